Context: an optimization exercise on an open-source flow, tuned for small area. The choices shown serve that exercise and are no tape-out recipe. Function was checked by simulation only, so behaviour that the tests miss may differ from the original. Order is by start time. A run may have started before the one above it ended, and the first run may already hold edits. The series may have gaps, and a smaller design here may also do less where the tests do not look. The clock port is modelled as an ideal driver; clocking choices that lean on that would not hold on a real chip. Power figures rest on the tool's default switching activity, not on a simulated workload.

$ cat flow/config.mk
export PLATFORM = sky130hd
export DESIGN_NAME = keyer_core
export DESIGN_NICKNAME = keyer_core
export VERILOG_FILES = /design/flow/design.v
export SDC_FILE = /design/flow/constraint.sdc
export NUM_CORES = 4
export LEC_CHECK = 0
export CAP_MARGIN = 20
export CORE_MARGIN = 2
export CORE_UTILIZATION = 40
export SLEW_MARGIN = 20
$ cat flow/constraint.sdc
create_clock -name core_clock -period 10.0 [get_ports {clk}]
set_input_delay 2.0000 -clock core_clock [delete_from_list [all_inputs] [get_ports {clk}]]
set_output_delay 2.0000 -clock core_clock [all_outputs]
set_load 0.01 [all_outputs]
$ cat flow/design.v
module keyer_codec (
    input  wire [7:0] enc_char,    
    output reg  [7:0] enc_pat,     
    input  wire [7:0] dec_pat,     
    output reg        dec_found,   
    output reg  [7:0] dec_char     
);
    localparam [7:0] UNKNOWN_CHAR = 8'h00;
    wire [7:0] enc_fold = (enc_char >= 8'h61 && enc_char <= 8'h7A) ? enc_char - 8'h20 : enc_char;
    always @* begin
        case (enc_fold)
            8'h41: enc_pat = 8'h06;   
            8'h42: enc_pat = 8'h11;   
            8'h43: enc_pat = 8'h15;   
            8'h44: enc_pat = 8'h09;   
            8'h45: enc_pat = 8'h02;   
            8'h46: enc_pat = 8'h14;   
            8'h47: enc_pat = 8'h0B;   
            8'h48: enc_pat = 8'h10;   
            8'h49: enc_pat = 8'h04;   
            8'h4A: enc_pat = 8'h1E;   
            8'h4B: enc_pat = 8'h0D;   
            8'h4C: enc_pat = 8'h12;   
            8'h4D: enc_pat = 8'h07;   
            8'h4E: enc_pat = 8'h05;   
            8'h4F: enc_pat = 8'h0F;   
            8'h50: enc_pat = 8'h16;   
            8'h51: enc_pat = 8'h1B;   
            8'h52: enc_pat = 8'h0A;   
            8'h53: enc_pat = 8'h08;   
            8'h54: enc_pat = 8'h03;   
            8'h55: enc_pat = 8'h0C;   
            8'h56: enc_pat = 8'h18;   
            8'h57: enc_pat = 8'h0E;   
            8'h58: enc_pat = 8'h19;   
            8'h59: enc_pat = 8'h1D;   
            8'h5A: enc_pat = 8'h13;   
            8'h30: enc_pat = 8'h3F;   
            8'h31: enc_pat = 8'h3E;   
            8'h32: enc_pat = 8'h3C;   
            8'h33: enc_pat = 8'h38;   
            8'h34: enc_pat = 8'h30;   
            8'h35: enc_pat = 8'h20;   
            8'h36: enc_pat = 8'h21;   
            8'h37: enc_pat = 8'h23;   
            8'h38: enc_pat = 8'h27;   
            8'h39: enc_pat = 8'h2F;   
            8'h2E: enc_pat = 8'h6A;   
            8'h2C: enc_pat = 8'h73;   
            8'h3F: enc_pat = 8'h4C;   
            8'h2F: enc_pat = 8'h29;   
            default: enc_pat = 8'h00;
        endcase
    end
    always @* begin
        dec_found = 1'b1;
        case (dec_pat)
            8'h06: dec_char = 8'h41;   
            8'h11: dec_char = 8'h42;   
            8'h15: dec_char = 8'h43;   
            8'h09: dec_char = 8'h44;   
            8'h02: dec_char = 8'h45;   
            8'h14: dec_char = 8'h46;   
            8'h0B: dec_char = 8'h47;   
            8'h10: dec_char = 8'h48;   
            8'h04: dec_char = 8'h49;   
            8'h1E: dec_char = 8'h4A;   
            8'h0D: dec_char = 8'h4B;   
            8'h12: dec_char = 8'h4C;   
            8'h07: dec_char = 8'h4D;   
            8'h05: dec_char = 8'h4E;   
            8'h0F: dec_char = 8'h4F;   
            8'h16: dec_char = 8'h50;   
            8'h1B: dec_char = 8'h51;   
            8'h0A: dec_char = 8'h52;   
            8'h08: dec_char = 8'h53;   
            8'h03: dec_char = 8'h54;   
            8'h0C: dec_char = 8'h55;   
            8'h18: dec_char = 8'h56;   
            8'h0E: dec_char = 8'h57;   
            8'h19: dec_char = 8'h58;   
            8'h1D: dec_char = 8'h59;   
            8'h13: dec_char = 8'h5A;   
            8'h3F: dec_char = 8'h30;   
            8'h3E: dec_char = 8'h31;   
            8'h3C: dec_char = 8'h32;   
            8'h38: dec_char = 8'h33;   
            8'h30: dec_char = 8'h34;   
            8'h20: dec_char = 8'h35;   
            8'h21: dec_char = 8'h36;   
            8'h23: dec_char = 8'h37;   
            8'h27: dec_char = 8'h38;   
            8'h2F: dec_char = 8'h39;   
            8'h6A: dec_char = 8'h2E;   
            8'h73: dec_char = 8'h2C;   
            8'h4C: dec_char = 8'h3F;   
            8'h29: dec_char = 8'h2F;   
            default: begin
                dec_char  = UNKNOWN_CHAR;
                dec_found = 1'b0;
            end
        endcase
    end
endmodule
module keyer_queue #(
    parameter integer QCAP = 16,
    parameter integer IW   = 4,     
    parameter integer CW   = 5      
) (
    input  wire          clk,
    input  wire          rst,
    input  wire          rx_valid,
    input  wire [7:0]    rx_data,
    output wire          rx_ready,
    output wire          rx_overflow,
    input  wire          pop,         
    output wire [7:0]    head_data,   
    output wire [CW-1:0] count
);
    reg [7:0]    mem [0:QCAP-1];
    reg [IW-1:0] head, tail;
    reg [CW-1:0] cnt;
    wire not_full  = (cnt < QCAP);
    wire push_fire = rx_valid && not_full && !rst;
    wire pop_fire  = pop && !rst;
    wire [7:0] folded = (rx_data >= 8'h61 && rx_data <= 8'h7A) ? rx_data - 8'h20 : rx_data;
    assign rx_ready    = not_full && !rst;
    assign rx_overflow = rx_valid && !not_full && !rst;
    assign head_data   = mem[head];
    assign count       = cnt;
    always @(posedge clk) begin
        if (push_fire)
            mem[tail] <= folded;
    end
    always @(posedge clk) begin
        if (rst) begin
            head <= {IW{1'b0}};
            tail <= {IW{1'b0}};
            cnt  <= {CW{1'b0}};
        end else begin
            if (push_fire)
                tail <= (tail == QCAP - 1) ? {IW{1'b0}} : tail + 1'b1;
            if (pop_fire)
                head <= (head == QCAP - 1) ? {IW{1'b0}} : head + 1'b1;
            if (push_fire && !pop_fire)
                cnt <= cnt + 1'b1;
            else if (pop_fire && !push_fire)
                cnt <= cnt - 1'b1;
        end
    end
endmodule
module keyer_core (
    input  wire       clk,
    input  wire       rst,
    input  wire       tick_ms,       
    input  wire       dit_n,         
    input  wire       dah_n,         
    input  wire       rx_valid,
    input  wire [7:0] rx_data,
    output wire       rx_ready,
    output wire       rx_overflow,
    output reg        tx_valid,
    output reg  [7:0] tx_data,
    output reg        err_unknown,
    output wire       key,
    output wire       tone_en,
    output wire [4:0] q_count
);
    localparam integer WPM    = 12;
    localparam integer DIT_MS = 1200 / WPM;
    localparam integer QCAP   = 16;
    localparam integer TW     = 14;
    localparam [TW-1:0] T_DIT        = DIT_MS;
    localparam [TW-1:0] T_DAH        = 3 * DIT_MS;
    localparam [TW-1:0] T_SPACE      = DIT_MS;
    localparam [TW-1:0] T_CHAR_GAP   = 2 * DIT_MS;
    localparam [TW-1:0] T_WORD_WAIT  = 4 * DIT_MS;
    localparam [TW-1:0] T_RELAY_HOLD = 7 * DIT_MS;
    localparam [7:0] ACC_LIMIT = 8'h40;
    localparam [2:0] M_START    = 3'd0;
    localparam [2:0] M_DIT      = 3'd1;
    localparam [2:0] M_DAH      = 3'd2;
    localparam [2:0] M_END_CHAR = 3'd3;
    localparam [2:0] M_END_WORD = 3'd4;
    localparam [2:0] M_RELAY    = 3'd5;
    localparam [1:0] P_ENTER = 2'd0;
    localparam [1:0] P_MARK  = 2'd1;
    localparam [1:0] P_SPACE = 2'd2;
    localparam [1:0] P_WAIT  = 2'd3;
    reg [2:0]    mode;
    reg [1:0]    phase;
    reg [7:0]    acc;
    reg [7:0]    accbit;
    reg [TW-1:0] tmr;
    reg          key_r;
    reg          tone_r;
    reg [7:0]    rbyte;
    reg [7:0]    rpat;
    wire dit_closed = !dit_n;
    wire dah_closed = !dah_n;
    wire at_limit   = (accbit == ACC_LIMIT);
    wire done       = (tmr == {TW{1'b0}}) || (tick_ms && tmr == {{(TW-1){1'b0}}, 1'b1});
    wire [7:0] q_head;
    wire       pop = (mode == M_RELAY) && (phase == P_ENTER);
    keyer_queue #(.QCAP(QCAP), .IW(4), .CW(5)) u_queue (
        .clk        (clk),
        .rst        (rst),
        .rx_valid   (rx_valid),
        .rx_data    (rx_data),
        .rx_ready   (rx_ready),
        .rx_overflow(rx_overflow),
        .pop        (pop),
        .head_data  (q_head),
        .count      (q_count)
    );
    wire q_nonempty = (q_count != 5'd0);
    wire [7:0] enc_pat;
    wire       dec_found;
    wire [7:0] dec_char;
    keyer_codec u_codec (
        .enc_char (q_head),
        .enc_pat  (enc_pat),
        .dec_pat  (acc | accbit),
        .dec_found(dec_found),
        .dec_char (dec_char)
    );
    assign key     = key_r;
    assign tone_en = tone_r;
    always @* begin
        tx_valid    = 1'b0;
        tx_data     = 8'h00;
        err_unknown = 1'b0;
        if (!rst && done && phase == P_WAIT) begin
            if (mode == M_END_CHAR) begin
                tx_valid    = 1'b1;
                tx_data     = dec_char;
                err_unknown = !dec_found;
            end else if (mode == M_RELAY) begin
                tx_valid    = 1'b1;
                tx_data     = rbyte;
            end
        end
    end
    wire [7:0]    relay_next = rpat >> 1;
    wire [7:0]    relay_pat  = (phase == P_ENTER) ? enc_pat : relay_next;
    wire          relay_last = (relay_pat == 8'h01);
    wire [TW-1:0] relay_tmr  = relay_last ? T_CHAR_GAP : (relay_pat[0] ? T_DAH : T_DIT);
    wire [TW-1:0] tmr_count = tick_ms ? tmr - 1'b1 : tmr;
    always @(posedge clk) begin
        if (rst) begin
            mode   <= M_START;
            phase  <= P_ENTER;
            acc    <= 8'h00;
            accbit <= 8'h01;
            tmr    <= {TW{1'b0}};
            key_r  <= 1'b0;
            tone_r <= 1'b0;
            rbyte  <= 8'h00;
            rpat   <= 8'h00;
        end else begin
            case (mode)
                M_START: begin
                    acc    <= 8'h00;
                    accbit <= 8'h01;
                    phase  <= P_ENTER;
                    if (q_nonempty)      mode <= M_RELAY;
                    else if (dit_closed) mode <= M_DIT;
                    else if (dah_closed) mode <= M_DAH;
                    else                 mode <= M_START;
                end
                M_DIT, M_DAH: begin
                    case (phase)
                        P_ENTER: begin
                            if (mode == M_DAH) begin
                                acc <= acc | accbit;
                                tmr <= T_DAH;
                            end else begin
                                tmr <= T_DIT;
                            end
                            accbit <= accbit << 1;
                            key_r  <= 1'b1;
                            tone_r <= 1'b1;
                            phase  <= P_MARK;
                        end
                        P_MARK: begin
                            if (done) begin
                                key_r  <= 1'b0;
                                tone_r <= 1'b0;
                                tmr    <= T_SPACE;
                                phase  <= P_SPACE;
                            end else begin
                                tmr <= tmr_count;
                            end
                        end
                        P_SPACE: begin
                            if (done) begin
                                tmr   <= {TW{1'b0}};
                                phase <= P_ENTER;
                                if (at_limit)
                                    mode <= M_END_CHAR;
                                else if (mode == M_DIT)
                                    mode <= dah_closed ? M_DAH : (dit_closed ? M_DIT : M_END_CHAR);
                                else
                                    mode <= dit_closed ? M_DIT : (dah_closed ? M_DAH : M_END_CHAR);
                            end else begin
                                tmr <= tmr_count;
                            end
                        end
                        default: begin   
                            key_r  <= 1'b0;
                            tone_r <= 1'b0;
                            tmr    <= {TW{1'b0}};
                            phase  <= P_ENTER;
                            mode   <= M_START;
                        end
                    endcase
                end
                M_END_CHAR, M_END_WORD: begin
                    case (phase)
                        P_ENTER: begin
                            tmr   <= (mode == M_END_CHAR) ? T_CHAR_GAP : T_WORD_WAIT;
                            phase <= P_WAIT;
                        end
                        P_WAIT: begin
                            if (done) begin
                                tmr   <= {TW{1'b0}};
                                phase <= P_ENTER;
                                if (mode == M_END_CHAR) begin
                                    acc    <= 8'h00;
                                    accbit <= 8'h01;
                                    if (dit_closed)      mode <= M_DIT;
                                    else if (dah_closed) mode <= M_DAH;
                                    else                 mode <= M_END_WORD;
                                end else begin
                                    mode <= M_START;
                                end
                            end else begin
                                tmr <= tmr_count;
                            end
                        end
                        default: begin   
                            key_r  <= 1'b0;
                            tone_r <= 1'b0;
                            tmr    <= {TW{1'b0}};
                            phase  <= P_ENTER;
                            mode   <= M_START;
                        end
                    endcase
                end
                M_RELAY: begin
                    case (phase)
                        P_ENTER: begin
                            rbyte <= q_head;
                            rpat  <= enc_pat;
                            if (enc_pat == 8'h00) begin
                                tmr   <= T_RELAY_HOLD;
                                phase <= P_WAIT;
                            end else if (relay_last) begin
                                tmr   <= relay_tmr;
                                phase <= P_WAIT;
                            end else begin
                                key_r  <= 1'b1;
                                tone_r <= 1'b1;
                                tmr    <= relay_tmr;
                                phase  <= P_MARK;
                            end
                        end
                        P_MARK: begin
                            if (done) begin
                                key_r  <= 1'b0;
                                tone_r <= 1'b0;
                                tmr    <= T_SPACE;
                                phase  <= P_SPACE;
                            end else begin
                                tmr <= tmr_count;
                            end
                        end
                        P_SPACE: begin
                            if (done) begin
                                rpat <= relay_next;
                                if (relay_last) begin
                                    tmr   <= relay_tmr;
                                    phase <= P_WAIT;
                                end else begin
                                    key_r  <= 1'b1;
                                    tone_r <= 1'b1;
                                    tmr    <= relay_tmr;
                                    phase  <= P_MARK;
                                end
                            end else begin
                                tmr <= tmr_count;
                            end
                        end
                        P_WAIT: begin
                            if (done) begin
                                tmr   <= {TW{1'b0}};
                                phase <= P_ENTER;
                                mode  <= q_nonempty ? M_RELAY : M_START;
                            end else begin
                                tmr <= tmr_count;
                            end
                        end
                    endcase
                end
                default: begin   
                    key_r  <= 1'b0;
                    tone_r <= 1'b0;
                    tmr    <= {TW{1'b0}};
                    phase  <= P_ENTER;
                    mode   <= M_START;
                end
            endcase
        end
    end
endmodule
$ cat flow/run.sh
#!/bin/bash
# synth_recipe.tcl (not shown) runs the flow's synth.tcl, then flattens the netlist and writes it again
# the make line also repeats each setting of config.mk as NAME=value (left out here)
make -C /OpenROAD-flow-scripts/flow DESIGN_CONFIG=/design/flow/config.mk WORK_HOME=/design/flow/orfs CLKGATE_MAP_FILE= SYNTH_SCRIPT=/design/flow/synth_recipe.tcl finish
==> impl_metrics.env, run 1 <==
export IMPL_cts_buffers=17
export IMPL_worstPathRequired_ns=8.00
export IMPL_synth_cell_type_count=79
export IMPL_vias=8021
export IMPL_synth_edff_count=128
export IMPL_synth_comb_area_leader="compound AO/OA/AOI/OAI gates"
export IMPL_antenna_found_initial=0
export IMPL_cts_tree="built"
export IMPL_synth_seq_cells=196
export IMPL_io_buffer_count=32
export IMPL_drc=0
export IMPL_finClkSkew_ns=0.0189
export IMPL_drt_iter0_markers=777
export IMPL_peakVddDrop_mv=0.196
export IMPL_most_common_layout_cells="edfxtp_1, nand2_1, nor2_1, a21oi_1, dfxtp_1"
export IMPL_grtUsageTotal_pct=19.1
export IMPL_cp_data_arrival_time_ns=4.44
export IMPL_drive_gt1_share_pct=10.3
export IMPL_n_antenna_cell=0
export IMPL_max_freq_ghz=0.155
export IMPL_syn_cell_area_mm2=0.0105
export IMPL_grt_pass1_vias=7793
export IMPL_grt_overflow=0
export IMPL_yosysSeqAreaShare_pct=49.4
export IMPL_crit_type="in2out"
export IMPL_grt_max_degree=57
export IMPL_cts_resized=0
export IMPL_cts_max_path_buffers=2
export IMPL_relSlewSlack_pct=29.1
export IMPL_synth_adder_area_share_pct=3.99
export IMPL_gp_congestion=0.878
export IMPL_rsz0062_at_grt="false"
export IMPL_syn2layout_area_growth_pct=11.4
export IMPL_grt_first_pass_wirelength_mm=42.4
export IMPL_routed_wl_mm=26.1
export IMPL_crit_chain="clkdlybuf4s50_1 -> a21oi_1 -> nor4_2 -> buf_4 -> nand2_1 -> nor2_1 -> o21ai_1 -> a21oi_1 -> clkdlybuf4s50_1"
export IMPL_synth_compound_area_share_pct=16.1
export IMPL_cts_clk_slew_worst_paths_ns=0.08
export IMPL_die_x_um=166
export IMPL_setup_tns_ns=0
export IMPL_ant_nets=0
export IMPL_cap_violations=0
export IMPL_final_hold_viol_count=0
export IMPL_clock_sinks=196
export IMPL_cpPeakStageDelay_ns=0.56
export IMPL_die_area_mm2=0.0276
export IMPL_syn_num_nets=1060
export IMPL_cts_setup_buffers=0
export IMPL_hold_buffers=0
export IMPL_synth_cells=1013
export IMPL_nNetsFinal=1061
export IMPL_ys_warn_count=3
export IMPL_ys_flop_type="edfxtp_1"
export IMPL_wl_per_cell_um=19.2
export IMPL_rows=59
export IMPL_tightest_slew_ns=1.06
export IMPL_end_kind="primary output"
export IMPL_coreArea_mm2=0.0260
export IMPL_start_kind="input port"
export IMPL_p_leak_uw=0.00398
export IMPL_setup_violations=0
export IMPL_hp_class="reg2reg"
export IMPL_cts_root_buf="clkbuf_16"
export IMPL_insertion_delay_ns=0.45
export IMPL_post_dp_hpwl_mm=17.5
export IMPL_setup_ws_ns=3.56
export IMPL_status="finished clean"
export IMPL_synth_xor_area_share_pct=1.50
export IMPL_synthArstFlopShare_pct=0
export IMPL_start_util_pct=40.5
export IMPL_synth_simple_gate_area_share_pct=15.2
export IMPL_first_pass_iters=5
export IMPL_top_level_ports=33
export IMPL_layout_min_cycle_time_ns=6.44
export IMPL_htreeDepth=4
export IMPL_synth_mux_area_share_pct=9.64
export IMPL_fill_cells=2465
export IMPL_die_height_um=166
export IMPL_period_share_pct=64.4
export IMPL_cp_max_fo=13
export IMPL_dp_worst_setup_slack_ns=3.56
export IMPL_mostFrequentLayoutCell="edfxtp_1"
export IMPL_p_per_area_mw_per_mm2=228
export IMPL_syn_area_per_cell_um2=10.4
export IMPL_slew_viol_final=0
export IMPL_vias_per_cell=5.89
export IMPL_critPathSlowestCell="clkdlybuf4s50_1"
path summary, 6_finish.rpt:
| check | depth (start not counted) | slack [ns] | end | start |
|---|---|---|---|---|
| max | 9 | 3.56 | tx_data[5] | tick_ms |
| min | 2 | 0.46 | rbyte[5] | rbyte[5] |
| max reg2reg | 15 | 4.92 | key_r | register |
| min reg2reg | 2 | 0.46 | rbyte[5] | rbyte[5] |
critical path: cells and delay by family:
family	cells	cell delay [ns]
and+or+nand+nor	3	0.59
AOI/OAI and AO/OA	3	0.51
buffers and inverters	3	1.33
state kept, by name (all words and copies together), names as in the netlist, named ones only:
register      cells
acc               8
accbit            8
key_r             1
mode              3
phase             2
rbyte             8
rpat              6
tmr              14
tone_r            1
u_queue.cnt       5
u_queue.head      4
u_queue.mem     128
u_queue.tail      4
metal layers:
metal | vias to the layer above | track usage (%) | share of wire, %
met4 | 0 | 5.40 | 1.5
met5 | - | 0 | 0
met3 | 29 | 3.17 | 4.5
met1 | 3947 | 25.9 | 46
li1 | 3832 | - | -
met2 | 213 | 31.8 | 48
synthesized netlist by cell type (all sizes together) (4+ instances only):
master,instances,area [um2]
edfxtp,128,3840
nand2,114,428
nor2,107,402
a21oi,78,390
dfxtp,68,1360
o21ai,48,240
clkbuf,41,154
nand3,36,180
mux4,33,766
ha,32,400
nor3,32,165
inv,30,113
buf,22,155
mux2i,16,160
o22ai,16,100
a22oi,15,113
a211oi,13,103
or2,12,77.6
a31oi,11,68.8
nand2b,11,68.8
xnor2,11,96.3
o211ai,10,75.1
mux2,8,90.1
nor4,8,56.3
a32oi,7,61.3
or4,7,52.6
xor2,7,61.3
a21o,6,45.0
a21boi,5,37.5
a311oi,5,43.8
nor2b,5,31.3
or3,5,31.3
a221oi,4,35.0
and3,4,25.0
nand4,4,25.0
o221ai,4,35.0
o311ai,4,35.0
o31ai,4,30.0
report_power, final:
| group | switching, uW | internal (uW) | total (uW) |
|---|---|---|---|
| combinational | 592 | 330 | 922 |
| clock | 399 | 362 | 761 |
| sequential | 74.4 | 912 | 987 |
| total | 1070 | 1600 | 2670 |
per-stage QoR:
step | util (%) | hold WS (ns) | cells | area, um2 | power (uW)
global route | 45.2 | 0.490 | 1362 | 11700 | 2820
global placement | 42.6 | 0.445 | 1329 | 11100 | 1900
CTS | 45.2 | 0.459 | 1362 | 11700 | 2670
finish | 45.2 | 0.460 | 1362 | 11700 | 2670
floorplan | - | 0.432 | 1013 | 10500 | 1670
detailed placement | 42.6 | 0.447 | 1330 | 11100 | 1910
cell type report:
type                            instances  area [um2]  area share, %
Sequential cell                       196        5210           44.4
Multi-Input combinational cell        721        4910           41.9
Clock buffer                           17         425           3.63
Tap cell                              335         419           3.57
Timing Repair Buffer                   45         410           3.50
Clock inverter                         15         234           1.99
Inverter                               33         125           1.07
logic make-up (layout without fill, tap and decap cells):
family                     Yosys count  after routing
DFF                                196            196
muxes                               57             57
adders and majority gates           33             33
xor gates and xnor gates            18             18
AOI/OAI and AO/OA                  260            260
and+or+nand+nor                    353            353
buffers and inverters               96            110
==> run 2, diff against run 1 <==
==> flow/design.v (replaced) <==
module kc_a2111oi_0 (input wire A1, input wire A2, input wire B1, input wire C1, input wire D1, output wire Y);
  assign Y = (~A1&~B1&~C1&~D1) | (~A2&~B1&~C1&~D1);
endmodule
module kc_a211oi_1 (input wire A1, input wire A2, input wire B1, input wire C1, output wire Y);
  assign Y = (~A1&~B1&~C1) | (~A2&~B1&~C1);
endmodule
module kc_a21oi_1 (input wire A1, input wire A2, input wire B1, output wire Y);
  assign Y = (~A1&~B1) | (~A2&~B1);
endmodule
module kc_a222oi_1 (input wire A1, input wire A2, input wire B1, input wire B2, input wire C1, input wire C2, output wire Y);
  assign Y = (~A1&~B1&~C1) | (~A1&~B1&~C2) | (~A1&~B2&~C1) | (~A2&~B1&~C1) | (~A1&~B2&~C2) | (~A2&~B1&~C2) | (~A2&~B2&~C1) | (~A2&~B2&~C2);
endmodule
module kc_a22oi_1 (input wire A1, input wire A2, input wire B1, input wire B2, output wire Y);
  assign Y = (~A1&~B1) | (~A1&~B2) | (~A2&~B1) | (~A2&~B2);
endmodule
module kc_a31oi_1 (input wire A1, input wire A2, input wire A3, input wire B1, output wire Y);
  assign Y = (~A1&~B1) | (~A2&~B1) | (~A3&~B1);
endmodule
module kc_a32oi_1 (input wire A1, input wire A2, input wire A3, input wire B1, input wire B2, output wire Y);
  assign Y = (~A1&~B1) | (~A1&~B2) | (~A2&~B1) | (~A3&~B1) | (~A2&~B2) | (~A3&~B2);
endmodule
module kc_a41oi_1 (input wire A1, input wire A2, input wire A3, input wire A4, input wire B1, output wire Y);
  assign Y = (~A1&~B1) | (~A2&~B1) | (~A3&~B1) | (~A4&~B1);
endmodule
module kc_and2_2 (input wire A, input wire B, output wire X);
  assign X = (A&B);
endmodule
module kc_clkinv_1 (input wire A, output wire Y);
  assign Y = (~A);
endmodule
module kc_nand2_1 (input wire A, input wire B, output wire Y);
  assign Y = (~A) | (~B);
endmodule
module kc_nand3_1 (input wire A, input wire B, input wire C, output wire Y);
  assign Y = (~A) | (~B) | (~C);
endmodule
module kc_nand4_1 (input wire A, input wire B, input wire C, input wire D, output wire Y);
  assign Y = (~A) | (~B) | (~C) | (~D);
endmodule
module kc_nor2_1 (input wire A, input wire B, output wire Y);
  assign Y = (~A&~B);
endmodule
module kc_nor3_1 (input wire A, input wire B, input wire C, output wire Y);
  assign Y = (~A&~B&~C);
endmodule
module kc_nor3b_1 (input wire A, input wire B, input wire C_N, output wire Y);
  assign Y = (~A&~B&C_N);
endmodule
module kc_nor4_1 (input wire A, input wire B, input wire C, input wire D, output wire Y);
  assign Y = (~A&~B&~C&~D);
endmodule
module kc_o2111ai_1 (input wire A1, input wire A2, input wire B1, input wire C1, input wire D1, output wire Y);
  assign Y = (~A1&~A2) | (~B1) | (~C1) | (~D1);
endmodule
module kc_o211ai_1 (input wire A1, input wire A2, input wire B1, input wire C1, output wire Y);
  assign Y = (~A1&~A2) | (~B1) | (~C1);
endmodule
module kc_o21a_1 (input wire A1, input wire A2, input wire B1, output wire X);
  assign X = (A1&B1) | (A2&B1);
endmodule
module kc_o21ai_0 (input wire A1, input wire A2, input wire B1, output wire Y);
  assign Y = (~A1&~A2) | (~B1);
endmodule
module kc_o221ai_1 (input wire A1, input wire A2, input wire B1, input wire B2, input wire C1, output wire Y);
  assign Y = (~B1&~B2) | (~A1&~A2) | (~C1);
endmodule
module kc_o22ai_1 (input wire A1, input wire A2, input wire B1, input wire B2, output wire Y);
  assign Y = (~B1&~B2) | (~A1&~A2);
endmodule
module kc_o311ai_0 (input wire A1, input wire A2, input wire A3, input wire B1, input wire C1, output wire Y);
  assign Y = (~A1&~A2&~A3) | (~B1) | (~C1);
endmodule
module kc_o31ai_1 (input wire A1, input wire A2, input wire A3, input wire B1, output wire Y);
  assign Y = (~A1&~A2&~A3) | (~B1);
endmodule
module kc_o32ai_1 (input wire A1, input wire A2, input wire A3, input wire B1, input wire B2, output wire Y);
  assign Y = (~A1&~A2&~A3) | (~B1&~B2);
endmodule
module kc_xor2_1 (input wire A, input wire B, output wire X);
  assign X = (A&~B) | (~A&B);
endmodule
module keyer_core(clk, rst, tick_ms, dit_n, dah_n, rx_valid, rx_data, rx_ready, rx_overflow, tx_valid, tx_data, err_unknown, key, tone_en, q_count);
  input clk;
  input rst;
  input tick_ms;
  input dit_n;
  input dah_n;
  input rx_valid;
  input [7:0] rx_data;
  output rx_ready;
  output rx_overflow;
  output tx_valid;
  output [7:0] tx_data;
  output err_unknown;
  output key;
  output tone_en;
  output [4:0] q_count;
  wire [7:0] _000_;
  wire _001_;
  wire _002_;
  wire _003_;
  wire _004_;
  wire _005_;
  wire _006_;
  wire _007_;
  wire _008_;
  wire _009_;
  wire _010_;
  wire _011_;
  wire _012_;
  wire _013_;
  wire _014_;
  wire _015_;
  wire _016_;
  wire _017_;
  wire _018_;
  wire _019_;
  wire _020_;
  wire _021_;
  wire _022_;
  wire _023_;
  wire _024_;
  wire _025_;
  wire _026_;
  wire _027_;
  wire _028_;
  wire _029_;
  wire _030_;
  wire _031_;
  wire _032_;
  wire _033_;
  wire _034_;
  wire _035_;
  wire _036_;
  wire _037_;
  wire _038_;
  wire _039_;
  wire _040_;
  wire _041_;
  wire _042_;
  wire _043_;
  wire _044_;
  wire _045_;
  wire _046_;
  wire _047_;
  wire _048_;
  wire _049_;
  wire _050_;
  wire _051_;
  wire _052_;
  wire _053_;
  wire _054_;
  wire _055_;
  wire _056_;
  wire _057_;
  wire _058_;
  wire _059_;
  wire _060_;
  wire _061_;
  wire _062_;
  wire _063_;
  wire _064_;
  wire _065_;
  wire _066_;
  wire _067_;
  wire _068_;
  wire _069_;
  wire _070_;
  wire _071_;
  wire _072_;
  wire _073_;
  wire _074_;
  wire _075_;
  wire _076_;
  wire _077_;
  wire _078_;
  wire _079_;
  wire _080_;
  wire _081_;
  wire _082_;
  wire _083_;
  wire _084_;
  wire _085_;
  wire _086_;
  wire _087_;
  wire _088_;
  wire _089_;
  wire _090_;
  wire _091_;
  wire _092_;
  wire _093_;
  wire _094_;
  wire _095_;
  wire _096_;
  wire _097_;
  wire _098_;
  wire _099_;
  wire _100_;
  wire _101_;
  wire _102_;
  wire _103_;
  wire _104_;
  wire _105_;
  wire _106_;
  wire _107_;
  wire _108_;
  wire _109_;
  wire _110_;
  wire _111_;
  wire _112_;
  wire _113_;
  wire _114_;
  wire _115_;
  wire _116_;
  wire _117_;
  wire _118_;
  wire _119_;
  wire _120_;
  wire _121_;
  wire _122_;
  wire _123_;
  wire _124_;
  wire _125_;
  wire _126_;
  wire _127_;
  wire _128_;
  wire _129_;
  wire _130_;
  wire _131_;
  wire _132_;
  wire _133_;
  wire _134_;
  wire _135_;
  wire _136_;
  wire _137_;
  wire _138_;
  wire _139_;
  wire _140_;
  wire _141_;
  wire _142_;
  wire _143_;
  wire _144_;
  wire _145_;
  wire _146_;
  wire _147_;
  wire _148_;
  wire _149_;
  wire _150_;
  wire _151_;
  wire _152_;
  wire _153_;
  wire _154_;
  wire _155_;
  wire _156_;
  wire _157_;
  wire _158_;
  wire _159_;
  wire _160_;
  wire _161_;
  wire _162_;
  wire _163_;
  wire _164_;
  wire _165_;
  wire _166_;
  wire _167_;
  wire _168_;
  wire _169_;
  wire _170_;
  wire _171_;
  wire _172_;
  wire _173_;
  wire _174_;
  wire _175_;
  wire _176_;
  wire _177_;
  wire _178_;
  wire _179_;
  wire _180_;
  wire _181_;
  wire _182_;
  wire _183_;
  wire _184_;
  wire _185_;
  wire _186_;
  wire _187_;
  wire _188_;
  wire _189_;
  wire _190_;
  wire _191_;
  wire _192_;
  wire _193_;
  wire _194_;
  wire _195_;
  wire _196_;
  wire _197_;
  wire _198_;
  wire _199_;
  wire _200_;
  wire _201_;
  wire _202_;
  wire _203_;
  wire _204_;
  wire _205_;
  wire _206_;
  wire _207_;
  wire _208_;
  wire _209_;
  wire _210_;
  wire _211_;
  wire _212_;
  wire _213_;
  wire _214_;
  wire _215_;
  wire _216_;
  wire _217_;
  wire _218_;
  wire _219_;
  wire _220_;
  wire _221_;
  wire _222_;
  wire _223_;
  wire _224_;
  wire _225_;
  wire _226_;
  wire _227_;
  wire _228_;
  wire _229_;
  wire _230_;
  wire _231_;
  wire _232_;
  wire _233_;
  wire _234_;
  wire _235_;
  wire _236_;
  wire _237_;
  wire _238_;
  wire _239_;
  wire _240_;
  wire _241_;
  wire _242_;
  wire _243_;
  wire _244_;
  wire _245_;
  wire _246_;
  wire _247_;
  wire _248_;
  wire _249_;
  wire _250_;
  wire _251_;
  wire _252_;
  wire _253_;
  wire _254_;
  wire _255_;
  wire _256_;
  wire _257_;
  wire _258_;
  wire _259_;
  wire _260_;
  wire _261_;
  wire _262_;
  wire _263_;
  wire _264_;
  wire _265_;
  wire _266_;
  wire _267_;
  wire _268_;
  wire _269_;
  wire _270_;
  wire _271_;
  wire _272_;
  wire _273_;
  wire _274_;
  wire _275_;
  wire _276_;
  wire _277_;
  wire _278_;
  wire _279_;
  wire _280_;
  wire _281_;
  wire _282_;
  wire _283_;
  wire _284_;
  wire _285_;
  wire _286_;
  wire _287_;
  wire _288_;
  wire _289_;
  wire _290_;
  wire _291_;
  wire _292_;
  wire _293_;
  wire _294_;
  wire _295_;
  wire _296_;
  wire _297_;
  wire _298_;
  wire _299_;
  wire _300_;
  wire _301_;
  wire _302_;
  wire _303_;
  wire _304_;
  wire _305_;
  wire _306_;
  wire _307_;
  wire _308_;
  wire _309_;
  wire _310_;
  wire _311_;
  wire _312_;
  wire _313_;
  wire _314_;
  wire _315_;
  wire _316_;
  wire _317_;
  wire _318_;
  wire _319_;
  wire _320_;
  wire _321_;
  wire _322_;
  wire _323_;
  wire _324_;
  wire _325_;
  wire _326_;
  wire _327_;
  wire _328_;
  wire _329_;
  wire _330_;
  wire _331_;
  wire _332_;
  wire _333_;
  wire _334_;
  wire _335_;
  wire _336_;
  wire _337_;
  wire _338_;
  wire _339_;
  wire _340_;
  wire _341_;
  wire _342_;
  wire _343_;
  wire _344_;
  wire _345_;
  wire _346_;
  wire _347_;
  wire _348_;
  wire _349_;
  wire _350_;
  wire _351_;
  wire _352_;
  wire _353_;
  wire _354_;
  wire _355_;
  wire _356_;
  wire _357_;
  wire _358_;
  wire _359_;
  wire _360_;
  wire _361_;
  wire _362_;
  wire _363_;
  wire _364_;
  wire _365_;
  wire _366_;
  wire _367_;
  wire _368_;
  wire _369_;
  wire _370_;
  reg elem_now;
  reg [7:0] enc_in;
  wire [7:0] folded;
  reg full;
  wire [4:0] g_rd_0__t;
  wire [4:0] g_rd_1__t;
  wire [4:0] g_rd_2__t;
  wire [4:0] g_rd_3__t;
  wire [4:0] g_rd_4__t;
  wire [4:0] g_rd_5__t;
  wire [4:0] g_rd_6__t;
  wire [4:0] g_rd_7__t;
  reg hand_full;
  wire [15:0] hsel;
  reg [2:0] mode;
  wire [6:0] pat;
  reg [6:0] pre;
  wire push;
  reg [7:0] q0;
  reg [7:0] q1;
  reg [7:0] q10;
  reg [7:0] q11;
  reg [7:0] q12;
  reg [7:0] q13;
  reg [7:0] q14;
  reg [7:0] q15;
  reg [7:0] q2;
  reg [7:0] q3;
  reg [7:0] q4;
  reg [7:0] q5;
  reg [7:0] q6;
  reg [7:0] q7;
  reg [7:0] q8;
  reg [7:0] q9;
  reg space;
  reg [2:0] units;
  reg wt;
  reg r_q_count_0_;
  assign q_count[0] = r_q_count_0_;
  reg r_q_count_1_;
  assign q_count[1] = r_q_count_1_;
  reg r_q_count_2_;
  assign q_count[2] = r_q_count_2_;
  reg r_q_count_3_;
  assign q_count[3] = r_q_count_3_;
  reg r_pat_4_;
  assign pat[4] = r_pat_4_;
  reg r_pat_3_;
  assign pat[3] = r_pat_3_;
  reg r_pat_2_;
  assign pat[2] = r_pat_2_;
  reg r_pat_1_;
  assign pat[1] = r_pat_1_;
  reg r_pat_5_;
  assign pat[5] = r_pat_5_;
  reg r_key;
  assign key = r_key;
  assign { pat[6], pat[0] } = { hand_full, elem_now };
  assign hsel[15] = full;
  assign { folded[7:6], folded[4:0] } = { rx_data[7:6], rx_data[4:0] };
  assign q_count[4] = full;
  assign tone_en = key;
  always @(posedge clk) elem_now <= _020_;
  always @(posedge clk) if (_001_) enc_in[0] <= _000_[0];
  always @(posedge clk) if (_001_) enc_in[1] <= _000_[1];
  always @(posedge clk) if (_001_) enc_in[2] <= _000_[2];
  always @(posedge clk) if (_001_) enc_in[3] <= _000_[3];
  always @(posedge clk) if (_001_) enc_in[4] <= _000_[4];
  always @(posedge clk) if (_001_) enc_in[5] <= _000_[5];
  always @(posedge clk) if (_001_) enc_in[6] <= _000_[6];
  always @(posedge clk) if (_001_) enc_in[7] <= _024_;
  always @(posedge clk) full <= _023_;
  always @(posedge clk) hand_full <= _026_;
  always @(posedge clk) r_key <= _030_;
  always @(posedge clk) mode[0] <= _005_;
  always @(posedge clk) mode[1] <= _004_;
  always @(posedge clk) mode[2] <= _002_;
  always @(posedge clk) r_pat_1_ <= _018_;
  always @(posedge clk) r_pat_2_ <= _019_;
  always @(posedge clk) r_pat_3_ <= _003_;
  always @(posedge clk) r_pat_4_ <= _029_;
  always @(posedge clk) r_pat_5_ <= _025_;
  always @(posedge clk) pre[0] <= _015_;
  always @(posedge clk) pre[1] <= _014_;
  always @(posedge clk) pre[2] <= _013_;
  always @(posedge clk) pre[3] <= _012_;
  always @(posedge clk) pre[4] <= _011_;
  always @(posedge clk) pre[5] <= _010_;
  always @(posedge clk) pre[6] <= _022_;
  always @(posedge clk) if (push) q0[0] <= rx_data[0];
  always @(posedge clk) if (push) q0[1] <= rx_data[1];
  always @(posedge clk) if (push) q0[2] <= rx_data[2];
  always @(posedge clk) if (push) q0[3] <= rx_data[3];
  always @(posedge clk) if (push) q0[4] <= rx_data[4];
  always @(posedge clk) if (push) q0[5] <= folded[5];
  always @(posedge clk) if (push) q0[6] <= rx_data[6];
  always @(posedge clk) if (push) q0[7] <= rx_data[7];
  always @(posedge clk) if (push) q10[0] <= q9[0];
  always @(posedge clk) if (push) q10[1] <= q9[1];
  always @(posedge clk) if (push) q10[2] <= q9[2];
  always @(posedge clk) if (push) q10[3] <= q9[3];
  always @(posedge clk) if (push) q10[4] <= q9[4];
  always @(posedge clk) if (push) q10[5] <= q9[5];
  always @(posedge clk) if (push) q10[6] <= q9[6];
  always @(posedge clk) if (push) q10[7] <= q9[7];
  always @(posedge clk) if (push) q11[0] <= q10[0];
  always @(posedge clk) if (push) q11[1] <= q10[1];
  always @(posedge clk) if (push) q11[2] <= q10[2];
  always @(posedge clk) if (push) q11[3] <= q10[3];
  always @(posedge clk) if (push) q11[4] <= q10[4];
  always @(posedge clk) if (push) q11[5] <= q10[5];
  always @(posedge clk) if (push) q11[6] <= q10[6];
  always @(posedge clk) if (push) q11[7] <= q10[7];
  always @(posedge clk) if (push) q12[0] <= q11[0];
  always @(posedge clk) if (push) q12[1] <= q11[1];
  always @(posedge clk) if (push) q12[2] <= q11[2];
  always @(posedge clk) if (push) q12[3] <= q11[3];
  always @(posedge clk) if (push) q12[4] <= q11[4];
  always @(posedge clk) if (push) q12[5] <= q11[5];
  always @(posedge clk) if (push) q12[6] <= q11[6];
  always @(posedge clk) if (push) q12[7] <= q11[7];
  always @(posedge clk) if (push) q13[0] <= q12[0];
  always @(posedge clk) if (push) q13[1] <= q12[1];
  always @(posedge clk) if (push) q13[2] <= q12[2];
  always @(posedge clk) if (push) q13[3] <= q12[3];
  always @(posedge clk) if (push) q13[4] <= q12[4];
  always @(posedge clk) if (push) q13[5] <= q12[5];
  always @(posedge clk) if (push) q13[6] <= q12[6];
  always @(posedge clk) if (push) q13[7] <= q12[7];
  always @(posedge clk) if (push) q14[0] <= q13[0];
  always @(posedge clk) if (push) q14[1] <= q13[1];
  always @(posedge clk) if (push) q14[2] <= q13[2];
  always @(posedge clk) if (push) q14[3] <= q13[3];
  always @(posedge clk) if (push) q14[4] <= q13[4];
  always @(posedge clk) if (push) q14[5] <= q13[5];
  always @(posedge clk) if (push) q14[6] <= q13[6];
  always @(posedge clk) if (push) q14[7] <= q13[7];
  always @(posedge clk) if (push) q15[0] <= q14[0];
  always @(posedge clk) if (push) q15[1] <= q14[1];
  always @(posedge clk) if (push) q15[2] <= q14[2];
  always @(posedge clk) if (push) q15[3] <= q14[3];
  always @(posedge clk) if (push) q15[4] <= q14[4];
  always @(posedge clk) if (push) q15[5] <= q14[5];
  always @(posedge clk) if (push) q15[6] <= q14[6];
  always @(posedge clk) if (push) q15[7] <= q14[7];
  always @(posedge clk) if (push) q1[0] <= q0[0];
  always @(posedge clk) if (push) q1[1] <= q0[1];
  always @(posedge clk) if (push) q1[2] <= q0[2];
  always @(posedge clk) if (push) q1[3] <= q0[3];
  always @(posedge clk) if (push) q1[4] <= q0[4];
  always @(posedge clk) if (push) q1[5] <= q0[5];
  always @(posedge clk) if (push) q1[6] <= q0[6];
  always @(posedge clk) if (push) q1[7] <= q0[7];
  always @(posedge clk) if (push) q2[0] <= q1[0];
  always @(posedge clk) if (push) q2[1] <= q1[1];
  always @(posedge clk) if (push) q2[2] <= q1[2];
  always @(posedge clk) if (push) q2[3] <= q1[3];
  always @(posedge clk) if (push) q2[4] <= q1[4];
  always @(posedge clk) if (push) q2[5] <= q1[5];
  always @(posedge clk) if (push) q2[6] <= q1[6];
  always @(posedge clk) if (push) q2[7] <= q1[7];
  always @(posedge clk) if (push) q3[0] <= q2[0];
  always @(posedge clk) if (push) q3[1] <= q2[1];
  always @(posedge clk) if (push) q3[2] <= q2[2];
  always @(posedge clk) if (push) q3[3] <= q2[3];
  always @(posedge clk) if (push) q3[4] <= q2[4];
  always @(posedge clk) if (push) q3[5] <= q2[5];
  always @(posedge clk) if (push) q3[6] <= q2[6];
  always @(posedge clk) if (push) q3[7] <= q2[7];
  always @(posedge clk) if (push) q4[0] <= q3[0];
  always @(posedge clk) if (push) q4[1] <= q3[1];
  always @(posedge clk) if (push) q4[2] <= q3[2];
  always @(posedge clk) if (push) q4[3] <= q3[3];
  always @(posedge clk) if (push) q4[4] <= q3[4];
  always @(posedge clk) if (push) q4[5] <= q3[5];
  always @(posedge clk) if (push) q4[6] <= q3[6];
  always @(posedge clk) if (push) q4[7] <= q3[7];
  always @(posedge clk) if (push) q5[0] <= q4[0];
  always @(posedge clk) if (push) q5[1] <= q4[1];
  always @(posedge clk) if (push) q5[2] <= q4[2];
  always @(posedge clk) if (push) q5[3] <= q4[3];
  always @(posedge clk) if (push) q5[4] <= q4[4];
  always @(posedge clk) if (push) q5[5] <= q4[5];
  always @(posedge clk) if (push) q5[6] <= q4[6];
  always @(posedge clk) if (push) q5[7] <= q4[7];
  always @(posedge clk) if (push) q6[0] <= q5[0];
  always @(posedge clk) if (push) q6[1] <= q5[1];
  always @(posedge clk) if (push) q6[2] <= q5[2];
  always @(posedge clk) if (push) q6[3] <= q5[3];
  always @(posedge clk) if (push) q6[4] <= q5[4];
  always @(posedge clk) if (push) q6[5] <= q5[5];
  always @(posedge clk) if (push) q6[6] <= q5[6];
  always @(posedge clk) if (push) q6[7] <= q5[7];
  always @(posedge clk) if (push) q7[0] <= q6[0];
  always @(posedge clk) if (push) q7[1] <= q6[1];
  always @(posedge clk) if (push) q7[2] <= q6[2];
  always @(posedge clk) if (push) q7[3] <= q6[3];
  always @(posedge clk) if (push) q7[4] <= q6[4];
  always @(posedge clk) if (push) q7[5] <= q6[5];
  always @(posedge clk) if (push) q7[6] <= q6[6];
  always @(posedge clk) if (push) q7[7] <= q6[7];
  always @(posedge clk) if (push) q8[0] <= q7[0];
  always @(posedge clk) if (push) q8[1] <= q7[1];
  always @(posedge clk) if (push) q8[2] <= q7[2];
  always @(posedge clk) if (push) q8[3] <= q7[3];
  always @(posedge clk) if (push) q8[4] <= q7[4];
  always @(posedge clk) if (push) q8[5] <= q7[5];
  always @(posedge clk) if (push) q8[6] <= q7[6];
  always @(posedge clk) if (push) q8[7] <= q7[7];
  always @(posedge clk) if (push) q9[0] <= q8[0];
  always @(posedge clk) if (push) q9[1] <= q8[1];
  always @(posedge clk) if (push) q9[2] <= q8[2];
  always @(posedge clk) if (push) q9[3] <= q8[3];
  always @(posedge clk) if (push) q9[4] <= q8[4];
  always @(posedge clk) if (push) q9[5] <= q8[5];
  always @(posedge clk) if (push) q9[6] <= q8[6];
  always @(posedge clk) if (push) q9[7] <= q8[7];
  always @(posedge clk) r_q_count_0_ <= _009_;
  always @(posedge clk) r_q_count_1_ <= _008_;
  always @(posedge clk) r_q_count_2_ <= _007_;
  always @(posedge clk) r_q_count_3_ <= _006_;
  always @(posedge clk) space <= _028_;
  always @(posedge clk) units[0] <= _017_;
  always @(posedge clk) units[1] <= _016_;
  always @(posedge clk) units[2] <= _021_;
  always @(posedge clk) wt <= _027_;
  kc_clkinv_1 _371_ (.A(mode[2]), .Y(_031_));
  kc_nor2_1 _372_ (.A(mode[0]), .B(mode[1]), .Y(_032_));
  kc_clkinv_1 _373_ (.A(mode[0]), .Y(_033_));
  kc_nor3_1 _374_ (.A(mode[1]), .B(_033_), .C(_031_), .Y(_034_));
  kc_clkinv_1 _375_ (.A(units[1]), .Y(_035_));
  kc_clkinv_1 _376_ (.A(key), .Y(_036_));
  kc_nor2_1 _377_ (.A(mode[0]), .B(mode[2]), .Y(_037_));
  kc_nand2_1 _378_ (.A(_037_), .B(mode[1]), .Y(_038_));
  kc_clkinv_1 _379_ (.A(_038_), .Y(_039_));
  kc_a21oi_1 _380_ (.A1(_034_), .A2(elem_now), .B1(_039_), .Y(_040_));
  kc_nor2_1 _381_ (.A(key), .B(space), .Y(_041_));
  kc_clkinv_1 _382_ (.A(_041_), .Y(_042_));
  kc_clkinv_1 _383_ (.A(elem_now), .Y(_043_));
  kc_clkinv_1 _384_ (.A(_032_), .Y(_044_));
  kc_nor2_1 _385_ (.A(_031_), .B(_044_), .Y(_045_));
  kc_nor2_1 _386_ (.A(mode[2]), .B(_033_), .Y(_046_));
  kc_nand2_1 _387_ (.A(_046_), .B(mode[1]), .Y(_047_));
  kc_a21oi_1 _388_ (.A1(_043_), .A2(_047_), .B1(_045_), .Y(_048_));
  kc_o22ai_1 _389_ (.A1(_036_), .A2(_040_), .B1(_042_), .B2(_048_), .Y(_049_));
  kc_xor2_1 _390_ (.A(_035_), .B(_049_), .X(_050_));
  kc_clkinv_1 _391_ (.A(pre[2]), .Y(_051_));
  kc_and2_2 _392_ (.A(tick_ms), .B(pre[0]), .X(_052_));
  kc_nand2_1 _393_ (.A(_052_), .B(pre[1]), .Y(_053_));
  kc_clkinv_1 _394_ (.A(_053_), .Y(_054_));
  kc_nor3b_1 _395_ (.A(pre[3]), .B(pre[4]), .C_N(pre[5]), .Y(_055_));
  kc_nand4_1 _396_ (.A(_054_), .B(pre[6]), .C(_051_), .D(_055_), .Y(_056_));
  kc_o21ai_0 _397_ (.A1(units[2]), .A2(units[0]), .B1(_041_), .Y(_057_));
  kc_clkinv_1 _398_ (.A(units[2]), .Y(_058_));
  kc_clkinv_1 _399_ (.A(units[0]), .Y(_059_));
  kc_nand3_1 _400_ (.A(_042_), .B(_058_), .C(_059_), .Y(_060_));
  kc_a21oi_1 _401_ (.A1(_057_), .A2(_060_), .B1(_056_), .Y(_061_));
  kc_clkinv_1 _402_ (.A(_047_), .Y(_062_));
  kc_nor2_1 _403_ (.A(_045_), .B(_062_), .Y(_063_));
  kc_a21oi_1 _404_ (.A1(_063_), .A2(_043_), .B1(_058_), .Y(_064_));
  kc_a31oi_1 _405_ (.A1(_043_), .A2(units[0]), .A3(_063_), .B1(_064_), .Y(_065_));
  kc_nand3_1 _406_ (.A(_050_), .B(_061_), .C(_065_), .Y(_066_));
  kc_clkinv_1 _407_ (.A(_066_), .Y(_067_));
  kc_a32oi_1 _408_ (.A1(_067_), .A2(wt), .A3(_034_), .B1(_031_), .B2(_032_), .Y(_068_));
  kc_nand3_1 _409_ (.A(g_rd_6__t [3]), .B(g_rd_6__t [2]), .C(g_rd_6__t [4]), .Y(_069_));
  kc_nand2_1 _410_ (.A(g_rd_6__t [1]), .B(g_rd_6__t [0]), .Y(_070_));
  kc_a2111oi_0 _411_ (.A1(full), .A2(q15[6]), .B1(_069_), .C1(_070_), .D1(_068_), .Y(_071_));
  kc_clkinv_1 _412_ (.A(enc_in[4]), .Y(_072_));
  kc_clkinv_1 _413_ (.A(enc_in[2]), .Y(_073_));
  kc_clkinv_1 _414_ (.A(enc_in[0]), .Y(_074_));
  kc_clkinv_1 _415_ (.A(enc_in[1]), .Y(_075_));
  kc_nor2_1 _416_ (.A(_074_), .B(_075_), .Y(_076_));
  kc_clkinv_1 _417_ (.A(_076_), .Y(_077_));
  kc_nor2_1 _418_ (.A(_073_), .B(_077_), .Y(_078_));
  kc_nand2_1 _419_ (.A(_078_), .B(enc_in[3]), .Y(_079_));
  kc_nor2_1 _420_ (.A(_072_), .B(_079_), .Y(_080_));
  kc_nand2_1 _421_ (.A(_080_), .B(enc_in[5]), .Y(_081_));
  kc_xor2_1 _422_ (.A(enc_in[6]), .B(_081_), .X(_082_));
  kc_a21oi_1 _423_ (.A1(_068_), .A2(_082_), .B1(_071_), .Y(_000_[6]));
  kc_clkinv_1 _424_ (.A(enc_in[5]), .Y(_083_));
  kc_o21ai_0 _425_ (.A1(_072_), .A2(_079_), .B1(_083_), .Y(_084_));
  kc_nand2_1 _426_ (.A(_081_), .B(_084_), .Y(_085_));
  kc_nand3_1 _427_ (.A(g_rd_5__t [3]), .B(g_rd_5__t [2]), .C(g_rd_5__t [4]), .Y(_086_));
  kc_nand2_1 _428_ (.A(g_rd_5__t [1]), .B(g_rd_5__t [0]), .Y(_087_));
  kc_a2111oi_0 _429_ (.A1(full), .A2(q15[5]), .B1(_086_), .C1(_087_), .D1(_068_), .Y(_088_));
  kc_a21oi_1 _430_ (.A1(_068_), .A2(_085_), .B1(_088_), .Y(_000_[5]));
  kc_nand3_1 _431_ (.A(g_rd_4__t [3]), .B(g_rd_4__t [2]), .C(g_rd_4__t [4]), .Y(_089_));
  kc_nand2_1 _432_ (.A(g_rd_4__t [1]), .B(g_rd_4__t [0]), .Y(_090_));
  kc_a211oi_1 _433_ (.A1(full), .A2(q15[4]), .B1(_090_), .C1(_089_), .Y(_091_));
  kc_clkinv_1 _434_ (.A(_079_), .Y(_092_));
  kc_nor2_1 _435_ (.A(enc_in[4]), .B(_092_), .Y(_093_));
  kc_nor2_1 _436_ (.A(_080_), .B(_093_), .Y(_094_));
  kc_nand2_1 _437_ (.A(_068_), .B(_094_), .Y(_095_));
  kc_o21ai_0 _438_ (.A1(_068_), .A2(_091_), .B1(_095_), .Y(_000_[4]));
  kc_nand3_1 _439_ (.A(g_rd_3__t [3]), .B(g_rd_3__t [2]), .C(g_rd_3__t [4]), .Y(_096_));
  kc_nand2_1 _440_ (.A(g_rd_3__t [1]), .B(g_rd_3__t [0]), .Y(_097_));
  kc_a211oi_1 _441_ (.A1(full), .A2(q15[3]), .B1(_097_), .C1(_096_), .Y(_098_));
  kc_nor2_1 _442_ (.A(enc_in[3]), .B(_078_), .Y(_099_));
  kc_nor2_1 _443_ (.A(_099_), .B(_092_), .Y(_100_));
  kc_nand2_1 _444_ (.A(_068_), .B(_100_), .Y(_101_));
  kc_o21ai_0 _445_ (.A1(_068_), .A2(_098_), .B1(_101_), .Y(_000_[3]));
  kc_nand2_1 _446_ (.A(g_rd_2__t [1]), .B(g_rd_2__t [0]), .Y(_102_));
  kc_a21oi_1 _447_ (.A1(full), .A2(q15[2]), .B1(_102_), .Y(_103_));
  kc_nand4_1 _448_ (.A(_103_), .B(g_rd_2__t [3]), .C(g_rd_2__t [2]), .D(g_rd_2__t [4]), .Y(_104_));
  kc_nor2_1 _449_ (.A(enc_in[2]), .B(_076_), .Y(_105_));
  kc_o21ai_0 _450_ (.A1(_078_), .A2(_105_), .B1(_068_), .Y(_106_));
  kc_o21a_1 _451_ (.A1(_068_), .A2(_104_), .B1(_106_), .X(_000_[2]));
  kc_nand3_1 _452_ (.A(g_rd_1__t [3]), .B(g_rd_1__t [2]), .C(g_rd_1__t [4]), .Y(_107_));
  kc_nand2_1 _453_ (.A(g_rd_1__t [1]), .B(g_rd_1__t [0]), .Y(_108_));
  kc_a2111oi_0 _454_ (.A1(full), .A2(q15[1]), .B1(_107_), .C1(_108_), .D1(_068_), .Y(_109_));
  kc_nor2_1 _455_ (.A(enc_in[1]), .B(_074_), .Y(_110_));
  kc_nor2_1 _456_ (.A(enc_in[0]), .B(_075_), .Y(_111_));
  kc_nor2_1 _457_ (.A(_110_), .B(_111_), .Y(_112_));
  kc_a21oi_1 _458_ (.A1(_068_), .A2(_112_), .B1(_109_), .Y(_000_[1]));
  kc_nand3_1 _459_ (.A(g_rd_0__t [3]), .B(g_rd_0__t [2]), .C(g_rd_0__t [4]), .Y(_113_));
  kc_nand2_1 _460_ (.A(g_rd_0__t [1]), .B(g_rd_0__t [0]), .Y(_114_));
  kc_a211oi_1 _461_ (.A1(full), .A2(q15[0]), .B1(_114_), .C1(_113_), .Y(_115_));
  kc_nand2_1 _462_ (.A(_068_), .B(_074_), .Y(_116_));
  kc_o21ai_0 _463_ (.A1(_068_), .A2(_115_), .B1(_116_), .Y(_000_[0]));
  kc_clkinv_1 _464_ (.A(enc_in[6]), .Y(_117_));
  kc_clkinv_1 _465_ (.A(_034_), .Y(_118_));
  kc_clkinv_1 _466_ (.A(hand_full), .Y(_119_));
  kc_nor3_1 _467_ (.A(enc_in[5]), .B(enc_in[7]), .C(_117_), .Y(_120_));
  kc_clkinv_1 _468_ (.A(_120_), .Y(_121_));
  kc_nor2_1 _469_ (.A(enc_in[3]), .B(_072_), .Y(_122_));
  kc_nand2_1 _470_ (.A(_122_), .B(_074_), .Y(_123_));
  kc_clkinv_1 _471_ (.A(_123_), .Y(_124_));
  kc_clkinv_1 _472_ (.A(enc_in[3]), .Y(_125_));
  kc_nor2_1 _473_ (.A(_125_), .B(_073_), .Y(_126_));
  kc_clkinv_1 _474_ (.A(_126_), .Y(_127_));
  kc_nand2_1 _475_ (.A(enc_in[2]), .B(enc_in[0]), .Y(_128_));
  kc_nand2_1 _476_ (.A(_127_), .B(_128_), .Y(_129_));
  kc_a21oi_1 _477_ (.A1(_129_), .A2(_072_), .B1(_124_), .Y(_130_));
  kc_nor2_1 _478_ (.A(enc_in[2]), .B(_072_), .Y(_131_));
  kc_clkinv_1 _479_ (.A(_131_), .Y(_132_));
  kc_nor2_1 _480_ (.A(enc_in[1]), .B(_132_), .Y(_133_));
  kc_nor2_1 _481_ (.A(_122_), .B(_133_), .Y(_134_));
  kc_o31ai_1 _482_ (.A1(enc_in[4]), .A2(_110_), .A3(_127_), .B1(_134_), .Y(_135_));
  kc_nor3_1 _483_ (.A(enc_in[6]), .B(enc_in[7]), .C(_083_), .Y(_136_));
  kc_nand2_1 _484_ (.A(_135_), .B(_136_), .Y(_137_));
  kc_clkinv_1 _485_ (.A(_137_), .Y(_138_));
  kc_nor2_1 _486_ (.A(enc_in[0]), .B(_125_), .Y(_139_));
  kc_clkinv_1 _487_ (.A(_139_), .Y(_140_));
  kc_nand2_1 _488_ (.A(_125_), .B(enc_in[0]), .Y(_141_));
  kc_o21ai_0 _489_ (.A1(_075_), .A2(_140_), .B1(_141_), .Y(_142_));
  kc_a21oi_1 _490_ (.A1(_120_), .A2(_142_), .B1(_138_), .Y(_143_));
  kc_nor2_1 _491_ (.A(enc_in[2]), .B(enc_in[1]), .Y(_144_));
  kc_nor2_1 _492_ (.A(_144_), .B(_100_), .Y(_145_));
  kc_o22ai_1 _493_ (.A1(_121_), .A2(_130_), .B1(_145_), .B2(_143_), .Y(_146_));
  kc_nand2_1 _494_ (.A(_111_), .B(enc_in[2]), .Y(_147_));
  kc_o2111ai_1 _495_ (.A1(_072_), .A2(enc_in[0]), .B1(enc_in[1]), .C1(_126_), .D1(_136_), .Y(_148_));
  kc_clkinv_1 _496_ (.A(_148_), .Y(_149_));
  kc_o21ai_0 _497_ (.A1(_147_), .A2(_149_), .B1(_146_), .Y(_150_));
  kc_clkinv_1 _498_ (.A(_150_), .Y(_151_));
  kc_nor3_1 _499_ (.A(enc_in[3]), .B(enc_in[0]), .C(enc_in[1]), .Y(_152_));
  kc_nand2_1 _500_ (.A(_073_), .B(enc_in[3]), .Y(_153_));
  kc_nand2_1 _501_ (.A(_153_), .B(_128_), .Y(_154_));
  kc_a22oi_1 _502_ (.A1(enc_in[2]), .A2(_152_), .B1(_154_), .B2(enc_in[1]), .Y(_155_));
  kc_o22ai_1 _503_ (.A1(enc_in[4]), .A2(_155_), .B1(_152_), .B2(_134_), .Y(_156_));
  kc_nand2_1 _504_ (.A(_156_), .B(_120_), .Y(_157_));
  kc_o311ai_0 _505_ (.A1(enc_in[2]), .A2(_139_), .A3(_137_), .B1(_148_), .C1(_157_), .Y(_158_));
  kc_nor2_1 _506_ (.A(_158_), .B(_151_), .Y(_159_));
  kc_nor3_1 _507_ (.A(_083_), .B(_094_), .C(_159_), .Y(_160_));
  kc_xor2_1 _508_ (.A(_119_), .B(_160_), .X(_161_));
  kc_nand2_1 _509_ (.A(_152_), .B(enc_in[2]), .Y(_162_));
  kc_o21ai_0 _510_ (.A1(_110_), .A2(_139_), .B1(_131_), .Y(_163_));
  kc_nand4_1 _511_ (.A(_140_), .B(_147_), .C(_072_), .D(enc_in[1]), .Y(_164_));
  kc_o211ai_1 _512_ (.A1(enc_in[0]), .A2(enc_in[1]), .B1(_072_), .C1(_126_), .Y(_165_));
  kc_a41oi_1 _513_ (.A1(_164_), .A2(_162_), .A3(_163_), .A4(_165_), .B1(_121_), .Y(_166_));
  kc_a21oi_1 _514_ (.A1(enc_in[2]), .A2(_111_), .B1(_154_), .Y(_167_));
  kc_a21oi_1 _515_ (.A1(_127_), .A2(_075_), .B1(enc_in[4]), .Y(_168_));
  kc_a21oi_1 _516_ (.A1(_139_), .A2(_073_), .B1(_133_), .Y(_169_));
  kc_o21ai_0 _517_ (.A1(enc_in[3]), .A2(_147_), .B1(_169_), .Y(_170_));
  kc_a21oi_1 _518_ (.A1(_168_), .A2(_167_), .B1(_170_), .Y(_171_));
  kc_nand2_1 _519_ (.A(_171_), .B(_099_), .Y(_172_));
  kc_a31oi_1 _520_ (.A1(_077_), .A2(_142_), .A3(_153_), .B1(_137_), .Y(_173_));
  kc_a21oi_1 _521_ (.A1(_173_), .A2(_172_), .B1(_166_), .Y(_174_));
  kc_xor2_1 _522_ (.A(_043_), .B(_174_), .X(_175_));
  kc_xor2_1 _523_ (.A(pat[3]), .B(_158_), .X(_176_));
  kc_clkinv_1 _524_ (.A(pat[4]), .Y(_177_));
  kc_nand2_1 _525_ (.A(_138_), .B(_167_), .Y(_178_));
  kc_o21ai_0 _526_ (.A1(_121_), .A2(_171_), .B1(_178_), .Y(_179_));
  kc_clkinv_1 _527_ (.A(pat[5]), .Y(_180_));
  kc_xor2_1 _528_ (.A(_180_), .B(_137_), .X(_181_));
  kc_a21oi_1 _529_ (.A1(_179_), .A2(_177_), .B1(_181_), .Y(_182_));
  kc_o21ai_0 _530_ (.A1(_177_), .A2(_179_), .B1(_182_), .Y(_183_));
  kc_a21oi_1 _531_ (.A1(pat[1]), .A2(_150_), .B1(_183_), .Y(_184_));
  kc_o21ai_0 _532_ (.A1(pat[1]), .A2(_150_), .B1(_184_), .Y(_185_));
  kc_nor3_1 _533_ (.A(_175_), .B(_176_), .C(_185_), .Y(_186_));
  kc_clkinv_1 _534_ (.A(pat[2]), .Y(_187_));
  kc_nand2_1 _535_ (.A(_133_), .B(_124_), .Y(_188_));
  kc_o221ai_1 _536_ (.A1(enc_in[0]), .A2(enc_in[1]), .B1(_072_), .B2(_144_), .C1(enc_in[3]), .Y(_189_));
  kc_o211ai_1 _537_ (.A1(_073_), .A2(_122_), .B1(enc_in[0]), .C1(_132_), .Y(_190_));
  kc_o2111ai_1 _538_ (.A1(enc_in[4]), .A2(_147_), .B1(_189_), .C1(_190_), .D1(_188_), .Y(_191_));
  kc_nand2_1 _539_ (.A(_191_), .B(_120_), .Y(_192_));
  kc_o211ai_1 _540_ (.A1(_075_), .A2(_141_), .B1(enc_in[4]), .C1(_117_), .Y(_193_));
  kc_o21ai_0 _541_ (.A1(_193_), .A2(_159_), .B1(_192_), .Y(_194_));
  kc_xor2_1 _542_ (.A(_187_), .B(_194_), .X(_195_));
  kc_nand3_1 _543_ (.A(_161_), .B(_195_), .C(_186_), .Y(_196_));
  kc_nand2_1 _544_ (.A(_196_), .B(_118_), .Y(_197_));
  kc_clkinv_1 _545_ (.A(wt), .Y(_198_));
  kc_nor2_1 _546_ (.A(rst), .B(_198_), .Y(_199_));
  kc_nand2_1 _547_ (.A(_067_), .B(_199_), .Y(_200_));
  kc_a21oi_1 _548_ (.A1(_118_), .A2(_047_), .B1(_200_), .Y(tx_valid));
  kc_nand2_1 _549_ (.A(_197_), .B(tx_valid), .Y(_201_));
  kc_nor2_1 _550_ (.A(_117_), .B(_201_), .Y(tx_data[6]));
  kc_nor2_1 _551_ (.A(_083_), .B(_201_), .Y(tx_data[5]));
  kc_nor2_1 _552_ (.A(_072_), .B(_201_), .Y(tx_data[4]));
  kc_nor2_1 _553_ (.A(_125_), .B(_201_), .Y(tx_data[3]));
  kc_nor2_1 _554_ (.A(_073_), .B(_201_), .Y(tx_data[2]));
  kc_nor2_1 _555_ (.A(_075_), .B(_201_), .Y(tx_data[1]));
  kc_nor2_1 _556_ (.A(_074_), .B(_201_), .Y(tx_data[0]));
  kc_clkinv_1 _557_ (.A(rx_valid), .Y(_202_));
  kc_nor3_1 _558_ (.A(full), .B(rst), .C(_202_), .Y(push));
  kc_nand2_1 _559_ (.A(_197_), .B(_068_), .Y(_001_));
  kc_clkinv_1 _560_ (.A(q_count[0]), .Y(_203_));
  kc_clkinv_1 _561_ (.A(q_count[1]), .Y(_204_));
  kc_nor2_1 _562_ (.A(_203_), .B(_204_), .Y(_205_));
  kc_clkinv_1 _563_ (.A(_205_), .Y(_206_));
  kc_nand2_1 _564_ (.A(q_count[2]), .B(q_count[3]), .Y(_207_));
  kc_nor2_1 _565_ (.A(_207_), .B(_206_), .Y(hsel[14]));
  kc_nand2_1 _566_ (.A(_203_), .B(q_count[1]), .Y(_208_));
  kc_nor2_1 _567_ (.A(_207_), .B(_208_), .Y(hsel[13]));
  kc_nand2_1 _568_ (.A(_204_), .B(q_count[0]), .Y(_209_));
  kc_nor2_1 _569_ (.A(_207_), .B(_209_), .Y(hsel[12]));
  kc_nor2_1 _570_ (.A(q_count[0]), .B(q_count[1]), .Y(_210_));
  kc_clkinv_1 _571_ (.A(_210_), .Y(_211_));
  kc_nor2_1 _572_ (.A(_207_), .B(_211_), .Y(hsel[11]));
  kc_clkinv_1 _573_ (.A(q_count[2]), .Y(_212_));
  kc_nand2_1 _574_ (.A(_212_), .B(q_count[3]), .Y(_213_));
  kc_nor2_1 _575_ (.A(_213_), .B(_206_), .Y(hsel[10]));
  kc_nor2_1 _576_ (.A(_208_), .B(_213_), .Y(hsel[9]));
  kc_nor2_1 _577_ (.A(_209_), .B(_213_), .Y(hsel[8]));
  kc_nor2_1 _578_ (.A(_213_), .B(_211_), .Y(hsel[7]));
  kc_clkinv_1 _579_ (.A(q_count[3]), .Y(_214_));
  kc_nand2_1 _580_ (.A(_214_), .B(q_count[2]), .Y(_215_));
  kc_nor2_1 _581_ (.A(_215_), .B(_206_), .Y(hsel[6]));
  kc_nor2_1 _582_ (.A(_208_), .B(_215_), .Y(hsel[5]));
  kc_nor2_1 _583_ (.A(_209_), .B(_215_), .Y(hsel[4]));
  kc_nor2_1 _584_ (.A(_215_), .B(_211_), .Y(hsel[3]));
  kc_nor2_1 _585_ (.A(q_count[2]), .B(q_count[3]), .Y(_216_));
  kc_clkinv_1 _586_ (.A(_216_), .Y(_217_));
  kc_nor2_1 _587_ (.A(_217_), .B(_206_), .Y(hsel[2]));
  kc_nor2_1 _588_ (.A(_208_), .B(_217_), .Y(hsel[1]));
  kc_nor2_1 _589_ (.A(_209_), .B(_217_), .Y(hsel[0]));
  kc_nor3b_1 _590_ (.A(_047_), .B(_200_), .C_N(_196_), .Y(err_unknown));
  kc_clkinv_1 _591_ (.A(enc_in[7]), .Y(_218_));
  kc_nor2_1 _592_ (.A(_218_), .B(_201_), .Y(tx_data[7]));
  kc_clkinv_1 _593_ (.A(rst), .Y(_219_));
  kc_nand2_1 _594_ (.A(_219_), .B(full), .Y(_220_));
  kc_nor2_1 _595_ (.A(_202_), .B(_220_), .Y(rx_overflow));
  kc_nor2_1 _596_ (.A(full), .B(rst), .Y(rx_ready));
  kc_clkinv_1 _597_ (.A(rx_data[5]), .Y(_221_));
  kc_clkinv_1 _598_ (.A(rx_data[7]), .Y(_222_));
  kc_clkinv_1 _599_ (.A(rx_data[2]), .Y(_223_));
  kc_nand2_1 _600_ (.A(rx_data[0]), .B(rx_data[1]), .Y(_224_));
  kc_nand2_1 _601_ (.A(_224_), .B(_223_), .Y(_225_));
  kc_nand3_1 _602_ (.A(_225_), .B(rx_data[4]), .C(rx_data[3]), .Y(_226_));
  kc_nor2_1 _603_ (.A(rx_data[4]), .B(rx_data[0]), .Y(_227_));
  kc_nor2_1 _604_ (.A(rx_data[1]), .B(rx_data[3]), .Y(_228_));
  kc_nand3_1 _605_ (.A(_227_), .B(_228_), .C(_223_), .Y(_229_));
  kc_a41oi_1 _606_ (.A1(_226_), .A2(_229_), .A3(rx_data[6]), .A4(_222_), .B1(_221_), .Y(folded[5]));
  kc_nor2_1 _607_ (.A(wt), .B(_042_), .Y(_230_));
  kc_clkinv_1 _608_ (.A(space), .Y(_231_));
  kc_o21ai_0 _609_ (.A1(_231_), .A2(_031_), .B1(_036_), .Y(_232_));
  kc_nor2_1 _610_ (.A(_032_), .B(_062_), .Y(_233_));
  kc_a21oi_1 _611_ (.A1(_233_), .A2(_232_), .B1(_230_), .Y(_234_));
  kc_nand2_1 _612_ (.A(_067_), .B(_234_), .Y(_235_));
  kc_clkinv_1 _613_ (.A(_235_), .Y(_236_));
  kc_clkinv_1 _614_ (.A(dit_n), .Y(_237_));
  kc_nor2_1 _615_ (.A(_237_), .B(_047_), .Y(_238_));
  kc_nand3_1 _616_ (.A(_236_), .B(dah_n), .C(_238_), .Y(_239_));
  kc_nand2_1 _617_ (.A(_235_), .B(mode[2]), .Y(_240_));
  kc_nor3_1 _618_ (.A(full), .B(_211_), .C(_217_), .Y(_241_));
  kc_clkinv_1 _619_ (.A(_241_), .Y(_242_));
  kc_clkinv_1 _620_ (.A(mode[1]), .Y(_243_));
  kc_nand2_1 _621_ (.A(_046_), .B(_243_), .Y(_244_));
  kc_clkinv_1 _622_ (.A(_244_), .Y(_245_));
  kc_nor2_1 _623_ (.A(_039_), .B(_245_), .Y(_246_));
  kc_nand3_1 _624_ (.A(_063_), .B(_246_), .C(_242_), .Y(_247_));
  kc_a31oi_1 _625_ (.A1(_239_), .A2(_240_), .A3(_247_), .B1(rst), .Y(_002_));
  kc_clkinv_1 _626_ (.A(_246_), .Y(_248_));
  kc_clkinv_1 _627_ (.A(_045_), .Y(_249_));
  kc_clkinv_1 _628_ (.A(_233_), .Y(_250_));
  kc_o22ai_1 _629_ (.A1(_230_), .A2(_250_), .B1(_047_), .B2(_236_), .Y(_251_));
  kc_nand2_1 _630_ (.A(_050_), .B(_061_), .Y(_252_));
  kc_nor4_1 _631_ (.A(key), .B(_231_), .C(_031_), .D(_252_), .Y(_253_));
  kc_clkinv_1 _632_ (.A(_253_), .Y(_254_));
  kc_nand2_1 _633_ (.A(_251_), .B(_254_), .Y(_255_));
  kc_nand2_1 _634_ (.A(_255_), .B(_249_), .Y(_256_));
  kc_nand3_1 _635_ (.A(_177_), .B(_119_), .C(_180_), .Y(_257_));
  kc_a21oi_1 _636_ (.A1(_248_), .A2(_257_), .B1(_256_), .Y(_258_));
  kc_clkinv_1 _637_ (.A(_230_), .Y(_259_));
  kc_nor2_1 _638_ (.A(_031_), .B(_259_), .Y(_260_));
  kc_nand2_1 _639_ (.A(_158_), .B(_260_), .Y(_261_));
  kc_nand2_1 _640_ (.A(_259_), .B(mode[2]), .Y(_262_));
  kc_clkinv_1 _641_ (.A(pat[3]), .Y(_263_));
  kc_nand3_1 _642_ (.A(_248_), .B(pat[2]), .C(_263_), .Y(_264_));
  kc_o211ai_1 _643_ (.A1(_177_), .A2(_262_), .B1(_264_), .C1(_261_), .Y(_265_));
  kc_nand2_1 _644_ (.A(_258_), .B(_038_), .Y(_266_));
  kc_a22oi_1 _645_ (.A1(_258_), .A2(_265_), .B1(_266_), .B2(pat[3]), .Y(_267_));
  kc_nor2_1 _646_ (.A(rst), .B(_267_), .Y(_003_));
  kc_clkinv_1 _647_ (.A(dah_n), .Y(_268_));
  kc_o21ai_0 _648_ (.A1(_245_), .A2(_238_), .B1(_268_), .Y(_269_));
  kc_nor2_1 _649_ (.A(hand_full), .B(dit_n), .Y(_270_));
  kc_o21ai_0 _650_ (.A1(_270_), .A2(_246_), .B1(_269_), .Y(_271_));
  kc_nand2_1 _651_ (.A(_236_), .B(_271_), .Y(_272_));
  kc_nand2_1 _652_ (.A(_235_), .B(mode[1]), .Y(_273_));
  kc_nand4_1 _653_ (.A(_241_), .B(dit_n), .C(_268_), .D(_037_), .Y(_274_));
  kc_a31oi_1 _654_ (.A1(_272_), .A2(_273_), .A3(_274_), .B1(rst), .Y(_004_));
  kc_nand2_1 _655_ (.A(_235_), .B(mode[0]), .Y(_275_));
  kc_nand3_1 _656_ (.A(_271_), .B(_119_), .C(_268_), .Y(_276_));
  kc_a21oi_1 _657_ (.A1(_032_), .A2(dit_n), .B1(mode[2]), .Y(_277_));
  kc_nor2_1 _658_ (.A(_045_), .B(_238_), .Y(_278_));
  kc_o2111ai_1 _659_ (.A1(_242_), .A2(_277_), .B1(_276_), .C1(_278_), .D1(_273_), .Y(_279_));
  kc_a21oi_1 _660_ (.A1(_279_), .A2(_275_), .B1(rst), .Y(_005_));
  kc_nor2_1 _661_ (.A(q_count[0]), .B(push), .Y(_280_));
  kc_clkinv_1 _662_ (.A(_260_), .Y(_281_));
  kc_nor3_1 _663_ (.A(_033_), .B(mode[1]), .C(_281_), .Y(_282_));
  kc_clkinv_1 _664_ (.A(_282_), .Y(_283_));
  kc_nand2_1 _665_ (.A(push), .B(q_count[0]), .Y(_284_));
  kc_nand2_1 _666_ (.A(_283_), .B(_284_), .Y(_285_));
  kc_o21ai_0 _667_ (.A1(_280_), .A2(_283_), .B1(_285_), .Y(_286_));
  kc_clkinv_1 _668_ (.A(_286_), .Y(_287_));
  kc_nand2_1 _669_ (.A(_206_), .B(q_count[2]), .Y(_288_));
  kc_o211ai_1 _670_ (.A1(q_count[2]), .A2(_210_), .B1(_288_), .C1(_287_), .Y(_289_));
  kc_o21ai_0 _671_ (.A1(_214_), .A2(_289_), .B1(_219_), .Y(_290_));
  kc_a21oi_1 _672_ (.A1(_214_), .A2(_289_), .B1(_290_), .Y(_006_));
  kc_o21ai_0 _673_ (.A1(_205_), .A2(_210_), .B1(_287_), .Y(_291_));
  kc_o21ai_0 _674_ (.A1(_212_), .A2(_291_), .B1(_219_), .Y(_292_));
  kc_a21oi_1 _675_ (.A1(_212_), .A2(_291_), .B1(_292_), .Y(_007_));
  kc_o21ai_0 _676_ (.A1(q_count[1]), .A2(_287_), .B1(_219_), .Y(_293_));
  kc_a21oi_1 _677_ (.A1(q_count[1]), .A2(_287_), .B1(_293_), .Y(_008_));
  kc_clkinv_1 _678_ (.A(_284_), .Y(_294_));
  kc_nor2_1 _679_ (.A(_280_), .B(_294_), .Y(_295_));
  kc_o21ai_0 _680_ (.A1(_295_), .A2(_282_), .B1(_219_), .Y(_296_));
  kc_a21oi_1 _681_ (.A1(_282_), .A2(_295_), .B1(_296_), .Y(_009_));
  kc_nor3_1 _682_ (.A(rst), .B(_230_), .C(_067_), .Y(_297_));
  kc_nand2_1 _683_ (.A(_297_), .B(_056_), .Y(_298_));
  kc_clkinv_1 _684_ (.A(pre[4]), .Y(_299_));
  kc_nor2_1 _685_ (.A(_051_), .B(_053_), .Y(_300_));
  kc_nand2_1 _686_ (.A(_300_), .B(pre[3]), .Y(_301_));
  kc_nor2_1 _687_ (.A(_299_), .B(_301_), .Y(_302_));
  kc_nand2_1 _688_ (.A(_302_), .B(pre[5]), .Y(_303_));
  kc_clkinv_1 _689_ (.A(_303_), .Y(_304_));
  kc_nor2_1 _690_ (.A(pre[5]), .B(_302_), .Y(_305_));
  kc_nor3_1 _691_ (.A(_304_), .B(_305_), .C(_298_), .Y(_010_));
  kc_clkinv_1 _692_ (.A(_297_), .Y(_306_));
  kc_a21oi_1 _693_ (.A1(_300_), .A2(pre[3]), .B1(pre[4]), .Y(_307_));
  kc_nor3_1 _694_ (.A(_302_), .B(_307_), .C(_306_), .Y(_011_));
  kc_nor2_1 _695_ (.A(pre[3]), .B(_300_), .Y(_308_));
  kc_nor3b_1 _696_ (.A(_308_), .B(_306_), .C_N(_301_), .Y(_012_));
  kc_nor2_1 _697_ (.A(pre[2]), .B(_054_), .Y(_309_));
  kc_nor3_1 _698_ (.A(_300_), .B(_309_), .C(_298_), .Y(_013_));
  kc_nor2_1 _699_ (.A(pre[1]), .B(_052_), .Y(_310_));
  kc_nor3_1 _700_ (.A(_054_), .B(_310_), .C(_306_), .Y(_014_));
  kc_nor2_1 _701_ (.A(tick_ms), .B(pre[0]), .Y(_311_));
  kc_nor3_1 _702_ (.A(_052_), .B(_311_), .C(_306_), .Y(_015_));
  kc_clkinv_1 _703_ (.A(_056_), .Y(_312_));
  kc_nand2_1 _704_ (.A(_312_), .B(units[0]), .Y(_313_));
  kc_nor2_1 _705_ (.A(_035_), .B(_313_), .Y(_314_));
  kc_a21oi_1 _706_ (.A1(_312_), .A2(units[0]), .B1(units[1]), .Y(_315_));
  kc_nor3_1 _707_ (.A(_314_), .B(_315_), .C(_306_), .Y(_016_));
  kc_nand2_1 _708_ (.A(_056_), .B(_059_), .Y(_316_));
  kc_nand2_1 _709_ (.A(_313_), .B(_316_), .Y(_317_));
  kc_nor2_1 _710_ (.A(_317_), .B(_306_), .Y(_017_));
  kc_nor2_1 _711_ (.A(pat[3]), .B(_257_), .Y(_318_));
  kc_clkinv_1 _712_ (.A(_318_), .Y(_319_));
  kc_a21oi_1 _713_ (.A1(_248_), .A2(_319_), .B1(_256_), .Y(_320_));
  kc_clkinv_1 _714_ (.A(_320_), .Y(_321_));
  kc_a21oi_1 _715_ (.A1(_187_), .A2(_243_), .B1(_246_), .Y(_322_));
  kc_o21ai_0 _716_ (.A1(_322_), .A2(_321_), .B1(pat[1]), .Y(_323_));
  kc_clkinv_1 _717_ (.A(pat[1]), .Y(_324_));
  kc_nand4_1 _718_ (.A(_248_), .B(elem_now), .C(_187_), .D(_324_), .Y(_325_));
  kc_o221ai_1 _719_ (.A1(_187_), .A2(_262_), .B1(_281_), .B2(_150_), .C1(_325_), .Y(_326_));
  kc_nand2_1 _720_ (.A(_320_), .B(_326_), .Y(_327_));
  kc_a21oi_1 _721_ (.A1(_323_), .A2(_327_), .B1(rst), .Y(_018_));
  kc_clkinv_1 _722_ (.A(_194_), .Y(_328_));
  kc_nor2_1 _723_ (.A(_281_), .B(_328_), .Y(_329_));
  kc_o32ai_1 _724_ (.A1(pat[2]), .A2(_324_), .A3(_246_), .B1(_263_), .B2(_262_), .Y(_330_));
  kc_o21ai_0 _725_ (.A1(_330_), .A2(_329_), .B1(_320_), .Y(_331_));
  kc_o21ai_0 _726_ (.A1(_039_), .A2(_321_), .B1(pat[2]), .Y(_332_));
  kc_a21oi_1 _727_ (.A1(_332_), .A2(_331_), .B1(rst), .Y(_019_));
  kc_nand3_1 _728_ (.A(_230_), .B(_187_), .C(_046_), .Y(_333_));
  kc_nand2_1 _729_ (.A(_262_), .B(_333_), .Y(_334_));
  kc_a22oi_1 _730_ (.A1(_324_), .A2(_334_), .B1(_174_), .B2(_260_), .Y(_335_));
  kc_nor2_1 _731_ (.A(_335_), .B(_321_), .Y(_336_));
  kc_nor2_1 _732_ (.A(_039_), .B(_256_), .Y(_337_));
  kc_a21oi_1 _733_ (.A1(_337_), .A2(_244_), .B1(elem_now), .Y(_338_));
  kc_o21ai_0 _734_ (.A1(_338_), .A2(_336_), .B1(_219_), .Y(_020_));
  kc_xor2_1 _735_ (.A(_058_), .B(_314_), .X(_339_));
  kc_nor2_1 _736_ (.A(_339_), .B(_306_), .Y(_021_));
  kc_xor2_1 _737_ (.A(pre[6]), .B(_303_), .X(_340_));
  kc_nor2_1 _738_ (.A(_340_), .B(_298_), .Y(_022_));
  kc_a21oi_1 _739_ (.A1(_241_), .A2(_219_), .B1(hsel[14]), .Y(_341_));
  kc_nor3_1 _740_ (.A(q_count[1]), .B(_217_), .C(_286_), .Y(_342_));
  kc_o22ai_1 _741_ (.A1(_286_), .A2(_341_), .B1(_220_), .B2(_342_), .Y(_023_));
  kc_nand2_1 _742_ (.A(g_rd_7__t [1]), .B(g_rd_7__t [0]), .Y(_343_));
  kc_a21oi_1 _743_ (.A1(full), .A2(q15[7]), .B1(_343_), .Y(_344_));
  kc_a41oi_1 _744_ (.A1(g_rd_7__t [3]), .A2(g_rd_7__t [2]), .A3(g_rd_7__t [4]), .A4(_344_), .B1(_068_), .Y(_024_));
  kc_clkinv_1 _745_ (.A(_337_), .Y(_345_));
  kc_nand2_1 _746_ (.A(_345_), .B(pat[5]), .Y(_346_));
  kc_nand2_1 _747_ (.A(_248_), .B(pat[5]), .Y(_347_));
  kc_o21ai_0 _748_ (.A1(_032_), .A2(_254_), .B1(_347_), .Y(_348_));
  kc_nor4_1 _749_ (.A(_177_), .B(hand_full), .C(pat[5]), .D(_246_), .Y(_349_));
  kc_a21oi_1 _750_ (.A1(_138_), .A2(_260_), .B1(_349_), .Y(_350_));
  kc_nor2_1 _751_ (.A(_350_), .B(_256_), .Y(_351_));
  kc_a21oi_1 _752_ (.A1(hand_full), .A2(_348_), .B1(_351_), .Y(_352_));
  kc_a21oi_1 _753_ (.A1(_346_), .A2(_352_), .B1(rst), .Y(_025_));
  kc_nand2_1 _754_ (.A(_160_), .B(_260_), .Y(_353_));
  kc_o21ai_0 _755_ (.A1(hand_full), .A2(_347_), .B1(_353_), .Y(_354_));
  kc_nand3_1 _756_ (.A(_354_), .B(_249_), .C(_255_), .Y(_355_));
  kc_nand2_1 _757_ (.A(_345_), .B(hand_full), .Y(_356_));
  kc_a21oi_1 _758_ (.A1(_356_), .A2(_355_), .B1(rst), .Y(_026_));
  kc_nor2_1 _759_ (.A(_259_), .B(_179_), .Y(_357_));
  kc_nand4_1 _760_ (.A(_159_), .B(_137_), .C(_192_), .D(_357_), .Y(_358_));
  kc_a21oi_1 _761_ (.A1(_358_), .A2(_198_), .B1(_031_), .Y(_359_));
  kc_nor3_1 _762_ (.A(pat[2]), .B(_324_), .C(_319_), .Y(_360_));
  kc_a2111oi_0 _763_ (.A1(_253_), .A2(_360_), .B1(_045_), .C1(_062_), .D1(_359_), .Y(_361_));
  kc_o21ai_0 _764_ (.A1(_235_), .A2(_361_), .B1(_199_), .Y(_362_));
  kc_o31ai_1 _765_ (.A1(rst), .A2(_234_), .A3(_361_), .B1(_362_), .Y(_027_));
  kc_nor2_1 _766_ (.A(_250_), .B(_252_), .Y(_363_));
  kc_o21ai_0 _767_ (.A1(space), .A2(_363_), .B1(_219_), .Y(_364_));
  kc_a21oi_1 _768_ (.A1(_036_), .A2(_363_), .B1(_364_), .Y(_028_));
  kc_a211oi_1 _769_ (.A1(_180_), .A2(_259_), .B1(_031_), .C1(_357_), .Y(_365_));
  kc_o22ai_1 _770_ (.A1(pat[4]), .A2(_258_), .B1(_365_), .B2(_321_), .Y(_366_));
  kc_a211oi_1 _771_ (.A1(_337_), .A2(_349_), .B1(rst), .C1(_366_), .Y(_029_));
  kc_o21ai_0 _772_ (.A1(_360_), .A2(_254_), .B1(_259_), .Y(_367_));
  kc_nand2_1 _773_ (.A(_367_), .B(_233_), .Y(_368_));
  kc_o21ai_0 _774_ (.A1(_250_), .A2(_252_), .B1(key), .Y(_369_));
  kc_o21ai_0 _775_ (.A1(_248_), .A2(_358_), .B1(_219_), .Y(_370_));
  kc_a21oi_1 _776_ (.A1(_368_), .A2(_369_), .B1(_370_), .Y(_030_));
  kc_a222oi_1 g_rd_0__m0 (.A1(hsel[0]), .A2(q0[0]), .B1(hsel[1]), .B2(q1[0]), .C1(hsel[2]), .C2(q2[0]), .Y(g_rd_0__t [0]));
  kc_a222oi_1 g_rd_0__m1 (.A1(hsel[3]), .A2(q3[0]), .B1(hsel[4]), .B2(q4[0]), .C1(hsel[5]), .C2(q5[0]), .Y(g_rd_0__t [1]));
  kc_a222oi_1 g_rd_0__m2 (.A1(hsel[6]), .A2(q6[0]), .B1(hsel[7]), .B2(q7[0]), .C1(hsel[8]), .C2(q8[0]), .Y(g_rd_0__t [2]));
  kc_a222oi_1 g_rd_0__m3 (.A1(hsel[9]), .A2(q9[0]), .B1(hsel[10]), .B2(q10[0]), .C1(hsel[11]), .C2(q11[0]), .Y(g_rd_0__t [3]));
  kc_a222oi_1 g_rd_0__m4 (.A1(hsel[12]), .A2(q12[0]), .B1(hsel[13]), .B2(q13[0]), .C1(hsel[14]), .C2(q14[0]), .Y(g_rd_0__t [4]));
  kc_a222oi_1 g_rd_1__m0 (.A1(hsel[0]), .A2(q0[1]), .B1(hsel[1]), .B2(q1[1]), .C1(hsel[2]), .C2(q2[1]), .Y(g_rd_1__t [0]));
  kc_a222oi_1 g_rd_1__m1 (.A1(hsel[3]), .A2(q3[1]), .B1(hsel[4]), .B2(q4[1]), .C1(hsel[5]), .C2(q5[1]), .Y(g_rd_1__t [1]));
  kc_a222oi_1 g_rd_1__m2 (.A1(hsel[6]), .A2(q6[1]), .B1(hsel[7]), .B2(q7[1]), .C1(hsel[8]), .C2(q8[1]), .Y(g_rd_1__t [2]));
  kc_a222oi_1 g_rd_1__m3 (.A1(hsel[9]), .A2(q9[1]), .B1(hsel[10]), .B2(q10[1]), .C1(hsel[11]), .C2(q11[1]), .Y(g_rd_1__t [3]));
  kc_a222oi_1 g_rd_1__m4 (.A1(hsel[12]), .A2(q12[1]), .B1(hsel[13]), .B2(q13[1]), .C1(hsel[14]), .C2(q14[1]), .Y(g_rd_1__t [4]));
  kc_a222oi_1 g_rd_2__m0 (.A1(hsel[0]), .A2(q0[2]), .B1(hsel[1]), .B2(q1[2]), .C1(hsel[2]), .C2(q2[2]), .Y(g_rd_2__t [0]));
  kc_a222oi_1 g_rd_2__m1 (.A1(hsel[3]), .A2(q3[2]), .B1(hsel[4]), .B2(q4[2]), .C1(hsel[5]), .C2(q5[2]), .Y(g_rd_2__t [1]));
  kc_a222oi_1 g_rd_2__m2 (.A1(hsel[6]), .A2(q6[2]), .B1(hsel[7]), .B2(q7[2]), .C1(hsel[8]), .C2(q8[2]), .Y(g_rd_2__t [2]));
  kc_a222oi_1 g_rd_2__m3 (.A1(hsel[9]), .A2(q9[2]), .B1(hsel[10]), .B2(q10[2]), .C1(hsel[11]), .C2(q11[2]), .Y(g_rd_2__t [3]));
  kc_a222oi_1 g_rd_2__m4 (.A1(hsel[12]), .A2(q12[2]), .B1(hsel[13]), .B2(q13[2]), .C1(hsel[14]), .C2(q14[2]), .Y(g_rd_2__t [4]));
  kc_a222oi_1 g_rd_3__m0 (.A1(hsel[0]), .A2(q0[3]), .B1(hsel[1]), .B2(q1[3]), .C1(hsel[2]), .C2(q2[3]), .Y(g_rd_3__t [0]));
  kc_a222oi_1 g_rd_3__m1 (.A1(hsel[3]), .A2(q3[3]), .B1(hsel[4]), .B2(q4[3]), .C1(hsel[5]), .C2(q5[3]), .Y(g_rd_3__t [1]));
  kc_a222oi_1 g_rd_3__m2 (.A1(hsel[6]), .A2(q6[3]), .B1(hsel[7]), .B2(q7[3]), .C1(hsel[8]), .C2(q8[3]), .Y(g_rd_3__t [2]));
  kc_a222oi_1 g_rd_3__m3 (.A1(hsel[9]), .A2(q9[3]), .B1(hsel[10]), .B2(q10[3]), .C1(hsel[11]), .C2(q11[3]), .Y(g_rd_3__t [3]));
  kc_a222oi_1 g_rd_3__m4 (.A1(hsel[12]), .A2(q12[3]), .B1(hsel[13]), .B2(q13[3]), .C1(hsel[14]), .C2(q14[3]), .Y(g_rd_3__t [4]));
  kc_a222oi_1 g_rd_4__m0 (.A1(hsel[0]), .A2(q0[4]), .B1(hsel[1]), .B2(q1[4]), .C1(hsel[2]), .C2(q2[4]), .Y(g_rd_4__t [0]));
  kc_a222oi_1 g_rd_4__m1 (.A1(hsel[3]), .A2(q3[4]), .B1(hsel[4]), .B2(q4[4]), .C1(hsel[5]), .C2(q5[4]), .Y(g_rd_4__t [1]));
  kc_a222oi_1 g_rd_4__m2 (.A1(hsel[6]), .A2(q6[4]), .B1(hsel[7]), .B2(q7[4]), .C1(hsel[8]), .C2(q8[4]), .Y(g_rd_4__t [2]));
  kc_a222oi_1 g_rd_4__m3 (.A1(hsel[9]), .A2(q9[4]), .B1(hsel[10]), .B2(q10[4]), .C1(hsel[11]), .C2(q11[4]), .Y(g_rd_4__t [3]));
  kc_a222oi_1 g_rd_4__m4 (.A1(hsel[12]), .A2(q12[4]), .B1(hsel[13]), .B2(q13[4]), .C1(hsel[14]), .C2(q14[4]), .Y(g_rd_4__t [4]));
  kc_a222oi_1 g_rd_5__m0 (.A1(hsel[0]), .A2(q0[5]), .B1(hsel[1]), .B2(q1[5]), .C1(hsel[2]), .C2(q2[5]), .Y(g_rd_5__t [0]));
  kc_a222oi_1 g_rd_5__m1 (.A1(hsel[3]), .A2(q3[5]), .B1(hsel[4]), .B2(q4[5]), .C1(hsel[5]), .C2(q5[5]), .Y(g_rd_5__t [1]));
  kc_a222oi_1 g_rd_5__m2 (.A1(hsel[6]), .A2(q6[5]), .B1(hsel[7]), .B2(q7[5]), .C1(hsel[8]), .C2(q8[5]), .Y(g_rd_5__t [2]));
  kc_a222oi_1 g_rd_5__m3 (.A1(hsel[9]), .A2(q9[5]), .B1(hsel[10]), .B2(q10[5]), .C1(hsel[11]), .C2(q11[5]), .Y(g_rd_5__t [3]));
  kc_a222oi_1 g_rd_5__m4 (.A1(hsel[12]), .A2(q12[5]), .B1(hsel[13]), .B2(q13[5]), .C1(hsel[14]), .C2(q14[5]), .Y(g_rd_5__t [4]));
  kc_a222oi_1 g_rd_6__m0 (.A1(hsel[0]), .A2(q0[6]), .B1(hsel[1]), .B2(q1[6]), .C1(hsel[2]), .C2(q2[6]), .Y(g_rd_6__t [0]));
  kc_a222oi_1 g_rd_6__m1 (.A1(hsel[3]), .A2(q3[6]), .B1(hsel[4]), .B2(q4[6]), .C1(hsel[5]), .C2(q5[6]), .Y(g_rd_6__t [1]));
  kc_a222oi_1 g_rd_6__m2 (.A1(hsel[6]), .A2(q6[6]), .B1(hsel[7]), .B2(q7[6]), .C1(hsel[8]), .C2(q8[6]), .Y(g_rd_6__t [2]));
  kc_a222oi_1 g_rd_6__m3 (.A1(hsel[9]), .A2(q9[6]), .B1(hsel[10]), .B2(q10[6]), .C1(hsel[11]), .C2(q11[6]), .Y(g_rd_6__t [3]));
  kc_a222oi_1 g_rd_6__m4 (.A1(hsel[12]), .A2(q12[6]), .B1(hsel[13]), .B2(q13[6]), .C1(hsel[14]), .C2(q14[6]), .Y(g_rd_6__t [4]));
  kc_a222oi_1 g_rd_7__m0 (.A1(hsel[0]), .A2(q0[7]), .B1(hsel[1]), .B2(q1[7]), .C1(hsel[2]), .C2(q2[7]), .Y(g_rd_7__t [0]));
  kc_a222oi_1 g_rd_7__m1 (.A1(hsel[3]), .A2(q3[7]), .B1(hsel[4]), .B2(q4[7]), .C1(hsel[5]), .C2(q5[7]), .Y(g_rd_7__t [1]));
  kc_a222oi_1 g_rd_7__m2 (.A1(hsel[6]), .A2(q6[7]), .B1(hsel[7]), .B2(q7[7]), .C1(hsel[8]), .C2(q8[7]), .Y(g_rd_7__t [2]));
  kc_a222oi_1 g_rd_7__m3 (.A1(hsel[9]), .A2(q9[7]), .B1(hsel[10]), .B2(q10[7]), .C1(hsel[11]), .C2(q11[7]), .Y(g_rd_7__t [3]));
  kc_a222oi_1 g_rd_7__m4 (.A1(hsel[12]), .A2(q12[7]), .B1(hsel[13]), .B2(q13[7]), .C1(hsel[14]), .C2(q14[7]), .Y(g_rd_7__t [4]));
endmodule
--- a/flow/config.mk
+++ b/flow/config.mk
@@ -8,4 +8,5 @@
 export CAP_MARGIN = 20
 export CORE_MARGIN = 2
-export CORE_UTILIZATION = 40
+export CORE_UTILIZATION = 55
 export SLEW_MARGIN = 20
+export SYNTH_HIERARCHICAL = 1
==> impl_metrics.env, run 2 <==
export IMPL_fin_area_mm2=0.00852
export IMPL_final_hold_viol_count=0
export IMPL_relSlewSlack_pct=38.4
export IMPL_gp_congestion=0.870
export IMPL_rsz0062_at_grt="false"
export IMPL_crit_start="tick_ms"
export IMPL_placement_cell_area_mm2=0.00795
export IMPL_reg2reg_depth=18
export IMPL_ys_flop_type="edfxtp_1"
export IMPL_antenna_found_initial=0
export IMPL_hold_buffers=0
export IMPL_syn_area_per_cell_um2=12.1
export IMPL_routed_wl_mm=17.2
export IMPL_finalNonFillerCells=851
export IMPL_cts_setup_buffers=0
export IMPL_hold_end="q6[2]"
export IMPL_yosysTopAreaCellShare_pct=55.0
export IMPL_r2r_start="enc_in[4]"
export IMPL_p_leak_uw=0.00295
export IMPL_slew_viol_final=0
export IMPL_holdPathStages=0
export IMPL_vias_per_cell=6.16
export IMPL_vias=5243
export IMPL_max_freq_ghz=0.150
export IMPL_cts_clk_slew_worst_paths_ns=0.06
export IMPL_synth_edff_count=136
export IMPL_die_height_um=120
export IMPL_nNetsFinal=678
export IMPL_tightest_slew_ns=0.921
export IMPL_regArea_mm2=0.00464
export IMPL_coreArea_mm2=0.0132
export IMPL_syn2layout_area_growth_pct=14.6
export IMPL_cts_max_path_buffers=2
export IMPL_drive_gt1_share_pct=18.4
export IMPL_hp_class="reg2reg"
export IMPL_rows=42
export IMPL_cts_buffers=17
export IMPL_die_area_mm2=0.0145
export IMPL_end_kind="primary output"
export IMPL_mostFrequentLayoutCell="edfxtp_1"
export IMPL_synth_cell_type_count=30
export IMPL_synth_most_common_cell="edfxtp_1"
export IMPL_cts_resized=0
export IMPL_place_inst=821
export IMPL_setup_violations=0
export IMPL_synth_xor_area_share_pct=1.06
export IMPL_synth_seq_cells=164
export IMPL_cts_tree="built"
export IMPL_start_util_pct=56.1
export IMPL_synth_comb_area_leader="compound AO/OA/AOI/OAI gates"
export IMPL_grt_first_pass_wirelength_mm=27.2
export IMPL_synth_area_leaders="edfxtp_1, dfxtp_1, a222oi_1, a21oi_2, nor2_1"
export IMPL_grt_max_degree=70
export IMPL_synth_cells=616
export IMPL_io_buffer_count=32
export IMPL_synthArstFlopShare_pct=0
export IMPL_htreeDepth=4
export IMPL_wl_per_cell_um=20.2
export IMPL_crit_type="in2out"
export IMPL_period_share_pct=66.6
export IMPL_reg2reg_to="enc_in[7]"
export IMPL_n_antenna_cell=0
export IMPL_grtUsageTotal_pct=25.2
export IMPL_layout_min_cycle_time_ns=6.66
export IMPL_grt_pass1_vias=4977
export IMPL_setup_tns_ns=0
export IMPL_synth_mux_area_share_pct=0
export IMPL_die_x_um=120
export IMPL_synth_compound_area_share_pct=19.0
export IMPL_grt_overflow=0
export IMPL_finClkSkew_ns=0.00929
export IMPL_clock_sinks=164
export IMPL_synth_largest_area_cell="edfxtp_1"
export IMPL_ant_nets=0
export IMPL_ys_warn_count=7
export IMPL_top_level_ports=33
export IMPL_multiInputGateArea_mm2=0.00246
export IMPL_cap_violations=0
export IMPL_rrSetupSlack_ns=6.22
export IMPL_syn_cell_area_mm2=0.00743
export IMPL_synth_simple_gate_area_share_pct=13.0
export IMPL_insertion_delay_ns=0.43
export IMPL_fill_cells=1048
export IMPL_synth_adder_area_share_pct=0
export IMPL_final_util_pct=64.3
export IMPL_post_dp_hpwl_mm=11.7
export IMPL_cts_root_buf="clkbuf_16"
export IMPL_most_common_layout_cells="edfxtp_1, nor2_1, inv_1, nand2_1, a21oi_2"
export IMPL_holdWs_ns=0.448
export IMPL_drt_iter0_markers=747
export IMPL_first_pass_iters=9
export IMPL_cp_max_fo=8
export IMPL_start_kind="input port"
export IMPL_yosysSeqAreaShare_pct=62.5
export IMPL_hold_start="q5[2]"
export IMPL_p_per_area_mw_per_mm2=270
export IMPL_syn_num_nets=630
export IMPL_status="finished clean"
export IMPL_cp_data_arrival_time_ns=4.66
export IMPL_peakVddDrop_mv=0.154
export IMPL_drc=0
export IMPL_worstPathRequired_ns=8.00
export IMPL_synth_commonest_cells="edfxtp_1, nor2_1, inv_1"
[run 2: changes by cell type in the layout (fill, tap and decap cells not counted), moves of 18 or more]
cell / change
dfxtp_1: -39
nand3_1: -18
a21oi_2: +41
nand2_1: -43
a21oi_1: -77
nor2_1: -22
inv_1: +46
o21ai_1: +33
a222oi_1: +39
ha_1: -32
o21ai_0: -47
mux4_2: -27
nor3_1: -28
[run 2: per-layer routing]
| layer | track usage, % | vias to the layer above | part of all wire [%] |
|---|---|---|---|
| met5 | 0 | - | 0 |
| met4 | 7.49 | 0 | 1.5 |
| met3 | 6.51 | 22 | 6.9 |
| met2 | 38.9 | 218 | 48 |
| met1 | 35.4 | 2580 | 44 |
| li1 | - | 2423 | - |
[run 2: cell families after synthesis]
group,Yosys count
XOR/XNOR,9
AND/OR/NAND/NOR,204
flip-flops,164
AO/OA/AOI/OAI,157
buffers and inverters,82
[run 2: cell type report]
type,instances,share of cell area [%]
clock inverters,11,1.51
multi-input cells,370,28.9
repair buffers,35,4.03
inverters,76,3.35
clock buffers,19,5.08
flip-flops and latches,164,54.5
well taps,176,2.59
[run 2: stage by stage]
step	setup WS (ns)	power [uW]
final	3.34	2300
after global routing	3.05	2420
after CTS	3.35	2310
after detailed placement	3.34	1670
after global placement	3.43	1670
after floorplan	1.77	1480
[run 2: worst max path at each step]
stage / endpoint / depth (start not counted)
after floorplan: r_q_count_2_ / 7
after global placement: tx_data[0] / 13
after detailed placement: tx_data[3] / 13
after CTS: tx_data[3] / 13
after global routing: tx_data[3] / 20
final: tx_data[1] / 13
[run 2: critical path, cell delays in order]
cell             delay, ns
clkdlybuf4s50_1       0.47
and2_1                0.17
nand2_1               0.08
inv_1                 0.10
nand4_1               0.20
a21oi_2               0.19
nand3_1               0.09
inv_1                 0.15
nand2_1               0.12
a21oi_2               0.17
nand2_1               0.20
nor2_1                0.15
clkdlybuf4s50_1       0.55
[run 2: Yosys stat by module, one instance, submodules excluded, excerpt]
module	flip-flops and latches	area [um2]
kc_a2111oi_0	0	15.0
kc_a21oi_1	0	8.76
kc_a22oi_1	0	12.5
kc_a32oi_1	0	8.76
kc_a41oi_1	0	16.3
kc_and2_2	0	6.26
kc_nand2_1	0	3.75
kc_nand4_1	0	6.26
kc_nor3_1	0	10.0
kc_nor3b_1	0	12.5
kc_o2111ai_1	0	15.0
kc_o211ai_1	0	12.5
kc_o221ai_1	0	15.0
kc_o32ai_1	0	16.3
kc_xor2_1	0	8.76
[run 2: report_power, final]
group          total, uW  switching [uW]  internal (uW)
clock                632             265            366
sequential           939            93.9            845
combinational        732             489            243
total               2300             848           1450
==> run 3, diff against run 2 <==
==> flow/design.v (replaced) <==
module kc_a2111oi_0 (input wire A1, input wire A2, input wire B1, input wire C1, input wire D1, output wire Y);
  assign Y = (~A1&~B1&~C1&~D1) | (~A2&~B1&~C1&~D1);
endmodule
module kc_a211oi_1 (input wire A1, input wire A2, input wire B1, input wire C1, output wire Y);
  assign Y = (~A1&~B1&~C1) | (~A2&~B1&~C1);
endmodule
module kc_a21oi_1 (input wire A1, input wire A2, input wire B1, output wire Y);
  assign Y = (~A1&~B1) | (~A2&~B1);
endmodule
module kc_a221oi_1 (input wire A1, input wire A2, input wire B1, input wire B2, input wire C1, output wire Y);
  assign Y = (~A1&~B1&~C1) | (~A1&~B2&~C1) | (~A2&~B1&~C1) | (~A2&~B2&~C1);
endmodule
module kc_a222oi_1 (input wire A1, input wire A2, input wire B1, input wire B2, input wire C1, input wire C2, output wire Y);
  assign Y = (~A1&~B1&~C1) | (~A1&~B1&~C2) | (~A1&~B2&~C1) | (~A2&~B1&~C1) | (~A1&~B2&~C2) | (~A2&~B1&~C2) | (~A2&~B2&~C1) | (~A2&~B2&~C2);
endmodule
module kc_a22oi_1 (input wire A1, input wire A2, input wire B1, input wire B2, output wire Y);
  assign Y = (~A1&~B1) | (~A1&~B2) | (~A2&~B1) | (~A2&~B2);
endmodule
module kc_a31oi_1 (input wire A1, input wire A2, input wire A3, input wire B1, output wire Y);
  assign Y = (~A1&~B1) | (~A2&~B1) | (~A3&~B1);
endmodule
module kc_a41o_2 (input wire A1, input wire A2, input wire A3, input wire A4, input wire B1, output wire X);
  assign X = (A1&A2&A3&A4) | (B1);
endmodule
module kc_a41oi_1 (input wire A1, input wire A2, input wire A3, input wire A4, input wire B1, output wire Y);
  assign Y = (~A1&~B1) | (~A2&~B1) | (~A3&~B1) | (~A4&~B1);
endmodule
module kc_and2_2 (input wire A, input wire B, output wire X);
  assign X = (A&B);
endmodule
module kc_and3_2 (input wire A, input wire B, input wire C, output wire X);
  assign X = (A&B&C);
endmodule
module kc_clkinv_1 (input wire A, output wire Y);
  assign Y = (~A);
endmodule
module kc_nand2_1 (input wire A, input wire B, output wire Y);
  assign Y = (~A) | (~B);
endmodule
module kc_nand3_1 (input wire A, input wire B, input wire C, output wire Y);
  assign Y = (~A) | (~B) | (~C);
endmodule
module kc_nand4_1 (input wire A, input wire B, input wire C, input wire D, output wire Y);
  assign Y = (~A) | (~B) | (~C) | (~D);
endmodule
module kc_nor2_1 (input wire A, input wire B, output wire Y);
  assign Y = (~A&~B);
endmodule
module kc_nor3_1 (input wire A, input wire B, input wire C, output wire Y);
  assign Y = (~A&~B&~C);
endmodule
module kc_nor3b_1 (input wire A, input wire B, input wire C_N, output wire Y);
  assign Y = (~A&~B&C_N);
endmodule
module kc_nor4_1 (input wire A, input wire B, input wire C, input wire D, output wire Y);
  assign Y = (~A&~B&~C&~D);
endmodule
module kc_o2111ai_1 (input wire A1, input wire A2, input wire B1, input wire C1, input wire D1, output wire Y);
  assign Y = (~A1&~A2) | (~B1) | (~C1) | (~D1);
endmodule
module kc_o211ai_1 (input wire A1, input wire A2, input wire B1, input wire C1, output wire Y);
  assign Y = (~A1&~A2) | (~B1) | (~C1);
endmodule
module kc_o21a_1 (input wire A1, input wire A2, input wire B1, output wire X);
  assign X = (A1&B1) | (A2&B1);
endmodule
module kc_o21ai_0 (input wire A1, input wire A2, input wire B1, output wire Y);
  assign Y = (~A1&~A2) | (~B1);
endmodule
module kc_o221a_2 (input wire A1, input wire A2, input wire B1, input wire B2, input wire C1, output wire X);
  assign X = (A1&B1&C1) | (A2&B1&C1) | (A1&B2&C1) | (A2&B2&C1);
endmodule
module kc_o221ai_1 (input wire A1, input wire A2, input wire B1, input wire B2, input wire C1, output wire Y);
  assign Y = (~B1&~B2) | (~A1&~A2) | (~C1);
endmodule
module kc_o22ai_1 (input wire A1, input wire A2, input wire B1, input wire B2, output wire Y);
  assign Y = (~B1&~B2) | (~A1&~A2);
endmodule
module kc_o311ai_0 (input wire A1, input wire A2, input wire A3, input wire B1, input wire C1, output wire Y);
  assign Y = (~A1&~A2&~A3) | (~B1) | (~C1);
endmodule
module kc_o31ai_1 (input wire A1, input wire A2, input wire A3, input wire B1, output wire Y);
  assign Y = (~A1&~A2&~A3) | (~B1);
endmodule
module kc_or2_2 (input wire A, input wire B, output wire X);
  assign X = (A) | (B);
endmodule
module kc_or3_2 (input wire A, input wire B, input wire C, output wire X);
  assign X = (A) | (B) | (C);
endmodule
module kc_xor2_1 (input wire A, input wire B, output wire X);
  assign X = (A&~B) | (~A&B);
endmodule
module keyer_core(clk, rst, tick_ms, dit_n, dah_n, rx_valid, rx_data, rx_ready, rx_overflow, tx_valid, tx_data, err_unknown, key, tone_en, q_count);
  input clk;
  input rst;
  input tick_ms;
  input dit_n;
  input dah_n;
  input rx_valid;
  input [7:0] rx_data;
  output rx_ready;
  output rx_overflow;
  output tx_valid;
  output [7:0] tx_data;
  output err_unknown;
  output key;
  output tone_en;
  output [4:0] q_count;
  wire [7:0] _000_;
  wire _001_;
  wire _002_;
  wire _003_;
  wire _004_;
  wire _005_;
  wire _006_;
  wire _007_;
  wire _008_;
  wire _009_;
  wire _010_;
  wire _011_;
  wire _012_;
  wire _013_;
  wire _014_;
  wire _015_;
  wire _016_;
  wire _017_;
  wire _018_;
  wire _019_;
  wire _020_;
  wire _021_;
  wire _022_;
  wire _023_;
  wire _024_;
  wire _025_;
  wire _026_;
  wire _027_;
  wire _028_;
  wire _029_;
  wire _030_;
  wire _031_;
  wire _032_;
  wire _033_;
  wire _034_;
  wire _035_;
  wire _036_;
  wire _037_;
  wire _038_;
  wire _039_;
  wire _040_;
  wire _041_;
  wire _042_;
  wire _043_;
  wire _044_;
  wire _045_;
  wire _046_;
  wire _047_;
  wire _048_;
  wire _049_;
  wire _050_;
  wire _051_;
  wire _052_;
  wire _053_;
  wire _054_;
  wire _055_;
  wire _056_;
  wire _057_;
  wire _058_;
  wire _059_;
  wire _060_;
  wire _061_;
  wire _062_;
  wire _063_;
  wire _064_;
  wire _065_;
  wire _066_;
  wire _067_;
  wire _068_;
  wire _069_;
  wire _070_;
  wire _071_;
  wire _072_;
  wire _073_;
  wire _074_;
  wire _075_;
  wire _076_;
  wire _077_;
  wire _078_;
  wire _079_;
  wire _080_;
  wire _081_;
  wire _082_;
  wire _083_;
  wire _084_;
  wire _085_;
  wire _086_;
  wire _087_;
  wire _088_;
  wire _089_;
  wire _090_;
  wire _091_;
  wire _092_;
  wire _093_;
  wire _094_;
  wire _095_;
  wire _096_;
  wire _097_;
  wire _098_;
  wire _099_;
  wire _100_;
  wire _101_;
  wire _102_;
  wire _103_;
  wire _104_;
  wire _105_;
  wire _106_;
  wire _107_;
  wire _108_;
  wire _109_;
  wire _110_;
  wire _111_;
  wire _112_;
  wire _113_;
  wire _114_;
  wire _115_;
  wire _116_;
  wire _117_;
  wire _118_;
  wire _119_;
  wire _120_;
  wire _121_;
  wire _122_;
  wire _123_;
  wire _124_;
  wire _125_;
  wire _126_;
  wire _127_;
  wire _128_;
  wire _129_;
  wire _130_;
  wire _131_;
  wire _132_;
  wire _133_;
  wire _134_;
  wire _135_;
  wire _136_;
  wire _137_;
  wire _138_;
  wire _139_;
  wire _140_;
  wire _141_;
  wire _142_;
  wire _143_;
  wire _144_;
  wire _145_;
  wire _146_;
  wire _147_;
  wire _148_;
  wire _149_;
  wire _150_;
  wire _151_;
  wire _152_;
  wire _153_;
  wire _154_;
  wire _155_;
  wire _156_;
  wire _157_;
  wire _158_;
  wire _159_;
  wire _160_;
  wire _161_;
  wire _162_;
  wire _163_;
  wire _164_;
  wire _165_;
  wire _166_;
  wire _167_;
  wire _168_;
  wire _169_;
  wire _170_;
  wire _171_;
  wire _172_;
  wire _173_;
  wire _174_;
  wire _175_;
  wire _176_;
  wire _177_;
  wire _178_;
  wire _179_;
  wire _180_;
  wire _181_;
  wire _182_;
  wire _183_;
  wire _184_;
  wire _185_;
  wire _186_;
  wire _187_;
  wire _188_;
  wire _189_;
  wire _190_;
  wire _191_;
  wire _192_;
  wire _193_;
  wire _194_;
  wire _195_;
  wire _196_;
  wire _197_;
  wire _198_;
  wire _199_;
  wire _200_;
  wire _201_;
  wire _202_;
  wire _203_;
  wire _204_;
  wire _205_;
  wire _206_;
  wire _207_;
  wire _208_;
  wire _209_;
  wire _210_;
  wire _211_;
  wire _212_;
  wire _213_;
  wire _214_;
  wire _215_;
  wire _216_;
  wire _217_;
  wire _218_;
  wire _219_;
  wire _220_;
  wire _221_;
  wire _222_;
  wire _223_;
  wire _224_;
  wire _225_;
  wire _226_;
  wire _227_;
  wire _228_;
  wire _229_;
  wire _230_;
  wire _231_;
  wire _232_;
  wire _233_;
  wire _234_;
  wire _235_;
  wire _236_;
  wire _237_;
  wire _238_;
  wire _239_;
  wire _240_;
  wire _241_;
  wire _242_;
  wire _243_;
  wire _244_;
  wire _245_;
  wire _246_;
  wire _247_;
  wire _248_;
  wire _249_;
  wire _250_;
  wire _251_;
  wire _252_;
  wire _253_;
  wire _254_;
  wire _255_;
  wire _256_;
  wire _257_;
  wire _258_;
  wire _259_;
  wire _260_;
  wire _261_;
  wire _262_;
  wire _263_;
  wire _264_;
  wire _265_;
  wire _266_;
  wire _267_;
  wire _268_;
  wire _269_;
  wire _270_;
  wire _271_;
  wire _272_;
  wire _273_;
  wire _274_;
  wire _275_;
  wire _276_;
  wire _277_;
  wire _278_;
  wire _279_;
  wire _280_;
  wire _281_;
  wire _282_;
  wire _283_;
  wire _284_;
  wire _285_;
  wire _286_;
  wire _287_;
  wire _288_;
  wire _289_;
  wire _290_;
  wire _291_;
  wire _292_;
  wire _293_;
  wire _294_;
  wire _295_;
  wire _296_;
  wire _297_;
  wire _298_;
  wire _299_;
  wire _300_;
  wire _301_;
  wire _302_;
  wire _303_;
  wire _304_;
  wire _305_;
  wire _306_;
  wire _307_;
  wire _308_;
  wire _309_;
  wire _310_;
  wire _311_;
  wire _312_;
  wire _313_;
  wire _314_;
  wire _315_;
  wire [7:0] folded;
  reg full;
  wire [4:0] g_rd_0__t;
  wire [4:0] g_rd_1__t;
  wire [4:0] g_rd_2__t;
  wire [4:0] g_rd_3__t;
  wire [4:0] g_rd_4__t;
  wire [4:0] g_rd_5__t;
  wire [4:0] g_rd_6__t;
  wire [4:0] g_rd_7__t;
  wire [15:0] hsel;
  reg [2:0] mode;
  reg [7:0] pat;
  reg [6:0] pre;
  wire push;
  reg [7:0] q0;
  reg [7:0] q1;
  reg [7:0] q10;
  reg [7:0] q11;
  reg [7:0] q12;
  reg [7:0] q13;
  reg [7:0] q14;
  reg [7:0] q15;
  reg [7:0] q2;
  reg [7:0] q3;
  reg [7:0] q4;
  reg [7:0] q5;
  reg [7:0] q6;
  reg [7:0] q7;
  reg [7:0] q8;
  reg [7:0] q9;
  reg [7:0] rbyte;
  reg space;
  reg [2:0] units;
  reg wt;
  reg r_q_count_0_;
  assign q_count[0] = r_q_count_0_;
  reg r_q_count_1_;
  assign q_count[1] = r_q_count_1_;
  reg r_q_count_2_;
  assign q_count[2] = r_q_count_2_;
  reg r_q_count_3_;
  assign q_count[3] = r_q_count_3_;
  reg r_key;
  assign key = r_key;
  assign hsel[15] = full;
  assign { folded[7:6], folded[4:0] } = { rx_data[7:6], rx_data[4:0] };
  assign q_count[4] = full;
  assign tone_en = key;
  always @(posedge clk) full <= _004_;
  always @(posedge clk) r_key <= _026_;
  always @(posedge clk) mode[0] <= _010_;
  always @(posedge clk) mode[1] <= _009_;
  always @(posedge clk) mode[2] <= _027_;
  always @(posedge clk) pat[0] <= _017_;
  always @(posedge clk) pat[1] <= _016_;
  always @(posedge clk) pat[2] <= _015_;
  always @(posedge clk) pat[3] <= _014_;
  always @(posedge clk) pat[4] <= _013_;
  always @(posedge clk) pat[5] <= _012_;
  always @(posedge clk) pat[6] <= _011_;
  always @(posedge clk) pat[7] <= _006_;
  always @(posedge clk) pre[0] <= _029_;
  always @(posedge clk) pre[1] <= _028_;
  always @(posedge clk) pre[2] <= _025_;
  always @(posedge clk) pre[3] <= _024_;
  always @(posedge clk) pre[4] <= _023_;
  always @(posedge clk) pre[5] <= _022_;
  always @(posedge clk) pre[6] <= _003_;
  always @(posedge clk) if (push) q0[0] <= rx_data[0];
  always @(posedge clk) if (push) q0[1] <= rx_data[1];
  always @(posedge clk) if (push) q0[2] <= rx_data[2];
  always @(posedge clk) if (push) q0[3] <= rx_data[3];
  always @(posedge clk) if (push) q0[4] <= rx_data[4];
  always @(posedge clk) if (push) q0[5] <= folded[5];
  always @(posedge clk) if (push) q0[6] <= rx_data[6];
  always @(posedge clk) if (push) q0[7] <= rx_data[7];
  always @(posedge clk) if (push) q10[0] <= q9[0];
  always @(posedge clk) if (push) q10[1] <= q9[1];
  always @(posedge clk) if (push) q10[2] <= q9[2];
  always @(posedge clk) if (push) q10[3] <= q9[3];
  always @(posedge clk) if (push) q10[4] <= q9[4];
  always @(posedge clk) if (push) q10[5] <= q9[5];
  always @(posedge clk) if (push) q10[6] <= q9[6];
  always @(posedge clk) if (push) q10[7] <= q9[7];
  always @(posedge clk) if (push) q11[0] <= q10[0];
  always @(posedge clk) if (push) q11[1] <= q10[1];
  always @(posedge clk) if (push) q11[2] <= q10[2];
  always @(posedge clk) if (push) q11[3] <= q10[3];
  always @(posedge clk) if (push) q11[4] <= q10[4];
  always @(posedge clk) if (push) q11[5] <= q10[5];
  always @(posedge clk) if (push) q11[6] <= q10[6];
  always @(posedge clk) if (push) q11[7] <= q10[7];
  always @(posedge clk) if (push) q12[0] <= q11[0];
  always @(posedge clk) if (push) q12[1] <= q11[1];
  always @(posedge clk) if (push) q12[2] <= q11[2];
  always @(posedge clk) if (push) q12[3] <= q11[3];
  always @(posedge clk) if (push) q12[4] <= q11[4];
  always @(posedge clk) if (push) q12[5] <= q11[5];
  always @(posedge clk) if (push) q12[6] <= q11[6];
  always @(posedge clk) if (push) q12[7] <= q11[7];
  always @(posedge clk) if (push) q13[0] <= q12[0];
  always @(posedge clk) if (push) q13[1] <= q12[1];
  always @(posedge clk) if (push) q13[2] <= q12[2];
  always @(posedge clk) if (push) q13[3] <= q12[3];
  always @(posedge clk) if (push) q13[4] <= q12[4];
  always @(posedge clk) if (push) q13[5] <= q12[5];
  always @(posedge clk) if (push) q13[6] <= q12[6];
  always @(posedge clk) if (push) q13[7] <= q12[7];
  always @(posedge clk) if (push) q14[0] <= q13[0];
  always @(posedge clk) if (push) q14[1] <= q13[1];
  always @(posedge clk) if (push) q14[2] <= q13[2];
  always @(posedge clk) if (push) q14[3] <= q13[3];
  always @(posedge clk) if (push) q14[4] <= q13[4];
  always @(posedge clk) if (push) q14[5] <= q13[5];
  always @(posedge clk) if (push) q14[6] <= q13[6];
  always @(posedge clk) if (push) q14[7] <= q13[7];
  always @(posedge clk) if (push) q15[0] <= q14[0];
  always @(posedge clk) if (push) q15[1] <= q14[1];
  always @(posedge clk) if (push) q15[2] <= q14[2];
  always @(posedge clk) if (push) q15[3] <= q14[3];
  always @(posedge clk) if (push) q15[4] <= q14[4];
  always @(posedge clk) if (push) q15[5] <= q14[5];
  always @(posedge clk) if (push) q15[6] <= q14[6];
  always @(posedge clk) if (push) q15[7] <= q14[7];
  always @(posedge clk) if (push) q1[0] <= q0[0];
  always @(posedge clk) if (push) q1[1] <= q0[1];
  always @(posedge clk) if (push) q1[2] <= q0[2];
  always @(posedge clk) if (push) q1[3] <= q0[3];
  always @(posedge clk) if (push) q1[4] <= q0[4];
  always @(posedge clk) if (push) q1[5] <= q0[5];
  always @(posedge clk) if (push) q1[6] <= q0[6];
  always @(posedge clk) if (push) q1[7] <= q0[7];
  always @(posedge clk) if (push) q2[0] <= q1[0];
  always @(posedge clk) if (push) q2[1] <= q1[1];
  always @(posedge clk) if (push) q2[2] <= q1[2];
  always @(posedge clk) if (push) q2[3] <= q1[3];
  always @(posedge clk) if (push) q2[4] <= q1[4];
  always @(posedge clk) if (push) q2[5] <= q1[5];
  always @(posedge clk) if (push) q2[6] <= q1[6];
  always @(posedge clk) if (push) q2[7] <= q1[7];
  always @(posedge clk) if (push) q3[0] <= q2[0];
  always @(posedge clk) if (push) q3[1] <= q2[1];
  always @(posedge clk) if (push) q3[2] <= q2[2];
  always @(posedge clk) if (push) q3[3] <= q2[3];
  always @(posedge clk) if (push) q3[4] <= q2[4];
  always @(posedge clk) if (push) q3[5] <= q2[5];
  always @(posedge clk) if (push) q3[6] <= q2[6];
  always @(posedge clk) if (push) q3[7] <= q2[7];
  always @(posedge clk) if (push) q4[0] <= q3[0];
  always @(posedge clk) if (push) q4[1] <= q3[1];
  always @(posedge clk) if (push) q4[2] <= q3[2];
  always @(posedge clk) if (push) q4[3] <= q3[3];
  always @(posedge clk) if (push) q4[4] <= q3[4];
  always @(posedge clk) if (push) q4[5] <= q3[5];
  always @(posedge clk) if (push) q4[6] <= q3[6];
  always @(posedge clk) if (push) q4[7] <= q3[7];
  always @(posedge clk) if (push) q5[0] <= q4[0];
  always @(posedge clk) if (push) q5[1] <= q4[1];
  always @(posedge clk) if (push) q5[2] <= q4[2];
  always @(posedge clk) if (push) q5[3] <= q4[3];
  always @(posedge clk) if (push) q5[4] <= q4[4];
  always @(posedge clk) if (push) q5[5] <= q4[5];
  always @(posedge clk) if (push) q5[6] <= q4[6];
  always @(posedge clk) if (push) q5[7] <= q4[7];
  always @(posedge clk) if (push) q6[0] <= q5[0];
  always @(posedge clk) if (push) q6[1] <= q5[1];
  always @(posedge clk) if (push) q6[2] <= q5[2];
  always @(posedge clk) if (push) q6[3] <= q5[3];
  always @(posedge clk) if (push) q6[4] <= q5[4];
  always @(posedge clk) if (push) q6[5] <= q5[5];
  always @(posedge clk) if (push) q6[6] <= q5[6];
  always @(posedge clk) if (push) q6[7] <= q5[7];
  always @(posedge clk) if (push) q7[0] <= q6[0];
  always @(posedge clk) if (push) q7[1] <= q6[1];
  always @(posedge clk) if (push) q7[2] <= q6[2];
  always @(posedge clk) if (push) q7[3] <= q6[3];
  always @(posedge clk) if (push) q7[4] <= q6[4];
  always @(posedge clk) if (push) q7[5] <= q6[5];
  always @(posedge clk) if (push) q7[6] <= q6[6];
  always @(posedge clk) if (push) q7[7] <= q6[7];
  always @(posedge clk) if (push) q8[0] <= q7[0];
  always @(posedge clk) if (push) q8[1] <= q7[1];
  always @(posedge clk) if (push) q8[2] <= q7[2];
  always @(posedge clk) if (push) q8[3] <= q7[3];
  always @(posedge clk) if (push) q8[4] <= q7[4];
  always @(posedge clk) if (push) q8[5] <= q7[5];
  always @(posedge clk) if (push) q8[6] <= q7[6];
  always @(posedge clk) if (push) q8[7] <= q7[7];
  always @(posedge clk) if (push) q9[0] <= q8[0];
  always @(posedge clk) if (push) q9[1] <= q8[1];
  always @(posedge clk) if (push) q9[2] <= q8[2];
  always @(posedge clk) if (push) q9[3] <= q8[3];
  always @(posedge clk) if (push) q9[4] <= q8[4];
  always @(posedge clk) if (push) q9[5] <= q8[5];
  always @(posedge clk) if (push) q9[6] <= q8[6];
  always @(posedge clk) if (push) q9[7] <= q8[7];
  always @(posedge clk) r_q_count_0_ <= _021_;
  always @(posedge clk) r_q_count_1_ <= _020_;
  always @(posedge clk) r_q_count_2_ <= _019_;
  always @(posedge clk) r_q_count_3_ <= _018_;
  always @(posedge clk) if (_001_) rbyte[0] <= _000_[0];
  always @(posedge clk) if (_001_) rbyte[1] <= _000_[1];
  always @(posedge clk) if (_001_) rbyte[2] <= _000_[2];
  always @(posedge clk) if (_001_) rbyte[3] <= _000_[3];
  always @(posedge clk) if (_001_) rbyte[4] <= _000_[4];
  always @(posedge clk) if (_001_) rbyte[5] <= _000_[5];
  always @(posedge clk) if (_001_) rbyte[6] <= _000_[6];
  always @(posedge clk) if (_001_) rbyte[7] <= _005_;
  always @(posedge clk) space <= _008_;
  always @(posedge clk) units[0] <= _031_;
  always @(posedge clk) units[1] <= _030_;
  always @(posedge clk) units[2] <= _002_;
  always @(posedge clk) wt <= _007_;
  kc_clkinv_1 _316_ (.A(rbyte[5]), .Y(_032_));
  kc_nor2_1 _317_ (.A(mode[0]), .B(mode[1]), .Y(_033_));
  kc_nor2_1 _318_ (.A(mode[2]), .B(_033_), .Y(_034_));
  kc_clkinv_1 _319_ (.A(_034_), .Y(_035_));
  kc_clkinv_1 _320_ (.A(units[1]), .Y(_036_));
  kc_clkinv_1 _321_ (.A(key), .Y(_037_));
  kc_clkinv_1 _322_ (.A(mode[0]), .Y(_038_));
  kc_clkinv_1 _323_ (.A(mode[2]), .Y(_039_));
  kc_nor2_1 _324_ (.A(mode[1]), .B(_039_), .Y(_040_));
  kc_clkinv_1 _325_ (.A(_040_), .Y(_041_));
  kc_nor2_1 _326_ (.A(_038_), .B(_041_), .Y(_042_));
  kc_clkinv_1 _327_ (.A(mode[1]), .Y(_043_));
  kc_nor2_1 _328_ (.A(mode[2]), .B(_043_), .Y(_044_));
  kc_a22oi_1 _329_ (.A1(_038_), .A2(_044_), .B1(_042_), .B2(pat[6]), .Y(_045_));
  kc_nor2_1 _330_ (.A(key), .B(space), .Y(_046_));
  kc_clkinv_1 _331_ (.A(_033_), .Y(_047_));
  kc_nor2_1 _332_ (.A(_039_), .B(_047_), .Y(_048_));
  kc_clkinv_1 _333_ (.A(_044_), .Y(_049_));
  kc_nor2_1 _334_ (.A(_038_), .B(_049_), .Y(_050_));
  kc_nor3_1 _335_ (.A(pat[6]), .B(_048_), .C(_050_), .Y(_051_));
  kc_o21ai_0 _336_ (.A1(_048_), .A2(_051_), .B1(_046_), .Y(_052_));
  kc_o21ai_0 _337_ (.A1(_037_), .A2(_045_), .B1(_052_), .Y(_053_));
  kc_xor2_1 _338_ (.A(_036_), .B(_053_), .X(_054_));
  kc_clkinv_1 _339_ (.A(units[0]), .Y(_055_));
  kc_clkinv_1 _340_ (.A(units[2]), .Y(_056_));
  kc_clkinv_1 _341_ (.A(_046_), .Y(_057_));
  kc_o21ai_0 _342_ (.A1(_057_), .A2(_051_), .B1(units[0]), .Y(_058_));
  kc_nand2_1 _343_ (.A(_051_), .B(_046_), .Y(_059_));
  kc_nand2_1 _344_ (.A(_059_), .B(units[2]), .Y(_060_));
  kc_and2_2 _345_ (.A(pre[0]), .B(tick_ms), .X(_061_));
  kc_nand2_1 _346_ (.A(_061_), .B(pre[1]), .Y(_062_));
  kc_clkinv_1 _347_ (.A(_062_), .Y(_063_));
  kc_clkinv_1 _348_ (.A(pre[3]), .Y(_064_));
  kc_clkinv_1 _349_ (.A(pre[4]), .Y(_065_));
  kc_nand4_1 _350_ (.A(_064_), .B(_065_), .C(pre[5]), .D(pre[6]), .Y(_066_));
  kc_a21oi_1 _351_ (.A1(_063_), .A2(_066_), .B1(pre[2]), .Y(_067_));
  kc_nand2_1 _352_ (.A(_067_), .B(_063_), .Y(_068_));
  kc_clkinv_1 _353_ (.A(_068_), .Y(_069_));
  kc_nand3_1 _354_ (.A(_069_), .B(_060_), .C(_058_), .Y(_070_));
  kc_a31oi_1 _355_ (.A1(_055_), .A2(_056_), .A3(_046_), .B1(_070_), .Y(_071_));
  kc_nand2_1 _356_ (.A(_054_), .B(_071_), .Y(_072_));
  kc_clkinv_1 _357_ (.A(_072_), .Y(_073_));
  kc_nand3_1 _358_ (.A(_073_), .B(mode[0]), .C(wt), .Y(_074_));
  kc_o21ai_0 _359_ (.A1(mode[1]), .A2(_074_), .B1(mode[2]), .Y(_075_));
  kc_nand2_1 _360_ (.A(_075_), .B(_035_), .Y(_076_));
  kc_clkinv_1 _361_ (.A(_076_), .Y(_077_));
  kc_nand2_1 _362_ (.A(g_rd_6__t [1]), .B(g_rd_6__t [0]), .Y(_078_));
  kc_a21oi_1 _363_ (.A1(full), .A2(q15[6]), .B1(_078_), .Y(_079_));
  kc_a41o_2 _364_ (.A1(g_rd_6__t [3]), .A2(g_rd_6__t [2]), .A3(g_rd_6__t [4]), .A4(_079_), .B1(_076_), .X(_080_));
  kc_o21ai_0 _365_ (.A1(_032_), .A2(_077_), .B1(_080_), .Y(_000_[6]));
  kc_clkinv_1 _366_ (.A(rbyte[4]), .Y(_081_));
  kc_nand2_1 _367_ (.A(g_rd_5__t [1]), .B(g_rd_5__t [0]), .Y(_082_));
  kc_a21oi_1 _368_ (.A1(full), .A2(q15[5]), .B1(_082_), .Y(_083_));
  kc_a41o_2 _369_ (.A1(g_rd_5__t [3]), .A2(g_rd_5__t [2]), .A3(g_rd_5__t [4]), .A4(_083_), .B1(_076_), .X(_084_));
  kc_o21ai_0 _370_ (.A1(_081_), .A2(_077_), .B1(_084_), .Y(_000_[5]));
  kc_clkinv_1 _371_ (.A(rbyte[3]), .Y(_085_));
  kc_nand2_1 _372_ (.A(g_rd_4__t [1]), .B(g_rd_4__t [0]), .Y(_086_));
  kc_a21oi_1 _373_ (.A1(full), .A2(q15[4]), .B1(_086_), .Y(_087_));
  kc_a41o_2 _374_ (.A1(g_rd_4__t [3]), .A2(g_rd_4__t [2]), .A3(g_rd_4__t [4]), .A4(_087_), .B1(_076_), .X(_088_));
  kc_o21ai_0 _375_ (.A1(_085_), .A2(_077_), .B1(_088_), .Y(_000_[4]));
  kc_clkinv_1 _376_ (.A(rbyte[2]), .Y(_089_));
  kc_nand2_1 _377_ (.A(g_rd_3__t [1]), .B(g_rd_3__t [0]), .Y(_090_));
  kc_a21oi_1 _378_ (.A1(full), .A2(q15[3]), .B1(_090_), .Y(_091_));
  kc_a41o_2 _379_ (.A1(g_rd_3__t [3]), .A2(g_rd_3__t [2]), .A3(g_rd_3__t [4]), .A4(_091_), .B1(_076_), .X(_092_));
  kc_o21ai_0 _380_ (.A1(_089_), .A2(_077_), .B1(_092_), .Y(_000_[3]));
  kc_clkinv_1 _381_ (.A(rbyte[1]), .Y(_093_));
  kc_nand2_1 _382_ (.A(g_rd_2__t [1]), .B(g_rd_2__t [0]), .Y(_094_));
  kc_a21oi_1 _383_ (.A1(full), .A2(q15[2]), .B1(_094_), .Y(_095_));
  kc_a41o_2 _384_ (.A1(g_rd_2__t [3]), .A2(g_rd_2__t [2]), .A3(g_rd_2__t [4]), .A4(_095_), .B1(_076_), .X(_096_));
  kc_o21ai_0 _385_ (.A1(_093_), .A2(_077_), .B1(_096_), .Y(_000_[2]));
  kc_clkinv_1 _386_ (.A(rbyte[0]), .Y(_097_));
  kc_nand2_1 _387_ (.A(g_rd_1__t [1]), .B(g_rd_1__t [0]), .Y(_098_));
  kc_a21oi_1 _388_ (.A1(full), .A2(q15[1]), .B1(_098_), .Y(_099_));
  kc_a41o_2 _389_ (.A1(g_rd_1__t [3]), .A2(g_rd_1__t [2]), .A3(g_rd_1__t [4]), .A4(_099_), .B1(_076_), .X(_100_));
  kc_o21ai_0 _390_ (.A1(_097_), .A2(_077_), .B1(_100_), .Y(_000_[1]));
  kc_nand3_1 _391_ (.A(g_rd_0__t [3]), .B(g_rd_0__t [2]), .C(g_rd_0__t [4]), .Y(_101_));
  kc_nand2_1 _392_ (.A(g_rd_0__t [1]), .B(g_rd_0__t [0]), .Y(_102_));
  kc_a211oi_1 _393_ (.A1(full), .A2(q15[0]), .B1(_102_), .C1(_101_), .Y(_103_));
  kc_clkinv_1 _394_ (.A(rbyte[6]), .Y(_104_));
  kc_nand2_1 _395_ (.A(_104_), .B(rbyte[5]), .Y(_105_));
  kc_nand2_1 _396_ (.A(_032_), .B(rbyte[6]), .Y(_106_));
  kc_a21oi_1 _397_ (.A1(_105_), .A2(_106_), .B1(_077_), .Y(_107_));
  kc_a21oi_1 _398_ (.A1(_077_), .A2(_103_), .B1(_107_), .Y(_000_[0]));
  kc_nor2_1 _399_ (.A(full), .B(rst), .Y(rx_ready));
  kc_nand2_1 _400_ (.A(rx_ready), .B(rx_valid), .Y(_108_));
  kc_clkinv_1 _401_ (.A(_108_), .Y(push));
  kc_clkinv_1 _402_ (.A(_042_), .Y(_109_));
  kc_nor2_1 _403_ (.A(rbyte[7]), .B(_106_), .Y(_110_));
  kc_nor3_1 _404_ (.A(rbyte[2]), .B(rbyte[0]), .C(_085_), .Y(_111_));
  kc_nor2_1 _405_ (.A(rbyte[1]), .B(_081_), .Y(_112_));
  kc_a21oi_1 _406_ (.A1(_112_), .A2(_089_), .B1(_111_), .Y(_113_));
  kc_nor2_1 _407_ (.A(rbyte[1]), .B(_085_), .Y(_114_));
  kc_nand3_1 _408_ (.A(rbyte[2]), .B(rbyte[1]), .C(rbyte[0]), .Y(_115_));
  kc_o21ai_0 _409_ (.A1(rbyte[2]), .A2(rbyte[1]), .B1(_115_), .Y(_116_));
  kc_nor2_1 _410_ (.A(rbyte[1]), .B(rbyte[0]), .Y(_117_));
  kc_clkinv_1 _411_ (.A(_117_), .Y(_118_));
  kc_nor2_1 _412_ (.A(rbyte[3]), .B(_117_), .Y(_119_));
  kc_clkinv_1 _413_ (.A(_119_), .Y(_120_));
  kc_o22ai_1 _414_ (.A1(rbyte[2]), .A2(_118_), .B1(_116_), .B2(_120_), .Y(_121_));
  kc_o22ai_1 _415_ (.A1(_113_), .A2(_114_), .B1(rbyte[4]), .B2(_121_), .Y(_122_));
  kc_nor2_1 _416_ (.A(_093_), .B(_097_), .Y(_123_));
  kc_nor2_1 _417_ (.A(_117_), .B(_123_), .Y(_124_));
  kc_a21oi_1 _418_ (.A1(rbyte[2]), .A2(rbyte[1]), .B1(rbyte[3]), .Y(_125_));
  kc_nand2_1 _419_ (.A(_125_), .B(rbyte[4]), .Y(_126_));
  kc_a21oi_1 _420_ (.A1(_089_), .A2(_093_), .B1(_085_), .Y(_127_));
  kc_clkinv_1 _421_ (.A(_127_), .Y(_128_));
  kc_nor2_1 _422_ (.A(rbyte[4]), .B(_128_), .Y(_129_));
  kc_nand2_1 _423_ (.A(_129_), .B(rbyte[2]), .Y(_130_));
  kc_nand2_1 _424_ (.A(_130_), .B(_126_), .Y(_131_));
  kc_o21ai_0 _425_ (.A1(_089_), .A2(_097_), .B1(_131_), .Y(_132_));
  kc_nor3_1 _426_ (.A(rbyte[7]), .B(_105_), .C(_132_), .Y(_133_));
  kc_a22oi_1 _427_ (.A1(_110_), .A2(_122_), .B1(_133_), .B2(_124_), .Y(_134_));
  kc_a21oi_1 _428_ (.A1(_118_), .A2(rbyte[2]), .B1(rbyte[4]), .Y(_135_));
  kc_clkinv_1 _429_ (.A(_111_), .Y(_136_));
  kc_nand2_1 _430_ (.A(_128_), .B(rbyte[0]), .Y(_137_));
  kc_nand2_1 _431_ (.A(_137_), .B(_136_), .Y(_138_));
  kc_nand2_1 _432_ (.A(_138_), .B(rbyte[1]), .Y(_139_));
  kc_nand2_1 _433_ (.A(_139_), .B(_135_), .Y(_140_));
  kc_nor2_1 _434_ (.A(_081_), .B(_125_), .Y(_141_));
  kc_nand2_1 _435_ (.A(_137_), .B(_141_), .Y(_142_));
  kc_o2111ai_1 _436_ (.A1(_097_), .A2(_126_), .B1(_110_), .C1(_142_), .D1(_140_), .Y(_143_));
  kc_nor2_1 _437_ (.A(rbyte[7]), .B(_105_), .Y(_144_));
  kc_o22ai_1 _438_ (.A1(_081_), .A2(_127_), .B1(_124_), .B2(_130_), .Y(_145_));
  kc_nand2_1 _439_ (.A(_145_), .B(_144_), .Y(_146_));
  kc_clkinv_1 _440_ (.A(_110_), .Y(_147_));
  kc_nand2_1 _441_ (.A(_138_), .B(rbyte[4]), .Y(_148_));
  kc_nor2_1 _442_ (.A(rbyte[3]), .B(_089_), .Y(_149_));
  kc_nor2_1 _443_ (.A(rbyte[4]), .B(_097_), .Y(_150_));
  kc_a21oi_1 _444_ (.A1(_085_), .A2(_089_), .B1(_150_), .Y(_151_));
  kc_nor2_1 _445_ (.A(_093_), .B(_151_), .Y(_152_));
  kc_a21oi_1 _446_ (.A1(_135_), .A2(_149_), .B1(_152_), .Y(_153_));
  kc_a21oi_1 _447_ (.A1(_148_), .A2(_153_), .B1(_147_), .Y(_154_));
  kc_nand3_1 _448_ (.A(_144_), .B(rbyte[4]), .C(_116_), .Y(_155_));
  kc_clkinv_1 _449_ (.A(_155_), .Y(_156_));
  kc_nor2_1 _450_ (.A(_156_), .B(_154_), .Y(_157_));
  kc_nand4_1 _451_ (.A(_134_), .B(_143_), .C(_146_), .D(_157_), .Y(_158_));
  kc_nor4_1 _452_ (.A(_085_), .B(rbyte[6]), .C(_112_), .D(_150_), .Y(_159_));
  kc_nand2_1 _453_ (.A(_158_), .B(_159_), .Y(_160_));
  kc_xor2_1 _454_ (.A(pat[6]), .B(_160_), .X(_161_));
  kc_clkinv_1 _455_ (.A(pat[2]), .Y(_162_));
  kc_o21ai_0 _456_ (.A1(_119_), .A2(_155_), .B1(_134_), .Y(_163_));
  kc_xor2_1 _457_ (.A(_162_), .B(_163_), .X(_164_));
  kc_o31ai_1 _458_ (.A1(_111_), .A2(_149_), .A3(_146_), .B1(_143_), .Y(_165_));
  kc_xor2_1 _459_ (.A(pat[1]), .B(_165_), .X(_166_));
  kc_clkinv_1 _460_ (.A(pat[3]), .Y(_167_));
  kc_clkinv_1 _461_ (.A(_157_), .Y(_168_));
  kc_nand2_1 _462_ (.A(_168_), .B(_167_), .Y(_169_));
  kc_xor2_1 _463_ (.A(pat[5]), .B(_146_), .X(_170_));
  kc_nand2_1 _464_ (.A(_169_), .B(_170_), .Y(_171_));
  kc_clkinv_1 _465_ (.A(pat[0]), .Y(_172_));
  kc_nand2_1 _466_ (.A(_132_), .B(_129_), .Y(_173_));
  kc_nand2_1 _467_ (.A(_149_), .B(rbyte[4]), .Y(_174_));
  kc_nor2_1 _468_ (.A(_119_), .B(_141_), .Y(_175_));
  kc_o311ai_0 _469_ (.A1(rbyte[2]), .A2(rbyte[1]), .A3(_175_), .B1(_174_), .C1(_173_), .Y(_176_));
  kc_a21oi_1 _470_ (.A1(_176_), .A2(_110_), .B1(_133_), .Y(_177_));
  kc_xor2_1 _471_ (.A(_172_), .B(_177_), .X(_178_));
  kc_a2111oi_0 _472_ (.A1(pat[3]), .A2(_157_), .B1(_171_), .C1(_166_), .D1(_178_), .Y(_179_));
  kc_nand3_1 _473_ (.A(_134_), .B(_143_), .C(_146_), .Y(_180_));
  kc_nand3_1 _474_ (.A(_121_), .B(rbyte[1]), .C(_126_), .Y(_181_));
  kc_a21oi_1 _475_ (.A1(_181_), .A2(_113_), .B1(_147_), .Y(_182_));
  kc_o22ai_1 _476_ (.A1(_032_), .A2(_125_), .B1(_149_), .B2(_118_), .Y(_183_));
  kc_a21oi_1 _477_ (.A1(_180_), .A2(_183_), .B1(_182_), .Y(_184_));
  kc_xor2_1 _478_ (.A(pat[4]), .B(_184_), .X(_185_));
  kc_nand4_1 _479_ (.A(_179_), .B(_161_), .C(_164_), .D(_185_), .Y(_186_));
  kc_nand2_1 _480_ (.A(_186_), .B(_109_), .Y(_187_));
  kc_a211oi_1 _481_ (.A1(_041_), .A2(_049_), .B1(rst), .C1(_074_), .Y(tx_valid));
  kc_nand2_1 _482_ (.A(_187_), .B(tx_valid), .Y(_188_));
  kc_nor2_1 _483_ (.A(_104_), .B(_188_), .Y(tx_data[6]));
  kc_nor2_1 _484_ (.A(_032_), .B(_188_), .Y(tx_data[5]));
  kc_nor2_1 _485_ (.A(_081_), .B(_188_), .Y(tx_data[4]));
  kc_nor2_1 _486_ (.A(_085_), .B(_188_), .Y(tx_data[3]));
  kc_nor2_1 _487_ (.A(_089_), .B(_188_), .Y(tx_data[2]));
  kc_nor2_1 _488_ (.A(_093_), .B(_188_), .Y(tx_data[1]));
  kc_nor2_1 _489_ (.A(_097_), .B(_188_), .Y(tx_data[0]));
  kc_nand2_1 _490_ (.A(_187_), .B(_076_), .Y(_001_));
  kc_clkinv_1 _491_ (.A(q_count[0]), .Y(_189_));
  kc_clkinv_1 _492_ (.A(q_count[1]), .Y(_190_));
  kc_nor2_1 _493_ (.A(_189_), .B(_190_), .Y(_191_));
  kc_clkinv_1 _494_ (.A(_191_), .Y(_192_));
  kc_nand2_1 _495_ (.A(q_count[2]), .B(q_count[3]), .Y(_193_));
  kc_nor2_1 _496_ (.A(_193_), .B(_192_), .Y(hsel[14]));
  kc_nand2_1 _497_ (.A(_189_), .B(q_count[1]), .Y(_194_));
  kc_nor2_1 _498_ (.A(_193_), .B(_194_), .Y(hsel[13]));
  kc_nand2_1 _499_ (.A(_190_), .B(q_count[0]), .Y(_195_));
  kc_nor2_1 _500_ (.A(_193_), .B(_195_), .Y(hsel[12]));
  kc_nor2_1 _501_ (.A(q_count[0]), .B(q_count[1]), .Y(_196_));
  kc_clkinv_1 _502_ (.A(_196_), .Y(_197_));
  kc_nor2_1 _503_ (.A(_193_), .B(_197_), .Y(hsel[11]));
  kc_clkinv_1 _504_ (.A(q_count[2]), .Y(_198_));
  kc_nand2_1 _505_ (.A(_198_), .B(q_count[3]), .Y(_199_));
  kc_nor2_1 _506_ (.A(_199_), .B(_192_), .Y(hsel[10]));
  kc_nor2_1 _507_ (.A(_194_), .B(_199_), .Y(hsel[9]));
  kc_nor2_1 _508_ (.A(_195_), .B(_199_), .Y(hsel[8]));
  kc_nor2_1 _509_ (.A(_199_), .B(_197_), .Y(hsel[7]));
  kc_clkinv_1 _510_ (.A(q_count[3]), .Y(_200_));
  kc_nand2_1 _511_ (.A(_200_), .B(q_count[2]), .Y(_201_));
  kc_nor2_1 _512_ (.A(_201_), .B(_192_), .Y(hsel[6]));
  kc_nor2_1 _513_ (.A(_194_), .B(_201_), .Y(hsel[5]));
  kc_nor2_1 _514_ (.A(_195_), .B(_201_), .Y(hsel[4]));
  kc_nor2_1 _515_ (.A(_201_), .B(_197_), .Y(hsel[3]));
  kc_nand2_1 _516_ (.A(_198_), .B(_200_), .Y(_202_));
  kc_nor2_1 _517_ (.A(_202_), .B(_192_), .Y(hsel[2]));
  kc_nor2_1 _518_ (.A(_194_), .B(_202_), .Y(hsel[1]));
  kc_nor2_1 _519_ (.A(_195_), .B(_202_), .Y(hsel[0]));
  kc_nor2_1 _520_ (.A(rst), .B(_074_), .Y(_203_));
  kc_and3_2 _521_ (.A(_186_), .B(_044_), .C(_203_), .X(err_unknown));
  kc_clkinv_1 _522_ (.A(rbyte[7]), .Y(_204_));
  kc_nor2_1 _523_ (.A(_204_), .B(_188_), .Y(tx_data[7]));
  kc_clkinv_1 _524_ (.A(rst), .Y(_205_));
  kc_and3_2 _525_ (.A(_205_), .B(full), .C(rx_valid), .X(rx_overflow));
  kc_clkinv_1 _526_ (.A(rx_data[5]), .Y(_206_));
  kc_clkinv_1 _527_ (.A(rx_data[7]), .Y(_207_));
  kc_clkinv_1 _528_ (.A(rx_data[2]), .Y(_208_));
  kc_nand2_1 _529_ (.A(rx_data[0]), .B(rx_data[1]), .Y(_209_));
  kc_nand2_1 _530_ (.A(_209_), .B(_208_), .Y(_210_));
  kc_nand3_1 _531_ (.A(_210_), .B(rx_data[4]), .C(rx_data[3]), .Y(_211_));
  kc_nor2_1 _532_ (.A(rx_data[4]), .B(rx_data[0]), .Y(_212_));
  kc_nor2_1 _533_ (.A(rx_data[1]), .B(rx_data[3]), .Y(_213_));
  kc_nand3_1 _534_ (.A(_212_), .B(_213_), .C(_208_), .Y(_214_));
  kc_a41oi_1 _535_ (.A1(_211_), .A2(_214_), .A3(rx_data[6]), .A4(_207_), .B1(_206_), .Y(folded[5]));
  kc_nor2_1 _536_ (.A(wt), .B(_057_), .Y(_215_));
  kc_nor3_1 _537_ (.A(rst), .B(_215_), .C(_073_), .Y(_216_));
  kc_clkinv_1 _538_ (.A(_216_), .Y(_217_));
  kc_nand2_1 _539_ (.A(_069_), .B(units[0]), .Y(_218_));
  kc_nor2_1 _540_ (.A(_036_), .B(_218_), .Y(_219_));
  kc_xor2_1 _541_ (.A(_056_), .B(_219_), .X(_220_));
  kc_nor2_1 _542_ (.A(_220_), .B(_217_), .Y(_002_));
  kc_nand2_1 _543_ (.A(_216_), .B(_068_), .Y(_221_));
  kc_nand2_1 _544_ (.A(_063_), .B(pre[2]), .Y(_222_));
  kc_nor2_1 _545_ (.A(_064_), .B(_222_), .Y(_223_));
  kc_nand3_1 _546_ (.A(_223_), .B(pre[4]), .C(pre[5]), .Y(_224_));
  kc_xor2_1 _547_ (.A(pre[6]), .B(_224_), .X(_225_));
  kc_nor2_1 _548_ (.A(_225_), .B(_221_), .Y(_003_));
  kc_clkinv_1 _549_ (.A(_215_), .Y(_226_));
  kc_nor2_1 _550_ (.A(_226_), .B(_109_), .Y(_227_));
  kc_clkinv_1 _551_ (.A(_227_), .Y(_228_));
  kc_nor2_1 _552_ (.A(push), .B(_228_), .Y(_229_));
  kc_a21oi_1 _553_ (.A1(_229_), .A2(_196_), .B1(q_count[2]), .Y(_230_));
  kc_nor2_1 _554_ (.A(_108_), .B(_227_), .Y(_231_));
  kc_nand2_1 _555_ (.A(_231_), .B(_191_), .Y(_232_));
  kc_a21oi_1 _556_ (.A1(q_count[2]), .A2(_232_), .B1(_230_), .Y(_233_));
  kc_a21oi_1 _557_ (.A1(_233_), .A2(rx_valid), .B1(full), .Y(_234_));
  kc_nand2_1 _558_ (.A(_233_), .B(_200_), .Y(_235_));
  kc_a21oi_1 _559_ (.A1(_234_), .A2(_235_), .B1(rst), .Y(_236_));
  kc_o21a_1 _560_ (.A1(_234_), .A2(_235_), .B1(_236_), .X(_004_));
  kc_nand2_1 _561_ (.A(g_rd_7__t [1]), .B(g_rd_7__t [0]), .Y(_237_));
  kc_a21oi_1 _562_ (.A1(full), .A2(q15[7]), .B1(_237_), .Y(_238_));
  kc_a41oi_1 _563_ (.A1(g_rd_7__t [3]), .A2(g_rd_7__t [2]), .A3(g_rd_7__t [4]), .A4(_238_), .B1(_076_), .Y(_005_));
  kc_nand2_1 _564_ (.A(_036_), .B(space), .Y(_239_));
  kc_nor2_1 _565_ (.A(_239_), .B(_070_), .Y(_240_));
  kc_a21oi_1 _566_ (.A1(_240_), .A2(_037_), .B1(pat[6]), .Y(_241_));
  kc_nor2_1 _567_ (.A(_048_), .B(_050_), .Y(_242_));
  kc_nand2_1 _568_ (.A(_240_), .B(_037_), .Y(_243_));
  kc_a31oi_1 _569_ (.A1(_243_), .A2(mode[2]), .A3(pat[7]), .B1(_034_), .Y(_244_));
  kc_o21ai_0 _570_ (.A1(_215_), .A2(_244_), .B1(_242_), .Y(_245_));
  kc_nor2_1 _571_ (.A(_039_), .B(_226_), .Y(_246_));
  kc_nor2_1 _572_ (.A(_033_), .B(_050_), .Y(_247_));
  kc_clkinv_1 _573_ (.A(_247_), .Y(_248_));
  kc_nor4_1 _574_ (.A(rst), .B(_246_), .C(_248_), .D(_245_), .Y(_249_));
  kc_clkinv_1 _575_ (.A(_249_), .Y(_250_));
  kc_nor4_1 _576_ (.A(_039_), .B(rst), .C(_226_), .D(_245_), .Y(_251_));
  kc_clkinv_1 _577_ (.A(_251_), .Y(_252_));
  kc_a31oi_1 _578_ (.A1(_073_), .A2(_050_), .A3(_226_), .B1(rst), .Y(_253_));
  kc_nand2_1 _579_ (.A(_253_), .B(_245_), .Y(_254_));
  kc_clkinv_1 _580_ (.A(_254_), .Y(_255_));
  kc_nand2_1 _581_ (.A(_255_), .B(pat[7]), .Y(_256_));
  kc_o221ai_1 _582_ (.A1(_160_), .A2(_252_), .B1(_241_), .B2(_250_), .C1(_256_), .Y(_006_));
  kc_o21ai_0 _583_ (.A1(_182_), .A2(_158_), .B1(_215_), .Y(_257_));
  kc_clkinv_1 _584_ (.A(pat[1]), .Y(_258_));
  kc_clkinv_1 _585_ (.A(pat[5]), .Y(_259_));
  kc_nor4_1 _586_ (.A(pat[2]), .B(pat[3]), .C(pat[4]), .D(_259_), .Y(_260_));
  kc_nand3_1 _587_ (.A(_260_), .B(_172_), .C(_258_), .Y(_261_));
  kc_nand2_1 _588_ (.A(_240_), .B(_261_), .Y(_262_));
  kc_nand4_1 _589_ (.A(_257_), .B(mode[2]), .C(_037_), .D(_262_), .Y(_263_));
  kc_nand2_1 _590_ (.A(_263_), .B(_242_), .Y(_264_));
  kc_a21oi_1 _591_ (.A1(_217_), .A2(_264_), .B1(wt), .Y(_265_));
  kc_nand2_1 _592_ (.A(_217_), .B(_264_), .Y(_266_));
  kc_a21oi_1 _593_ (.A1(mode[2]), .A2(space), .B1(key), .Y(_267_));
  kc_o211ai_1 _594_ (.A1(_248_), .A2(_267_), .B1(_226_), .C1(_073_), .Y(_268_));
  kc_o21ai_0 _595_ (.A1(_268_), .A2(_266_), .B1(_205_), .Y(_269_));
  kc_nor2_1 _596_ (.A(_265_), .B(_269_), .Y(_007_));
  kc_nand2_1 _597_ (.A(_073_), .B(_247_), .Y(_270_));
  kc_nor2_1 _598_ (.A(_037_), .B(_270_), .Y(_271_));
  kc_a21oi_1 _599_ (.A1(space), .A2(_270_), .B1(_271_), .Y(_272_));
  kc_nor2_1 _600_ (.A(rst), .B(_272_), .Y(_008_));
  kc_nand2_1 _601_ (.A(_268_), .B(mode[1]), .Y(_273_));
  kc_nand2_1 _602_ (.A(_268_), .B(mode[0]), .Y(_274_));
  kc_clkinv_1 _603_ (.A(dah_n), .Y(_275_));
  kc_nor2_1 _604_ (.A(mode[1]), .B(_038_), .Y(_276_));
  kc_or3_2 _605_ (.A(full), .B(_202_), .C(_197_), .X(_277_));
  kc_nand2_1 _606_ (.A(_277_), .B(_035_), .Y(_278_));
  kc_o211ai_1 _607_ (.A1(dit_n), .A2(_276_), .B1(_275_), .C1(_278_), .Y(_279_));
  kc_nand2_1 _608_ (.A(mode[0]), .B(mode[1]), .Y(_280_));
  kc_o211ai_1 _609_ (.A1(pat[6]), .A2(dit_n), .B1(_280_), .C1(_047_), .Y(_281_));
  kc_a21oi_1 _610_ (.A1(_279_), .A2(_281_), .B1(mode[2]), .Y(_282_));
  kc_nand2_1 _611_ (.A(_274_), .B(_282_), .Y(_283_));
  kc_a21oi_1 _612_ (.A1(_283_), .A2(_273_), .B1(rst), .Y(_009_));
  kc_a21oi_1 _613_ (.A1(_033_), .A2(dit_n), .B1(mode[2]), .Y(_284_));
  kc_nand2_1 _614_ (.A(_050_), .B(dit_n), .Y(_285_));
  kc_o221a_2 _615_ (.A1(_277_), .A2(_284_), .B1(pat[6]), .B2(_279_), .C1(_285_), .X(_286_));
  kc_nand2_1 _616_ (.A(_273_), .B(_286_), .Y(_287_));
  kc_a211oi_1 _617_ (.A1(_287_), .A2(_274_), .B1(rst), .C1(_048_), .Y(_010_));
  kc_nand2_1 _618_ (.A(_255_), .B(pat[6]), .Y(_288_));
  kc_o221ai_1 _619_ (.A1(_259_), .A2(_250_), .B1(_146_), .B2(_252_), .C1(_288_), .Y(_011_));
  kc_nand2_1 _620_ (.A(_249_), .B(pat[4]), .Y(_289_));
  kc_o221ai_1 _621_ (.A1(_259_), .A2(_254_), .B1(_184_), .B2(_252_), .C1(_289_), .Y(_012_));
  kc_a22oi_1 _622_ (.A1(_168_), .A2(_251_), .B1(_255_), .B2(pat[4]), .Y(_290_));
  kc_o21ai_0 _623_ (.A1(_167_), .A2(_250_), .B1(_290_), .Y(_013_));
  kc_nand2_1 _624_ (.A(_251_), .B(_163_), .Y(_291_));
  kc_o221ai_1 _625_ (.A1(_167_), .A2(_254_), .B1(_162_), .B2(_250_), .C1(_291_), .Y(_014_));
  kc_nand2_1 _626_ (.A(_251_), .B(_165_), .Y(_292_));
  kc_o221ai_1 _627_ (.A1(_162_), .A2(_254_), .B1(_258_), .B2(_250_), .C1(_292_), .Y(_015_));
  kc_nand2_1 _628_ (.A(_249_), .B(pat[0]), .Y(_293_));
  kc_o221ai_1 _629_ (.A1(_258_), .A2(_254_), .B1(_177_), .B2(_252_), .C1(_293_), .Y(_016_));
  kc_a22oi_1 _630_ (.A1(_049_), .A2(_249_), .B1(_255_), .B2(_172_), .Y(_017_));
  kc_or2_2 _631_ (.A(_200_), .B(_233_), .X(_294_));
  kc_a21oi_1 _632_ (.A1(_294_), .A2(_235_), .B1(rst), .Y(_018_));
  kc_o31ai_1 _633_ (.A1(push), .A2(_197_), .A3(_228_), .B1(_232_), .Y(_295_));
  kc_a221oi_1 _634_ (.A1(q_count[2]), .A2(_295_), .B1(_230_), .B2(_232_), .C1(rst), .Y(_019_));
  kc_xor2_1 _635_ (.A(q_count[0]), .B(_227_), .X(_296_));
  kc_o21ai_0 _636_ (.A1(_231_), .A2(_229_), .B1(_296_), .Y(_297_));
  kc_a21oi_1 _637_ (.A1(_297_), .A2(_190_), .B1(rst), .Y(_298_));
  kc_o21a_1 _638_ (.A1(_190_), .A2(_297_), .B1(_298_), .X(_020_));
  kc_nand3_1 _639_ (.A(_296_), .B(_205_), .C(_108_), .Y(_299_));
  kc_o21ai_0 _640_ (.A1(_108_), .A2(_296_), .B1(_299_), .Y(_021_));
  kc_a21oi_1 _641_ (.A1(_223_), .A2(pre[4]), .B1(pre[5]), .Y(_300_));
  kc_nor3b_1 _642_ (.A(_300_), .B(_221_), .C_N(_224_), .Y(_022_));
  kc_xor2_1 _643_ (.A(_065_), .B(_223_), .X(_301_));
  kc_nor2_1 _644_ (.A(_301_), .B(_217_), .Y(_023_));
  kc_clkinv_1 _645_ (.A(_222_), .Y(_302_));
  kc_nor2_1 _646_ (.A(pre[3]), .B(_302_), .Y(_303_));
  kc_nor3_1 _647_ (.A(_223_), .B(_303_), .C(_217_), .Y(_024_));
  kc_nor3_1 _648_ (.A(_067_), .B(_302_), .C(_217_), .Y(_025_));
  kc_clkinv_1 _649_ (.A(_263_), .Y(_304_));
  kc_o21ai_0 _650_ (.A1(mode[2]), .A2(_215_), .B1(_247_), .Y(_305_));
  kc_a2111oi_0 _651_ (.A1(_037_), .A2(_305_), .B1(rst), .C1(_271_), .D1(_304_), .Y(_026_));
  kc_o21ai_0 _652_ (.A1(_275_), .A2(_285_), .B1(_278_), .Y(_306_));
  kc_nand2_1 _653_ (.A(_273_), .B(_306_), .Y(_307_));
  kc_clkinv_1 _654_ (.A(_306_), .Y(_308_));
  kc_nor2_1 _655_ (.A(_048_), .B(_308_), .Y(_309_));
  kc_o21ai_0 _656_ (.A1(_309_), .A2(_268_), .B1(_205_), .Y(_310_));
  kc_a21oi_1 _657_ (.A1(_307_), .A2(_039_), .B1(_310_), .Y(_027_));
  kc_nor2_1 _658_ (.A(pre[1]), .B(_061_), .Y(_311_));
  kc_nor3_1 _659_ (.A(_063_), .B(_311_), .C(_217_), .Y(_028_));
  kc_nor2_1 _660_ (.A(pre[0]), .B(tick_ms), .Y(_312_));
  kc_nor3_1 _661_ (.A(_061_), .B(_312_), .C(_217_), .Y(_029_));
  kc_a21oi_1 _662_ (.A1(_069_), .A2(units[0]), .B1(units[1]), .Y(_313_));
  kc_nor3_1 _663_ (.A(_219_), .B(_313_), .C(_217_), .Y(_030_));
  kc_nand2_1 _664_ (.A(_068_), .B(_055_), .Y(_314_));
  kc_nand2_1 _665_ (.A(_218_), .B(_314_), .Y(_315_));
  kc_nor2_1 _666_ (.A(_315_), .B(_217_), .Y(_031_));
  kc_a222oi_1 g_rd_0__m0 (.A1(hsel[0]), .A2(q0[0]), .B1(hsel[1]), .B2(q1[0]), .C1(hsel[2]), .C2(q2[0]), .Y(g_rd_0__t [0]));
  kc_a222oi_1 g_rd_0__m1 (.A1(hsel[3]), .A2(q3[0]), .B1(hsel[4]), .B2(q4[0]), .C1(hsel[5]), .C2(q5[0]), .Y(g_rd_0__t [1]));
  kc_a222oi_1 g_rd_0__m2 (.A1(hsel[6]), .A2(q6[0]), .B1(hsel[7]), .B2(q7[0]), .C1(hsel[8]), .C2(q8[0]), .Y(g_rd_0__t [2]));
  kc_a222oi_1 g_rd_0__m3 (.A1(hsel[9]), .A2(q9[0]), .B1(hsel[10]), .B2(q10[0]), .C1(hsel[11]), .C2(q11[0]), .Y(g_rd_0__t [3]));
  kc_a222oi_1 g_rd_0__m4 (.A1(hsel[12]), .A2(q12[0]), .B1(hsel[13]), .B2(q13[0]), .C1(hsel[14]), .C2(q14[0]), .Y(g_rd_0__t [4]));
  kc_a222oi_1 g_rd_1__m0 (.A1(hsel[0]), .A2(q0[1]), .B1(hsel[1]), .B2(q1[1]), .C1(hsel[2]), .C2(q2[1]), .Y(g_rd_1__t [0]));
  kc_a222oi_1 g_rd_1__m1 (.A1(hsel[3]), .A2(q3[1]), .B1(hsel[4]), .B2(q4[1]), .C1(hsel[5]), .C2(q5[1]), .Y(g_rd_1__t [1]));
  kc_a222oi_1 g_rd_1__m2 (.A1(hsel[6]), .A2(q6[1]), .B1(hsel[7]), .B2(q7[1]), .C1(hsel[8]), .C2(q8[1]), .Y(g_rd_1__t [2]));
  kc_a222oi_1 g_rd_1__m3 (.A1(hsel[9]), .A2(q9[1]), .B1(hsel[10]), .B2(q10[1]), .C1(hsel[11]), .C2(q11[1]), .Y(g_rd_1__t [3]));
  kc_a222oi_1 g_rd_1__m4 (.A1(hsel[12]), .A2(q12[1]), .B1(hsel[13]), .B2(q13[1]), .C1(hsel[14]), .C2(q14[1]), .Y(g_rd_1__t [4]));
  kc_a222oi_1 g_rd_2__m0 (.A1(hsel[0]), .A2(q0[2]), .B1(hsel[1]), .B2(q1[2]), .C1(hsel[2]), .C2(q2[2]), .Y(g_rd_2__t [0]));
  kc_a222oi_1 g_rd_2__m1 (.A1(hsel[3]), .A2(q3[2]), .B1(hsel[4]), .B2(q4[2]), .C1(hsel[5]), .C2(q5[2]), .Y(g_rd_2__t [1]));
  kc_a222oi_1 g_rd_2__m2 (.A1(hsel[6]), .A2(q6[2]), .B1(hsel[7]), .B2(q7[2]), .C1(hsel[8]), .C2(q8[2]), .Y(g_rd_2__t [2]));
  kc_a222oi_1 g_rd_2__m3 (.A1(hsel[9]), .A2(q9[2]), .B1(hsel[10]), .B2(q10[2]), .C1(hsel[11]), .C2(q11[2]), .Y(g_rd_2__t [3]));
  kc_a222oi_1 g_rd_2__m4 (.A1(hsel[12]), .A2(q12[2]), .B1(hsel[13]), .B2(q13[2]), .C1(hsel[14]), .C2(q14[2]), .Y(g_rd_2__t [4]));
  kc_a222oi_1 g_rd_3__m0 (.A1(hsel[0]), .A2(q0[3]), .B1(hsel[1]), .B2(q1[3]), .C1(hsel[2]), .C2(q2[3]), .Y(g_rd_3__t [0]));
  kc_a222oi_1 g_rd_3__m1 (.A1(hsel[3]), .A2(q3[3]), .B1(hsel[4]), .B2(q4[3]), .C1(hsel[5]), .C2(q5[3]), .Y(g_rd_3__t [1]));
  kc_a222oi_1 g_rd_3__m2 (.A1(hsel[6]), .A2(q6[3]), .B1(hsel[7]), .B2(q7[3]), .C1(hsel[8]), .C2(q8[3]), .Y(g_rd_3__t [2]));
  kc_a222oi_1 g_rd_3__m3 (.A1(hsel[9]), .A2(q9[3]), .B1(hsel[10]), .B2(q10[3]), .C1(hsel[11]), .C2(q11[3]), .Y(g_rd_3__t [3]));
  kc_a222oi_1 g_rd_3__m4 (.A1(hsel[12]), .A2(q12[3]), .B1(hsel[13]), .B2(q13[3]), .C1(hsel[14]), .C2(q14[3]), .Y(g_rd_3__t [4]));
  kc_a222oi_1 g_rd_4__m0 (.A1(hsel[0]), .A2(q0[4]), .B1(hsel[1]), .B2(q1[4]), .C1(hsel[2]), .C2(q2[4]), .Y(g_rd_4__t [0]));
  kc_a222oi_1 g_rd_4__m1 (.A1(hsel[3]), .A2(q3[4]), .B1(hsel[4]), .B2(q4[4]), .C1(hsel[5]), .C2(q5[4]), .Y(g_rd_4__t [1]));
  kc_a222oi_1 g_rd_4__m2 (.A1(hsel[6]), .A2(q6[4]), .B1(hsel[7]), .B2(q7[4]), .C1(hsel[8]), .C2(q8[4]), .Y(g_rd_4__t [2]));
  kc_a222oi_1 g_rd_4__m3 (.A1(hsel[9]), .A2(q9[4]), .B1(hsel[10]), .B2(q10[4]), .C1(hsel[11]), .C2(q11[4]), .Y(g_rd_4__t [3]));
  kc_a222oi_1 g_rd_4__m4 (.A1(hsel[12]), .A2(q12[4]), .B1(hsel[13]), .B2(q13[4]), .C1(hsel[14]), .C2(q14[4]), .Y(g_rd_4__t [4]));
  kc_a222oi_1 g_rd_5__m0 (.A1(hsel[0]), .A2(q0[5]), .B1(hsel[1]), .B2(q1[5]), .C1(hsel[2]), .C2(q2[5]), .Y(g_rd_5__t [0]));
  kc_a222oi_1 g_rd_5__m1 (.A1(hsel[3]), .A2(q3[5]), .B1(hsel[4]), .B2(q4[5]), .C1(hsel[5]), .C2(q5[5]), .Y(g_rd_5__t [1]));
  kc_a222oi_1 g_rd_5__m2 (.A1(hsel[6]), .A2(q6[5]), .B1(hsel[7]), .B2(q7[5]), .C1(hsel[8]), .C2(q8[5]), .Y(g_rd_5__t [2]));
  kc_a222oi_1 g_rd_5__m3 (.A1(hsel[9]), .A2(q9[5]), .B1(hsel[10]), .B2(q10[5]), .C1(hsel[11]), .C2(q11[5]), .Y(g_rd_5__t [3]));
  kc_a222oi_1 g_rd_5__m4 (.A1(hsel[12]), .A2(q12[5]), .B1(hsel[13]), .B2(q13[5]), .C1(hsel[14]), .C2(q14[5]), .Y(g_rd_5__t [4]));
  kc_a222oi_1 g_rd_6__m0 (.A1(hsel[0]), .A2(q0[6]), .B1(hsel[1]), .B2(q1[6]), .C1(hsel[2]), .C2(q2[6]), .Y(g_rd_6__t [0]));
  kc_a222oi_1 g_rd_6__m1 (.A1(hsel[3]), .A2(q3[6]), .B1(hsel[4]), .B2(q4[6]), .C1(hsel[5]), .C2(q5[6]), .Y(g_rd_6__t [1]));
  kc_a222oi_1 g_rd_6__m2 (.A1(hsel[6]), .A2(q6[6]), .B1(hsel[7]), .B2(q7[6]), .C1(hsel[8]), .C2(q8[6]), .Y(g_rd_6__t [2]));
  kc_a222oi_1 g_rd_6__m3 (.A1(hsel[9]), .A2(q9[6]), .B1(hsel[10]), .B2(q10[6]), .C1(hsel[11]), .C2(q11[6]), .Y(g_rd_6__t [3]));
  kc_a222oi_1 g_rd_6__m4 (.A1(hsel[12]), .A2(q12[6]), .B1(hsel[13]), .B2(q13[6]), .C1(hsel[14]), .C2(q14[6]), .Y(g_rd_6__t [4]));
  kc_a222oi_1 g_rd_7__m0 (.A1(hsel[0]), .A2(q0[7]), .B1(hsel[1]), .B2(q1[7]), .C1(hsel[2]), .C2(q2[7]), .Y(g_rd_7__t [0]));
  kc_a222oi_1 g_rd_7__m1 (.A1(hsel[3]), .A2(q3[7]), .B1(hsel[4]), .B2(q4[7]), .C1(hsel[5]), .C2(q5[7]), .Y(g_rd_7__t [1]));
  kc_a222oi_1 g_rd_7__m2 (.A1(hsel[6]), .A2(q6[7]), .B1(hsel[7]), .B2(q7[7]), .C1(hsel[8]), .C2(q8[7]), .Y(g_rd_7__t [2]));
  kc_a222oi_1 g_rd_7__m3 (.A1(hsel[9]), .A2(q9[7]), .B1(hsel[10]), .B2(q10[7]), .C1(hsel[11]), .C2(q11[7]), .Y(g_rd_7__t [3]));
  kc_a222oi_1 g_rd_7__m4 (.A1(hsel[12]), .A2(q12[7]), .B1(hsel[13]), .B2(q13[7]), .C1(hsel[14]), .C2(q14[7]), .Y(g_rd_7__t [4]));
endmodule
==> flow/flow/run.sh (new file) <==
#!/bin/bash
# Own layout flow: the standard flow (standard.sh) with these changes:
#  - after the standard synthesis, each logic cell is swapped for the smallest cell
#    of the library with the same function (flow/downsize.tcl); registers are untouched;
#  - port buffers are buf_1 (every input and output port still gets its buffer);
#  - clock tree of clkbuf_4 without dummy loads.
# Each step writes its full output to a log file of its own in the work folder.
set -euo pipefail
cd "$(dirname "$0")/.."
R=orfs/results/${FLOW_PLATFORM}/keyer_core/base
bash standard.sh synth > synth.log 2>&1
ODB=$R/1_synth.odb openroad -no_init -exit flow/downsize.tcl > downsize.log 2>&1
touch $R/1_synth.sdc
bash standard.sh \
  "BUFFER_PORTS_ARGS=-buffer_cell sky130_fd_sc_hd__buf_1" \
  "CTS_ARGS=-sink_clustering_enable -repair_clock_nets -buf_list sky130_fd_sc_hd__clkbuf_4 -dont_use_dummy_load" \
  finish > layout.log 2>&1
==> flow/flow/downsize.tcl (new file) <==
# Swap each logic cell for the smallest cell with the same pins and function
# (generated by gen/mkdownsize.py). Reads and writes the synthesised database.
set smaller [dict create sky130_fd_sc_hd__a2111o_2 sky130_fd_sc_hd__a2111o_1 sky130_fd_sc_hd__a2111o_4 sky130_fd_sc_hd__a2111o_1 sky130_fd_sc_hd__a2111oi_1 sky130_fd_sc_hd__a2111oi_0 sky130_fd_sc_hd__a2111oi_2 sky130_fd_sc_hd__a2111oi_0 sky130_fd_sc_hd__a2111oi_4 sky130_fd_sc_hd__a2111oi_0 sky130_fd_sc_hd__a211o_2 sky130_fd_sc_hd__a211o_1 sky130_fd_sc_hd__a211o_4 sky130_fd_sc_hd__a211o_1 sky130_fd_sc_hd__a211oi_2 sky130_fd_sc_hd__a211oi_1 sky130_fd_sc_hd__a211oi_4 sky130_fd_sc_hd__a211oi_1 sky130_fd_sc_hd__a21bo_4 sky130_fd_sc_hd__a21bo_1 sky130_fd_sc_hd__a21boi_2 sky130_fd_sc_hd__a21boi_0 sky130_fd_sc_hd__a21boi_4 sky130_fd_sc_hd__a21boi_0 sky130_fd_sc_hd__a21o_2 sky130_fd_sc_hd__a21o_1 sky130_fd_sc_hd__a21o_4 sky130_fd_sc_hd__a21o_1 sky130_fd_sc_hd__a21oi_2 sky130_fd_sc_hd__a21oi_1 sky130_fd_sc_hd__a21oi_4 sky130_fd_sc_hd__a21oi_1 sky130_fd_sc_hd__a221o_2 sky130_fd_sc_hd__a221o_1 sky130_fd_sc_hd__a221o_4 sky130_fd_sc_hd__a221o_1 sky130_fd_sc_hd__a221oi_2 sky130_fd_sc_hd__a221oi_1 sky130_fd_sc_hd__a221oi_4 sky130_fd_sc_hd__a221oi_1 sky130_fd_sc_hd__a22o_2 sky130_fd_sc_hd__a22o_1 sky130_fd_sc_hd__a22o_4 sky130_fd_sc_hd__a22o_1 sky130_fd_sc_hd__a22oi_2 sky130_fd_sc_hd__a22oi_1 sky130_fd_sc_hd__a22oi_4 sky130_fd_sc_hd__a22oi_1 sky130_fd_sc_hd__a2bb2o_2 sky130_fd_sc_hd__a2bb2o_1 sky130_fd_sc_hd__a2bb2o_4 sky130_fd_sc_hd__a2bb2o_1 sky130_fd_sc_hd__a2bb2oi_2 sky130_fd_sc_hd__a2bb2oi_1 sky130_fd_sc_hd__a2bb2oi_4 sky130_fd_sc_hd__a2bb2oi_1 sky130_fd_sc_hd__a311o_2 sky130_fd_sc_hd__a311o_1 sky130_fd_sc_hd__a311o_4 sky130_fd_sc_hd__a311o_1 sky130_fd_sc_hd__a311oi_2 sky130_fd_sc_hd__a311oi_1 sky130_fd_sc_hd__a311oi_4 sky130_fd_sc_hd__a311oi_1 sky130_fd_sc_hd__a31o_4 sky130_fd_sc_hd__a31o_1 sky130_fd_sc_hd__a31oi_2 sky130_fd_sc_hd__a31oi_1 sky130_fd_sc_hd__a31oi_4 sky130_fd_sc_hd__a31oi_1 sky130_fd_sc_hd__a32o_2 sky130_fd_sc_hd__a32o_1 sky130_fd_sc_hd__a32o_4 sky130_fd_sc_hd__a32o_1 sky130_fd_sc_hd__a32oi_2 sky130_fd_sc_hd__a32oi_1 sky130_fd_sc_hd__a32oi_4 sky130_fd_sc_hd__a32oi_1 sky130_fd_sc_hd__a41o_2 sky130_fd_sc_hd__a41o_1 sky130_fd_sc_hd__a41o_4 sky130_fd_sc_hd__a41o_1 sky130_fd_sc_hd__a41oi_2 sky130_fd_sc_hd__a41oi_1 sky130_fd_sc_hd__a41oi_4 sky130_fd_sc_hd__a41oi_1 sky130_fd_sc_hd__and2_2 sky130_fd_sc_hd__and2_0 sky130_fd_sc_hd__and2_4 sky130_fd_sc_hd__and2_0 sky130_fd_sc_hd__and2b_2 sky130_fd_sc_hd__and2b_1 sky130_fd_sc_hd__and2b_4 sky130_fd_sc_hd__and2b_1 sky130_fd_sc_hd__and3_2 sky130_fd_sc_hd__and3_1 sky130_fd_sc_hd__and3_4 sky130_fd_sc_hd__and3_1 sky130_fd_sc_hd__and3b_2 sky130_fd_sc_hd__and3b_1 sky130_fd_sc_hd__and3b_4 sky130_fd_sc_hd__and3b_1 sky130_fd_sc_hd__and4_2 sky130_fd_sc_hd__and4_1 sky130_fd_sc_hd__and4_4 sky130_fd_sc_hd__and4_1 sky130_fd_sc_hd__and4b_2 sky130_fd_sc_hd__and4b_1 sky130_fd_sc_hd__and4b_4 sky130_fd_sc_hd__and4b_1 sky130_fd_sc_hd__and4bb_4 sky130_fd_sc_hd__and4bb_1 sky130_fd_sc_hd__fa_2 sky130_fd_sc_hd__fa_1 sky130_fd_sc_hd__fa_4 sky130_fd_sc_hd__fa_1 sky130_fd_sc_hd__ha_2 sky130_fd_sc_hd__ha_1 sky130_fd_sc_hd__ha_4 sky130_fd_sc_hd__ha_1 sky130_fd_sc_hd__maj3_2 sky130_fd_sc_hd__maj3_1 sky130_fd_sc_hd__maj3_4 sky130_fd_sc_hd__maj3_1 sky130_fd_sc_hd__mux2_4 sky130_fd_sc_hd__mux2_1 sky130_fd_sc_hd__mux2_8 sky130_fd_sc_hd__mux2_1 sky130_fd_sc_hd__mux2i_2 sky130_fd_sc_hd__mux2i_1 sky130_fd_sc_hd__mux2i_4 sky130_fd_sc_hd__mux2i_1 sky130_fd_sc_hd__mux4_4 sky130_fd_sc_hd__mux4_2 sky130_fd_sc_hd__mux4_1 sky130_fd_sc_hd__mux4_2 sky130_fd_sc_hd__nand2_2 sky130_fd_sc_hd__nand2_1 sky130_fd_sc_hd__nand2_4 sky130_fd_sc_hd__nand2_1 sky130_fd_sc_hd__nand2_8 sky130_fd_sc_hd__nand2_1 sky130_fd_sc_hd__nand2b_2 sky130_fd_sc_hd__nand2b_1 sky130_fd_sc_hd__nand2b_4 sky130_fd_sc_hd__nand2b_1 sky130_fd_sc_hd__nand3_2 sky130_fd_sc_hd__nand3_1 sky130_fd_sc_hd__nand3_4 sky130_fd_sc_hd__nand3_1 sky130_fd_sc_hd__nand3b_2 sky130_fd_sc_hd__nand3b_1 sky130_fd_sc_hd__nand3b_4 sky130_fd_sc_hd__nand3b_1 sky130_fd_sc_hd__nand4_2 sky130_fd_sc_hd__nand4_1 sky130_fd_sc_hd__nand4_4 sky130_fd_sc_hd__nand4_1 sky130_fd_sc_hd__nand4b_2 sky130_fd_sc_hd__nand4b_1 sky130_fd_sc_hd__nand4b_4 sky130_fd_sc_hd__nand4b_1 sky130_fd_sc_hd__nand4bb_2 sky130_fd_sc_hd__nand4bb_1 sky130_fd_sc_hd__nand4bb_4 sky130_fd_sc_hd__nand4bb_1 sky130_fd_sc_hd__nor2_2 sky130_fd_sc_hd__nor2_1 sky130_fd_sc_hd__nor2_4 sky130_fd_sc_hd__nor2_1 sky130_fd_sc_hd__nor2_8 sky130_fd_sc_hd__nor2_1 sky130_fd_sc_hd__nor2b_2 sky130_fd_sc_hd__nor2b_1 sky130_fd_sc_hd__nor2b_4 sky130_fd_sc_hd__nor2b_1 sky130_fd_sc_hd__nor3_2 sky130_fd_sc_hd__nor3_1 sky130_fd_sc_hd__nor3_4 sky130_fd_sc_hd__nor3_1 sky130_fd_sc_hd__nor3b_2 sky130_fd_sc_hd__nor3b_1 sky130_fd_sc_hd__nor3b_4 sky130_fd_sc_hd__nor3b_1 sky130_fd_sc_hd__nor4_2 sky130_fd_sc_hd__nor4_1 sky130_fd_sc_hd__nor4_4 sky130_fd_sc_hd__nor4_1 sky130_fd_sc_hd__nor4b_2 sky130_fd_sc_hd__nor4b_1 sky130_fd_sc_hd__nor4b_4 sky130_fd_sc_hd__nor4b_1 sky130_fd_sc_hd__nor4bb_2 sky130_fd_sc_hd__nor4bb_1 sky130_fd_sc_hd__nor4bb_4 sky130_fd_sc_hd__nor4bb_1 sky130_fd_sc_hd__o2111a_2 sky130_fd_sc_hd__o2111a_1 sky130_fd_sc_hd__o2111a_4 sky130_fd_sc_hd__o2111a_1 sky130_fd_sc_hd__o2111ai_2 sky130_fd_sc_hd__o2111ai_1 sky130_fd_sc_hd__o2111ai_4 sky130_fd_sc_hd__o2111ai_1 sky130_fd_sc_hd__o211a_4 sky130_fd_sc_hd__o211a_1 sky130_fd_sc_hd__o211ai_2 sky130_fd_sc_hd__o211ai_1 sky130_fd_sc_hd__o211ai_4 sky130_fd_sc_hd__o211ai_1 sky130_fd_sc_hd__o21a_2 sky130_fd_sc_hd__o21a_1 sky130_fd_sc_hd__o21a_4 sky130_fd_sc_hd__o21a_1 sky130_fd_sc_hd__o21ai_2 sky130_fd_sc_hd__o21ai_0 sky130_fd_sc_hd__o21ai_4 sky130_fd_sc_hd__o21ai_0 sky130_fd_sc_hd__o21ba_4 sky130_fd_sc_hd__o21ba_1 sky130_fd_sc_hd__o21bai_2 sky130_fd_sc_hd__o21bai_1 sky130_fd_sc_hd__o21bai_4 sky130_fd_sc_hd__o21bai_1 sky130_fd_sc_hd__o221a_4 sky130_fd_sc_hd__o221a_1 sky130_fd_sc_hd__o221ai_2 sky130_fd_sc_hd__o221ai_1 sky130_fd_sc_hd__o221ai_4 sky130_fd_sc_hd__o221ai_1 sky130_fd_sc_hd__o22a_2 sky130_fd_sc_hd__o22a_1 sky130_fd_sc_hd__o22a_4 sky130_fd_sc_hd__o22a_1 sky130_fd_sc_hd__o22ai_2 sky130_fd_sc_hd__o22ai_1 sky130_fd_sc_hd__o22ai_4 sky130_fd_sc_hd__o22ai_1 sky130_fd_sc_hd__o2bb2a_2 sky130_fd_sc_hd__o2bb2a_1 sky130_fd_sc_hd__o2bb2a_4 sky130_fd_sc_hd__o2bb2a_1 sky130_fd_sc_hd__o2bb2ai_2 sky130_fd_sc_hd__o2bb2ai_1 sky130_fd_sc_hd__o2bb2ai_4 sky130_fd_sc_hd__o2bb2ai_1 sky130_fd_sc_hd__o311a_2 sky130_fd_sc_hd__o311a_1 sky130_fd_sc_hd__o311a_4 sky130_fd_sc_hd__o311a_1 sky130_fd_sc_hd__o311ai_2 sky130_fd_sc_hd__o311ai_0 sky130_fd_sc_hd__o311ai_4 sky130_fd_sc_hd__o311ai_0 sky130_fd_sc_hd__o31a_2 sky130_fd_sc_hd__o31a_1 sky130_fd_sc_hd__o31a_4 sky130_fd_sc_hd__o31a_1 sky130_fd_sc_hd__o31ai_2 sky130_fd_sc_hd__o31ai_1 sky130_fd_sc_hd__o31ai_4 sky130_fd_sc_hd__o31ai_1 sky130_fd_sc_hd__o32a_2 sky130_fd_sc_hd__o32a_1 sky130_fd_sc_hd__o32a_4 sky130_fd_sc_hd__o32a_1 sky130_fd_sc_hd__o32ai_2 sky130_fd_sc_hd__o32ai_1 sky130_fd_sc_hd__o32ai_4 sky130_fd_sc_hd__o32ai_1 sky130_fd_sc_hd__o41a_2 sky130_fd_sc_hd__o41a_1 sky130_fd_sc_hd__o41a_4 sky130_fd_sc_hd__o41a_1 sky130_fd_sc_hd__o41ai_2 sky130_fd_sc_hd__o41ai_1 sky130_fd_sc_hd__o41ai_4 sky130_fd_sc_hd__o41ai_1 sky130_fd_sc_hd__or2_4 sky130_fd_sc_hd__or2_0 sky130_fd_sc_hd__or2b_2 sky130_fd_sc_hd__or2b_1 sky130_fd_sc_hd__or2b_4 sky130_fd_sc_hd__or2b_1 sky130_fd_sc_hd__or3_2 sky130_fd_sc_hd__or3_1 sky130_fd_sc_hd__or3_4 sky130_fd_sc_hd__or3_1 sky130_fd_sc_hd__or3b_4 sky130_fd_sc_hd__or3b_1 sky130_fd_sc_hd__or4_2 sky130_fd_sc_hd__or4_1 sky130_fd_sc_hd__or4_4 sky130_fd_sc_hd__or4_1 sky130_fd_sc_hd__or4b_4 sky130_fd_sc_hd__or4b_1 sky130_fd_sc_hd__or4bb_2 sky130_fd_sc_hd__or4bb_1 sky130_fd_sc_hd__or4bb_4 sky130_fd_sc_hd__or4bb_1 sky130_fd_sc_hd__xnor2_2 sky130_fd_sc_hd__xnor2_1 sky130_fd_sc_hd__xnor2_4 sky130_fd_sc_hd__xnor2_1 sky130_fd_sc_hd__xnor3_2 sky130_fd_sc_hd__xnor3_1 sky130_fd_sc_hd__xnor3_4 sky130_fd_sc_hd__xnor3_1 sky130_fd_sc_hd__xor2_2 sky130_fd_sc_hd__xor2_1 sky130_fd_sc_hd__xor2_4 sky130_fd_sc_hd__xor2_1 sky130_fd_sc_hd__xor3_2 sky130_fd_sc_hd__xor3_1 sky130_fd_sc_hd__xor3_4 sky130_fd_sc_hd__xor3_1]
read_db $::env(ODB)
set db [ord::get_db]
set n 0
foreach inst [[ord::get_db_block] getInsts] {
  set m [[$inst getMaster] getName]
  if {[dict exists $smaller $m]} {
    set new [$db findMaster [dict get $smaller $m]]
    if {$new ne "NULL"} { $inst swapMaster $new; incr n }
  }
}
puts "downsized $n cells"
write_db $::env(ODB)
==> flow/standard.sh (new file) <==
#!/bin/bash
# synth_recipe.tcl (not shown) runs the flow's synth.tcl, then flattens the netlist and writes it again
# the make line also repeats each setting of config.mk as NAME=value (left out here)
make -C /OpenROAD-flow-scripts/flow DESIGN_CONFIG=/design/flow/config.mk WORK_HOME=/design/flow/orfs CLKGATE_MAP_FILE= SYNTH_SCRIPT=/design/flow/synth_recipe.tcl "${@:-finish}"
removed: flow/run.sh
==> impl_metrics.env, run 3 <==
export IMPL_status="finished clean"
export IMPL_ys_warn_count=7
export IMPL_coreArea_mm2=0.0121
export IMPL_io_buffer_count=32
export IMPL_p_leak_uw=0.00245
export IMPL_first_pass_iters=7
export IMPL_synth_cells=562
export IMPL_drt_iter0_markers=832
export IMPL_setup_tns_ns=0
export IMPL_drc=0
export IMPL_syn_area_per_cell_um2=12.1
export IMPL_p_per_area_mw_per_mm2=228
export IMPL_cts_setup_buffers=0
export IMPL_syn_cell_area_mm2=0.00680
export IMPL_ant_nets=0
export IMPL_cp_data_arrival_time_ns=4.31
export IMPL_relSlewSlack_pct=44.6
export IMPL_regArea_mm2=0.00466
export IMPL_r2r_start="rbyte[1]"
export IMPL_rows=40
export IMPL_holdWs_ns=0.446
export IMPL_hold_start="q12[6]"
export IMPL_reg2reg_depth=13
export IMPL_holdPathStages=0
export IMPL_cts_clk_slew_worst_paths_ns=0.09
export IMPL_n_antenna_cell=0
export IMPL_final_hold_viol_count=0
export IMPL_setup_violations=0
export IMPL_cts_max_path_buffers=2
export IMPL_max_freq_ghz=0.159
export IMPL_period_share_pct=63.1
export IMPL_cap_violations=0
export IMPL_most_common_layout_cells="edfxtp_1, nor2_1, nand2_1, inv_1, a222oi_1"
export IMPL_start_kind="input port"
export IMPL_hp_class="reg2reg"
export IMPL_tightest_slew_ns=0.831
export IMPL_mostFrequentLayoutCell="edfxtp_1"
export IMPL_grt_first_pass_wirelength_mm=21.5
export IMPL_htreeDepth=4
export IMPL_drive_gt1_share_pct=3.14
export IMPL_cts_resized=0
export IMPL_crit_type="in2out"
export IMPL_wl_per_cell_um=17.7
export IMPL_antenna_found_initial=0
export IMPL_end_kind="primary output"
export IMPL_power_uw=1640
export IMPL_worstPathRequired_ns=8.00
export IMPL_hold_buffers=0
export IMPL_rrSetupSlack_ns=6.49
export IMPL_insertion_delay_ns=0.54
export IMPL_hold_end="q13[6]"
export IMPL_die_x_um=115
export IMPL_finClkSkew_ns=0.0303
export IMPL_top_level_ports=33
export IMPL_cts_tree="built"
export IMPL_cts_root_buf="clkbuf_4"
export IMPL_grt_overflow=0
export IMPL_routed_wl_mm=13.7
export IMPL_cts_buffers=17
export IMPL_multiInputGateArea_mm2=0.00186
export IMPL_final_util_pct=59.9
export IMPL_grtUsageTotal_pct=21.6
export IMPL_syn_num_nets=576
export IMPL_reg2reg_to="rbyte[3]"
export IMPL_fill_cells=1035
export IMPL_vias_per_cell=5.98
export IMPL_grt_pass1_vias=4262
export IMPL_syn2layout_area_growth_pct=6.22
export IMPL_cp_max_fo=8
export IMPL_post_dp_hpwl_mm=9.70
export IMPL_die_height_um=115
export IMPL_start_util_pct=56.4
export IMPL_rsz0062_at_grt="false"
export IMPL_die_area_mm2=0.0133
export IMPL_nNetsFinal=622
export IMPL_grt_max_degree=72
export IMPL_slew_viol_final=0
export IMPL_clock_sinks=165
export IMPL_layout_min_cycle_time_ns=6.31
export IMPL_vias=4625
export IMPL_gp_congestion=0.927
export IMPL_peakVddDrop_mv=0.118
[run 3: critical path, cell delays in order]
cell and delay [ns]:
buf_1 0.08, and2_1 0.16, nand2_1 0.07, inv_1 0.06, a21oi_1 0.17, nand2_1 0.12, inv_1 0.10, nand3_1 0.10
a31oi_1 0.15, nand2_1 0.06, inv_1 0.13, nand3_1 0.15, a211oi_1 0.32, nand2_1 0.29, nor2_1 0.17, buf_1 0.16
[run 3: per-stage QoR]
stage / setup slack [ns] / instances / cell area [um2]
detailed placement: 3.70 / 757 / 7090
finish: 3.69 / 774 / 7220
floorplan: 4.02 / 562 / 6800
global route: 3.32 / 774 / 7220
global placement: 3.83 / 757 / 7090
CTS: 3.69 / 774 / 7220
[run 3: how the worst max path moves through the flow]
stage                     startpoint         end  slack [ns]  cells after the start
after CTS                    tick_ms  tx_data[5]        3.69                     16
final                        tick_ms  tx_data[5]        3.69                     16
after floorplan              tick_ms  tx_data[0]        4.02                     14
after global placement       tick_ms  tx_data[7]        3.83                     16
after detailed placement     tick_ms  tx_data[5]        3.70                     16
after global routing         tick_ms  tx_data[5]        3.32                     16
[run 3: layout make-up]
type                            instances  share of cell area [%]
Sequential cell                       165                    64.6
Clock buffer                           17                    1.77
Tap cell                              168                    2.91
Timing Repair Buffer                   33                    1.77
Multi-Input combinational cell        330                    25.7
Inverter                               61                    3.21
[run 3: routing by layer]
| layer | vias to the layer above | track usage [%] | part of all wire [%] |
|---|---|---|---|
| met5 | - | 0 | 0 |
| met4 | 0 | 7.55 | 1.7 |
| met3 | 18 | 6.17 | 5.2 |
| met2 | 132 | 31.8 | 45 |
| met1 | 2247 | 31.2 | 48 |
| li1 | 2228 | - | - |
[run 3: report_power, final]
part	switching [uW]	internal (uW)
Sequential	70.8	849
Clock	182	77.8
Combinational	324	140
==> run 4, diff against run 3 <==
==> flow/design.v (replaced) <==
module kc_a2111oi_0 (input wire A1, input wire A2, input wire B1, input wire C1, input wire D1, output wire Y);
  assign Y = (~A1&~B1&~C1&~D1) | (~A2&~B1&~C1&~D1);
endmodule
module kc_a211oi_1 (input wire A1, input wire A2, input wire B1, input wire C1, output wire Y);
  assign Y = (~A1&~B1&~C1) | (~A2&~B1&~C1);
endmodule
module kc_a21o_1 (input wire A1, input wire A2, input wire B1, output wire X);
  assign X = (A1&A2) | (B1);
endmodule
module kc_a21oi_1 (input wire A1, input wire A2, input wire B1, output wire Y);
  assign Y = (~A1&~B1) | (~A2&~B1);
endmodule
module kc_a221oi_1 (input wire A1, input wire A2, input wire B1, input wire B2, input wire C1, output wire Y);
  assign Y = (~A1&~B1&~C1) | (~A1&~B2&~C1) | (~A2&~B1&~C1) | (~A2&~B2&~C1);
endmodule
module kc_a222oi_1 (input wire A1, input wire A2, input wire B1, input wire B2, input wire C1, input wire C2, output wire Y);
  assign Y = (~A1&~B1&~C1) | (~A1&~B1&~C2) | (~A1&~B2&~C1) | (~A2&~B1&~C1) | (~A1&~B2&~C2) | (~A2&~B1&~C2) | (~A2&~B2&~C1) | (~A2&~B2&~C2);
endmodule
module kc_a22oi_1 (input wire A1, input wire A2, input wire B1, input wire B2, output wire Y);
  assign Y = (~A1&~B1) | (~A1&~B2) | (~A2&~B1) | (~A2&~B2);
endmodule
module kc_a311oi_1 (input wire A1, input wire A2, input wire A3, input wire B1, input wire C1, output wire Y);
  assign Y = (~A1&~B1&~C1) | (~A2&~B1&~C1) | (~A3&~B1&~C1);
endmodule
module kc_a31o_1 (input wire A1, input wire A2, input wire A3, input wire B1, output wire X);
  assign X = (A1&A2&A3) | (B1);
endmodule
module kc_a31oi_1 (input wire A1, input wire A2, input wire A3, input wire B1, output wire Y);
  assign Y = (~A1&~B1) | (~A2&~B1) | (~A3&~B1);
endmodule
module kc_a41oi_1 (input wire A1, input wire A2, input wire A3, input wire A4, input wire B1, output wire Y);
  assign Y = (~A1&~B1) | (~A2&~B1) | (~A3&~B1) | (~A4&~B1);
endmodule
module kc_and2_0 (input wire A, input wire B, output wire X);
  assign X = (A&B);
endmodule
module kc_and3_1 (input wire A, input wire B, input wire C, output wire X);
  assign X = (A&B&C);
endmodule
module kc_clkinv_1 (input wire A, output wire Y);
  assign Y = (~A);
endmodule
module kc_nand2_1 (input wire A, input wire B, output wire Y);
  assign Y = (~A) | (~B);
endmodule
module kc_nand2b_1 (input wire A_N, input wire B, output wire Y);
  assign Y = (A_N) | (~B);
endmodule
module kc_nand3_1 (input wire A, input wire B, input wire C, output wire Y);
  assign Y = (~A) | (~B) | (~C);
endmodule
module kc_nand4_1 (input wire A, input wire B, input wire C, input wire D, output wire Y);
  assign Y = (~A) | (~B) | (~C) | (~D);
endmodule
module kc_nor2_1 (input wire A, input wire B, output wire Y);
  assign Y = (~A&~B);
endmodule
module kc_nor2b_1 (input wire A, input wire B_N, output wire Y);
  assign Y = (~A&B_N);
endmodule
module kc_nor3_1 (input wire A, input wire B, input wire C, output wire Y);
  assign Y = (~A&~B&~C);
endmodule
module kc_nor4_1 (input wire A, input wire B, input wire C, input wire D, output wire Y);
  assign Y = (~A&~B&~C&~D);
endmodule
module kc_o2111ai_1 (input wire A1, input wire A2, input wire B1, input wire C1, input wire D1, output wire Y);
  assign Y = (~A1&~A2) | (~B1) | (~C1) | (~D1);
endmodule
module kc_o211ai_1 (input wire A1, input wire A2, input wire B1, input wire C1, output wire Y);
  assign Y = (~A1&~A2) | (~B1) | (~C1);
endmodule
module kc_o21a_1 (input wire A1, input wire A2, input wire B1, output wire X);
  assign X = (A1&B1) | (A2&B1);
endmodule
module kc_o21ai_0 (input wire A1, input wire A2, input wire B1, output wire Y);
  assign Y = (~A1&~A2) | (~B1);
endmodule
module kc_o21bai_1 (input wire A1, input wire A2, input wire B1_N, output wire Y);
  assign Y = (~A1&~A2) | (B1_N);
endmodule
module kc_o221ai_1 (input wire A1, input wire A2, input wire B1, input wire B2, input wire C1, output wire Y);
  assign Y = (~B1&~B2) | (~A1&~A2) | (~C1);
endmodule
module kc_o22a_1 (input wire A1, input wire A2, input wire B1, input wire B2, output wire X);
  assign X = (A1&B1) | (A2&B1) | (A1&B2) | (A2&B2);
endmodule
module kc_o22ai_1 (input wire A1, input wire A2, input wire B1, input wire B2, output wire Y);
  assign Y = (~B1&~B2) | (~A1&~A2);
endmodule
module kc_o32a_1 (input wire A1, input wire A2, input wire A3, input wire B1, input wire B2, output wire X);
  assign X = (A1&B1) | (A1&B2) | (A2&B1) | (A3&B1) | (A2&B2) | (A3&B2);
endmodule
module kc_o32ai_1 (input wire A1, input wire A2, input wire A3, input wire B1, input wire B2, output wire Y);
  assign Y = (~A1&~A2&~A3) | (~B1&~B2);
endmodule
module kc_o41a_1 (input wire A1, input wire A2, input wire A3, input wire A4, input wire B1, output wire X);
  assign X = (A1&B1) | (A2&B1) | (A3&B1) | (A4&B1);
endmodule
module kc_or3_1 (input wire A, input wire B, input wire C, output wire X);
  assign X = (A) | (B) | (C);
endmodule
module kc_xnor2_1 (input wire A, input wire B, output wire Y);
  assign Y = (~A&~B) | (A&B);
endmodule
module keyer_core(clk, rst, tick_ms, dit_n, dah_n, rx_valid, rx_data, rx_ready, rx_overflow, tx_valid, tx_data, err_unknown, key, tone_en, q_count);
  input clk;
  input rst;
  input tick_ms;
  input dit_n;
  input dah_n;
  input rx_valid;
  input [7:0] rx_data;
  output rx_ready;
  output rx_overflow;
  output tx_valid;
  output [7:0] tx_data;
  output err_unknown;
  output key;
  output tone_en;
  output [4:0] q_count;
  wire [7:0] _000_;
  wire _001_;
  wire _002_;
  wire _003_;
  wire _004_;
  wire _005_;
  wire _006_;
  wire _007_;
  wire _008_;
  wire _009_;
  wire _010_;
  wire _011_;
  wire _012_;
  wire _013_;
  wire _014_;
  wire _015_;
  wire _016_;
  wire _017_;
  wire _018_;
  wire _019_;
  wire _020_;
  wire _021_;
  wire _022_;
  wire _023_;
  wire _024_;
  wire _025_;
  wire _026_;
  wire _027_;
  wire _028_;
  wire _029_;
  wire _030_;
  wire _031_;
  wire _032_;
  wire _033_;
  wire _034_;
  wire _035_;
  wire _036_;
  wire _037_;
  wire _038_;
  wire _039_;
  wire _040_;
  wire _041_;
  wire _042_;
  wire _043_;
  wire _044_;
  wire _045_;
  wire _046_;
  wire _047_;
  wire _048_;
  wire _049_;
  wire _050_;
  wire _051_;
  wire _052_;
  wire _053_;
  wire _054_;
  wire _055_;
  wire _056_;
  wire _057_;
  wire _058_;
  wire _059_;
  wire _060_;
  wire _061_;
  wire _062_;
  wire _063_;
  wire _064_;
  wire _065_;
  wire _066_;
  wire _067_;
  wire _068_;
  wire _069_;
  wire _070_;
  wire _071_;
  wire _072_;
  wire _073_;
  wire _074_;
  wire _075_;
  wire _076_;
  wire _077_;
  wire _078_;
  wire _079_;
  wire _080_;
  wire _081_;
  wire _082_;
  wire _083_;
  wire _084_;
  wire _085_;
  wire _086_;
  wire _087_;
  wire _088_;
  wire _089_;
  wire _090_;
  wire _091_;
  wire _092_;
  wire _093_;
  wire _094_;
  wire _095_;
  wire _096_;
  wire _097_;
  wire _098_;
  wire _099_;
  wire _100_;
  wire _101_;
  wire _102_;
  wire _103_;
  wire _104_;
  wire _105_;
  wire _106_;
  wire _107_;
  wire _108_;
  wire _109_;
  wire _110_;
  wire _111_;
  wire _112_;
  wire _113_;
  wire _114_;
  wire _115_;
  wire _116_;
  wire _117_;
  wire _118_;
  wire _119_;
  wire _120_;
  wire _121_;
  wire _122_;
  wire _123_;
  wire _124_;
  wire _125_;
  wire _126_;
  wire _127_;
  wire _128_;
  wire _129_;
  wire _130_;
  wire _131_;
  wire _132_;
  wire _133_;
  wire _134_;
  wire _135_;
  wire _136_;
  wire _137_;
  wire _138_;
  wire _139_;
  wire _140_;
  wire _141_;
  wire _142_;
  wire _143_;
  wire _144_;
  wire _145_;
  wire _146_;
  wire _147_;
  wire _148_;
  wire _149_;
  wire _150_;
  wire _151_;
  wire _152_;
  wire _153_;
  wire _154_;
  wire _155_;
  wire _156_;
  wire _157_;
  wire _158_;
  wire _159_;
  wire _160_;
  wire _161_;
  wire _162_;
  wire _163_;
  wire _164_;
  wire _165_;
  wire _166_;
  wire _167_;
  wire _168_;
  wire _169_;
  wire _170_;
  wire _171_;
  wire _172_;
  wire _173_;
  wire _174_;
  wire _175_;
  wire _176_;
  wire _177_;
  wire _178_;
  wire _179_;
  wire _180_;
  wire _181_;
  wire _182_;
  wire _183_;
  wire _184_;
  wire _185_;
  wire _186_;
  wire _187_;
  wire _188_;
  wire _189_;
  wire _190_;
  wire _191_;
  wire _192_;
  wire _193_;
  wire _194_;
  wire _195_;
  wire _196_;
  wire _197_;
  wire _198_;
  wire _199_;
  wire _200_;
  wire _201_;
  wire _202_;
  wire _203_;
  wire _204_;
  wire _205_;
  wire _206_;
  wire _207_;
  wire _208_;
  wire _209_;
  wire _210_;
  wire _211_;
  wire _212_;
  wire _213_;
  wire _214_;
  wire _215_;
  wire _216_;
  wire _217_;
  wire _218_;
  wire _219_;
  wire _220_;
  wire _221_;
  wire _222_;
  wire _223_;
  wire _224_;
  wire _225_;
  wire _226_;
  wire _227_;
  wire _228_;
  wire _229_;
  wire _230_;
  wire _231_;
  wire _232_;
  wire _233_;
  wire _234_;
  wire _235_;
  wire _236_;
  wire _237_;
  wire _238_;
  wire _239_;
  wire _240_;
  wire _241_;
  wire _242_;
  wire _243_;
  wire _244_;
  wire _245_;
  wire _246_;
  wire _247_;
  wire _248_;
  wire _249_;
  wire _250_;
  wire _251_;
  wire _252_;
  wire _253_;
  wire _254_;
  wire _255_;
  wire _256_;
  wire _257_;
  wire _258_;
  wire _259_;
  wire _260_;
  wire _261_;
  wire _262_;
  wire _263_;
  wire _264_;
  wire _265_;
  wire _266_;
  wire _267_;
  wire _268_;
  wire _269_;
  wire _270_;
  wire _271_;
  wire _272_;
  wire _273_;
  wire _274_;
  wire _275_;
  wire _276_;
  wire _277_;
  wire _278_;
  wire _279_;
  wire _280_;
  wire _281_;
  wire _282_;
  wire _283_;
  wire _284_;
  wire _285_;
  wire _286_;
  wire _287_;
  wire [7:0] folded;
  reg full;
  wire [4:0] g_rd_0__t;
  wire [4:0] g_rd_1__t;
  wire [4:0] g_rd_2__t;
  wire [4:0] g_rd_3__t;
  wire [4:0] g_rd_4__t;
  wire [4:0] g_rd_5__t;
  wire [4:0] g_rd_6__t;
  wire [4:0] g_rd_7__t;
  wire [15:0] hsel;
  reg [2:0] mode;
  reg [7:0] pat;
  reg [6:0] pre;
  wire push;
  reg [7:0] q0;
  reg [7:0] q1;
  reg [7:0] q10;
  reg [7:0] q11;
  reg [7:0] q12;
  reg [7:0] q13;
  reg [7:0] q14;
  reg [7:0] q15;
  reg [7:0] q2;
  reg [7:0] q3;
  reg [7:0] q4;
  reg [7:0] q5;
  reg [7:0] q6;
  reg [7:0] q7;
  reg [7:0] q8;
  reg [7:0] q9;
  reg [7:0] rbyte;
  reg space;
  reg [2:0] units;
  reg wt;
  reg r_q_count_0_;
  assign q_count[0] = r_q_count_0_;
  reg r_q_count_1_;
  assign q_count[1] = r_q_count_1_;
  reg r_q_count_2_;
  assign q_count[2] = r_q_count_2_;
  reg r_q_count_3_;
  assign q_count[3] = r_q_count_3_;
  reg r_key;
  assign key = r_key;
  assign hsel[15] = full;
  assign { folded[7:6], folded[4:0] } = { rx_data[7:6], rx_data[4:0] };
  assign q_count[4] = full;
  assign tone_en = key;
  always @(posedge clk) full <= _004_;
  always @(posedge clk) r_key <= _026_;
  always @(posedge clk) mode[0] <= _010_;
  always @(posedge clk) mode[1] <= _009_;
  always @(posedge clk) mode[2] <= _027_;
  always @(posedge clk) pat[0] <= _017_;
  always @(posedge clk) pat[1] <= _016_;
  always @(posedge clk) pat[2] <= _015_;
  always @(posedge clk) pat[3] <= _014_;
  always @(posedge clk) pat[4] <= _013_;
  always @(posedge clk) pat[5] <= _012_;
  always @(posedge clk) pat[6] <= _011_;
  always @(posedge clk) pat[7] <= _006_;
  always @(posedge clk) pre[0] <= _029_;
  always @(posedge clk) pre[1] <= _028_;
  always @(posedge clk) pre[2] <= _025_;
  always @(posedge clk) pre[3] <= _024_;
  always @(posedge clk) pre[4] <= _023_;
  always @(posedge clk) pre[5] <= _022_;
  always @(posedge clk) pre[6] <= _003_;
  always @(posedge clk) if (push) q0[0] <= rx_data[0];
  always @(posedge clk) if (push) q0[1] <= rx_data[1];
  always @(posedge clk) if (push) q0[2] <= rx_data[2];
  always @(posedge clk) if (push) q0[3] <= rx_data[3];
  always @(posedge clk) if (push) q0[4] <= rx_data[4];
  always @(posedge clk) if (push) q0[5] <= folded[5];
  always @(posedge clk) if (push) q0[6] <= rx_data[6];
  always @(posedge clk) if (push) q0[7] <= rx_data[7];
  always @(posedge clk) if (push) q10[0] <= q9[0];
  always @(posedge clk) if (push) q10[1] <= q9[1];
  always @(posedge clk) if (push) q10[2] <= q9[2];
  always @(posedge clk) if (push) q10[3] <= q9[3];
  always @(posedge clk) if (push) q10[4] <= q9[4];
  always @(posedge clk) if (push) q10[5] <= q9[5];
  always @(posedge clk) if (push) q10[6] <= q9[6];
  always @(posedge clk) if (push) q10[7] <= q9[7];
  always @(posedge clk) if (push) q11[0] <= q10[0];
  always @(posedge clk) if (push) q11[1] <= q10[1];
  always @(posedge clk) if (push) q11[2] <= q10[2];
  always @(posedge clk) if (push) q11[3] <= q10[3];
  always @(posedge clk) if (push) q11[4] <= q10[4];
  always @(posedge clk) if (push) q11[5] <= q10[5];
  always @(posedge clk) if (push) q11[6] <= q10[6];
  always @(posedge clk) if (push) q11[7] <= q10[7];
  always @(posedge clk) if (push) q12[0] <= q11[0];
  always @(posedge clk) if (push) q12[1] <= q11[1];
  always @(posedge clk) if (push) q12[2] <= q11[2];
  always @(posedge clk) if (push) q12[3] <= q11[3];
  always @(posedge clk) if (push) q12[4] <= q11[4];
  always @(posedge clk) if (push) q12[5] <= q11[5];
  always @(posedge clk) if (push) q12[6] <= q11[6];
  always @(posedge clk) if (push) q12[7] <= q11[7];
  always @(posedge clk) if (push) q13[0] <= q12[0];
  always @(posedge clk) if (push) q13[1] <= q12[1];
  always @(posedge clk) if (push) q13[2] <= q12[2];
  always @(posedge clk) if (push) q13[3] <= q12[3];
  always @(posedge clk) if (push) q13[4] <= q12[4];
  always @(posedge clk) if (push) q13[5] <= q12[5];
  always @(posedge clk) if (push) q13[6] <= q12[6];
  always @(posedge clk) if (push) q13[7] <= q12[7];
  always @(posedge clk) if (push) q14[0] <= q13[0];
  always @(posedge clk) if (push) q14[1] <= q13[1];
  always @(posedge clk) if (push) q14[2] <= q13[2];
  always @(posedge clk) if (push) q14[3] <= q13[3];
  always @(posedge clk) if (push) q14[4] <= q13[4];
  always @(posedge clk) if (push) q14[5] <= q13[5];
  always @(posedge clk) if (push) q14[6] <= q13[6];
  always @(posedge clk) if (push) q14[7] <= q13[7];
  always @(posedge clk) if (push) q15[0] <= q14[0];
  always @(posedge clk) if (push) q15[1] <= q14[1];
  always @(posedge clk) if (push) q15[2] <= q14[2];
  always @(posedge clk) if (push) q15[3] <= q14[3];
  always @(posedge clk) if (push) q15[4] <= q14[4];
  always @(posedge clk) if (push) q15[5] <= q14[5];
  always @(posedge clk) if (push) q15[6] <= q14[6];
  always @(posedge clk) if (push) q15[7] <= q14[7];
  always @(posedge clk) if (push) q1[0] <= q0[0];
  always @(posedge clk) if (push) q1[1] <= q0[1];
  always @(posedge clk) if (push) q1[2] <= q0[2];
  always @(posedge clk) if (push) q1[3] <= q0[3];
  always @(posedge clk) if (push) q1[4] <= q0[4];
  always @(posedge clk) if (push) q1[5] <= q0[5];
  always @(posedge clk) if (push) q1[6] <= q0[6];
  always @(posedge clk) if (push) q1[7] <= q0[7];
  always @(posedge clk) if (push) q2[0] <= q1[0];
  always @(posedge clk) if (push) q2[1] <= q1[1];
  always @(posedge clk) if (push) q2[2] <= q1[2];
  always @(posedge clk) if (push) q2[3] <= q1[3];
  always @(posedge clk) if (push) q2[4] <= q1[4];
  always @(posedge clk) if (push) q2[5] <= q1[5];
  always @(posedge clk) if (push) q2[6] <= q1[6];
  always @(posedge clk) if (push) q2[7] <= q1[7];
  always @(posedge clk) if (push) q3[0] <= q2[0];
  always @(posedge clk) if (push) q3[1] <= q2[1];
  always @(posedge clk) if (push) q3[2] <= q2[2];
  always @(posedge clk) if (push) q3[3] <= q2[3];
  always @(posedge clk) if (push) q3[4] <= q2[4];
  always @(posedge clk) if (push) q3[5] <= q2[5];
  always @(posedge clk) if (push) q3[6] <= q2[6];
  always @(posedge clk) if (push) q3[7] <= q2[7];
  always @(posedge clk) if (push) q4[0] <= q3[0];
  always @(posedge clk) if (push) q4[1] <= q3[1];
  always @(posedge clk) if (push) q4[2] <= q3[2];
  always @(posedge clk) if (push) q4[3] <= q3[3];
  always @(posedge clk) if (push) q4[4] <= q3[4];
  always @(posedge clk) if (push) q4[5] <= q3[5];
  always @(posedge clk) if (push) q4[6] <= q3[6];
  always @(posedge clk) if (push) q4[7] <= q3[7];
  always @(posedge clk) if (push) q5[0] <= q4[0];
  always @(posedge clk) if (push) q5[1] <= q4[1];
  always @(posedge clk) if (push) q5[2] <= q4[2];
  always @(posedge clk) if (push) q5[3] <= q4[3];
  always @(posedge clk) if (push) q5[4] <= q4[4];
  always @(posedge clk) if (push) q5[5] <= q4[5];
  always @(posedge clk) if (push) q5[6] <= q4[6];
  always @(posedge clk) if (push) q5[7] <= q4[7];
  always @(posedge clk) if (push) q6[0] <= q5[0];
  always @(posedge clk) if (push) q6[1] <= q5[1];
  always @(posedge clk) if (push) q6[2] <= q5[2];
  always @(posedge clk) if (push) q6[3] <= q5[3];
  always @(posedge clk) if (push) q6[4] <= q5[4];
  always @(posedge clk) if (push) q6[5] <= q5[5];
  always @(posedge clk) if (push) q6[6] <= q5[6];
  always @(posedge clk) if (push) q6[7] <= q5[7];
  always @(posedge clk) if (push) q7[0] <= q6[0];
  always @(posedge clk) if (push) q7[1] <= q6[1];
  always @(posedge clk) if (push) q7[2] <= q6[2];
  always @(posedge clk) if (push) q7[3] <= q6[3];
  always @(posedge clk) if (push) q7[4] <= q6[4];
  always @(posedge clk) if (push) q7[5] <= q6[5];
  always @(posedge clk) if (push) q7[6] <= q6[6];
  always @(posedge clk) if (push) q7[7] <= q6[7];
  always @(posedge clk) if (push) q8[0] <= q7[0];
  always @(posedge clk) if (push) q8[1] <= q7[1];
  always @(posedge clk) if (push) q8[2] <= q7[2];
  always @(posedge clk) if (push) q8[3] <= q7[3];
  always @(posedge clk) if (push) q8[4] <= q7[4];
  always @(posedge clk) if (push) q8[5] <= q7[5];
  always @(posedge clk) if (push) q8[6] <= q7[6];
  always @(posedge clk) if (push) q8[7] <= q7[7];
  always @(posedge clk) if (push) q9[0] <= q8[0];
  always @(posedge clk) if (push) q9[1] <= q8[1];
  always @(posedge clk) if (push) q9[2] <= q8[2];
  always @(posedge clk) if (push) q9[3] <= q8[3];
  always @(posedge clk) if (push) q9[4] <= q8[4];
  always @(posedge clk) if (push) q9[5] <= q8[5];
  always @(posedge clk) if (push) q9[6] <= q8[6];
  always @(posedge clk) if (push) q9[7] <= q8[7];
  always @(posedge clk) r_q_count_0_ <= _021_;
  always @(posedge clk) r_q_count_1_ <= _020_;
  always @(posedge clk) r_q_count_2_ <= _019_;
  always @(posedge clk) r_q_count_3_ <= _018_;
  always @(posedge clk) if (_001_) rbyte[0] <= _000_[0];
  always @(posedge clk) if (_001_) rbyte[1] <= _000_[1];
  always @(posedge clk) if (_001_) rbyte[2] <= _000_[2];
  always @(posedge clk) if (_001_) rbyte[3] <= _000_[3];
  always @(posedge clk) if (_001_) rbyte[4] <= _000_[4];
  always @(posedge clk) if (_001_) rbyte[5] <= _000_[5];
  always @(posedge clk) if (_001_) rbyte[6] <= _000_[6];
  always @(posedge clk) if (_001_) rbyte[7] <= _005_;
  always @(posedge clk) space <= _008_;
  always @(posedge clk) units[0] <= _031_;
  always @(posedge clk) units[1] <= _030_;
  always @(posedge clk) units[2] <= _002_;
  always @(posedge clk) wt <= _007_;
  kc_clkinv_1 _288_ (.A(units[0]), .Y(_032_));
  kc_clkinv_1 _289_ (.A(mode[2]), .Y(_033_));
  kc_clkinv_1 _290_ (.A(key), .Y(_034_));
  kc_clkinv_1 _291_ (.A(pre[5]), .Y(_035_));
  kc_clkinv_1 _292_ (.A(q_count[1]), .Y(_036_));
  kc_clkinv_1 _293_ (.A(q_count[2]), .Y(_037_));
  kc_clkinv_1 _294_ (.A(pat[0]), .Y(_038_));
  kc_clkinv_1 _295_ (.A(pat[1]), .Y(_039_));
  kc_clkinv_1 _296_ (.A(pat[4]), .Y(_040_));
  kc_clkinv_1 _297_ (.A(pat[5]), .Y(_041_));
  kc_clkinv_1 _298_ (.A(mode[0]), .Y(_042_));
  kc_clkinv_1 _299_ (.A(mode[1]), .Y(_043_));
  kc_clkinv_1 _300_ (.A(space), .Y(_044_));
  kc_clkinv_1 _301_ (.A(pat[7]), .Y(_045_));
  kc_clkinv_1 _302_ (.A(full), .Y(_046_));
  kc_clkinv_1 _303_ (.A(units[2]), .Y(_047_));
  kc_clkinv_1 _304_ (.A(rbyte[5]), .Y(_048_));
  kc_clkinv_1 _305_ (.A(rbyte[4]), .Y(_049_));
  kc_clkinv_1 _306_ (.A(rbyte[3]), .Y(_050_));
  kc_clkinv_1 _307_ (.A(rbyte[2]), .Y(_051_));
  kc_clkinv_1 _308_ (.A(rbyte[1]), .Y(_052_));
  kc_clkinv_1 _309_ (.A(rbyte[0]), .Y(_053_));
  kc_clkinv_1 _310_ (.A(rbyte[6]), .Y(_054_));
  kc_clkinv_1 _311_ (.A(q15[0]), .Y(_055_));
  kc_clkinv_1 _312_ (.A(dit_n), .Y(_056_));
  kc_clkinv_1 _313_ (.A(rst), .Y(_057_));
  kc_clkinv_1 _314_ (.A(rx_data[6]), .Y(_058_));
  kc_nand3_1 _315_ (.A(g_rd_6__t [3]), .B(g_rd_6__t [2]), .C(g_rd_6__t [4]), .Y(_059_));
  kc_nand2_1 _316_ (.A(g_rd_6__t [1]), .B(g_rd_6__t [0]), .Y(_060_));
  kc_a211oi_1 _317_ (.A1(full), .A2(q15[6]), .B1(_060_), .C1(_059_), .Y(_061_));
  kc_nor2_1 _318_ (.A(mode[0]), .B(mode[1]), .Y(_062_));
  kc_clkinv_1 _319_ (.A(_062_), .Y(_063_));
  kc_nor2_1 _320_ (.A(mode[2]), .B(_063_), .Y(_064_));
  kc_nor2_1 _321_ (.A(mode[2]), .B(_043_), .Y(_065_));
  kc_clkinv_1 _322_ (.A(_065_), .Y(_066_));
  kc_nor2_1 _323_ (.A(_042_), .B(_066_), .Y(_067_));
  kc_clkinv_1 _324_ (.A(_067_), .Y(_068_));
  kc_o21ai_0 _325_ (.A1(_033_), .A2(_063_), .B1(_068_), .Y(_069_));
  kc_nand2b_1 _326_ (.A_N(_069_), .B(pat[6]), .Y(_070_));
  kc_nor2_1 _327_ (.A(_042_), .B(mode[1]), .Y(_071_));
  kc_nor3_1 _328_ (.A(_042_), .B(mode[1]), .C(_033_), .Y(_072_));
  kc_nor2_1 _329_ (.A(_065_), .B(_072_), .Y(_073_));
  kc_a211oi_1 _330_ (.A1(mode[0]), .A2(_070_), .B1(_034_), .C1(_073_), .Y(_074_));
  kc_nor2_1 _331_ (.A(key), .B(space), .Y(_075_));
  kc_clkinv_1 _332_ (.A(_075_), .Y(_076_));
  kc_a31oi_1 _333_ (.A1(_068_), .A2(_075_), .A3(_070_), .B1(_074_), .Y(_077_));
  kc_nor2_1 _334_ (.A(units[2]), .B(_076_), .Y(_078_));
  kc_nor2_1 _335_ (.A(_032_), .B(_078_), .Y(_079_));
  kc_nand2_1 _336_ (.A(pre[0]), .B(tick_ms), .Y(_080_));
  kc_clkinv_1 _337_ (.A(_080_), .Y(_081_));
  kc_nand2_1 _338_ (.A(pre[1]), .B(_081_), .Y(_082_));
  kc_clkinv_1 _339_ (.A(_082_), .Y(_083_));
  kc_a21oi_1 _340_ (.A1(pre[2]), .A2(_083_), .B1(pre[3]), .Y(_084_));
  kc_nor2_1 _341_ (.A(pre[4]), .B(_035_), .Y(_085_));
  kc_nand4_1 _342_ (.A(pre[6]), .B(_085_), .C(_083_), .D(_084_), .Y(_086_));
  kc_clkinv_1 _343_ (.A(_086_), .Y(_087_));
  kc_nor2_1 _344_ (.A(pat[6]), .B(_069_), .Y(_088_));
  kc_a21oi_1 _345_ (.A1(_075_), .A2(_088_), .B1(_047_), .Y(_089_));
  kc_o22ai_1 _346_ (.A1(_032_), .A2(_088_), .B1(_078_), .B2(_089_), .Y(_090_));
  kc_o21ai_0 _347_ (.A1(units[1]), .A2(_077_), .B1(_090_), .Y(_091_));
  kc_a2111oi_0 _348_ (.A1(units[1]), .A2(_077_), .B1(_079_), .C1(_086_), .D1(_091_), .Y(_092_));
  kc_clkinv_1 _349_ (.A(_092_), .Y(_093_));
  kc_nand3_1 _350_ (.A(mode[0]), .B(wt), .C(_092_), .Y(_094_));
  kc_nor3_1 _351_ (.A(_033_), .B(mode[1]), .C(_094_), .Y(_095_));
  kc_nor2_1 _352_ (.A(_064_), .B(_095_), .Y(_096_));
  kc_clkinv_1 _353_ (.A(_096_), .Y(_097_));
  kc_o22ai_1 _354_ (.A1(_061_), .A2(_096_), .B1(_048_), .B2(_097_), .Y(_000_[6]));
  kc_nand3_1 _355_ (.A(g_rd_5__t [3]), .B(g_rd_5__t [2]), .C(g_rd_5__t [4]), .Y(_098_));
  kc_nand2_1 _356_ (.A(g_rd_5__t [1]), .B(g_rd_5__t [0]), .Y(_099_));
  kc_a211oi_1 _357_ (.A1(full), .A2(q15[5]), .B1(_099_), .C1(_098_), .Y(_100_));
  kc_o22ai_1 _358_ (.A1(_096_), .A2(_100_), .B1(_049_), .B2(_097_), .Y(_000_[5]));
  kc_nand3_1 _359_ (.A(g_rd_4__t [3]), .B(g_rd_4__t [2]), .C(g_rd_4__t [4]), .Y(_101_));
  kc_nand2_1 _360_ (.A(g_rd_4__t [1]), .B(g_rd_4__t [0]), .Y(_102_));
  kc_a211oi_1 _361_ (.A1(full), .A2(q15[4]), .B1(_102_), .C1(_101_), .Y(_103_));
  kc_o22ai_1 _362_ (.A1(_096_), .A2(_103_), .B1(_050_), .B2(_097_), .Y(_000_[4]));
  kc_nand3_1 _363_ (.A(g_rd_3__t [3]), .B(g_rd_3__t [2]), .C(g_rd_3__t [4]), .Y(_104_));
  kc_nand2_1 _364_ (.A(g_rd_3__t [1]), .B(g_rd_3__t [0]), .Y(_105_));
  kc_a211oi_1 _365_ (.A1(full), .A2(q15[3]), .B1(_105_), .C1(_104_), .Y(_106_));
  kc_o22ai_1 _366_ (.A1(_096_), .A2(_106_), .B1(_051_), .B2(_097_), .Y(_000_[3]));
  kc_nand3_1 _367_ (.A(g_rd_2__t [3]), .B(g_rd_2__t [2]), .C(g_rd_2__t [4]), .Y(_107_));
  kc_nand2_1 _368_ (.A(g_rd_2__t [1]), .B(g_rd_2__t [0]), .Y(_108_));
  kc_a211oi_1 _369_ (.A1(full), .A2(q15[2]), .B1(_108_), .C1(_107_), .Y(_109_));
  kc_o22ai_1 _370_ (.A1(_096_), .A2(_109_), .B1(_052_), .B2(_097_), .Y(_000_[2]));
  kc_nand3_1 _371_ (.A(g_rd_1__t [3]), .B(g_rd_1__t [2]), .C(g_rd_1__t [4]), .Y(_110_));
  kc_nand2_1 _372_ (.A(g_rd_1__t [1]), .B(g_rd_1__t [0]), .Y(_111_));
  kc_a211oi_1 _373_ (.A1(full), .A2(q15[1]), .B1(_111_), .C1(_110_), .Y(_112_));
  kc_o22ai_1 _374_ (.A1(_096_), .A2(_112_), .B1(_053_), .B2(_097_), .Y(_000_[1]));
  kc_and3_1 _375_ (.A(g_rd_0__t [3]), .B(g_rd_0__t [2]), .C(g_rd_0__t [4]), .X(_113_));
  kc_o2111ai_1 _376_ (.A1(_046_), .A2(_055_), .B1(g_rd_0__t [1]), .C1(g_rd_0__t [0]), .D1(_113_), .Y(_114_));
  kc_a22oi_1 _377_ (.A1(rbyte[5]), .A2(_054_), .B1(_048_), .B2(rbyte[6]), .Y(_115_));
  kc_o22a_1 _378_ (.A1(_096_), .A2(_114_), .B1(_097_), .B2(_115_), .X(_000_[0]));
  kc_nor2_1 _379_ (.A(full), .B(rst), .Y(rx_ready));
  kc_nand2_1 _380_ (.A(rx_valid), .B(rx_ready), .Y(_116_));
  kc_clkinv_1 _381_ (.A(_116_), .Y(push));
  kc_nor3_1 _382_ (.A(rbyte[5]), .B(_054_), .C(rbyte[7]), .Y(_117_));
  kc_clkinv_1 _383_ (.A(_117_), .Y(_118_));
  kc_nor2_1 _384_ (.A(rbyte[1]), .B(rbyte[0]), .Y(_119_));
  kc_nor2_1 _385_ (.A(_051_), .B(_119_), .Y(_120_));
  kc_nor2_1 _386_ (.A(rbyte[2]), .B(rbyte[1]), .Y(_121_));
  kc_nand2_1 _387_ (.A(rbyte[3]), .B(_051_), .Y(_122_));
  kc_nor2_1 _388_ (.A(rbyte[0]), .B(_122_), .Y(_123_));
  kc_a21oi_1 _389_ (.A1(rbyte[4]), .A2(_121_), .B1(_123_), .Y(_124_));
  kc_nor2_1 _390_ (.A(_050_), .B(rbyte[1]), .Y(_125_));
  kc_nor2_1 _391_ (.A(_124_), .B(_125_), .Y(_126_));
  kc_nor2_1 _392_ (.A(_120_), .B(_126_), .Y(_127_));
  kc_nor2_1 _393_ (.A(rbyte[4]), .B(_127_), .Y(_128_));
  kc_o21ai_0 _394_ (.A1(_049_), .A2(rbyte[2]), .B1(rbyte[1]), .Y(_129_));
  kc_nor3_1 _395_ (.A(_049_), .B(rbyte[3]), .C(_120_), .Y(_130_));
  kc_nor2_1 _396_ (.A(rbyte[3]), .B(_053_), .Y(_131_));
  kc_clkinv_1 _397_ (.A(_131_), .Y(_132_));
  kc_nor2_1 _398_ (.A(_130_), .B(_131_), .Y(_133_));
  kc_a21oi_1 _399_ (.A1(rbyte[0]), .A2(_129_), .B1(_133_), .Y(_134_));
  kc_nor2_1 _400_ (.A(_128_), .B(_134_), .Y(_135_));
  kc_a31oi_1 _401_ (.A1(rbyte[2]), .A2(rbyte[1]), .A3(rbyte[0]), .B1(_121_), .Y(_136_));
  kc_nor3_1 _402_ (.A(_048_), .B(rbyte[6]), .C(rbyte[7]), .Y(_137_));
  kc_clkinv_1 _403_ (.A(_137_), .Y(_138_));
  kc_nor3_1 _404_ (.A(_049_), .B(_138_), .C(_136_), .Y(_139_));
  kc_nor2_1 _405_ (.A(_052_), .B(_053_), .Y(_140_));
  kc_o21ai_0 _406_ (.A1(_119_), .A2(_140_), .B1(rbyte[2]), .Y(_141_));
  kc_nor2_1 _407_ (.A(rbyte[4]), .B(_140_), .Y(_142_));
  kc_o21ai_0 _408_ (.A1(_125_), .A2(_141_), .B1(_142_), .Y(_143_));
  kc_o211ai_1 _409_ (.A1(_122_), .A2(_140_), .B1(rbyte[4]), .C1(_132_), .Y(_144_));
  kc_a31o_1 _410_ (.A1(_117_), .A2(_144_), .A3(_143_), .B1(_139_), .X(_145_));
  kc_nand3_1 _411_ (.A(rbyte[0]), .B(_125_), .C(_145_), .Y(_146_));
  kc_o21ai_0 _412_ (.A1(_118_), .A2(_135_), .B1(_146_), .Y(_147_));
  kc_a22oi_1 _413_ (.A1(rbyte[4]), .A2(_121_), .B1(rbyte[4]), .B2(_050_), .Y(_148_));
  kc_nand2_1 _414_ (.A(_049_), .B(rbyte[3]), .Y(_149_));
  kc_o21a_1 _415_ (.A1(_141_), .A2(_149_), .B1(_148_), .X(_150_));
  kc_nor2_1 _416_ (.A(_138_), .B(_150_), .Y(_151_));
  kc_clkinv_1 _417_ (.A(_151_), .Y(_152_));
  kc_nor3_1 _418_ (.A(_051_), .B(rbyte[0]), .C(_149_), .Y(_153_));
  kc_o21ai_0 _419_ (.A1(_130_), .A2(_153_), .B1(_137_), .Y(_154_));
  kc_nor2_1 _420_ (.A(rbyte[3]), .B(_121_), .Y(_155_));
  kc_o21ai_0 _421_ (.A1(_119_), .A2(_155_), .B1(_141_), .Y(_156_));
  kc_a21oi_1 _422_ (.A1(_049_), .A2(_156_), .B1(_126_), .Y(_157_));
  kc_o32ai_1 _423_ (.A1(_119_), .A2(_140_), .A3(_154_), .B1(_118_), .B2(_157_), .Y(_158_));
  kc_nor3_1 _424_ (.A(_151_), .B(_158_), .C(_147_), .Y(_159_));
  kc_nor2_1 _425_ (.A(rbyte[3]), .B(rbyte[2]), .Y(_160_));
  kc_a31oi_1 _426_ (.A1(rbyte[1]), .A2(_160_), .A3(_117_), .B1(_145_), .Y(_161_));
  kc_nand2_1 _427_ (.A(_159_), .B(_161_), .Y(_162_));
  kc_nor2_1 _428_ (.A(_148_), .B(_160_), .Y(_163_));
  kc_a211oi_1 _429_ (.A1(rbyte[2]), .A2(_053_), .B1(_121_), .C1(_149_), .Y(_164_));
  kc_a211oi_1 _430_ (.A1(_121_), .A2(_131_), .B1(_164_), .C1(_163_), .Y(_165_));
  kc_nand4_1 _431_ (.A(rbyte[3]), .B(_054_), .C(_165_), .D(_162_), .Y(_166_));
  kc_xnor2_1 _432_ (.A(pat[6]), .B(_166_), .Y(_167_));
  kc_o21a_1 _433_ (.A1(_129_), .A2(_156_), .B1(_124_), .X(_168_));
  kc_nor2_1 _434_ (.A(_118_), .B(_168_), .Y(_169_));
  kc_o21ai_0 _435_ (.A1(rbyte[3]), .A2(_051_), .B1(_122_), .Y(_170_));
  kc_a21oi_1 _436_ (.A1(rbyte[2]), .A2(rbyte[1]), .B1(rbyte[3]), .Y(_171_));
  kc_o32a_1 _437_ (.A1(rbyte[1]), .A2(rbyte[0]), .A3(_170_), .B1(_048_), .B2(_171_), .X(_172_));
  kc_o22ai_1 _438_ (.A1(_118_), .A2(_168_), .B1(_159_), .B2(_172_), .Y(_173_));
  kc_a21o_1 _439_ (.A1(_132_), .A2(_139_), .B1(_158_), .X(_174_));
  kc_nor2_1 _440_ (.A(pat[2]), .B(_174_), .Y(_175_));
  kc_a21oi_1 _441_ (.A1(pat[2]), .A2(_174_), .B1(_175_), .Y(_176_));
  kc_xnor2_1 _442_ (.A(pat[3]), .B(_161_), .Y(_177_));
  kc_o21ai_0 _443_ (.A1(_118_), .A2(_165_), .B1(_154_), .Y(_178_));
  kc_a222oi_1 _444_ (.A1(pat[5]), .A2(_152_), .B1(_041_), .B2(_151_), .C1(_038_), .C2(_178_), .Y(_179_));
  kc_o21ai_0 _445_ (.A1(_038_), .A2(_178_), .B1(_179_), .Y(_180_));
  kc_nor2_1 _446_ (.A(_152_), .B(_170_), .Y(_181_));
  kc_nor2_1 _447_ (.A(_147_), .B(_181_), .Y(_182_));
  kc_nand2_1 _448_ (.A(pat[1]), .B(_182_), .Y(_183_));
  kc_o21ai_0 _449_ (.A1(pat[1]), .A2(_182_), .B1(_183_), .Y(_184_));
  kc_nor4_1 _450_ (.A(_177_), .B(_180_), .C(_176_), .D(_184_), .Y(_185_));
  kc_o21ai_0 _451_ (.A1(_040_), .A2(_173_), .B1(_185_), .Y(_186_));
  kc_a211oi_1 _452_ (.A1(_040_), .A2(_173_), .B1(_186_), .C1(_167_), .Y(_187_));
  kc_nand2b_1 _453_ (.A_N(_094_), .B(_057_), .Y(_188_));
  kc_nor2_1 _454_ (.A(_073_), .B(_188_), .Y(tx_valid));
  kc_o21ai_0 _455_ (.A1(_072_), .A2(_187_), .B1(tx_valid), .Y(_189_));
  kc_nor2_1 _456_ (.A(_054_), .B(_189_), .Y(tx_data[6]));
  kc_nor2_1 _457_ (.A(_048_), .B(_189_), .Y(tx_data[5]));
  kc_nor2_1 _458_ (.A(_049_), .B(_189_), .Y(tx_data[4]));
  kc_nor2_1 _459_ (.A(_050_), .B(_189_), .Y(tx_data[3]));
  kc_nor2_1 _460_ (.A(_051_), .B(_189_), .Y(tx_data[2]));
  kc_nor2_1 _461_ (.A(_052_), .B(_189_), .Y(tx_data[1]));
  kc_nor2_1 _462_ (.A(_053_), .B(_189_), .Y(tx_data[0]));
  kc_o21ai_0 _463_ (.A1(_072_), .A2(_187_), .B1(_096_), .Y(_001_));
  kc_nand2_1 _464_ (.A(q_count[2]), .B(q_count[3]), .Y(_190_));
  kc_nand2_1 _465_ (.A(q_count[0]), .B(q_count[1]), .Y(_191_));
  kc_nor2_1 _466_ (.A(_190_), .B(_191_), .Y(hsel[14]));
  kc_nand2b_1 _467_ (.A_N(q_count[0]), .B(q_count[1]), .Y(_192_));
  kc_nor2_1 _468_ (.A(_190_), .B(_192_), .Y(hsel[13]));
  kc_nand2_1 _469_ (.A(q_count[0]), .B(_036_), .Y(_193_));
  kc_nor2_1 _470_ (.A(_190_), .B(_193_), .Y(hsel[12]));
  kc_nor2_1 _471_ (.A(q_count[0]), .B(q_count[1]), .Y(_194_));
  kc_clkinv_1 _472_ (.A(_194_), .Y(_195_));
  kc_nor2_1 _473_ (.A(_190_), .B(_195_), .Y(hsel[11]));
  kc_nand2_1 _474_ (.A(_037_), .B(q_count[3]), .Y(_196_));
  kc_nor2_1 _475_ (.A(_191_), .B(_196_), .Y(hsel[10]));
  kc_nor2_1 _476_ (.A(_192_), .B(_196_), .Y(hsel[9]));
  kc_nor2_1 _477_ (.A(_193_), .B(_196_), .Y(hsel[8]));
  kc_nor2_1 _478_ (.A(_195_), .B(_196_), .Y(hsel[7]));
  kc_nand2b_1 _479_ (.A_N(q_count[3]), .B(q_count[2]), .Y(_197_));
  kc_nor2_1 _480_ (.A(_191_), .B(_197_), .Y(hsel[6]));
  kc_nor2_1 _481_ (.A(_192_), .B(_197_), .Y(hsel[5]));
  kc_nor2_1 _482_ (.A(_193_), .B(_197_), .Y(hsel[4]));
  kc_nor2_1 _483_ (.A(_195_), .B(_197_), .Y(hsel[3]));
  kc_nor2_1 _484_ (.A(q_count[2]), .B(q_count[3]), .Y(_198_));
  kc_clkinv_1 _485_ (.A(_198_), .Y(_199_));
  kc_nor2_1 _486_ (.A(_191_), .B(_199_), .Y(hsel[2]));
  kc_nor2_1 _487_ (.A(_192_), .B(_199_), .Y(hsel[1]));
  kc_nor2_1 _488_ (.A(_193_), .B(_199_), .Y(hsel[0]));
  kc_nor3_1 _489_ (.A(_066_), .B(_188_), .C(_187_), .Y(err_unknown));
  kc_nor2b_1 _490_ (.A(_189_), .B_N(rbyte[7]), .Y(tx_data[7]));
  kc_and3_1 _491_ (.A(full), .B(_057_), .C(rx_valid), .X(rx_overflow));
  kc_a21oi_1 _492_ (.A1(rx_data[0]), .A2(rx_data[1]), .B1(rx_data[2]), .Y(_200_));
  kc_nand2_1 _493_ (.A(rx_data[4]), .B(rx_data[3]), .Y(_201_));
  kc_nor2_1 _494_ (.A(_200_), .B(_201_), .Y(_202_));
  kc_or3_1 _495_ (.A(rx_data[1]), .B(rx_data[3]), .C(rx_data[2]), .X(_203_));
  kc_nor3_1 _496_ (.A(rx_data[4]), .B(rx_data[0]), .C(_203_), .Y(_204_));
  kc_o41a_1 _497_ (.A1(_058_), .A2(rx_data[7]), .A3(_204_), .A4(_202_), .B1(rx_data[5]), .X(folded[5]));
  kc_nor2_1 _498_ (.A(wt), .B(_076_), .Y(_205_));
  kc_clkinv_1 _499_ (.A(_205_), .Y(_206_));
  kc_nand3_1 _500_ (.A(_057_), .B(_206_), .C(_093_), .Y(_207_));
  kc_nor2_1 _501_ (.A(_032_), .B(_086_), .Y(_208_));
  kc_nand2_1 _502_ (.A(units[1]), .B(_208_), .Y(_209_));
  kc_clkinv_1 _503_ (.A(_209_), .Y(_210_));
  kc_a221oi_1 _504_ (.A1(_047_), .A2(_209_), .B1(units[2]), .B2(_210_), .C1(_207_), .Y(_002_));
  kc_and3_1 _505_ (.A(pre[2]), .B(_083_), .C(pre[3]), .X(_211_));
  kc_nand2_1 _506_ (.A(pre[4]), .B(_211_), .Y(_212_));
  kc_nor2_1 _507_ (.A(_035_), .B(_212_), .Y(_213_));
  kc_nor2_1 _508_ (.A(pre[6]), .B(_213_), .Y(_214_));
  kc_a2111oi_0 _509_ (.A1(pre[6]), .A2(_213_), .B1(_214_), .C1(_087_), .D1(_207_), .Y(_003_));
  kc_nand2_1 _510_ (.A(_072_), .B(_205_), .Y(_215_));
  kc_nand2_1 _511_ (.A(q_count[0]), .B(_215_), .Y(_216_));
  kc_o32ai_1 _512_ (.A1(q_count[0]), .A2(_215_), .A3(push), .B1(_116_), .B2(_216_), .Y(_217_));
  kc_clkinv_1 _513_ (.A(_217_), .Y(_218_));
  kc_nand2_1 _514_ (.A(hsel[14]), .B(_217_), .Y(_219_));
  kc_nor2_1 _515_ (.A(_195_), .B(_218_), .Y(_220_));
  kc_clkinv_1 _516_ (.A(_220_), .Y(_221_));
  kc_nor2_1 _517_ (.A(_199_), .B(_221_), .Y(_222_));
  kc_clkinv_1 _518_ (.A(_222_), .Y(_223_));
  kc_o221ai_1 _519_ (.A1(_046_), .A2(_223_), .B1(full), .B2(_222_), .C1(_057_), .Y(_224_));
  kc_nand2_1 _520_ (.A(_219_), .B(_224_), .Y(_004_));
  kc_nand2_1 _521_ (.A(g_rd_7__t [1]), .B(g_rd_7__t [0]), .Y(_225_));
  kc_a21oi_1 _522_ (.A1(full), .A2(q15[7]), .B1(_225_), .Y(_226_));
  kc_a41oi_1 _523_ (.A1(g_rd_7__t [3]), .A2(g_rd_7__t [2]), .A3(g_rd_7__t [4]), .A4(_226_), .B1(_096_), .Y(_005_));
  kc_nor2_1 _524_ (.A(_093_), .B(_205_), .Y(_227_));
  kc_nor2_1 _525_ (.A(_062_), .B(_067_), .Y(_228_));
  kc_clkinv_1 _526_ (.A(_228_), .Y(_229_));
  kc_o21ai_0 _527_ (.A1(mode[2]), .A2(_205_), .B1(_228_), .Y(_230_));
  kc_nor2_1 _528_ (.A(units[1]), .B(_208_), .Y(_231_));
  kc_nor3_1 _529_ (.A(key), .B(_044_), .C(units[2]), .Y(_232_));
  kc_nand3_1 _530_ (.A(_087_), .B(_232_), .C(_231_), .Y(_233_));
  kc_clkinv_1 _531_ (.A(_233_), .Y(_234_));
  kc_a31oi_1 _532_ (.A1(pat[7]), .A2(_206_), .A3(_233_), .B1(_230_), .Y(_235_));
  kc_a2111oi_0 _533_ (.A1(_067_), .A2(_227_), .B1(rst), .C1(_064_), .D1(_235_), .Y(_236_));
  kc_clkinv_1 _534_ (.A(_236_), .Y(_237_));
  kc_o211ai_1 _535_ (.A1(_033_), .A2(_206_), .B1(_057_), .C1(_235_), .Y(_238_));
  kc_clkinv_1 _536_ (.A(_238_), .Y(_239_));
  kc_o21ai_0 _537_ (.A1(pat[6]), .A2(_234_), .B1(_239_), .Y(_240_));
  kc_nand2_1 _538_ (.A(_034_), .B(_230_), .Y(_241_));
  kc_nand2_1 _539_ (.A(_057_), .B(_241_), .Y(_242_));
  kc_nor3_1 _540_ (.A(_033_), .B(_206_), .C(_242_), .Y(_243_));
  kc_clkinv_1 _541_ (.A(_243_), .Y(_244_));
  kc_o221ai_1 _542_ (.A1(_166_), .A2(_244_), .B1(_045_), .B2(_237_), .C1(_240_), .Y(_006_));
  kc_nor2_1 _543_ (.A(_162_), .B(_169_), .Y(_245_));
  kc_nor2_1 _544_ (.A(_206_), .B(_245_), .Y(_246_));
  kc_nor4_1 _545_ (.A(pat[2]), .B(pat[3]), .C(pat[4]), .D(_041_), .Y(_247_));
  kc_a31oi_1 _546_ (.A1(_038_), .A2(_039_), .A3(_247_), .B1(_233_), .Y(_248_));
  kc_nor4_1 _547_ (.A(_033_), .B(key), .C(_248_), .D(_246_), .Y(_249_));
  kc_o21a_1 _548_ (.A1(_069_), .A2(_249_), .B1(_207_), .X(_250_));
  kc_a21oi_1 _549_ (.A1(mode[2]), .A2(space), .B1(key), .Y(_251_));
  kc_o21a_1 _550_ (.A1(_229_), .A2(_251_), .B1(_227_), .X(_252_));
  kc_o21ai_0 _551_ (.A1(wt), .A2(_250_), .B1(_057_), .Y(_253_));
  kc_a21oi_1 _552_ (.A1(_250_), .A2(_252_), .B1(_253_), .Y(_007_));
  kc_nor3_1 _553_ (.A(_093_), .B(_229_), .C(_034_), .Y(_254_));
  kc_a21oi_1 _554_ (.A1(_092_), .A2(_228_), .B1(_044_), .Y(_255_));
  kc_nor2_1 _555_ (.A(_254_), .B(_255_), .Y(_256_));
  kc_nor2_1 _556_ (.A(rst), .B(_256_), .Y(_008_));
  kc_nor2_1 _557_ (.A(_042_), .B(_252_), .Y(_257_));
  kc_clkinv_1 _558_ (.A(_257_), .Y(_258_));
  kc_nor2_1 _559_ (.A(pat[6]), .B(dit_n), .Y(_259_));
  kc_o21bai_1 _560_ (.A1(dit_n), .A2(_071_), .B1_N(dah_n), .Y(_260_));
  kc_o22ai_1 _561_ (.A1(_033_), .A2(_063_), .B1(mode[2]), .B2(_062_), .Y(_261_));
  kc_a31oi_1 _562_ (.A1(_046_), .A2(_194_), .A3(_198_), .B1(_261_), .Y(_262_));
  kc_clkinv_1 _563_ (.A(_262_), .Y(_263_));
  kc_o22a_1 _564_ (.A1(_229_), .A2(_259_), .B1(_260_), .B2(_262_), .X(_264_));
  kc_o32a_1 _565_ (.A1(mode[2]), .A2(_264_), .A3(_257_), .B1(_043_), .B2(_252_), .X(_265_));
  kc_nor2_1 _566_ (.A(rst), .B(_265_), .Y(_009_));
  kc_o221ai_1 _567_ (.A1(_056_), .A2(_228_), .B1(pat[6]), .B2(_260_), .C1(_033_), .Y(_266_));
  kc_nor3_1 _568_ (.A(_043_), .B(_252_), .C(mode[0]), .Y(_267_));
  kc_a311oi_1 _569_ (.A1(_263_), .A2(_266_), .A3(_258_), .B1(rst), .C1(_267_), .Y(_010_));
  kc_nand2_1 _570_ (.A(pat[6]), .B(_236_), .Y(_268_));
  kc_o221ai_1 _571_ (.A1(_041_), .A2(_238_), .B1(_152_), .B2(_244_), .C1(_268_), .Y(_011_));
  kc_nand2_1 _572_ (.A(_173_), .B(_243_), .Y(_269_));
  kc_o221ai_1 _573_ (.A1(_040_), .A2(_238_), .B1(_041_), .B2(_237_), .C1(_269_), .Y(_012_));
  kc_nand2_1 _574_ (.A(pat[3]), .B(_239_), .Y(_270_));
  kc_o221ai_1 _575_ (.A1(_161_), .A2(_244_), .B1(_040_), .B2(_237_), .C1(_270_), .Y(_013_));
  kc_a222oi_1 _576_ (.A1(pat[2]), .A2(_239_), .B1(_174_), .B2(_243_), .C1(pat[3]), .C2(_236_), .Y(_271_));
  kc_clkinv_1 _577_ (.A(_271_), .Y(_014_));
  kc_nand2_1 _578_ (.A(pat[2]), .B(_236_), .Y(_272_));
  kc_o221ai_1 _579_ (.A1(_182_), .A2(_244_), .B1(_039_), .B2(_238_), .C1(_272_), .Y(_015_));
  kc_nand2_1 _580_ (.A(_178_), .B(_243_), .Y(_273_));
  kc_o221ai_1 _581_ (.A1(_038_), .A2(_238_), .B1(_039_), .B2(_237_), .C1(_273_), .Y(_016_));
  kc_a22oi_1 _582_ (.A1(_066_), .A2(_239_), .B1(_038_), .B2(_236_), .Y(_017_));
  kc_o21ai_0 _583_ (.A1(_191_), .A2(_218_), .B1(_221_), .Y(_274_));
  kc_nor2_1 _584_ (.A(_037_), .B(_274_), .Y(_275_));
  kc_nor2_1 _585_ (.A(_220_), .B(_275_), .Y(_276_));
  kc_and2_0 _586_ (.A(_196_), .B(_197_), .X(_277_));
  kc_o21ai_0 _587_ (.A1(_276_), .A2(_277_), .B1(_057_), .Y(_278_));
  kc_a21oi_1 _588_ (.A1(_276_), .A2(_277_), .B1(_278_), .Y(_018_));
  kc_a21oi_1 _589_ (.A1(_037_), .A2(_274_), .B1(_275_), .Y(_279_));
  kc_nor2_1 _590_ (.A(rst), .B(_279_), .Y(_019_));
  kc_a221oi_1 _591_ (.A1(q_count[1]), .A2(_217_), .B1(_036_), .B2(_218_), .C1(rst), .Y(_020_));
  kc_o21ai_0 _592_ (.A1(q_count[0]), .A2(_215_), .B1(_216_), .Y(_280_));
  kc_o21ai_0 _593_ (.A1(push), .A2(_280_), .B1(_057_), .Y(_281_));
  kc_a21oi_1 _594_ (.A1(push), .A2(_280_), .B1(_281_), .Y(_021_));
  kc_a2111oi_0 _595_ (.A1(_035_), .A2(_212_), .B1(_213_), .C1(_087_), .D1(_207_), .Y(_022_));
  kc_o21ai_0 _596_ (.A1(pre[4]), .A2(_211_), .B1(_212_), .Y(_282_));
  kc_nor2_1 _597_ (.A(_207_), .B(_282_), .Y(_023_));
  kc_nor3_1 _598_ (.A(_084_), .B(_211_), .C(_207_), .Y(_024_));
  kc_nor2_1 _599_ (.A(pre[2]), .B(_083_), .Y(_283_));
  kc_a2111oi_0 _600_ (.A1(pre[2]), .A2(_083_), .B1(_283_), .C1(_087_), .D1(_207_), .Y(_025_));
  kc_nor3_1 _601_ (.A(_242_), .B(_254_), .C(_249_), .Y(_026_));
  kc_o21ai_0 _602_ (.A1(_033_), .A2(_252_), .B1(_263_), .Y(_284_));
  kc_a41oi_1 _603_ (.A1(_067_), .A2(_227_), .A3(dit_n), .A4(dah_n), .B1(_284_), .Y(_285_));
  kc_nor2_1 _604_ (.A(rst), .B(_285_), .Y(_027_));
  kc_o21ai_0 _605_ (.A1(pre[1]), .A2(_081_), .B1(_082_), .Y(_286_));
  kc_nor2_1 _606_ (.A(_207_), .B(_286_), .Y(_028_));
  kc_o21ai_0 _607_ (.A1(pre[0]), .A2(tick_ms), .B1(_080_), .Y(_287_));
  kc_nor2_1 _608_ (.A(_207_), .B(_287_), .Y(_029_));
  kc_nor3_1 _609_ (.A(_210_), .B(_231_), .C(_207_), .Y(_030_));
  kc_a211oi_1 _610_ (.A1(_032_), .A2(_086_), .B1(_208_), .C1(_207_), .Y(_031_));
  kc_a222oi_1 g_rd_0__m0 (.A1(hsel[0]), .A2(q0[0]), .B1(hsel[1]), .B2(q1[0]), .C1(hsel[2]), .C2(q2[0]), .Y(g_rd_0__t [0]));
  kc_a222oi_1 g_rd_0__m1 (.A1(hsel[3]), .A2(q3[0]), .B1(hsel[4]), .B2(q4[0]), .C1(hsel[5]), .C2(q5[0]), .Y(g_rd_0__t [1]));
  kc_a222oi_1 g_rd_0__m2 (.A1(hsel[6]), .A2(q6[0]), .B1(hsel[7]), .B2(q7[0]), .C1(hsel[8]), .C2(q8[0]), .Y(g_rd_0__t [2]));
  kc_a222oi_1 g_rd_0__m3 (.A1(hsel[9]), .A2(q9[0]), .B1(hsel[10]), .B2(q10[0]), .C1(hsel[11]), .C2(q11[0]), .Y(g_rd_0__t [3]));
  kc_a222oi_1 g_rd_0__m4 (.A1(hsel[12]), .A2(q12[0]), .B1(hsel[13]), .B2(q13[0]), .C1(hsel[14]), .C2(q14[0]), .Y(g_rd_0__t [4]));
  kc_a222oi_1 g_rd_1__m0 (.A1(hsel[0]), .A2(q0[1]), .B1(hsel[1]), .B2(q1[1]), .C1(hsel[2]), .C2(q2[1]), .Y(g_rd_1__t [0]));
  kc_a222oi_1 g_rd_1__m1 (.A1(hsel[3]), .A2(q3[1]), .B1(hsel[4]), .B2(q4[1]), .C1(hsel[5]), .C2(q5[1]), .Y(g_rd_1__t [1]));
  kc_a222oi_1 g_rd_1__m2 (.A1(hsel[6]), .A2(q6[1]), .B1(hsel[7]), .B2(q7[1]), .C1(hsel[8]), .C2(q8[1]), .Y(g_rd_1__t [2]));
  kc_a222oi_1 g_rd_1__m3 (.A1(hsel[9]), .A2(q9[1]), .B1(hsel[10]), .B2(q10[1]), .C1(hsel[11]), .C2(q11[1]), .Y(g_rd_1__t [3]));
  kc_a222oi_1 g_rd_1__m4 (.A1(hsel[12]), .A2(q12[1]), .B1(hsel[13]), .B2(q13[1]), .C1(hsel[14]), .C2(q14[1]), .Y(g_rd_1__t [4]));
  kc_a222oi_1 g_rd_2__m0 (.A1(hsel[0]), .A2(q0[2]), .B1(hsel[1]), .B2(q1[2]), .C1(hsel[2]), .C2(q2[2]), .Y(g_rd_2__t [0]));
  kc_a222oi_1 g_rd_2__m1 (.A1(hsel[3]), .A2(q3[2]), .B1(hsel[4]), .B2(q4[2]), .C1(hsel[5]), .C2(q5[2]), .Y(g_rd_2__t [1]));
  kc_a222oi_1 g_rd_2__m2 (.A1(hsel[6]), .A2(q6[2]), .B1(hsel[7]), .B2(q7[2]), .C1(hsel[8]), .C2(q8[2]), .Y(g_rd_2__t [2]));
  kc_a222oi_1 g_rd_2__m3 (.A1(hsel[9]), .A2(q9[2]), .B1(hsel[10]), .B2(q10[2]), .C1(hsel[11]), .C2(q11[2]), .Y(g_rd_2__t [3]));
  kc_a222oi_1 g_rd_2__m4 (.A1(hsel[12]), .A2(q12[2]), .B1(hsel[13]), .B2(q13[2]), .C1(hsel[14]), .C2(q14[2]), .Y(g_rd_2__t [4]));
  kc_a222oi_1 g_rd_3__m0 (.A1(hsel[0]), .A2(q0[3]), .B1(hsel[1]), .B2(q1[3]), .C1(hsel[2]), .C2(q2[3]), .Y(g_rd_3__t [0]));
  kc_a222oi_1 g_rd_3__m1 (.A1(hsel[3]), .A2(q3[3]), .B1(hsel[4]), .B2(q4[3]), .C1(hsel[5]), .C2(q5[3]), .Y(g_rd_3__t [1]));
  kc_a222oi_1 g_rd_3__m2 (.A1(hsel[6]), .A2(q6[3]), .B1(hsel[7]), .B2(q7[3]), .C1(hsel[8]), .C2(q8[3]), .Y(g_rd_3__t [2]));
  kc_a222oi_1 g_rd_3__m3 (.A1(hsel[9]), .A2(q9[3]), .B1(hsel[10]), .B2(q10[3]), .C1(hsel[11]), .C2(q11[3]), .Y(g_rd_3__t [3]));
  kc_a222oi_1 g_rd_3__m4 (.A1(hsel[12]), .A2(q12[3]), .B1(hsel[13]), .B2(q13[3]), .C1(hsel[14]), .C2(q14[3]), .Y(g_rd_3__t [4]));
  kc_a222oi_1 g_rd_4__m0 (.A1(hsel[0]), .A2(q0[4]), .B1(hsel[1]), .B2(q1[4]), .C1(hsel[2]), .C2(q2[4]), .Y(g_rd_4__t [0]));
  kc_a222oi_1 g_rd_4__m1 (.A1(hsel[3]), .A2(q3[4]), .B1(hsel[4]), .B2(q4[4]), .C1(hsel[5]), .C2(q5[4]), .Y(g_rd_4__t [1]));
  kc_a222oi_1 g_rd_4__m2 (.A1(hsel[6]), .A2(q6[4]), .B1(hsel[7]), .B2(q7[4]), .C1(hsel[8]), .C2(q8[4]), .Y(g_rd_4__t [2]));
  kc_a222oi_1 g_rd_4__m3 (.A1(hsel[9]), .A2(q9[4]), .B1(hsel[10]), .B2(q10[4]), .C1(hsel[11]), .C2(q11[4]), .Y(g_rd_4__t [3]));
  kc_a222oi_1 g_rd_4__m4 (.A1(hsel[12]), .A2(q12[4]), .B1(hsel[13]), .B2(q13[4]), .C1(hsel[14]), .C2(q14[4]), .Y(g_rd_4__t [4]));
  kc_a222oi_1 g_rd_5__m0 (.A1(hsel[0]), .A2(q0[5]), .B1(hsel[1]), .B2(q1[5]), .C1(hsel[2]), .C2(q2[5]), .Y(g_rd_5__t [0]));
  kc_a222oi_1 g_rd_5__m1 (.A1(hsel[3]), .A2(q3[5]), .B1(hsel[4]), .B2(q4[5]), .C1(hsel[5]), .C2(q5[5]), .Y(g_rd_5__t [1]));
  kc_a222oi_1 g_rd_5__m2 (.A1(hsel[6]), .A2(q6[5]), .B1(hsel[7]), .B2(q7[5]), .C1(hsel[8]), .C2(q8[5]), .Y(g_rd_5__t [2]));
  kc_a222oi_1 g_rd_5__m3 (.A1(hsel[9]), .A2(q9[5]), .B1(hsel[10]), .B2(q10[5]), .C1(hsel[11]), .C2(q11[5]), .Y(g_rd_5__t [3]));
  kc_a222oi_1 g_rd_5__m4 (.A1(hsel[12]), .A2(q12[5]), .B1(hsel[13]), .B2(q13[5]), .C1(hsel[14]), .C2(q14[5]), .Y(g_rd_5__t [4]));
  kc_a222oi_1 g_rd_6__m0 (.A1(hsel[0]), .A2(q0[6]), .B1(hsel[1]), .B2(q1[6]), .C1(hsel[2]), .C2(q2[6]), .Y(g_rd_6__t [0]));
  kc_a222oi_1 g_rd_6__m1 (.A1(hsel[3]), .A2(q3[6]), .B1(hsel[4]), .B2(q4[6]), .C1(hsel[5]), .C2(q5[6]), .Y(g_rd_6__t [1]));
  kc_a222oi_1 g_rd_6__m2 (.A1(hsel[6]), .A2(q6[6]), .B1(hsel[7]), .B2(q7[6]), .C1(hsel[8]), .C2(q8[6]), .Y(g_rd_6__t [2]));
  kc_a222oi_1 g_rd_6__m3 (.A1(hsel[9]), .A2(q9[6]), .B1(hsel[10]), .B2(q10[6]), .C1(hsel[11]), .C2(q11[6]), .Y(g_rd_6__t [3]));
  kc_a222oi_1 g_rd_6__m4 (.A1(hsel[12]), .A2(q12[6]), .B1(hsel[13]), .B2(q13[6]), .C1(hsel[14]), .C2(q14[6]), .Y(g_rd_6__t [4]));
  kc_a222oi_1 g_rd_7__m0 (.A1(hsel[0]), .A2(q0[7]), .B1(hsel[1]), .B2(q1[7]), .C1(hsel[2]), .C2(q2[7]), .Y(g_rd_7__t [0]));
  kc_a222oi_1 g_rd_7__m1 (.A1(hsel[3]), .A2(q3[7]), .B1(hsel[4]), .B2(q4[7]), .C1(hsel[5]), .C2(q5[7]), .Y(g_rd_7__t [1]));
  kc_a222oi_1 g_rd_7__m2 (.A1(hsel[6]), .A2(q6[7]), .B1(hsel[7]), .B2(q7[7]), .C1(hsel[8]), .C2(q8[7]), .Y(g_rd_7__t [2]));
  kc_a222oi_1 g_rd_7__m3 (.A1(hsel[9]), .A2(q9[7]), .B1(hsel[10]), .B2(q10[7]), .C1(hsel[11]), .C2(q11[7]), .Y(g_rd_7__t [3]));
  kc_a222oi_1 g_rd_7__m4 (.A1(hsel[12]), .A2(q12[7]), .B1(hsel[13]), .B2(q13[7]), .C1(hsel[14]), .C2(q14[7]), .Y(g_rd_7__t [4]));
endmodule
--- a/flow/flow/run.sh
+++ b/flow/flow/run.sh
@@ -4,5 +4,6 @@
 #    of the library with the same function (flow/downsize.tcl); registers are untouched;
 #  - port buffers are buf_1 (every input and output port still gets its buffer);
-#  - clock tree of clkbuf_4 without dummy loads.
+#  - clock tree of clkbuf_4 without dummy loads; a clock buffer whose flip-flops
+#    would see too slow a clock edge becomes a clkbuf_8 (flow/fixclk.tcl).
 # Each step writes its full output to a log file of its own in the work folder.
 set -euo pipefail
@@ -14,4 +15,5 @@
 bash standard.sh \
   "BUFFER_PORTS_ARGS=-buffer_cell sky130_fd_sc_hd__buf_1" \
+  "POST_CTS_TCL=$(pwd)/flow/fixclk.tcl" \
   "CTS_ARGS=-sink_clustering_enable -repair_clock_nets -buf_list sky130_fd_sc_hd__clkbuf_4 -dont_use_dummy_load" \
   finish > layout.log 2>&1
==> flow/flow/fixclk.tcl (new file) <==
# Hook run at the end of the CTS step (POST_CTS_TCL): a clock buffer whose
# flip-flop clock pins see a slew over 120 ps (placement estimate) becomes a
# clkbuf_8; then the placement is legalised again.
estimate_parasitics -placement
set db [ord::get_db]
set block [ord::get_db_block]
set big [$db findMaster sky130_fd_sc_hd__clkbuf_8]
set n 0
foreach inst [get_cells -filter "ref_name == sky130_fd_sc_hd__clkbuf_4"] {
  set mx 0
  foreach on [get_nets -of_objects [get_pins -of_objects $inst -filter "direction==output"]] {
    foreach p [get_pins -of_objects $on -filter "direction==input"] {
      if {[get_property $p lib_pin_name] ne "CLK"} { continue }
      foreach prop {slew_max_rise slew_max_fall} {
        set s [get_property $p $prop]
        if {$s > $mx} { set mx $s }
      }
    }
  }
  if {$mx > 0.120} {
    puts "fixclk: [get_full_name $inst] slew $mx -> clkbuf_8"
    [$block findInst [get_full_name $inst]] swapMaster $big
    incr n
  }
}
puts "fixclk: upsized $n clock buffers"
if {$n > 0} {
  detailed_placement
  check_placement -verbose
}
==> impl_metrics.env, run 4 <==
export IMPL_status="finished clean"
export IMPL_rows=40
export IMPL_syn2layout_area_growth_pct=6.38
export IMPL_ys_warn_count=7
export IMPL_wl_per_cell_um=19.8
export IMPL_cap_violations=0
export IMPL_post_dp_hpwl_mm=9.85
export IMPL_crit_type="in2out"
export IMPL_die_height_um=115
export IMPL_r2r_start="mode[1]"
export IMPL_cts_tree="built"
export IMPL_dp_worst_setup_slack_ns=3.34
export IMPL_setup_violations=0
export IMPL_p_leak_uw=0.00239
export IMPL_routed_wl_mm=14.4
export IMPL_grt_max_degree=80
export IMPL_cp_max_fo=8
export IMPL_cp_data_arrival_time_ns=4.76
export IMPL_relSlewSlack_pct=34.4
export IMPL_mostFrequentLayoutCell="edfxtp_1"
export IMPL_end_kind="primary output"
export IMPL_io_buffer_count=32
export IMPL_finClkSkew_ns=0.0376
export IMPL_insertion_delay_ns=0.55
export IMPL_final_hold_viol_count=0
export IMPL_most_common_layout_cells="edfxtp_1, nor2_1, inv_1, a222oi_1"
export IMPL_ant_nets=0
export IMPL_max_freq_ghz=0.148
export IMPL_setup_ws_ns=3.24
export IMPL_clock_sinks=165
export IMPL_syn_cell_area_mm2=0.00673
export IMPL_n_antenna_cell=0
export IMPL_grtUsageTotal_pct=23.4
export IMPL_antenna_found_initial=0
export IMPL_holdWs_ns=0.420
export IMPL_hold_start="q12[6]"
export IMPL_first_pass_iters=6
export IMPL_p_per_area_mw_per_mm2=224
export IMPL_syn_area_per_cell_um2=12.6
export IMPL_place_inst=709
export IMPL_layout_min_cycle_time_ns=6.76
export IMPL_top_level_ports=33
export IMPL_vias=4733
export IMPL_grt_pass1_vias=4592
export IMPL_drt_iter0_markers=787
export IMPL_rrSetupSlack_ns=6.06
export IMPL_reg2reg_to="rbyte[3]"
export IMPL_grt_overflow=0
export IMPL_rsz0062_at_grt="false"
export IMPL_die_area_mm2=0.0131
export IMPL_syn_num_nets=548
export IMPL_start_kind="input port"
export IMPL_drive_gt1_share_pct=3.45
export IMPL_grt_first_pass_wirelength_mm=23.5
export IMPL_setup_tns_ns=0
export IMPL_peakVddDrop_mv=0.155
export IMPL_slew_viol_final=0
export IMPL_hold_end="q13[6]"
export IMPL_holdPathStages=0
export IMPL_coreArea_mm2=0.0120
export IMPL_worstPathRequired_ns=8.00
export IMPL_gp_congestion=0.953
export IMPL_cts_clk_slew_worst_paths_ns=0.12
export IMPL_drc=0
export IMPL_period_share_pct=67.6
export IMPL_reg2reg_depth=15
export IMPL_finalNonFillerCells=726
export IMPL_tightest_slew_ns=0.959
export IMPL_hp_class="reg2reg"
export IMPL_nNetsFinal=595
export IMPL_die_x_um=115
export IMPL_vias_per_cell=6.52
export IMPL_synth_cells=534
export IMPL_start_util_pct=56.2
-- run 4: cell count changes in the layout (fill, tap and decap cells not counted), sizes merged, moves of 3 or more --
cell / change
nand2: -39
a21oi: -21
xor2: -11
nor2: +10
a211oi: +8
nor3: +8
a41o: -6
inv: -5
o22ai: +5
nand2b: +4
o21ai: +4
a2111oi: +3
a31oi: +3
-- run 4: worst max path at each step --
stage,start,to,slack (ns),cells after the start
detailed placement,tick_ms,tx_data[1],3.34,14
global route,tick_ms,tx_data[6],2.89,14
floorplan,tick_ms,tx_data[7],3.86,12
finish,tick_ms,tx_data[7],3.24,14
global placement,tick_ms,tx_data[7],3.48,14
-- run 4: critical path: stages --
cell	delay (ns)
buf_1	0.08
nand2_1	0.07
inv_1	0.05
nand2_1	0.06
inv_1	0.07
a21oi_1	0.19
nand4_1	0.19
a2111oi_0	0.88
nand3_1	0.19
nand2b_1	0.21
nor2_1	0.14
o21ai_1	0.25
nor2b_1	0.21
buf_1	0.17
-- run 4: cell type report --
cell class / instances / area (um2)
fillers: 946 / 4800
inverters: 56 / 213
flip-flops and latches: 165 / 4660
repair buffers: 34 / 135
multi-input cells: 307 / 1810
clock buffers: 17 / 153
well taps: 147 / 184
-- run 4: routing by layer --
layer	track usage (%)	up-vias	routed length, um
met4	7.72	0	285
met2	37.4	183	6930
met1	32.2	2329	6370
li1	-	2191	-
met5	0	-	0
met3	4.98	30	803
-- run 4: power by group --
| part | total, uW | leakage, uW | internal [uW] | switching [uW] |
|---|---|---|---|---|
| Combinational | 424 | 0.000779 | 137 | 287 |
| Sequential | 889 | 0.00153 | 826 | 62.7 |
| Clock | 290 | 0.0000886 | 94.6 | 195 |
-- run 4: per-stage QoR --
step	total power, uW	utilization, %	instance area (um2)
finish	1600	59.8	7160
detailed placement	1320	58.6	7000
global placement	1310	58.6	7000
global route	1700	59.8	7160
floorplan	1200	-	6730

## what the ideal ports hide
Ports are ideal in the flow. The routed layouts listed here were re-timed in OpenROAD. Step 1, drivers: a clkbuf_16 drives clk and a buf_2 each remaining input, both assumed. Step 2 also shifts input and output timing later by t, the mid clock arrival at the registers, as if the neighbouring blocks saw the same clock. a / b / c = ideal ports / drivers / drivers and shift; a / b = the first two.
run	t (ns)	slack for setup (ns)	pins driven straight from the clock port
run 1	0.492	3.564 / 3.540 / 3.540	1
run 2	0.470	3.345 / 3.319 / 3.319	1
run 3	0.558	3.692 / 3.673 / 3.673	1
run 4	0.561	3.242 / 3.222 / 3.222	1
After both steps every run listed still meets setup and hold. For run 2, which loses most, drivers alone change the setup slack by -0.026 ns; drivers and shift together by -0.026 ns.
